What follows belongs to an exercise in optimizing a design on an open flow for small area; a production flow would make more cautious choices. Where RTL was checked, it was by simulation tests only, not by an equivalence proof against the original. Runs are listed by start time; runs that overlapped did not see each other's results, and the first one shown may already differ from the original design. Some runs may be left out. An edit can pass the tests and still lose a function that they never use. Only the layout flow was run in runs 7 to 9; the RTL was not checked for function there. Power figures rest on the tool's default switching activity, not on a simulated workload. The flow treats the clock pin as an ideal source, which a real chip does not have.

==> design.v <==
module gfig_rx (
    input  wire         clk,
    input  wire         rst,         
    input  wire         in_valid,
    input  wire [7:0]   in_data,
    input  wire         in_last,
    output wire         in_ready,
    output reg          rep_valid,
    output reg  [2:0]   rep_code,
    output reg  [279:0] rep_data
);
    localparam [7:0] M0 = 8'hB2;
    localparam [7:0] M1 = 8'hA1;
    localparam [7:0] VERSION = 8'h01;
    localparam integer NOISE_KEEP = 256;
    localparam integer CHUNK_MAX  = 32;
    localparam integer CAP        = NOISE_KEEP + CHUNK_MAX;    
    localparam [2:0] R_DATA      = 3'd1;
    localparam [2:0] R_CONFIG    = 3'd2;
    localparam [2:0] R_STATUS    = 3'd3;
    localparam [2:0] R_UNKNOWN   = 3'd4;
    localparam [2:0] R_MALFORMED = 3'd5;
    localparam [2:0] R_STORM     = 3'd6;
    localparam [2:0] S_RECV  = 3'd0;
    localparam [2:0] S_GUARD = 3'd1;
    localparam [2:0] S_SCAN  = 3'd2;
    localparam [2:0] S_HDR   = 3'd3;
    localparam [2:0] S_FRAME = 3'd4;
    localparam [2:0] S_STORM = 3'd5;
    reg [7:0] mem [0:CAP-1];
    reg [8:0] head;
    reg [8:0] len;
    reg [3:0] inv;
    reg [2:0] state;
    reg [8:0] scan_i;        
    reg [7:0] prev;          
    reg [5:0] fk;            
    reg [6:0] fn;            
    reg [1:0] ftype;
    reg [15:0] crc;
    reg [7:0] crc_lo;
    reg       ver_ok;
    reg [279:0] payload;
    function [8:0] bidx;
        input [8:0] h;
        input [8:0] k;
        reg   [9:0] s;
        begin
            s = {1'b0, h} + {1'b0, k};
            if (s >= CAP)
                s = s - CAP;
            bidx = s[8:0];
        end
    endfunction
    function [15:0] crc_byte;
        input [15:0] c;
        input [7:0]  b;
        integer j;
        reg [15:0] r;
        begin
            r = c ^ {b, 8'h00};
            for (j = 0; j < 8; j = j + 1)
                r = r[15] ? ((r << 1) ^ 16'h1021) : (r << 1);
            crc_byte = r;
        end
    endfunction
    reg [8:0] rd_k;
    always @* begin
        case (state)
            S_SCAN:  rd_k = scan_i;
            S_HDR:   rd_k = 9'd3;
            default: rd_k = {3'b000, fk};
        endcase
    end
    wire [7:0] rd_byte = mem[bidx(head, rd_k)];
    reg [6:0] hdr_n;
    always @* begin
        case (rd_byte)
            8'h01:   hdr_n = 7'd16;
            8'h02:   hdr_n = 7'd64;
            8'h03:   hdr_n = 7'd14;
            default: hdr_n = 7'd0;
        endcase
    end
    reg [5:0] last_field;
    always @* begin
        case (ftype)
            2'd1:    last_field = 6'd12;
            2'd2:    last_field = 6'd38;
            default: last_field = 6'd11;
        endcase
    end
    assign in_ready = (state == S_RECV);
    always @(posedge clk) begin
        if (in_valid && in_ready)
            mem[bidx(head, len)] <= in_data;
    end
    always @(posedge clk) begin
        if (rst) begin
            state     <= S_RECV;
            head      <= 9'd0;
            len       <= 9'd0;
            inv       <= 4'd0;
            rep_valid <= 1'b0;
            rep_code  <= 3'd0;
            rep_data  <= 280'd0;
        end else begin
            rep_valid <= 1'b0;
            case (state)
                S_RECV: begin
                    if (in_valid) begin
                        len <= len + 9'd1;
                        if (in_last)
                            state <= S_GUARD;
                    end
                end
                S_GUARD: begin
                    if (len < 9'd8) begin
                        state <= S_RECV;
                    end else begin
                        scan_i <= 9'd0;
                        state  <= S_SCAN;
                    end
                end
                S_SCAN: begin
                    if (scan_i == len) begin
                        if (len > NOISE_KEEP) begin
                            head <= bidx(head, len - NOISE_KEEP);
                            len  <= NOISE_KEEP;
                        end
                        state <= S_RECV;
                    end else begin
                        prev   <= rd_byte;
                        scan_i <= scan_i + 9'd1;
                        if (scan_i != 9'd0 && prev == M0 && rd_byte == M1) begin
                            head  <= bidx(head, scan_i - 9'd1);
                            len   <= len - (scan_i - 9'd1);
                            state <= S_HDR;
                        end
                    end
                end
                S_HDR: begin
                    if (len < 9'd4) begin
                        state <= S_RECV;
                    end else if (hdr_n == 7'd0) begin
                        head      <= bidx(head, 9'd1);
                        len       <= len - 9'd1;
                        inv       <= inv + 4'd1;
                        rep_valid <= 1'b1;
                        rep_code  <= R_UNKNOWN;
                        rep_data  <= 280'd0;
                        state     <= S_STORM;
                    end else if (len < {2'b00, hdr_n}) begin
                        state <= S_RECV;
                    end else begin
                        fn      <= hdr_n;
                        ftype   <= rd_byte[1:0];
                        fk      <= 6'd0;
                        crc     <= 16'hFFFF;
                        ver_ok  <= 1'b0;
                        payload <= 280'd0;
                        state   <= S_FRAME;
                    end
                end
                S_FRAME: begin
                    fk <= fk + 6'd1;
                    if ({1'b0, fk} < fn - 7'd2) begin
                        crc <= crc_byte(crc, rd_byte);
                        if (fk == 6'd2)
                            ver_ok <= (rd_byte == VERSION);
                        if (fk >= 6'd4 && fk <= last_field)
                            payload[8*(fk-6'd4) +: 8] <= rd_byte;
                    end else if ({1'b0, fk} == fn - 7'd2) begin
                        crc_lo <= rd_byte;
                    end else begin
                        head <= bidx(head, {2'b00, fn});
                        len  <= len - {2'b00, fn};
                        rep_valid <= 1'b1;
                        if (ver_ok && {rd_byte, crc_lo} == crc) begin
                            inv      <= 4'd0;
                            rep_code <= {1'b0, ftype};
                            rep_data <= payload;
                        end else begin
                            inv      <= inv + 4'd1;
                            rep_code <= R_MALFORMED;
                            rep_data <= 280'd0;
                        end
                        state <= S_STORM;
                    end
                end
                S_STORM: begin
                    if (inv > 4'd10) begin
                        head      <= 9'd0;
                        len       <= 9'd0;
                        inv       <= 4'd0;
                        rep_valid <= 1'b1;
                        rep_code  <= R_STORM;
                        rep_data  <= 280'd0;
                    end
                    state <= S_GUARD;
                end
                default: state <= S_RECV;
            endcase
        end
    end
endmodule
==> run.sh <==
#!/bin/bash
# synth_recipe.tcl (not shown) runs the flow's synth.tcl, then flattens the netlist and writes it again
# the make line also repeats each setting of config.mk as NAME=value (left out here)
make -C /OpenROAD-flow-scripts/flow DESIGN_CONFIG=/design/flow/config.mk WORK_HOME=/design/flow/orfs CLKGATE_MAP_FILE= SYNTH_SCRIPT=/design/flow/synth_recipe.tcl finish
==> config.mk <==
export PLATFORM = sky130hd
export DESIGN_NAME = gfig_rx
export DESIGN_NICKNAME = gfig_rx
export VERILOG_FILES = /design/flow/design.v
export SDC_FILE = /design/flow/constraint.sdc
export NUM_CORES = 4
export LEC_CHECK = 0
export CAP_MARGIN = 20
export CORE_MARGIN = 2
export CORE_UTILIZATION = 40
export SLEW_MARGIN = 20
==> constraint.sdc <==
create_clock -name core_clock -period 14.0 [get_ports {clk}]
set_input_delay 2.8000 -clock core_clock [delete_from_list [all_inputs] [get_ports {clk}]]
set_output_delay 2.8000 -clock core_clock [all_outputs]
set_load 0.01 [all_outputs]
==> results of run 1 <==
## cell families (layout without fill, tap and decap cells)
kind of cell,Yosys count,after routing,share of synthesized area [%]
AOI/OAI and AO/OA,723,723,4.14
other,0,2,0
and+or+nand+nor,2023,2023,6.80
buffers and inverters,492,1058,1.98
adders and majority gates,97,97,1.04
muxes,879,879,14.4
DFF,2946,2946,70.8
xor gates and xnor gates,122,122,0.910
## synthesized netlist by cell type (all sizes together), types with 14 or more instances
library cell	number	area, um^2
nand4	35	219
ha	91	1140
nor2	631	2370
clkbuf	234	878
xor2	44	393
edfxtp	2637	79200
o21ai	41	209
o21bai	14	105
o211ai	25	198
o22ai	16	100
a21o	27	203
nand2	1111	4170
and3	24	150
a21oi	496	3240
nand3	100	500
nor2b	17	106
inv	66	248
mux4	680	15300
dfxtp	309	6190
mux2i	193	1930
xnor2	77	682
buf	192	1260
nor3	34	181
## metal layers
metal	vias to the layer above	track usage, %
met5	-	0
met4	2	6.40
met3	495	3.44
met2	2742	31.2
met1	34400	28.7
li1	28700	-
## final cells by class
cell class              count  area [um^2]  area share, %
repair buffers            424         4310           3.12
flip-flops and latches   2946        85400           61.8
diodes                      2         5.00        0.00362
well taps                3958         4950           3.58
inverters                  66          255          0.185
clock inverters           174         1730           1.25
multi-input cells        3844        33100           24.0
clock buffers             394         8460           6.12
## path summary, 6_finish.rpt
| check | start | end | slack, ns | depth (start not counted) |
|---|---|---|---|---|
| setup / recovery | state[1] | payload[113] | 2.71 | 27 |
| hold / removal | rep_data[74] | rep_data[74] | 0.45 | 2 |
| setup reg to reg | state[1] | payload[113] | 2.71 | 27 |
| hold reg to reg | rep_data[74] | rep_data[74] | 0.45 | 2 |
## worst register-to-register path, cell delays in order (launching register included)
cell       delay [ns]
dfxtp_1          0.48
nor2b_1          0.54
nand2_1          0.40
nor2_1           0.25
a21oi_1          0.12
ha_4             0.22
fa_4             1.02
buf_4            0.72
mux4_2           0.45
mux4_2           0.47
mux2i_1          0.31
o21ai_0          0.15
o211ai_1         0.40
and4_1           0.52
a21boi_4         0.09
buf_4            0.37
or4_4            0.64
nor3_1           0.36
and3_1           0.25
inv_1            0.07
ha_1             0.29
a21o_1           0.17
a211o_1          0.27
a2111oi_0        0.61
inv_1            0.11
o211ai_1         0.41
nand2_4          0.42
buf_12           0.46
## power groups by stage
stage          Clock [mW]  Sequential (mW)  Combinational (mW)
2_1_floorplan           0             9.78                1.05
3_3_place_gp            0             9.79                1.77
3_5_place_dp            0             9.79                1.79
4_1_cts              8.37             9.60                1.79
5_1_grt              8.71             9.60                1.87
6_report             8.24             9.60                1.78
## metrics by stage
step / instances / setup slack (ns)
floorplan: 7282 / 0.146
global placement: 11200 / 3.23
detailed placement: 11200 / 3.07
CTS: 11800 / 3.06
global route: 11800 / 2.36
finish: 11800 / 2.71
## registers in the layout, indices dropped and copies added, names as in the netlist, 4 cells and up
| name | cells |
|---|---|
| crc_lo | 8 |
| mem | 2304 |
| len | 9 |
| payload | 280 |
| rep_data | 280 |
| prev | 8 |
| crc | 16 |
| fk | 6 |
| inv | 4 |
| head | 9 |
| scan_i | 9 |
==> flow_metrics.env, run 1 <==
export IMPL_status="no timing/DRC/antenna violations"
export IMPL_netlist_area_um2=121000
export IMPL_fillCellCount=25600
export IMPL_crit_arrival_ns=11.72
export IMPL_drive_gt1_share_pct=19.7
export IMPL_cp_end_kind="flip-flop"
export IMPL_skew_ns=0.0611
export IMPL_cts_root_buf="clkbuf_16"
export IMPL_layout_commonest_cell="edfxtp_1"
export IMPL_grt_ovfl_total=0
export IMPL_place_congestion=0.843
export IMPL_fin_crit_sh_pct=80.6
export IMPL_hpwl_um=187000
export IMPL_grt_start_max_net_pins=230
export IMPL_worstMarginPinSlew_ns=1.27
export IMPL_grt_pass1_wl_um=458000
export IMPL_initial_core_util_pct=40.2
export IMPL_crit_family="simple AND/OR/NAND/NOR gates"
export IMPL_top_layer="met5"
export IMPL_clock_path_buffers=4
export IMPL_cts_hold_buf=0
export IMPL_dominantRegCellSynth="edfxtp_1"
export IMPL_io_buffers=296
export IMPL_core_area_um2=300000
export IMPL_setup_viol=0
export IMPL_design_die_area_um2=306000
export IMPL_crit_buf_inv=5
export IMPL_track_usage_pct=20.0
export IMPL_routed_wl_um=312000
export IMPL_placementRows=201
export IMPL_finalNetCount=7707
export IMPL_clock_latency_ns=0.92
export IMPL_seqPwrFrac_pct=48.9
export IMPL_cts_sinks=2946
export IMPL_slowest_delay_ns=1.02
export IMPL_syn_avg_cell_area_um2=16.6
export IMPL_io_pins=297
export IMPL_final_cell_mix="2637 x edfxtp_1, 1093 x nand2_1, 680 x mux4_2"
export IMPL_synth_edf_count=2637
export IMPL_path_max_fanout=179
export IMPL_vias=66300
export IMPL_ir_drop_mv=0.123
export IMPL_dr_wl_met2_um=145000
export IMPL_ys_warnings_count=1
export IMPL_yosys_cell_types_count=89
export IMPL_cap_violations=0
export IMPL_rsz0062_at_grt="false"
export IMPL_finalSetupTns_ns=0
export IMPL_clk_pin_slew_ns=0.06
export IMPL_post_cts_resized=0
export IMPL_drt_initial_drc_count=7620
export IMPL_fmax_mhz=88.6
export IMPL_drc_errors=0
export IMPL_syn_to_final_growth_pct=14.6
export IMPL_cts_tree="done"
export IMPL_max_slew_margin_rel_pct=15.4
export IMPL_ant_nets=0
export IMPL_finalPower_mw=19.6
export IMPL_p_leak_nw=44.3
export IMPL_drv_slew=0
export IMPL_synth_fp_nets=7391
export IMPL_dieWidth_um=553
export IMPL_antenna_found_initial=9
export IMPL_fin_crit_ns=11.29
export IMPL_fin_hold_ws_ns=0.452
export IMPL_vias_per_cell=5.61
export IMPL_required_ns=14.44
export IMPL_routedWlPerCell_um=26.5
export IMPL_htreeDepth=5
export IMPL_finalCoreUtilization_pct=46.1
export IMPL_fin_area_um2=138000
export IMPL_cp_start_kind="flip-flop"
export IMPL_hp_class="reg2reg"
export IMPL_swShare_pct=23.8
export IMPL_clockPowerShare_pct=42.0
export IMPL_combPwrFrac_pct=9.1
export IMPL_async_flop_share_pct=0
export IMPL_ys_ff_latch=2946
export IMPL_placedInstanceArea_um2=128000
export IMPL_synth_cells=7282
export IMPL_yosysSeqAreaShare_pct=70.8
export IMPL_crit_type="reg2reg"
export IMPL_dr_wl_met3_um=23700
export IMPL_numCtsBuffers=316
export IMPL_wl_met1_um=134000
export IMPL_p_int_mw=15.0
export IMPL_hold_violations=0
export IMPL_grt_pass1_vias=65700
export IMPL_postCtsSetupBuffers=0
export IMPL_critPathSlowestCell="fa_4"
export IMPL_fp_dieH_um=553
export IMPL_first_pass_iters=6
export IMPL_p_per_area_nw_per_um2=142
export IMPL_power_switching_mw=4.67
==> run 2: changes to the inputs <==
==> design.v (replaced) <==
module gfig_rx (
    input  wire         clk,
    input  wire         rst,         
    input  wire         in_valid,
    input  wire [7:0]   in_data,
    input  wire         in_last,
    output wire         in_ready,
    output reg          rep_valid,
    output reg  [2:0]   rep_code,
    output wire [279:0] rep_data
);
    localparam integer N = 39;               
    localparam [7:0] M0 = 8'hB2;
    localparam [7:0] M1 = 8'hA1;
    localparam [15:0] CRC_MAGIC = 16'hC0AB;  
    localparam [3:0] S_RECV  = 4'd0;
    localparam [3:0] S_LOOP  = 4'd1;
    localparam [3:0] S_SCAN  = 4'd2;
    localparam [3:0] S_HDR   = 4'd3;
    localparam [3:0] S_HDRT  = 4'd4;
    localparam [3:0] S_ABS   = 4'd5;
    localparam [3:0] S_RWAIT = 4'd6;
    localparam [3:0] S_CLEAR = 4'd7;
    localparam [3:0] S_CHK   = 4'd8;
    reg [8*N-1:0] rr;        
    reg [8*N-1:0] pr;        
    reg [5:0] ph;            
    wire [5:0] ph_n = (ph == N-1) ? 6'd0 : ph + 6'd1;
    wire [7:0] x = rr[8*N-1 -: 8];
    reg [3:0]  st;
    reg [5:0]  hd;           
    reg [5:0]  ln;           
    reg [5:0]  p0;           
    reg [5:0]  k;            
    reg [3:0]  inv;
    reg [15:0] crc;
    reg        ok;           
    reg        cm;           
    reg        nz;           
    reg        mg;           
    reg        ux;           
    reg        pb;           
    reg        mal;          
    reg        ini;          
    reg [1:0]  tp;
    function [15:0] crc_byte;
        input [15:0] c;
        input [7:0]  b;
        integer j;
        reg [15:0] r;
        begin
            r = c ^ {b, 8'h00};
            for (j = 0; j < 8; j = j + 1)
                r = r[15] ? ((r << 1) ^ 16'h1021) : (r << 1);
            crc_byte = r;
        end
    endfunction
    wire [15:0] crc_nx = crc_byte(crc, x);
    wire [6:0] tsum = {1'b0, hd} + {1'b0, ln};
    wire [5:0] tl = (tsum >= N) ? tsum - N : tsum[5:0];
    assign in_ready = (st == S_RECV) && (ph == tl);
    wire take = in_valid && in_ready;
    reg [5:0] n2, n1, lastf;
    always @* begin
        case (tp)
            2'd1:    begin n2 = 6'd14; n1 = 6'd15; lastf = 6'd12; end
            2'd2:    begin n2 = 6'd62; n1 = 6'd63; lastf = 6'd38; end
            default: begin n2 = 6'd12; n1 = 6'd13; lastf = 6'd11; end
        endcase
    end
    wire rd_abs = (st == S_ABS) && (ln != 6'd0) && (ph == hd);
    wire pwr = rd_abs && (k >= 6'd4) && (k <= lastf);
    wire [7:0] rr_in = take ? in_data : x;
    wire [7:0] pr_in = pwr ? x : (st == S_CLEAR) ? 8'h00 : pr[8*N-1 -: 8];
    genvar g;
    generate
        for (g = 0; g < 35; g = g + 1) begin : g_rep
            assign rep_data[8*g +: 8] = pr[8*(N-1-g) +: 8];
        end
    endgenerate
    always @(posedge clk) begin
        rr <= {rr[8*N-9:0], rr_in};
        pr <= {pr[8*N-9:0], pr_in};
    end
    always @(posedge clk) begin
        if (rst) begin
            st        <= S_CLEAR;
            ini       <= 1'b1;
            mal       <= 1'b0;
            ph        <= 6'd0;
            p0        <= 6'd0;
            hd        <= 6'd0;
            ln        <= 6'd0;
            inv       <= 4'd0;
            cm        <= 1'b0;
            nz        <= 1'b0;
            mg        <= 1'b0;
            ux        <= 1'b0;
            pb        <= 1'b0;
            rep_valid <= 1'b0;
            rep_code  <= 3'd0;
        end else begin
            ph        <= ph_n;
            rep_valid <= 1'b0;
            case (st)
                S_RECV: begin
                    if (take) begin
                        ln <= ln + 6'd1;
                        if (in_last)
                            st <= S_LOOP;
                    end
                end
                S_LOOP: begin
                    if (cm) begin
                        st <= (ln == 6'd0) ? S_RECV : S_ABS;
                    end else if (!(nz || ln >= 6'd8 || (ux && ln >= 6'd7) || (mg && ln >= 6'd6))) begin
                        st <= S_RECV;
                    end else if (mg) begin
                        st <= S_HDR;
                    end else begin
                        if (!nz)
                            pb <= 1'b0;
                        ux <= 1'b0;
                        st <= S_SCAN;
                    end
                end
                S_SCAN: begin
                    if (ln == 6'd0) begin
                        nz <= 1'b1;
                        st <= S_RECV;
                    end else if (ph == hd) begin
                        hd <= ph_n;
                        ln <= ln - 6'd1;
                        pb <= (x == M0);
                        if (pb && x == M1) begin
                            nz  <= 1'b0;
                            mg  <= 1'b1;
                            crc <= CRC_MAGIC;
                            st  <= (ln >= 6'd3) ? S_HDR : S_RECV;
                        end
                    end
                end
                S_HDR: begin
                    if (ph == hd) begin
                        ok  <= (x == 8'h01);
                        crc <= crc_nx;
                        st  <= S_HDRT;
                    end
                end
                S_HDRT: begin
                    mg  <= 1'b0;
                    crc <= crc_nx;
                    if (x == 8'h01 || x == 8'h02 || x == 8'h03) begin
                        cm <= 1'b1;
                        tp <= x[1:0];
                        k  <= 6'd4;
                        hd <= ph_n;
                        ln <= ln - 6'd2;
                        st <= S_ABS;
                    end else begin
                        ux        <= 1'b1;
                        inv       <= inv + 4'd1;
                        rep_valid <= 1'b1;
                        rep_code  <= 3'd4;
                        st        <= S_CHK;
                    end
                end
                S_ABS: begin
                    if (ln == 6'd0) begin
                        st <= S_RECV;
                    end else if (ph == hd) begin
                        hd <= ph_n;
                        ln <= ln - 6'd1;
                        k  <= k + 6'd1;
                        if (k == 6'd4)
                            p0 <= ph;
                        if (k < n2)
                            crc <= crc_nx;
                        else
                            ok <= ok && (x == ((k == n2) ? crc[7:0] : crc[15:8]));
                        if (k == n1) begin
                            cm <= 1'b0;
                            st <= S_RWAIT;
                        end
                    end
                end
                S_RWAIT: begin
                    if (ph_n == p0) begin
                        if (ok) begin
                            inv       <= 4'd0;
                            rep_valid <= 1'b1;
                            rep_code  <= {1'b0, tp};
                            mal       <= 1'b0;
                        end else begin
                            inv <= inv + 4'd1;
                            mal <= 1'b1;
                        end
                        st <= S_CLEAR;
                    end
                end
                S_CLEAR: begin
                    if (ph_n == p0) begin
                        ini <= 1'b0;
                        if (ini) begin
                            st <= S_RECV;
                        end else if (mal) begin
                            rep_valid <= 1'b1;
                            rep_code  <= 3'd5;
                            st        <= S_CHK;
                        end else begin
                            st <= S_LOOP;
                        end
                    end
                end
                S_CHK: begin
                    if (inv > 4'd10) begin
                        inv       <= 4'd0;
                        ln        <= 6'd0;
                        nz        <= 1'b0;
                        ux        <= 1'b0;
                        mg        <= 1'b0;
                        rep_valid <= 1'b1;
                        rep_code  <= 3'd6;
                    end
                    st <= S_LOOP;
                end
                default: st <= S_RECV;
            endcase
        end
    end
endmodule
==> run 2 against run 1 <==
Effect of this change: synthesized cell count decreased by 79%; critical endpoint is now in_ready; highest routed layer is now met4; sequential power decreased by 77%; worst setup slack improved by 4.4 ns; clock-buffer cell count decreased by 293; maximum frequency increased by 63%; hold slack got worse by 0.15 ns; total power decreased by 76%.
==> flow_metrics.env, run 2 <==
export IMPL_ys_warnings_count=1
export IMPL_postCtsSetupBuffers=0
export IMPL_ys_ff_latch=692
export IMPL_ir_drop_mv=0.111
export IMPL_hpwl_um=24800
export IMPL_yosysMostFrequentCell="dfxtp_1"
export IMPL_first_pass_iters=5
export IMPL_fin_crit_sh_pct=49.4
export IMPL_syn_to_final_growth_pct=19.8
export IMPL_fin_crit_ns=6.91
export IMPL_place_congestion=0.843
export IMPL_status="no timing/DRC/antenna violations"
export IMPL_ant_nets=0
export IMPL_yosysSeqAreaShare_pct=71.4
export IMPL_finalNetCount=1632
export IMPL_final_cell_mix="667 x dfxtp_1, 296 x clkdlybuf4s50_1, 73 x nor2_1"
export IMPL_yosys_cell_types_count=70
export IMPL_placedInstanceArea_um2=21400
export IMPL_syn_avg_cell_area_um2=12.9
export IMPL_crit_path_cell_trace="ha_1 -> inv_1 -> fa_1 -> xnor2_1 -> nand3_1 -> o21a_1 -> a2111oi_0 -> a211o_1 -> nand2_1 -> nor4b_1 -> clkdlybuf4s50_1"
export IMPL_cts_hold_buf=0
export IMPL_cp_start_kind="flip-flop"
export IMPL_dieWidth_um=226
export IMPL_routed_wl_um=35500
export IMPL_cp_end_kind="primary output"
export IMPL_drt_initial_drc_count=525
export IMPL_worstMarginPinSlew_ns=1.03
export IMPL_grt_ovfl_total=0
export IMPL_fp_dieH_um=226
export IMPL_reg2reg_setup_slack_ns=9.35
export IMPL_synthTopCellsByArea="dfxtp_1 68%, buf_4 11%, edfxtp_1 3.8%"
export IMPL_rsz0062_at_grt="false"
export IMPL_drv_slew=0
export IMPL_drc_errors=0
export IMPL_grt_start_max_net_pins=48
export IMPL_routedWlPerCell_um=15.4
export IMPL_max_slew_margin_rel_pct=31.1
export IMPL_required_ns=11.20
export IMPL_clock_latency_ns=0.58
export IMPL_yosys_area_top_type="dfxtp_1"
export IMPL_cts_root_buf="clkbuf_16"
export IMPL_hp_class="reg2reg"
export IMPL_initial_core_util_pct=40.5
export IMPL_grt_pass1_wl_um=54800
export IMPL_core_area_um2=48800
export IMPL_post_cts_resized=0
export IMPL_htreeDepth=3
export IMPL_track_usage_pct=13.7
export IMPL_async_flop_share_pct=0
export IMPL_synth_fp_nets=1569
export IMPL_slowest_delay_ns=0.58
export IMPL_cts_sinks=692
export IMPL_crit_type="reg2out"
export IMPL_p_leak_nw=9.13
export IMPL_netlist_area_um2=19800
export IMPL_finalSetupTns_ns=0
export IMPL_placementRows=81
export IMPL_reg_top3="pr x312, rr x312, crc x16"
export IMPL_cts_tree="done"
export IMPL_synth_edf_count=25
export IMPL_p_per_area_nw_per_um2=196
export IMPL_cap_violations=0
export IMPL_io_buffers=296
export IMPL_synth_top_cell_area_share_pct=67.6
export IMPL_dominantRegCellSynth="dfxtp_1"
export IMPL_crit_arrival_ns=4.11
export IMPL_clk_pin_slew_ns=0.06
export IMPL_layout_commonest_cell="dfxtp_1"
export IMPL_fin_area_um2=23700
export IMPL_critPathSlowestCell="clkdlybuf4s50_1"
export IMPL_design_die_area_um2=51200
export IMPL_hold_violations=0
export IMPL_vias_per_cell=4.35
export IMPL_setup_viol=0
export IMPL_antenna_found_initial=0
export IMPL_grt_pass1_vias=9749
export IMPL_antennaDiodeCount=0
export IMPL_clock_path_buffers=3
export IMPL_numCtsBuffers=69
export IMPL_fmax_mhz=145
export IMPL_skew_ns=0.0185
export IMPL_path_max_fanout=10
export IMPL_io_pins=297
export IMPL_drive_gt1_share_pct=8.11
export IMPL_synth_top_cells_by_count="667 x dfxtp_1, 280 x buf_4, 73 x nor2_1, 44 x nand2_1, 37 x xnor2_1"
export IMPL_synth_cells=1527
export IMPL_vias=10000
-- run 2: cell type report --
cell class	instances	area [um^2]
clock buffer	101	2050
clock inverter	20	236
fill	4294	25200
inverter	33	124
multi-input combinational	495	3330
sequential	692	14100
tap	664	831
timing repair buffer	299	2990
-- run 2: routing by layer --
layer  track usage [%]  share of wire [%]
met5                 0                  0
met4              5.73                3.2
met3              4.57                8.2
met2              21.4                 45
met1              17.5                 44
-- run 2: final timing paths --
check | startpoint | endpoint | cells past startpoint
hold / removal | pr[8] | pr[16] | 0
setup reg to reg | ln[0] | st[1] | 12
setup / recovery | ln[0] | in_ready | 11
hold reg to reg | pr[8] | pr[16] | 0
-- run 2: power breakdown --
| part | internal (mW) | switching, mW |
|---|---|---|
| clock | 1.08 | 0.724 |
| combinational | 0.287 | 0.351 |
| sequential | 2.11 | 0.0953 |
| total | 3.48 | 1.17 |
-- run 2: cells by family after synthesis --
group / after synthesis / synth area share (%)
compound gates: 147 / 4.98
flops: 692 / 71.4
mux: 18 / 0.962
simple gates: 237 / 5.93
buf+inv: 340 / 11.8
xor+xnor: 63 / 2.97
fa+ha+maj: 30 / 1.98
-- run 2: stage by stage --
stage	instances	hold slack [ns]	power, mW	setup slack (ns)	utilization [%]
global placement	2183	0.310	2.88	7.79	43.8
global route	2304	0.317	4.87	6.80	48.4
floorplan	1527	0.310	2.70	8.47	-
CTS	2304	0.310	4.71	7.07	48.4
detailed placement	2183	0.312	2.89	7.71	43.8
finish	2304	0.306	4.65	7.09	48.4
-- run 2: critical path, delay by kind of cell (launching register included) --
kind,cells,cell delay (ns)
DFF,1,0.53
xor gates and xnor gates,1,0.34
adders and majority gates,2,0.66
AOI/OAI and AO/OA,3,0.86
buffers and inverters,2,0.65
and+or+nand+nor,3,0.49
==> run 3: changes to the inputs <==
==> design.v (replaced) <==
module gfig_rx (
    input  wire         clk,
    input  wire         rst,         
    input  wire         in_valid,
    input  wire [7:0]   in_data,
    input  wire         in_last,
    output wire         in_ready,
    output reg          rep_valid,
    output reg  [2:0]   rep_code,
    output wire [279:0] rep_data
);
    localparam integer N = 35;               
    localparam [7:0] M0 = 8'hB2;
    localparam [7:0] M1 = 8'hA1;
    localparam [15:0] CRC_MAGIC = 16'hC0AB;  
    localparam [3:0] S_IDLE  = 4'd0;         
    localparam [3:0] S_LOOP  = 4'd1;         
    localparam [3:0] S_SCAN  = 4'd2;         
    localparam [3:0] S_MG    = 4'd3;         
    localparam [3:0] S_HDRV  = 4'd4;
    localparam [3:0] S_HDRT  = 4'd5;
    localparam [3:0] S_USTL  = 4'd6;         
    localparam [3:0] S_ABS   = 4'd7;         
    localparam [3:0] S_FDONE = 4'd8;         
    localparam [3:0] S_RWAIT = 4'd9;
    localparam [3:0] S_CLEAR = 4'd10;
    localparam [3:0] S_CHK   = 4'd11;
    reg [8*N-1:0] rr;        
    reg [8*N-1:0] pr;        
    reg [5:0] ph;            
    wire [5:0] ph_n = (ph == N-1) ? 6'd0 : ph + 6'd1;
    reg [3:0]  st;
    reg [5:0]  hd;           
    reg [5:0]  ln;           
    reg [5:0]  p0;           
    reg [5:0]  k;            
    reg [3:0]  inv;
    reg [15:0] crc;
    reg        ok;           
    reg        ce;           
    reg        cm;           
    reg        nz;           
    reg        mg;           
    reg        ux;           
    reg        pb;           
    reg        vb;           
    reg        mal;          
    reg        ini;          
    reg [1:0]  tp;
    function [15:0] crc_byte;
        input [15:0] c;
        input [7:0]  b;
        integer j;
        reg [15:0] r;
        begin
            r = c ^ {b, 8'h00};
            for (j = 0; j < 8; j = j + 1)
                r = r[15] ? ((r << 1) ^ 16'h1021) : (r << 1);
            crc_byte = r;
        end
    endfunction
    wire [6:0] tsum = {1'b0, hd} + {1'b0, ln};
    wire [5:0] tl = (tsum >= N) ? tsum - N : tsum[5:0];
    wire       empty = (ln == 6'd0);
    wire byp_st = (st == S_SCAN) || (st == S_ABS);
    wire acc = (st == S_IDLE) ||
               (!ce && st != S_RWAIT && st != S_CLEAR && st != S_CHK) ||
               (st == S_ABS && empty);
    assign in_ready = acc && (ph == tl) && (ln != N);
    wire take = in_valid && in_ready;
    wire [7:0] x = empty ? in_data : rr[8*N-1 -: 8];
    wire       rd = (ph == hd) && (!empty || take);
    wire [15:0] crc_nx = crc_byte(crc, x);
    reg [5:0] n2, n1, lastf;
    always @* begin
        case (tp)
            2'd1:    begin n2 = 6'd14; n1 = 6'd15; lastf = 6'd12; end
            2'd2:    begin n2 = 6'd62; n1 = 6'd63; lastf = 6'd38; end
            default: begin n2 = 6'd12; n1 = 6'd13; lastf = 6'd11; end
        endcase
    end
    wire rd_scan = (st == S_SCAN) && rd;
    wire rd_abs  = (st == S_ABS) && rd;
    wire rd_hdr  = ((st == S_HDRV) && (ph == hd)) || (st == S_HDRT);
    wire consume = rd_scan || rd_abs || rd_hdr;
    wire pwr = rd_abs && (k >= 6'd4) && (k <= lastf);
    wire [7:0] rr_in = take ? in_data : rr[8*N-1 -: 8];
    wire [7:0] pr_in = pwr ? x : (st == S_CLEAR) ? 8'h00 : pr[8*N-1 -: 8];
    genvar g;
    generate
        for (g = 0; g < N; g = g + 1) begin : g_rep
            assign rep_data[8*g +: 8] = pr[8*(N-1-g) +: 8];
        end
    endgenerate
    always @(posedge clk) begin
        rr <= {rr[8*N-9:0], rr_in};
        pr <= {pr[8*N-9:0], pr_in};
    end
    always @(posedge clk) begin
        if (rst) begin
            st        <= S_CLEAR;
            ini       <= 1'b1;
            mal       <= 1'b0;
            ph        <= 6'd0;
            p0        <= 6'd0;
            hd        <= 6'd0;
            ln        <= 6'd0;
            inv       <= 4'd0;
            ce        <= 1'b1;
            cm        <= 1'b0;
            nz        <= 1'b0;
            mg        <= 1'b0;
            ux        <= 1'b0;
            pb        <= 1'b0;
            rep_valid <= 1'b0;
            rep_code  <= 3'd0;
        end else begin
            ph        <= ph_n;
            rep_valid <= 1'b0;
            if (take)
                ce <= in_last;
            if (consume)
                hd <= ph_n;
            if (take && !consume)
                ln <= ln + 6'd1;
            else if (consume && !empty && !take)
                ln <= ln - 6'd1;
            case (st)
                S_IDLE: begin
                    if (take)
                        st <= S_LOOP;
                end
                S_LOOP: begin
                    if (nz || ln >= 6'd8 || (ux && ln >= 6'd5) || (mg && ln >= 6'd6)) begin
                        ux <= 1'b0;
                        if (mg) begin
                            st <= S_MG;
                        end else begin
                            if (!nz && !ux)
                                pb <= 1'b0;
                            st <= S_SCAN;
                        end
                    end else if (ce) begin
                        st <= S_IDLE;
                    end
                end
                S_SCAN: begin
                    if (rd) begin
                        pb <= (x == M0);
                        if (pb && x == M1) begin
                            nz  <= 1'b0;
                            mg  <= 1'b1;
                            crc <= CRC_MAGIC;
                            st  <= S_MG;
                        end
                    end else if (empty && ce) begin
                        nz <= 1'b1;
                        st <= S_IDLE;
                    end
                end
                S_MG: begin
                    if (ln >= 6'd2)
                        st <= S_HDRV;
                    else if (ce)
                        st <= S_IDLE;
                end
                S_HDRV: begin
                    if (ph == hd) begin
                        ok  <= (x == 8'h01);
                        vb  <= (x == M0);
                        crc <= crc_nx;
                        st  <= S_HDRT;
                    end
                end
                S_HDRT: begin
                    if (x == 8'h01 || x == 8'h02 || x == 8'h03) begin
                        crc <= crc_nx;
                        mg <= 1'b0;
                        cm <= 1'b1;
                        tp <= x[1:0];
                        k  <= 6'd4;
                        st <= S_ABS;
                    end else begin
                        mg  <= vb && (x == M1);
                        crc <= CRC_MAGIC;
                        pb  <= (x == M0);
                        ux <= 1'b1;
                        st <= S_USTL;
                    end
                end
                S_USTL: begin
                    if (ce) begin
                        inv       <= inv + 4'd1;
                        rep_valid <= 1'b1;
                        rep_code  <= 3'd4;
                        st        <= S_CHK;
                    end
                end
                S_ABS: begin
                    if (rd) begin
                        k <= k + 6'd1;
                        if (k == 6'd4)
                            p0 <= ph;
                        if (k < n2)
                            crc <= crc_nx;
                        else
                            ok <= ok && (x == ((k == n2) ? crc[7:0] : crc[15:8]));
                        if (k == n1) begin
                            cm <= 1'b0;
                            st <= S_FDONE;
                        end
                    end
                end
                S_FDONE: begin
                    if (ce)
                        st <= S_RWAIT;
                end
                S_RWAIT: begin
                    if (ph_n == p0) begin
                        if (ok) begin
                            inv       <= 4'd0;
                            rep_valid <= 1'b1;
                            rep_code  <= {1'b0, tp};
                            mal       <= 1'b0;
                        end else begin
                            inv <= inv + 4'd1;
                            mal <= 1'b1;
                        end
                        st <= S_CLEAR;
                    end
                end
                S_CLEAR: begin
                    if (ph_n == p0) begin
                        ini <= 1'b0;
                        if (ini) begin
                            st <= S_IDLE;
                        end else if (mal) begin
                            rep_valid <= 1'b1;
                            rep_code  <= 3'd5;
                            st        <= S_CHK;
                        end else begin
                            st <= S_LOOP;
                        end
                    end
                end
                S_CHK: begin
                    if (inv > 4'd10) begin
                        inv       <= 4'd0;
                        ln        <= 6'd0;
                        nz        <= 1'b0;
                        ux        <= 1'b0;
                        mg        <= 1'b0;
                        rep_valid <= 1'b1;
                        rep_code  <= 3'd6;
                        st        <= S_IDLE;
                    end else begin
                        st <= S_LOOP;
                    end
                end
                default: st <= S_IDLE;
            endcase
        end
    end
endmodule
==> run 3 against run 2 <==
Effect of this change: first-iteration DRC count fell by 10%; global-route usage up 2.5 points; via count down 0.30%; still clean; combinational power decreased by 25%; hold slack gained 0.015 ns; sequential power fell by 14%; critical path depth unchanged; total power shrank 14%; worst setup slack lost 0.13 ns; final cell count down 6.5%.
==> flow_metrics.env, run 3 <==
export IMPL_post_cts_resized=0
export IMPL_crit_path_cell_trace="ha_1 -> inv_1 -> fa_1 -> and2b_1 -> o22ai_2 -> xnor2_1 -> o41ai_2 -> or4b_1 -> o41a_2 -> nor4_1 -> clkdlybuf4s50_1"
export IMPL_routed_wl_um=36200
export IMPL_drt_initial_drc_count=471
export IMPL_numCtsBuffers=58
export IMPL_grt_start_max_net_pins=46
export IMPL_first_pass_iters=5
export IMPL_cts_root_buf="clkbuf_16"
export IMPL_path_max_fanout=7
export IMPL_p_per_area_nw_per_um2=178
export IMPL_crit_family="simple AND/OR/NAND/NOR gates"
export IMPL_finalSetupTns_ns=0
export IMPL_crit_type="reg2out"
export IMPL_cap_violations=0
export IMPL_rsz0062_at_grt="false"
export IMPL_routedWlPerCell_um=16.8
export IMPL_power_switching_uw=979
export IMPL_synth_top_cells_by_count="603 x dfxtp_1, 66 x nor2_1, 60 x nand2_1, 44 x xnor2_1, 41 x a21oi_1"
export IMPL_finalNetCount=1607
export IMPL_skew_ns=0.0180
export IMPL_clockPowerShare_pct=40.3
export IMPL_status="no timing/DRC/antenna violations"
export IMPL_vias_per_cell=4.64
export IMPL_cts_tree="done"
export IMPL_clock_path_buffers=3
export IMPL_slowest_delay_ns=0.58
export IMPL_p_int_mw=3.02
export IMPL_place_congestion=0.866
export IMPL_drc_errors=0
export IMPL_p_leak_nw=8.61
export IMPL_synth_fp_nets=1275
export IMPL_drv_slew=0
export IMPL_grt_ovfl_total=0
export IMPL_synth_edf_count=26
export IMPL_crit_arrival_ns=4.24
export IMPL_cp_end_kind="primary output"
export IMPL_placementRows=75
export IMPL_final_cell_mix="603 x dfxtp_1, 296 x clkdlybuf4s50_1, 66 x nor2_1"
export IMPL_setup_viol=0
export IMPL_seqPwrFrac_pct=47.8
export IMPL_htreeDepth=2
export IMPL_hpwl_um=26100
export IMPL_antennaDiodeCount=0
export IMPL_syn_avg_cell_area_um2=13.6
export IMPL_clk_pin_slew_ns=0.06
export IMPL_core_area_um2=41800
export IMPL_dieWidth_um=209
export IMPL_fin_crit_ns=7.04
export IMPL_synth_top_cell_area_share_pct=71.6
export IMPL_layout_commonest_cell="dfxtp_1"
export IMPL_critPathSlowestCell="clkdlybuf4s50_1"
export IMPL_synthTopCellsByArea="dfxtp_1 72%, edfxtp_1 4.6%, xnor2_1 2.3%"
export IMPL_dominantRegCellSynth="dfxtp_1"
export IMPL_finalPower_mw=4.00
export IMPL_ys_warnings_count=1
export IMPL_antenna_found_initial=2
export IMPL_io_pins=297
export IMPL_ys_ff_latch=629
export IMPL_required_ns=11.20
export IMPL_reg2reg_depth=14
export IMPL_postCtsSetupBuffers=0
export IMPL_grt_pass1_wl_um=55600
export IMPL_initial_core_util_pct=40.4
export IMPL_netlist_area_um2=16900
export IMPL_hold_depth=0
export IMPL_crit_buf_inv=2
export IMPL_yosys_area_top_type="dfxtp_1"
export IMPL_cp_start_kind="flip-flop"
export IMPL_drive_gt1_share_pct=8.24
export IMPL_fp_dieH_um=209
export IMPL_hp_class="reg2reg"
export IMPL_combPwrFrac_pct=11.9
export IMPL_clock_latency_ns=0.59
export IMPL_synth_cells=1236
export IMPL_cts_hold_buf=0
export IMPL_track_usage_pct=16.2
export IMPL_reg_top3="pr x280, rr x280, crc x16"
export IMPL_ir_drop_mv=0.106
export IMPL_fin_crit_sh_pct=50.3
export IMPL_fillCellCount=3459
export IMPL_design_die_area_um2=43800
export IMPL_vias=9986
export IMPL_fmax_mhz=142
export IMPL_cp_depth=11
export IMPL_syn_to_final_growth_pct=33.1
export IMPL_yosys_cell_types_count=78
export IMPL_yosysMostFrequentCell="dfxtp_1"
export IMPL_worstMarginPinSlew_ns=0.908
export IMPL_yosysSeqAreaShare_pct=76.2
export IMPL_grt_pass1_vias=9672
export IMPL_cts_sinks=629
export IMPL_swShare_pct=24.5
export IMPL_io_buffers=296
export IMPL_hold_violations=0
export IMPL_max_slew_margin_rel_pct=39.4
export IMPL_ant_nets=0
export IMPL_async_flop_share_pct=0
[run 3: worst reg2reg max path, delay by kind of cell (launching register included)]
| kind | cells | cell delay (ns) |
|---|---|---|
| DFF | 1 | 0.46 |
| adders and majority gates | 2 | 0.67 |
| AOI/OAI and AO/OA | 4 | 0.85 |
| muxes | 1 | 0.31 |
| and+or+nand+nor | 4 | 1.63 |
| xor gates and xnor gates | 1 | 0.21 |
| buffers and inverters | 2 | 0.46 |
[run 3: routing by layer]
layer	up-vias	track usage, %	part of all wire, %
li1	4897	-	-
met1	4720	19.6	42
met2	318	28.0	49
met3	47	4.62	7.3
met4	4	4.98	1.7
met5	-	0	0.083
[run 3: path summary, 6_finish.rpt]
check                            start        to  slack (ns)
worst min-delay path            rr[36]    rr[44]        0.32
worst max-delay path             ln[0]  in_ready        6.96
worst min register to register  rr[36]    rr[44]        0.32
worst max register to register   ln[0]     pr[1]        9.29
[run 3: cell type report]
cell class	count	area, um^2	area share [%]
sequential	629	12900	57.3
multi-input combinational	553	3780	16.9
timing repair buffer	305	3030	13.5
clock buffer	88	1750	7.78
tap	539	674	3.01
clock inverter	19	270	1.20
inverter	21	78.8	0.351
[run 3: per-stage QoR]
step | hold slack (ns) | std cells | utilization, % | setup slack (ns) | cell area (um^2)
finish | 0.321 | 2154 | 53.7 | 6.96 | 22400
CTS | 0.324 | 2153 | 53.7 | 6.83 | 22400
floorplan | 0.310 | 1236 | - | 8.18 | 16900
global route | 0.327 | 2154 | 53.7 | 6.72 | 22400
detailed placement | 0.312 | 2046 | 48.9 | 7.50 | 20400
global placement | 0.310 | 2046 | 48.9 | 7.57 | 20400
[run 3: kinds of logic (layout without fill, tap and decap cells)]
logic type | after synthesis | after routing | synth area share (%)
flip-flops | 629 | 629 | 76.2
adder cells (fa/ha/maj) | 27 | 27 | 2.05
XOR/XNOR | 64 | 64 | 3.50
AND/OR/NAND/NOR | 275 | 275 | 8.40
AO/OA/AOI/OAI | 143 | 143 | 5.76
buffers and inverters | 54 | 433 | 1.39
multiplexers | 44 | 44 | 2.69
[run 3: power groups by stage]
stage,logic (mW),clock network (mW),registers (mW)
2_1_floorplan,0.341,0,1.93
3_3_place_gp,0.477,0,1.95
3_5_place_dp,0.474,0,1.95
4_1_cts,0.477,1.66,1.91
5_1_grt,0.523,1.73,1.92
6_report,0.477,1.61,1.91
==> run 4: changes to the inputs <==
==> flow/run.sh (new file) <==
#!/bin/bash
# Standard ORFS layout with single-drive port buffers and a leaner clock tree.
set -euo pipefail
export BUFFER_PORTS_ARGS="-buffer_cell sky130_fd_sc_hd__buf_1"
export CTS_ARGS="-sink_clustering_enable -repair_clock_nets -dont_use_dummy_load -buf_list {sky130_fd_sc_hd__clkbuf_8} -sink_clustering_size 18 -sink_clustering_max_diameter 50"
bash standard.sh > run_standard.log 2>&1
==> standard.sh (new file) <==
#!/bin/bash
# synth_recipe.tcl (not shown) runs the flow's synth.tcl, then flattens the netlist and writes it again
# the make line also repeats each setting of config.mk as NAME=value (left out here)
make -C /OpenROAD-flow-scripts/flow DESIGN_CONFIG=/design/flow/config.mk WORK_HOME=/design/flow/orfs CLKGATE_MAP_FILE= SYNTH_SCRIPT=/design/flow/synth_recipe.tcl "${@:-finish}"
--- a/config.mk
+++ b/config.mk
@@ -7,5 +7,5 @@
 export LEC_CHECK = 0
 export CAP_MARGIN = 20
 export CORE_MARGIN = 2
-export CORE_UTILIZATION = 40
+export CORE_UTILIZATION = 60
 export SLEW_MARGIN = 20
removed: run.sh
==> run 4 against run 3 <==
Effect of this change: global-route usage is 4.0 points higher; non-clock buffer count stayed put; clock power fell by 51%; maximum frequency grew 5.4%; highest routed layer unchanged; still clean; largest cell class unchanged.
==> flow_metrics.env, run 4 <==
export IMPL_ys_warnings_count=1
export IMPL_cts_hold_buf=0
export IMPL_antennaDiodeCount=0
export IMPL_p_leak_nw=7.30
export IMPL_synth_edf_count=26
export IMPL_synth_cells=1236
export IMPL_final_cell_mix="603 x dfxtp_1, 295 x buf_1, 66 x nor2_1"
export IMPL_synth_top_cells_by_count="603 x dfxtp_1, 66 x nor2_1, 60 x nand2_1, 44 x xnor2_1, 41 x a21oi_1"
export IMPL_clock_path_buffers=3
export IMPL_grt_pass1_wl_um=47100
export IMPL_fin_crit_ns=6.69
export IMPL_routed_wl_um=31000
export IMPL_reg_top3="pr x280, rr x280, crc x16"
export IMPL_crit_type="reg2out"
export IMPL_grt_start_max_net_pins=46
export IMPL_finalNetCount=1596
export IMPL_cts_sinks=629
export IMPL_htreeDepth=2
export IMPL_cap_violations=0
export IMPL_layout_commonest_cell="dfxtp_1"
export IMPL_clock_latency_ns=0.59
export IMPL_worstMarginPinSlew_ns=0.925
export IMPL_rsz0062_at_grt="false"
export IMPL_yosys_area_top_type="dfxtp_1"
export IMPL_path_max_fanout=7
export IMPL_fin_crit_sh_pct=47.8
export IMPL_swShare_pct=26.2
export IMPL_drc_errors=0
export IMPL_place_ws_ns=7.93
export IMPL_status="no timing/DRC/antenna violations"
export IMPL_min_from="rr[160]"
export IMPL_setup_slack_ns=7.31
export IMPL_p_int_mw=2.33
export IMPL_numCtsBuffers=47
export IMPL_skew_ns=0.108
export IMPL_vias_per_cell=5.06
export IMPL_routedWlPerCell_um=16.1
export IMPL_drv_slew=0
export IMPL_initial_core_util_pct=60.9
export IMPL_seqPwrFrac_pct=60.5
export IMPL_hold_violations=0
export IMPL_grt_pass1_vias=8994
export IMPL_p_per_area_nw_per_um2=166
export IMPL_post_cts_resized=0
export IMPL_track_usage_pct=20.2
export IMPL_hpwl_um=22000
export IMPL_ant_nets=0
export IMPL_cp_end_kind="primary output"
export IMPL_syn_to_final_growth_pct=12.8
export IMPL_clockPowerShare_pct=25.1
export IMPL_syn_avg_cell_area_um2=13.6
export IMPL_fmax_mhz=150
export IMPL_yosysMostFrequentCell="dfxtp_1"
export IMPL_placementRows=61
export IMPL_netlist_area_um2=16900
export IMPL_finalSetupTns_ns=0
export IMPL_fp_dieH_um=172
export IMPL_design_die_area_um2=29500
export IMPL_setup_viol=0
export IMPL_ys_ff_latch=629
export IMPL_place_congestion=0.864
export IMPL_cts_root_buf="clkbuf_8"
export IMPL_drt_initial_drc_count=612
export IMPL_io_pins=297
export IMPL_required_ns=11.20
export IMPL_synth_top_cell_area_share_pct=71.6
export IMPL_max_slew_margin_rel_pct=38.3
export IMPL_cp_startpoint="ln[0]"
export IMPL_synthTopCellsByArea="dfxtp_1 72%, edfxtp_1 4.6%, xnor2_1 2.3%"
export IMPL_power_switching_uw=825
export IMPL_postCtsSetupBuffers=0
export IMPL_dominantRegCellSynth="dfxtp_1"
export IMPL_dieWidth_um=172
export IMPL_grt_ovfl_total=0
export IMPL_first_pass_iters=5
export IMPL_synth_fp_nets=1275
export IMPL_drive_gt1_share_pct=5.59
export IMPL_yosysSeqAreaShare_pct=76.2
export IMPL_yosys_cell_types_count=78
export IMPL_cts_tree="done"
export IMPL_combPwrFrac_pct=14.4
export IMPL_async_flop_share_pct=0
export IMPL_io_buffers=296
export IMPL_reg2reg_from="ln[0]"
export IMPL_vias=9790
export IMPL_hp_class="reg2reg"
export IMPL_cp_start_kind="flip-flop"
export IMPL_core_area_um2=27700
export IMPL_finalPower_mw=3.16
export IMPL_ir_drop_mv=0.120
export IMPL_crit_arrival_ns=3.89
export IMPL_antenna_found_initial=1
export IMPL_clk_pin_slew_ns=0.10
==> run 4: cell types whose count changed in the layout (fill, tap and decap cells not counted), sizes merged <==
cell / change
buf: +296
clkdlybuf4s50: -296
clkbuf: -41
clkinv: -8
bufinv: -6
inv: -4
clkinvlp: -1
==> run 4: final timing paths <==
kind         depth (start not counted)        to  slack (ns)
max                                 11  in_ready        7.31
min                                  0   rr[168]        0.28
max reg2reg                         14     pr[1]        9.28
min reg2reg                          0   rr[168]        0.28
==> run 4: final cells by class <==
class                           count  area (um^2)
Multi-Input combinational cell    553         3780
Fill cell                        2026         8690
Clock buffer                       47          647
Timing Repair Buffer              305         1180
Sequential cell                   629        12900
Inverter                           21         78.8
Tap cell                          378          473
==> run 4: worst max-delay path, cell delays in order (launching register included) <==
cell and delay [ns]:
dfxtp_1 0.48, ha_1 0.26, inv_1 0.07, fa_1 0.42, and2b_1 0.26, o22ai_2 0.13
xnor2_1 0.21, o41ai_2 0.41, or4b_1 0.47, o41a_2 0.16, nor4_1 0.28, buf_1 0.18
==> run 4: cells by family after synthesis <==
family,synth area share [%]
AO/OA/AOI/OAI,5.76
AND/OR/NAND/NOR,8.40
adder cells (fa/ha/maj),2.05
XOR/XNOR,3.50
multiplexers,2.69
buffers and inverters,1.39
flip-flops,76.2
==> run 4: power groups by stage <==
stage	Combinational, mW	Clock [mW]	Sequential [mW]
finish	0.455	0.791	1.91
global route	0.497	0.878	1.92
CTS	0.450	0.817	1.91
detailed placement	0.446	0	1.95
global placement	0.445	0	1.95
floorplan	0.341	0	1.93
==> run 4: through the flow <==
step	hold slack, ns	util, %	cell area, um^2	instances
3_3_place_gp	0.310	66.3	18400	1886
6_report	0.280	68.6	19000	1933
4_1_cts	0.275	68.6	19000	1933
2_1_floorplan	0.310	-	16900	1236
5_1_grt	0.274	68.6	19000	1933
3_5_place_dp	0.312	66.3	18400	1886
==> run 4: layer usage <==
layer	wire (um)	global-route usage (%)	vias up
li1	-	-	4813
met1	14300	28.0	4590
met4	538	5.75	2
met5	13	0	-
met2	13900	31.7	342
met3	2300	4.90	43
==> run 5: changes to the inputs <==
==> flow/run.sh (replaced) <==
#!/bin/bash
# Standard ORFS layout with single-drive port buffers and a leaner clock tree.
set -euo pipefail
export BUFFER_PORTS_ARGS="-buffer_cell sky130_fd_sc_hd__buf_1"
export CTS_ARGS="-sink_clustering_enable -repair_clock_nets -dont_use_dummy_load -buf_list {sky130_fd_sc_hd__clkbuf_16} -sink_clustering_size 36 -sink_clustering_max_diameter 80"
bash standard.sh > run_standard.log 2>&1
--- a/config.mk
+++ b/config.mk
@@ -5,6 +5,7 @@
 export SDC_FILE = /design/flow/constraint.sdc
 export NUM_CORES = 4
 export LEC_CHECK = 0
+export ABC_AREA = 1
 export CAP_MARGIN = 20
 export CORE_MARGIN = 2
 export CORE_UTILIZATION = 60
==> run 5 against run 4 <==
Effect of this change: still clean on timing, DRC and antenna; clock-buffer cell count down 25; first-iteration DRC count down 24%; sequential power up 5%; wire length down 0.49%; hold slack better by 0.0040 ns; area after synthesis down 1.8%.
==> flow_metrics.env, run 5 <==
export IMPL_finalNetCount=1682
export IMPL_slowest_delay_ns=0.50
export IMPL_drc_errors=0
export IMPL_htreeDepth=1
export IMPL_fmax_mhz=168
export IMPL_placementRows=60
export IMPL_antenna_found_initial=0
export IMPL_hold_depth=0
export IMPL_combPwrFrac_pct=12.5
export IMPL_reg2reg_depth=20
export IMPL_cts_root_buf="clkbuf_16"
export IMPL_fin_crit_sh_pct=42.6
export IMPL_clk_pin_slew_ns=0.12
export IMPL_ys_warnings_count=1
export IMPL_cts_tree="done"
export IMPL_cts_sinks=629
export IMPL_hpwl_um=22500
export IMPL_numCtsBuffers=22
export IMPL_crit_path_cell_trace="ha_1 -> inv_1 -> fa_1 -> inv_1 -> ha_1 -> nor2_1 -> nand3_2 -> nand2_2 -> nand2_2 -> nand2_1 -> nand2_1 -> nand2_1 -> inv_1 -> nor2_2 -> nand3_1 -> inv_1 -> buf_1"
export IMPL_layout_commonest_cell="dfxtp_1"
export IMPL_rsz0062_at_grt="false"
export IMPL_drv_slew=0
export IMPL_final_cell_mix="603 x dfxtp_1, 296 x buf_1, 157 x nand2_1"
export IMPL_crit_arrival_ns=3.17
export IMPL_grt_pass1_wl_um=47400
export IMPL_syn_avg_cell_area_um2=12.4
export IMPL_clock_path_buffers=3
export IMPL_io_pins=297
export IMPL_vias=9486
export IMPL_hold_violations=0
export IMPL_yosys_cell_types_count=54
export IMPL_crit_type="reg2out"
export IMPL_fin_area_um2=18600
export IMPL_cp_end_kind="primary output"
export IMPL_reg2reg_setup_slack_ns=10.03
export IMPL_min_from="rr[22]"
export IMPL_grt_pass1_vias=8995
export IMPL_cpMostUsedCell="inv_1"
export IMPL_synth_fp_nets=1376
export IMPL_io_buffers=296
export IMPL_syn_to_final_growth_pct=12.2
export IMPL_first_pass_iters=5
export IMPL_yosysMostFrequentCell="dfxtp_1"
export IMPL_status="no timing/DRC/antenna violations"
export IMPL_ant_nets=0
export IMPL_critPathSlowestCell="fa_1"
export IMPL_netlist_area_um2=16600
export IMPL_synth_top_cells_by_count="603 x dfxtp_1, 157 x nand2_1, 133 x inv_1, 86 x nor2_1, 62 x nand3_1"
export IMPL_dominantRegCellSynth="dfxtp_1"
export IMPL_dieWidth_um=170
export IMPL_vias_per_cell=4.79
export IMPL_design_die_area_um2=28900
export IMPL_cts_hold_buf=0
export IMPL_grt_start_max_net_pins=37
export IMPL_grt_ovfl_total=0
export IMPL_worstMarginPinSlew_ns=1.09
export IMPL_setup_viol=0
export IMPL_placedInstanceArea_um2=18000
export IMPL_reg2reg_from="ln[0]"
export IMPL_core_area_um2=27000
export IMPL_cap_violations=0
export IMPL_swShare_pct=25.4
export IMPL_max_slew_margin_rel_pct=25.5
export IMPL_path_max_fanout=11
export IMPL_routedWlPerCell_um=15.6
export IMPL_fin_crit_ns=5.97
export IMPL_hp_class="reg2reg"
export IMPL_drt_initial_drc_count=465
export IMPL_holdPathEnd="rr[30]"
export IMPL_cp_start_kind="flip-flop"
export IMPL_routed_wl_um=30900
export IMPL_finalPower_mw=3.17
export IMPL_yosysSeqAreaShare_pct=77.6
export IMPL_p_per_area_nw_per_um2=171
export IMPL_seqPwrFrac_pct=63.4
export IMPL_synth_edf_count=26
export IMPL_antennaDiodeCount=0
export IMPL_p_int_mw=2.36
export IMPL_finalSetupTns_ns=0
export IMPL_synthTopCellsByArea="dfxtp_1 73%, edfxtp_1 4.7%, nand2_1 3.6%"
export IMPL_skew_ns=0.0610
export IMPL_drive_gt1_share_pct=3.53
export IMPL_place_congestion=0.871
export IMPL_clock_latency_ns=0.56
export IMPL_yosys_area_top_type="dfxtp_1"
export IMPL_required_ns=11.20
export IMPL_fp_dieH_um=170
export IMPL_reg_top3="pr x280, rr x280, crc x16"
export IMPL_postCtsSetupBuffers=0
export IMPL_ys_ff_latch=629
export IMPL_synth_cells=1337
export IMPL_power_switching_uw=805
export IMPL_track_usage_pct=20.7
export IMPL_synth_top_cell_area_share_pct=72.9
export IMPL_regToRegEndpoint="crc[2]"
export IMPL_post_cts_resized=0
export IMPL_clockPowerShare_pct=24.1
export IMPL_initial_core_util_pct=61.3
export IMPL_p_leak_nw=7.68
export IMPL_ir_drop_mv=0.132
export IMPL_async_flop_share_pct=0
[run 5: cell count changes after synthesis, sizes merged, moves of 16 or more]
cell,previous run,this run
clkbuf,24,8
inv,19,133
mux2i,34,0
nand2,60,169
nand3,24,65
nor2,66,91
o21ai,28,60
xnor2,44,18
[run 5: how the worst max path moves through the flow]
stage               start  endpoint  slack, ns  depth (start not counted)
3_3_place_gp   in_data[3]    crc[7]       8.47                         12
5_1_grt             ln[0]  in_ready       7.67                         15
3_5_place_dp        ln[0]  in_ready       8.58                         17
6_report            ln[0]  in_ready       8.03                         17
2_1_floorplan  in_data[2]    crc[0]       8.53                         11
4_1_cts             ln[0]  in_ready       8.00                         17
[run 5: per-stage QoR]
step	hold slack, ns	utilization, %	instances	worst slack [ns]
after CTS	0.286	68.7	1982	8.00
after detailed placement	0.312	66.7	1960	8.58
final	0.284	68.7	1982	8.03
after global routing	0.291	68.7	1982	7.67
after global placement	0.310	66.7	1960	8.47
after floorplan	0.310	-	1337	8.53
[run 5: power by group through the flow]
stage | registers, mW | clock network [mW] | logic, mW
after floorplan | 2.02 | 0 | 0.314
after global placement | 2.05 | 0 | 0.387
after detailed placement | 2.05 | 0 | 0.393
after CTS | 2.01 | 0.784 | 0.396
after global routing | 2.03 | 0.841 | 0.451
final | 2.01 | 0.764 | 0.396
[run 5: cell families (layout without fill, tap and decap cells)]
| kind of cell | after synthesis | in the layout | synth area share [%] |
|---|---|---|---|
| simple gates | 364 | 364 | 9.88 |
| xor+xnor | 44 | 44 | 2.33 |
| buf+inv | 152 | 456 | 3.70 |
| compound gates | 121 | 121 | 4.37 |
| flops | 629 | 629 | 77.6 |
| fa+ha+maj | 27 | 27 | 2.09 |
[run 5: critical path, delay by kind of cell (launching register included)]
kind                     cells  cell delay, ns
AND/OR/NAND/NOR              9            0.92
buffers and inverters        5            0.36
flip-flops                   1            0.43
adder cells (fa/ha/maj)      3            0.92
[run 5: metal layers]
layer | vias up | GRT usage (%) | routed length (um) | part of all wire [%]
met5 | - | 0 | 0 | 0
met4 | 0 | 5.35 | 815 | 2.6
met3 | 54 | 3.60 | 1570 | 5.1
met1 | 4390 | 26.9 | 13600 | 44
met2 | 227 | 36.0 | 14900 | 48
li1 | 4815 | - | - | -
[run 5: layout make-up]
type / instances / area (um^2)
clock buffers: 22 / 551
repair buffers: 299 / 1130
fillers: 2058 / 8460
flip-flops and latches: 629 / 12900
well taps: 341 / 427
multi-input cells: 556 / 3100
inverters: 135 / 507
==> run 6: changes to the inputs <==
==> flow/run.sh (replaced) <==
#!/bin/bash
# Standard ORFS layout with single-drive port buffers and a leaner clock tree.
set -euo pipefail
export BUFFER_PORTS_ARGS="-buffer_cell sky130_fd_sc_hd__buf_1"
export CTS_ARGS="-sink_clustering_enable -repair_clock_nets -dont_use_dummy_load -buf_list {sky130_fd_sc_hd__clkbuf_4} -sink_clustering_size 10 -sink_clustering_max_diameter 40"
bash standard.sh > run_standard.log 2>&1
==> run 6 against run 5 <==
Effect of this change: sequential share of layout area decreased by 0.084 points; cell area grew 0.12%; critical endpoint unchanged; register-to-register slack is essentially flat; wire length rose by 0.21%; critical path type unchanged; clock power shrank 2%; sequential power barely moved; die area unchanged; largest cell class unchanged; global-route usage increased by 0.56 points; area after synthesis unchanged.
==> flow_metrics.env, run 6 <==
export IMPL_fin_crit_ns=6.07
export IMPL_cts_sinks=629
export IMPL_worstMarginPinSlew_ns=1.02
export IMPL_hpwl_um=22500
export IMPL_fp_dieH_um=170
export IMPL_dr_wl_met2_um=14900
export IMPL_cp_end_kind="primary output"
export IMPL_crit_arrival_ns=3.27
export IMPL_vias=9799
export IMPL_fin_hold_ws_ns=0.242
export IMPL_setup_viol=0
export IMPL_grt_pass1_wl_um=48100
export IMPL_place_ws_ns=8.58
export IMPL_place_congestion=0.871
export IMPL_placementRows=60
export IMPL_cap_violations=0
export IMPL_clock_latency_ns=0.71
export IMPL_numCtsBuffers=76
export IMPL_drc_errors=0
export IMPL_clock_path_buffers=3
export IMPL_reg2reg_depth=20
export IMPL_synthTopCellsByArea="dfxtp_1 73%, edfxtp_1 4.7%, nand2_1 3.6%"
export IMPL_routedWlPerCell_um=15.2
export IMPL_initial_core_util_pct=61.3
export IMPL_rsz0062_at_grt="false"
export IMPL_syn_avg_cell_area_um2=12.4
export IMPL_fillCellCount=2088
export IMPL_crit_type="reg2out"
export IMPL_ant_nets=0
export IMPL_status="no timing/DRC/antenna violations"
export IMPL_synth_cells=1337
export IMPL_placedInstanceArea_um2=18000
export IMPL_p_per_area_nw_per_um2=169
export IMPL_grt_pass1_vias=9477
export IMPL_layout_commonest_cell="dfxtp_1"
export IMPL_routed_wl_um=31000
export IMPL_grt_ovfl_total=0
export IMPL_finalNetCount=1736
export IMPL_max_slew_margin_rel_pct=30.3
export IMPL_top_layer="met4"
export IMPL_cp_start_kind="flip-flop"
export IMPL_wl_met1_um=13100
export IMPL_synthAdderAreaFrac_pct=2.09
export IMPL_drive_gt1_share_pct=6.61
export IMPL_reg2reg_setup_slack_ns=10.04
export IMPL_regToRegEndpoint="crc[11]"
export IMPL_dominantRegCellSynth="dfxtp_1"
export IMPL_yosysMostFrequentCell="dfxtp_1"
export IMPL_yosys_area_top_type="dfxtp_1"
export IMPL_postCtsSetupBuffers=0
export IMPL_dieWidth_um=170
export IMPL_multi_input_area_um2=3100
export IMPL_regArea_um2=12900
export IMPL_reg_top3="pr x280, rr x280, crc x16"
export IMPL_reg2reg_from="ln[0]"
export IMPL_ys_warnings_count=1
export IMPL_ir_drop_mv=0.114
export IMPL_synth_comb_area_leader="simple AND/OR/NAND/NOR gates"
export IMPL_synth_top_cells_by_count="603 x dfxtp_1, 157 x nand2_1, 133 x inv_1, 86 x nor2_1, 62 x nand3_1"
export IMPL_skew_ns=0.117
export IMPL_netlist_area_um2=16600
export IMPL_yosys_cell_types_count=54
export IMPL_holdPathEnd="rr[256]"
export IMPL_synthMuxAreaShare_pct=0
export IMPL_yosys_area_share_simple_pct=9.88
export IMPL_core_area_um2=27000
export IMPL_drv_slew=0
export IMPL_synth_xor_area_share_pct=2.33
export IMPL_drt_initial_drc_count=452
export IMPL_grt_start_max_net_pins=25
export IMPL_synth_top_cell_area_share_pct=72.9
export IMPL_min_from="rr[248]"
export IMPL_hold_depth=0
export IMPL_dr_wl_met3_um=2010
export IMPL_cts_tree="done"
export IMPL_track_usage_pct=21.2
export IMPL_final_cell_mix="603 x dfxtp_1, 296 x buf_1, 157 x nand2_1"
export IMPL_p_leak_nw=7.76
export IMPL_cts_hold_buf=0
export IMPL_required_ns=11.20
export IMPL_setup_slack_ns=7.93
export IMPL_vias_per_cell=4.81
export IMPL_io_buffers=296
export IMPL_ys_ff_latch=629
export IMPL_synth_edf_count=26
export IMPL_antenna_found_initial=0
export IMPL_htreeDepth=3
export IMPL_hp_class="reg2reg"
export IMPL_fmax_mhz=165
export IMPL_clk_pin_slew_ns=0.10
export IMPL_async_flop_share_pct=0
export IMPL_fin_area_um2=18600
export IMPL_yosysSeqAreaShare_pct=77.6
export IMPL_hold_violations=0
export IMPL_synth_fp_nets=1376
export IMPL_path_max_fanout=11
export IMPL_cts_root_buf="clkbuf_4"
export IMPL_io_pins=297
export IMPL_fin_crit_sh_pct=43.3
export IMPL_post_cts_resized=0
export IMPL_syn_to_final_growth_pct=12.3
export IMPL_design_die_area_um2=28900
export IMPL_first_pass_iters=5
export IMPL_synth_compound_area_share_pct=4.37
export IMPL_finalSetupTns_ns=0
run 6: changes by cell type in the layout (fill, tap and decap cells not counted), sizes merged:
cell,change
clkbuf,+54
diode,+1
run 6: routing by layer:
layer | global-route usage (%) | vias up
li1 | - | 4951
met1 | 26.3 | 4476
met2 | 35.9 | 296
met3 | 5.40 | 76
met4 | 8.18 | 0
met5 | 0 | -
run 6: final cells by class:
class | count | share of cell area [%]
well taps | 341 | 2.29
repair buffers | 299 | 6.10
multi-input cells | 556 | 16.7
diodes | 1 | 0.0135
flip-flops and latches | 629 | 69.1
inverters | 135 | 2.73
clock buffers | 76 | 3.07
run 6: how the worst max path moves through the flow:
stage	slack, ns	cells past startpoint	from	end
final	7.93	17	ln[0]	in_ready
after global routing	7.54	15	ln[0]	in_ready
after CTS	7.85	17	ln[0]	in_ready
after detailed placement	8.58	17	ln[0]	in_ready
after global placement	8.47	12	in_data[3]	crc[7]
after floorplan	8.53	11	in_data[2]	crc[0]
run 6: cell families (layout without fill, tap and decap cells):
family / after synthesis / count (layout)
flip-flops: 629 / 629
AND/OR/NAND/NOR: 364 / 364
other: 0 / 1
XOR/XNOR: 44 / 44
AO/OA/AOI/OAI: 121 / 121
buffers and inverters: 152 / 510
adder cells (fa/ha/maj): 27 / 27
run 6: critical path: stages (launching register included):
cell     delay, ns
dfxtp_1       0.41
ha_1          0.22
inv_1         0.06
fa_1          0.50
inv_1         0.07
ha_1          0.20
nor2_1        0.13
nand3_2       0.09
nand2_2       0.10
nand2_2       0.15
nand2_1       0.11
nand2_1       0.05
nand2_1       0.05
inv_1         0.04
nor2_2        0.15
nand3_1       0.09
inv_1         0.05
buf_1         0.14
run 6: through the flow:
stage	std cells	power, mW	utilization [%]
after floorplan	1337	2.34	-
after global placement	1960	2.43	66.7
after detailed placement	1960	2.44	66.7
after CTS	2036	3.19	68.8
after global routing	2036	3.33	68.8
final	2037	3.15	68.8
run 6: power breakdown:
| part | internal (mW) | switching (mW) | leakage [nW] |
|---|---|---|---|
| logic | 0.124 | 0.272 | 2.33 |
| registers | 1.95 | 0.0539 | 5.08 |
| clock network | 0.251 | 0.498 | 0.350 |
==> run 7: changes to the inputs <==
--- a/design.v
+++ b/design.v
@@ -38,15 +38,13 @@
     reg [15:0] crc;
     reg        ok;           
     reg        ce;           
-    reg        cm;           
     reg        nz;           
     reg        mg;           
     reg        ux;           
     reg        pb;           
     reg        vb;           
     reg        mal;          
-    reg        ini;          
-    reg [1:0]  tp;
+    reg [1:0]  tp;           
     function [15:0] crc_byte;
         input [15:0] c;
         input [7:0]  b;
@@ -99,7 +97,7 @@
     always @(posedge clk) begin
         if (rst) begin
             st        <= S_CLEAR;
-            ini       <= 1'b1;
+            tp        <= 2'd0;
             mal       <= 1'b0;
             ph        <= 6'd0;
             p0        <= 6'd0;
@@ -107,7 +105,6 @@
             ln        <= 6'd0;
             inv       <= 4'd0;
             ce        <= 1'b1;
-            cm        <= 1'b0;
             nz        <= 1'b0;
             mg        <= 1'b0;
             ux        <= 1'b0;
@@ -176,7 +173,6 @@
                     if (x == 8'h01 || x == 8'h02 || x == 8'h03) begin
                         crc <= crc_nx;
                         mg <= 1'b0;
-                        cm <= 1'b1;
                         tp <= x[1:0];
                         k  <= 6'd4;
                         st <= S_ABS;
@@ -205,10 +201,8 @@
                             crc <= crc_nx;
                         else
                             ok <= ok && (x == ((k == n2) ? crc[7:0] : crc[15:8]));
-                        if (k == n1) begin
-                            cm <= 1'b0;
+                        if (k == n1)
                             st <= S_FDONE;
-                        end
                     end
                 end
                 S_FDONE: begin
@@ -231,8 +225,7 @@
                 end
                 S_CLEAR: begin
                     if (ph_n == p0) begin
-                        ini <= 1'b0;
-                        if (ini) begin
+                        if (tp == 2'd0) begin
                             st <= S_IDLE;
                         end else if (mal) begin
                             rep_valid <= 1'b1;
==> flow/run.sh (replaced) <==
#!/bin/bash
# Standard ORFS layout with single-drive port buffers and a leaner clock tree.
set -euo pipefail
export BUFFER_PORTS_ARGS="-buffer_cell sky130_fd_sc_hd__buf_1"
export CTS_ARGS="-sink_clustering_enable -repair_clock_nets -dont_use_dummy_load -buf_list {sky130_fd_sc_hd__clkbuf_4} -sink_clustering_size 13 -sink_clustering_max_diameter 35"
bash standard.sh > run_standard.log 2>&1
==> run 7 against run 6 <==
Effect of this change: core utilization decreased by 0.12 points; first-iteration DRC count grew 2.0%; register-to-register slack is essentially flat; flip-flop and latch count shrank 1.
==> flow_metrics.env, run 7 <==
export IMPL_status="no timing/DRC/antenna violations"
export IMPL_synth_cells=1306
export IMPL_holdPathEnd="rr[20]"
export IMPL_syn_avg_cell_area_um2=12.6
export IMPL_cts_hold_buf=0
export IMPL_crit_arrival_ns=3.26
export IMPL_clk_pin_slew_ns=0.12
export IMPL_routedWlPerCell_um=15.8
export IMPL_fin_crit_sh_pct=43.3
export IMPL_grt_ovfl_total=0
export IMPL_core_area_um2=27000
export IMPL_ant_nets=0
export IMPL_dieWidth_um=170
export IMPL_antennaDiodeCount=0
export IMPL_ir_drop_mv=0.112
export IMPL_crit_family="adder cells"
export IMPL_yosys_area_top_type="dfxtp_1"
export IMPL_antenna_found_initial=0
export IMPL_track_usage_pct=21.7
export IMPL_reg2reg_from="ln[0]"
export IMPL_fp_dieH_um=170
export IMPL_vias=9773
export IMPL_drt_initial_drc_count=461
export IMPL_hpwl_um=22900
export IMPL_routed_wl_um=31600
export IMPL_cap_violations=0
export IMPL_ys_warnings_count=1
export IMPL_yosysSeqAreaShare_pct=77.6
export IMPL_drive_gt1_share_pct=7.47
export IMPL_io_buffers=296
export IMPL_required_ns=11.20
export IMPL_fin_crit_ns=6.06
export IMPL_critPathSlowestCell="fa_1"
export IMPL_place_ws_ns=8.55
export IMPL_placedInstanceArea_um2=18000
export IMPL_async_flop_share_pct=0
export IMPL_vias_per_cell=4.88
export IMPL_post_cts_resized=0
export IMPL_placementRows=60
export IMPL_grt_start_max_net_pins=24
export IMPL_crit_path_cell_trace="ha_1 -> inv_1 -> fa_1 -> inv_1 -> ha_1 -> nor2_1 -> nand3_2 -> nand2_2 -> nand2_2 -> nand2_2 -> nand2_1 -> nor2_1 -> nand2_1 -> nor2_4 -> nand2_1 -> inv_1 -> buf_1"
export IMPL_synth_top_cells_by_count="604 x dfxtp_1, 134 x nand2_1, 114 x inv_1, 77 x nor2_1, 63 x nand3_1"
export IMPL_final_cell_mix="604 x dfxtp_1, 296 x buf_1, 134 x nand2_1"
export IMPL_netlist_area_um2=16500
export IMPL_synth_edf_count=24
export IMPL_place_congestion=0.908
export IMPL_clock_latency_ns=0.68
export IMPL_fin_area_um2=18500
export IMPL_layout_commonest_cell="dfxtp_1"
export IMPL_p_per_area_nw_per_um2=172
export IMPL_p_leak_nw=7.56
export IMPL_fmax_mhz=165
export IMPL_initial_core_util_pct=61.2
export IMPL_io_pins=297
export IMPL_cts_root_buf="clkbuf_4"
export IMPL_setup_slack_ns=7.94
export IMPL_cts_sinks=628
export IMPL_setup_viol=0
export IMPL_finalSetupTns_ns=0
export IMPL_finalNetCount=1701
export IMPL_yosys_cell_types_count=54
export IMPL_cp_end_kind="primary output"
export IMPL_drc_errors=0
export IMPL_crit_buf_inv=4
export IMPL_synthTopCellsByArea="dfxtp_1 73%, edfxtp_1 4.4%, nand2_1 3.0%"
export IMPL_path_max_fanout=12
export IMPL_reg_top3="pr x280, rr x280, crc x16"
export IMPL_synth_fp_nets=1345
export IMPL_hp_class="reg2reg"
export IMPL_max_slew_margin_rel_pct=39.9
export IMPL_numCtsBuffers=70
export IMPL_finalCoreUtilization_pct=68.7
export IMPL_regToRegEndpoint="k[3]"
export IMPL_syn_to_final_growth_pct=12.2
export IMPL_dominantRegCellSynth="dfxtp_1"
export IMPL_worstMarginPinSlew_ns=0.878
export IMPL_htreeDepth=3
export IMPL_rsz0062_at_grt="false"
export IMPL_synth_top_cell_area_share_pct=73.3
export IMPL_first_pass_iters=5
export IMPL_hold_depth=0
export IMPL_min_from="rr[12]"
export IMPL_skew_ns=0.100
export IMPL_ys_ff_latch=628
export IMPL_crit_type="reg2out"
export IMPL_dp_cells=1931
export IMPL_postCtsSetupBuffers=0
export IMPL_cp_start_kind="flip-flop"
export IMPL_drv_slew=0
export IMPL_cts_tree="done"
export IMPL_cp_startpoint="ln[0]"
export IMPL_final_cells=2001
export IMPL_clock_path_buffers=3
export IMPL_design_die_area_um2=28800
export IMPL_reg2reg_setup_slack_ns=10.03
export IMPL_grt_pass1_vias=9494
export IMPL_yosysMostFrequentCell="dfxtp_1"
export IMPL_hold_violations=0
export IMPL_slowest_delay_ns=0.50
export IMPL_reg2reg_depth=20
export IMPL_grt_pass1_wl_um=49000
run 7: kinds of logic after synthesis:
| kind of cell | after synthesis | synth area share [%] |
|---|---|---|
| buffers and inverters | 131 | 3.19 |
| XOR/XNOR | 49 | 2.60 |
| multiplexers | 2 | 0.121 |
| flip-flops | 628 | 77.6 |
| AND/OR/NAND/NOR | 340 | 9.64 |
| AO/OA/AOI/OAI | 129 | 4.72 |
| adder cells (fa/ha/maj) | 27 | 2.09 |
run 7: per-layer routing:
layer  wire length, um  global-route usage, %  vias up
li1                  -                      -     4883
met1             13600                   27.1     4529
met2             15400                   36.9      295
met3              1730                   4.77       66
met4               908                   8.44        0
met5                 0                      0        -
run 7: worst max path at each step:
| stage | endpoint | cells past startpoint | slack (ns) |
|---|---|---|---|
| 3_3_place_gp | in_ready | 17 | 8.70 |
| 3_5_place_dp | in_ready | 17 | 8.55 |
| 5_1_grt | in_ready | 17 | 7.68 |
| 6_report | in_ready | 17 | 7.94 |
| 2_1_floorplan | crc[0] | 9 | 8.63 |
| 4_1_cts | in_ready | 17 | 7.90 |
run 7: report_power, final:
| group | leakage [nW] | total [mW] | switching [mW] | internal [mW] |
|---|---|---|---|---|
| clock network | 0.322 | 0.723 | 0.491 | 0.232 |
| logic | 2.16 | 0.527 | 0.355 | 0.172 |
| registers | 5.08 | 1.94 | 0.0449 | 1.89 |
run 7: stage by stage:
stage / power [mW] / hold slack (ns)
4_1_cts: 3.22 / 0.282
2_1_floorplan: 2.38 / 0.310
3_3_place_gp: 2.49 / 0.310
5_1_grt: 3.37 / 0.278
6_report: 3.19 / 0.283
3_5_place_dp: 2.50 / 0.312
run 7: layout make-up:
type	instances	area [um^2]
fillers	2085	8440
repair buffers	299	1130
multi-input cells	547	3180
clock buffers	70	526
well taps	341	427
flip-flops and latches	628	12800
inverters	116	435
==> run 8: changes to the inputs <==
==> flow/run.sh (replaced) <==
#!/bin/bash
# Standard ORFS layout with single-drive port buffers and a leaner clock tree.
set -euo pipefail
export BUFFER_PORTS_ARGS="-buffer_cell sky130_fd_sc_hd__buf_1"
export CTS_ARGS="-sink_clustering_enable -repair_clock_nets -dont_use_dummy_load -buf_list {sky130_fd_sc_hd__clkbuf_2} -sink_clustering_size 6 -sink_clustering_max_diameter 25"
bash standard.sh > run_standard.log 2>&1
--- a/config.mk
+++ b/config.mk
@@ -8,5 +8,5 @@
 export ABC_AREA = 1
 export CAP_MARGIN = 20
 export CORE_MARGIN = 2
-export CORE_UTILIZATION = 60
+export CORE_UTILIZATION = 70
 export SLEW_MARGIN = 20
==> run 8 against run 7 <==
Effect of this change: clock power grew 5.5%; total power increased by 1.6%; non-clock buffer count is the same; sequential power barely moved; combinational power is 2% higher; worst setup slack worse by 0.15 ns; core utilization up 11 points; cell area up 0.28%; final cell count up 1.5%; global-route usage increased by 4.8 points; die area decreased by 14%; clock-buffer cell count is 51 higher; largest cell class unchanged; highest routed layer unchanged.
==> flow_metrics.env, run 8 <==
export IMPL_status="no timing/DRC/antenna violations"
export IMPL_p_leak_nw=7.74
export IMPL_grt_pass1_wl_um=50700
export IMPL_swShare_pct=29.4
export IMPL_yosysMostFrequentCell="dfxtp_1"
export IMPL_power_switching_uw=952
export IMPL_synthTopCellsByArea="dfxtp_1 73%, edfxtp_1 4.4%, nand2_1 3.0%"
export IMPL_async_flop_share_pct=0
export IMPL_layout_commonest_cell="dfxtp_1"
export IMPL_initial_core_util_pct=70.7
export IMPL_final_cell_mix="604 x dfxtp_1, 296 x buf_1, 134 x nand2_1"
export IMPL_dieWidth_um=158
export IMPL_grt_start_max_net_pins=24
export IMPL_worstMarginPinSlew_ns=1.04
export IMPL_drc_errors=0
export IMPL_cts_hold_buf=0
export IMPL_synth_cells=1306
export IMPL_clock_latency_ns=0.93
export IMPL_path_max_fanout=12
export IMPL_core_area_um2=23300
export IMPL_dominantRegCellSynth="dfxtp_1"
export IMPL_postCtsSetupBuffers=0
export IMPL_design_die_area_um2=24800
export IMPL_antenna_found_initial=1
export IMPL_drv_slew=0
export IMPL_synth_fp_nets=1345
export IMPL_htreeDepth=3
export IMPL_clock_path_buffers=3
export IMPL_grt_pass1_vias=10100
export IMPL_ys_ff_latch=628
export IMPL_syn_avg_cell_area_um2=12.6
export IMPL_cts_sinks=628
export IMPL_vias_per_cell=4.98
export IMPL_fin_hold_ws_ns=0.234
export IMPL_ir_drop_mv=0.125
export IMPL_synth_edf_count=24
export IMPL_place_congestion=0.897
export IMPL_clk_pin_slew_ns=0.11
export IMPL_p_int_mw=2.29
export IMPL_ant_nets=0
export IMPL_routed_wl_um=33400
export IMPL_fin_crit_ns=6.21
export IMPL_io_buffers=296
export IMPL_dr_wl_met2_um=16200
export IMPL_max_slew_margin_rel_pct=28.9
export IMPL_crit_type="reg2out"
export IMPL_rsz0062_at_grt="false"
export IMPL_synth_top_cell_area_share_pct=73.3
export IMPL_cts_tree="done"
export IMPL_top_layer="met4"
export IMPL_cp_start_kind="flip-flop"
export IMPL_cp_end_kind="primary output"
export IMPL_place_ws_ns=8.61
export IMPL_seqPwrFrac_pct=59.9
export IMPL_track_usage_pct=26.4
export IMPL_drive_gt1_share_pct=10.2
export IMPL_wl_met1_um=13600
export IMPL_p_per_area_nw_per_um2=175
export IMPL_netlist_area_um2=16500
export IMPL_finalSetupTns_ns=0
export IMPL_reg_top3="pr x280, rr x280, crc x16"
export IMPL_routedWlPerCell_um=16.4
export IMPL_setup_slack_ns=7.79
export IMPL_cap_violations=0
export IMPL_first_pass_iters=6
export IMPL_post_cts_resized=0
export IMPL_dr_wl_met3_um=2370
export IMPL_yosys_cell_types_count=54
export IMPL_yosys_area_top_type="dfxtp_1"
export IMPL_syn_to_final_growth_pct=12.5
export IMPL_numCtsBuffers=121
export IMPL_grt_ovfl_total=0
export IMPL_setup_viol=0
export IMPL_required_ns=11.20
export IMPL_combPwrFrac_pct=16.6
export IMPL_synth_top_cells_by_count="604 x dfxtp_1, 134 x nand2_1, 114 x inv_1, 77 x nor2_1, 63 x nand3_1"
export IMPL_cts_root_buf="clkbuf_2"
export IMPL_io_pins=297
export IMPL_finalNetCount=1752
export IMPL_drt_initial_drc_count=675
export IMPL_fin_crit_sh_pct=44.3
export IMPL_skew_ns=0.168
export IMPL_hold_violations=0
export IMPL_placementRows=56
export IMPL_hp_class="reg2reg"
export IMPL_clockPowerShare_pct=23.5
export IMPL_crit_arrival_ns=3.41
export IMPL_fp_dieH_um=158
export IMPL_hpwl_um=24200
export IMPL_fmax_mhz=161
export IMPL_yosysSeqAreaShare_pct=77.6
export IMPL_ys_warnings_count=1
export IMPL_finalPower_mw=3.24
export IMPL_vias=10100
-- run 8: cell counts after synthesis --
No cell type changed its count.
-- run 8: per-layer routing --
metal / up-vias / GRT usage, %
met5: - / 0
met3: 85 / 8.23
met4: 0 / 11.8
li1: 4986 / -
met2: 402 / 44.0
met1: 4643 / 31.6
-- run 8: power groups by stage --
stage | logic, mW | clock network [mW] | registers [mW]
after detailed placement | 0.524 | 0 | 1.98
after floorplan | 0.426 | 0 | 1.96
after global placement | 0.506 | 0 | 1.98
after CTS | 0.531 | 0.788 | 1.94
final | 0.537 | 0.763 | 1.94
after global routing | 0.597 | 0.862 | 1.95
-- run 8: stage by stage --
step | std cells | cell area [um^2] | util, %
final | 2031 | 18600 | 79.6
after detailed placement | 1909 | 18000 | 76.9
after floorplan | 1306 | 16500 | -
after global placement | 1908 | 17900 | 76.9
after global routing | 2031 | 18600 | 79.6
after CTS | 2030 | 18600 | 79.5
-- run 8: path summary, 6_finish.rpt --
kind,from,endpoint,slack (ns),cells after the start
worst max-delay path,ln[0],in_ready,7.79,17
worst min-delay path,pr[239],pr[247],0.23,0
worst max register to register,ln[0],crc[15],9.91,20
worst min register to register,pr[239],pr[247],0.23,0
-- run 8: area by class of cell --
cell class | count | area (um^2)
multi-input combinational | 547 | 3180
tap | 319 | 399
antenna | 1 | 2.50
sequential | 628 | 12800
timing repair buffer | 299 | 1130
inverter | 116 | 435
fill | 1406 | 4770
clock buffer | 121 | 606
-- run 8: kinds of logic (layout without fill, tap and decap cells) --
logic type,after synthesis,count (layout),synth area share (%)
adders and majority gates,27,27,2.09
DFF,628,628,77.6
muxes,2,2,0.121
xor gates and xnor gates,49,49,2.60
AOI/OAI and AO/OA,129,129,4.72
other,0,1,0
and+or+nand+nor,340,340,9.64
buffers and inverters,131,536,3.19
-- run 8: critical path, stage by stage, from the launching register on --
cell	delay, ns
dfxtp_1	0.42
ha_1	0.22
inv_1	0.06
fa_1	0.50
inv_1	0.07
ha_1	0.21
nor2_1	0.14
nand3_2	0.09
nand2_2	0.09
nand2_2	0.14
nand2_2	0.09
nand2_1	0.05
nor2_1	0.09
nand2_1	0.09
nor2_4	0.11
nand2_1	0.06
inv_1	0.05
buf_1	0.14
==> run 9: changes to the inputs <==
--- a/design.v
+++ b/design.v
@@ -25,6 +25,7 @@
     localparam [3:0] S_RWAIT = 4'd9;
     localparam [3:0] S_CLEAR = 4'd10;
     localparam [3:0] S_CHK   = 4'd11;
+    localparam [3:0] S_RCNT  = 4'd12;
     reg [8*N-1:0] rr;        
     reg [8*N-1:0] pr;        
     reg [5:0] ph;            
@@ -32,7 +33,6 @@
     reg [3:0]  st;
     reg [5:0]  hd;           
     reg [5:0]  ln;           
-    reg [5:0]  p0;           
     reg [5:0]  k;            
     reg [3:0]  inv;
     reg [15:0] crc;
@@ -60,21 +60,25 @@
     wire [6:0] tsum = {1'b0, hd} + {1'b0, ln};
     wire [5:0] tl = (tsum >= N) ? tsum - N : tsum[5:0];
     wire       empty = (ln == 6'd0);
-    wire byp_st = (st == S_SCAN) || (st == S_ABS);
     wire acc = (st == S_IDLE) ||
-               (!ce && st != S_RWAIT && st != S_CLEAR && st != S_CHK) ||
+               !ce ||
                (st == S_ABS && empty);
     assign in_ready = acc && (ph == tl) && (ln != N);
     wire take = in_valid && in_ready;
-    wire [7:0] x = empty ? in_data : rr[8*N-1 -: 8];
-    wire       rd = (ph == hd) && (!empty || take);
+    wire [7:0] x = rr[8*N-1 -: 8];
+    wire       rd = (ph == hd) && !empty;
     wire [15:0] crc_nx = crc_byte(crc, x);
-    reg [5:0] n2, n1, lastf;
+    reg [5:0] n2, n1, lastf, kst;
     always @* begin
         case (tp)
             2'd1:    begin n2 = 6'd14; n1 = 6'd15; lastf = 6'd12; end
             2'd2:    begin n2 = 6'd62; n1 = 6'd63; lastf = 6'd38; end
             default: begin n2 = 6'd12; n1 = 6'd13; lastf = 6'd11; end
+        endcase
+        case (tp)
+            2'd1:    kst = 6'd42;
+            2'd2:    kst = 6'd55;
+            default: kst = 6'd40;
         endcase
     end
     wire rd_scan = (st == S_SCAN) && rd;
@@ -100,7 +104,7 @@
             tp        <= 2'd0;
             mal       <= 1'b0;
             ph        <= 6'd0;
-            p0        <= 6'd0;
+            k         <= 6'd29;
             hd        <= 6'd0;
             ln        <= 6'd0;
             inv       <= 4'd0;
@@ -118,9 +122,9 @@
                 ce <= in_last;
             if (consume)
                 hd <= ph_n;
-            if (take && !consume)
+            if (take)
                 ln <= ln + 6'd1;
-            else if (consume && !empty && !take)
+            else if (consume)
                 ln <= ln - 6'd1;
             case (st)
                 S_IDLE: begin
@@ -195,8 +199,6 @@
                 S_ABS: begin
                     if (rd) begin
                         k <= k + 6'd1;
-                        if (k == 6'd4)
-                            p0 <= ph;
                         if (k < n2)
                             crc <= crc_nx;
                         else
@@ -210,7 +212,15 @@
                         st <= S_RWAIT;
                 end
                 S_RWAIT: begin
-                    if (ph_n == p0) begin
+                    if (ph == hd) begin
+                        k  <= kst;
+                        st <= S_RCNT;
+                    end
+                end
+                S_RCNT: begin
+                    k <= k + 6'd1;
+                    if (k == 6'd63) begin
+                        k <= 6'd29;
                         if (ok) begin
                             inv       <= 4'd0;
                             rep_valid <= 1'b1;
@@ -224,7 +234,8 @@
                     end
                 end
                 S_CLEAR: begin
-                    if (ph_n == p0) begin
+                    k <= k + 6'd1;
+                    if (k == 6'd63) begin
                         if (tp == 2'd0) begin
                             st <= S_IDLE;
                         end else if (mal) begin
==> flow/run.sh (replaced) <==
#!/bin/bash
# Standard ORFS layout with single-drive port buffers and a leaner clock tree.
set -euo pipefail
export BUFFER_PORTS_ARGS="-buffer_cell sky130_fd_sc_hd__buf_1"
export CTS_ARGS="-sink_clustering_enable -repair_clock_nets -dont_use_dummy_load -buf_list {sky130_fd_sc_hd__clkbuf_4} -sink_clustering_size 10 -sink_clustering_max_diameter 40"
bash standard.sh > run_standard.log 2>&1
==> run 9 against run 8 <==
Effect of this change: total power is 2.4% lower; clock skew is 0.11 ns lower; core utilization is 0.29 points higher.
==> flow_metrics.env, run 9 <==
export IMPL_clockPowerShare_pct=23.4
export IMPL_worstMarginPinSlew_ns=0.625
export IMPL_final_cell_mix="604 x dfxtp_1, 296 x buf_1, 131 x nand2_1"
export IMPL_grt_start_max_net_pins=23
export IMPL_rsz0062_at_grt="false"
export IMPL_grt_ovfl_total=0
export IMPL_vias=9622
export IMPL_synth_top_cells_by_count="604 x dfxtp_1, 131 x nand2_1, 97 x inv_1, 86 x nor2_1, 45 x o21ai_0"
export IMPL_finalSetupTns_ns=0
export IMPL_vias_per_cell=5.04
export IMPL_finalNetCount=1666
export IMPL_drt_initial_drc_count=500
export IMPL_p_leak_nw=7.37
export IMPL_dieWidth_um=155
export IMPL_cp_end_kind="primary output"
export IMPL_synth_top_cell_area_share_pct=75.4
export IMPL_p_per_area_nw_per_um2=175
export IMPL_hold_violations=0
export IMPL_netlist_area_um2=16000
export IMPL_first_pass_iters=5
export IMPL_async_flop_share_pct=0
export IMPL_max_slew_margin_rel_pct=57.3
export IMPL_postCtsSetupBuffers=0
export IMPL_seqPwrFrac_pct=64.4
export IMPL_cts_sinks=622
export IMPL_htreeDepth=3
export IMPL_core_area_um2=22600
export IMPL_power_switching_uw=824
export IMPL_track_usage_pct=24.2
export IMPL_clock_latency_ns=0.67
export IMPL_ant_nets=0
export IMPL_fillCellCount=1400
export IMPL_cp_start_kind="flip-flop"
export IMPL_hpwl_um=20800
export IMPL_crit_type="reg2out"
export IMPL_place_congestion=0.956
export IMPL_clock_path_buffers=3
export IMPL_drv_slew=0
export IMPL_drive_gt1_share_pct=6.53
export IMPL_ys_warnings_count=1
export IMPL_status="no timing/DRC/antenna violations"
export IMPL_skew_ns=0.0583
export IMPL_yosys_cell_types_count=50
export IMPL_yosysMostFrequentCell="dfxtp_1"
export IMPL_fin_crit_sh_pct=43.7
export IMPL_grt_pass1_vias=9391
export IMPL_cts_tree="done"
export IMPL_syn_avg_cell_area_um2=12.7
export IMPL_io_pins=297
export IMPL_setup_viol=0
export IMPL_numCtsBuffers=74
export IMPL_crit_arrival_ns=3.32
export IMPL_fin_crit_ns=6.12
export IMPL_io_buffers=296
export IMPL_path_max_fanout=9
export IMPL_reg2reg_from="ln[0]"
export IMPL_design_die_area_um2=24100
export IMPL_synth_fp_nets=1303
export IMPL_layout_commonest_cell="dfxtp_1"
export IMPL_ir_drop_mv=0.105
export IMPL_antenna_found_initial=1
export IMPL_yosys_area_top_type="dfxtp_1"
export IMPL_cts_hold_buf=0
export IMPL_synth_edf_count=18
export IMPL_grt_pass1_wl_um=46400
export IMPL_cp_startpoint="ln[0]"
export IMPL_routed_wl_um=29700
export IMPL_routedWlPerCell_um=15.6
export IMPL_swShare_pct=26.1
export IMPL_cap_violations=0
export IMPL_syn_to_final_growth_pct=12.4
export IMPL_synth_cells=1263
export IMPL_p_int_mw=2.34
export IMPL_post_cts_resized=0
export IMPL_cts_root_buf="clkbuf_4"
export IMPL_fmax_mhz=163
export IMPL_reg_top3="pr x280, rr x280, crc x16"
export IMPL_min_from="rr[198]"
export IMPL_hp_class="reg2reg"
export IMPL_synthTopCellsByArea="dfxtp_1 75%, edfxtp_1 3.4%, nand2_1 3.1%"
export IMPL_combPwrFrac_pct=12.2
export IMPL_clk_pin_slew_ns=0.10
export IMPL_finalPower_mw=3.16
export IMPL_yosysSeqAreaShare_pct=78.8
export IMPL_ys_ff_latch=622
export IMPL_required_ns=11.20
export IMPL_fp_dieH_um=155
export IMPL_placementRows=55
export IMPL_drc_errors=0
export IMPL_reg2reg_setup_slack_ns=10.74
export IMPL_finalCoreUtilization_pct=79.8
export IMPL_initial_core_util_pct=71.0
export IMPL_dominantRegCellSynth="dfxtp_1"
==> run 9: cell types whose count changed in the layout (fill, tap and decap cells not counted), moves of 9 or more <==
cell,change
clkbuf_4,+75
clkbuf_2,-121
nor2_1,+9
nand3_1,-20
nand2_2,-9
a21oi_1,+9
inv_1,-17
o21ai_0,+12
o21ai_1,-20
==> run 9: cell type report <==
| cell class | count | area, um^2 | area share, % |
|---|---|---|---|
| Tap cell | 285 | 357 | 1.98 |
| Inverter | 108 | 407 | 2.26 |
| Multi-Input combinational cell | 521 | 2930 | 16.3 |
| Sequential cell | 622 | 12600 | 70.1 |
| Antenna cell | 1 | 2.50 | 0.0139 |
| Timing Repair Buffer | 299 | 1130 | 6.29 |
| Clock buffer | 74 | 556 | 3.08 |
==> run 9: per-stage QoR <==
stage / hold WS [ns] / std cells / worst slack (ns) / area (um^2)
floorplan: 0.310 / 1263 / 8.82 / 16000
global placement: 0.310 / 1834 / 8.66 / 17500
detailed placement: 0.312 / 1834 / 8.59 / 17500
CTS: 0.280 / 1908 / 7.81 / 18000
global route: 0.281 / 1910 / 7.65 / 18000
finish: 0.284 / 1910 / 7.88 / 18000
==> run 9: worst paths after layout <==
path,end,cells after the start
setup / recovery,in_ready,15
hold / removal,rr[206],0
setup reg to reg,rr[1],16
hold reg to reg,rr[206],0
==> run 9: metal layers <==
metal	vias up	GRT usage (%)	part of all wire (%)
met5	-	0	0
met4	0	7.08	2.0
met3	58	6.10	7.1
met2	372	41.5	48
met1	4440	30.7	43
li1	4752	-	-
==> run 9: kinds of logic after synthesis <==
group,count (synthesis),share of synthesized area [%]
xor gates and xnor gates,49,2.72
AOI/OAI and AO/OA,123,4.47
buffers and inverters,120,2.94
DFF,622,78.8
adders and majority gates,28,2.23
and+or+nand+nor,321,8.84
==> run 9: critical path, stage by stage (launching register included) <==
cell	delay, ns
dfxtp_1	0.47
ha_1	0.26
inv_1	0.07
fa_1	0.52
inv_1	0.07
ha_1	0.19
inv_1	0.10
nand4_1	0.12
nand2_2	0.11
nand2_4	0.09
nand2_2	0.07
nand2_1	0.04
nand2_1	0.05
nand2_1	0.09
nor4_1	0.23
buf_1	0.18
==> run 9: power by group through the flow <==
stage	sequential (mW)	combinational [mW]	clock, mW
after floorplan	2.05	0.304	0
after global placement	2.07	0.370	0
after detailed placement	2.07	0.379	0
after CTS	2.04	0.383	0.760
after global routing	2.05	0.436	0.828
final	2.04	0.386	0.739
==> run 10: changes to the inputs <==
--- a/design.v
+++ b/design.v
@@ -28,10 +28,11 @@
     localparam [3:0] S_RCNT  = 4'd12;
     reg [8*N-1:0] rr;        
     reg [8*N-1:0] pr;        
-    reg [5:0] ph;            
-    wire [5:0] ph_n = (ph == N-1) ? 6'd0 : ph + 6'd1;
+    reg [5:0] ph;
+    wire [5:0] ph_n = {ph[4:3], ~(ph[5] ^ ph[4]), ph[1:0], ~(ph[2] | ph[1])};
     reg [3:0]  st;
     reg [5:0]  hd;           
+    reg [5:0]  tl;           
     reg [5:0]  ln;           
     reg [5:0]  k;            
     reg [3:0]  inv;
@@ -57,8 +58,6 @@
             crc_byte = r;
         end
     endfunction
-    wire [6:0] tsum = {1'b0, hd} + {1'b0, ln};
-    wire [5:0] tl = (tsum >= N) ? tsum - N : tsum[5:0];
     wire       empty = (ln == 6'd0);
     wire acc = (st == S_IDLE) ||
                !ce ||
@@ -106,6 +105,7 @@
             ph        <= 6'd0;
             k         <= 6'd29;
             hd        <= 6'd0;
+            tl        <= 6'd0;
             ln        <= 6'd0;
             inv       <= 4'd0;
             ce        <= 1'b1;
@@ -123,6 +123,8 @@
             if (consume)
                 hd <= ph_n;
             if (take)
+                tl <= ph_n;
+            if (take)
                 ln <= ln + 6'd1;
             else if (consume)
                 ln <= ln - 6'd1;
@@ -250,6 +252,7 @@
                 S_CHK: begin
                     if (inv > 4'd10) begin
                         inv       <= 4'd0;
+                        hd        <= tl;
                         ln        <= 6'd0;
                         nz        <= 1'b0;
                         ux        <= 1'b0;
==> run 10 against run 9 <==
Effect of this change: cell area is 0.76% lower; hold slack worse by 0.023 ns; sequential power is 7% lower; critical path depth is 7 lower; maximum frequency is 25% higher; die area is 0.64% lower; final cell count is 1.3% lower; clock-buffer cell count stayed put; clock skew is 0.019 ns higher; clock power is 0.7% higher; sequential share of layout area is 1.2 points higher; highest routed layer unchanged.
==> flow_metrics.env, run 10 <==
export IMPL_crit_arrival_ns=2.11
export IMPL_place_congestion=0.922
export IMPL_core_area_um2=22500
export IMPL_io_pins=297
export IMPL_synth_xor_area_share_pct=1.98
export IMPL_syn_avg_cell_area_um2=12.8
export IMPL_fin_crit_sh_pct=35.0
export IMPL_clockPowerShare_pct=25.7
export IMPL_drive_gt1_share_pct=8.12
export IMPL_numCtsBuffers=74
export IMPL_synthAdderAreaFrac_pct=1.41
export IMPL_netlist_area_um2=15900
export IMPL_path_max_fanout=6
export IMPL_cts_tree="done"
export IMPL_placementRows=55
export IMPL_fin_crit_ns=4.91
export IMPL_clock_path_buffers=3
export IMPL_hp_class="reg2reg"
export IMPL_routedWlPerCell_um=17.0
export IMPL_cap_violations=0
export IMPL_fmax_mhz=204
export IMPL_layout_commonest_cell="dfxtp_1"
export IMPL_p_int_mw=2.19
export IMPL_io_buffers=296
export IMPL_async_flop_share_pct=0
export IMPL_reg_top3="pr x280, rr x280, crc x16"
export IMPL_yosysSeqAreaShare_pct=80.1
export IMPL_antenna_found_initial=1
export IMPL_fin_hold_ws_ns=0.261
export IMPL_synth_fp_nets=1272
export IMPL_grt_pass1_vias=9709
export IMPL_finalSetupTns_ns=0
export IMPL_grt_start_max_net_pins=24
export IMPL_yosys_area_share_simple_pct=9.42
export IMPL_hpwl_um=23300
export IMPL_ys_ff_latch=628
export IMPL_setup_slack_ns=9.09
export IMPL_vias=9435
export IMPL_ant_nets=0
export IMPL_setup_viol=0
export IMPL_dominantRegCellSynth="dfxtp_1"
export IMPL_drc_errors=0
export IMPL_hold_depth=0
export IMPL_yosys_cell_types_count=49
export IMPL_rsz0062_at_grt="false"
export IMPL_synth_top_cell_area_share_pct=76.7
export IMPL_combPwrFrac_pct=8.7
export IMPL_reg2reg_depth=13
export IMPL_cts_root_buf="clkbuf_4"
export IMPL_place_ws_ns=9.47
export IMPL_crit_type="reg2out"
export IMPL_initial_core_util_pct=70.8
export IMPL_ys_warnings_count=1
export IMPL_power_switching_uw=709
export IMPL_finalCoreUtilization_pct=79.5
export IMPL_clock_latency_ns=0.70
export IMPL_synth_compound_area_share_pct=4.35
export IMPL_cts_sinks=628
export IMPL_grt_ovfl_total=0
export IMPL_htreeDepth=3
export IMPL_swShare_pct=24.5
export IMPL_track_usage_pct=26.8
export IMPL_first_pass_iters=5
export IMPL_synthMuxAreaShare_pct=0
export IMPL_grt_pass1_wl_um=49900
export IMPL_fp_dieH_um=155
export IMPL_synth_top_cells_by_count="610 x dfxtp_1, 155 x nand2_1, 81 x nor2_1, 75 x inv_1, 52 x o21ai_0"
export IMPL_clk_pin_slew_ns=0.11
export IMPL_required_ns=11.20
export IMPL_worstMarginPinSlew_ns=0.562
export IMPL_antennaDiodeCount=0
export IMPL_max_slew_margin_rel_pct=62.5
export IMPL_cts_hold_buf=0
export IMPL_yosys_area_top_type="dfxtp_1"
export IMPL_cp_end_kind="primary output"
export IMPL_drv_slew=0
export IMPL_vias_per_cell=5.00
export IMPL_routed_wl_um=32000
export IMPL_post_cts_resized=0
export IMPL_ir_drop_mv=0.135
export IMPL_status="no timing/DRC/antenna violations"
export IMPL_design_die_area_um2=24000
export IMPL_final_cell_mix="610 x dfxtp_1, 296 x buf_1, 155 x nand2_1"
export IMPL_postCtsSetupBuffers=0
export IMPL_hold_violations=0
export IMPL_cp_start_kind="flip-flop"
export IMPL_synthTopCellsByArea="dfxtp_1 77%, nand2_1 3.7%, edfxtp_1 3.4%"
export IMPL_p_leak_nw=7.24
export IMPL_seqPwrFrac_pct=65.7
export IMPL_skew_ns=0.0773
export IMPL_drt_initial_drc_count=559
export IMPL_yosysMostFrequentCell="dfxtp_1"
export IMPL_dieWidth_um=155
export IMPL_finalNetCount=1633
export IMPL_synth_cells=1242
export IMPL_syn_to_final_growth_pct=12.3
export IMPL_synth_comb_area_leader="simple AND/OR/NAND/NOR gates"
export IMPL_p_per_area_nw_per_um2=162
export IMPL_synth_edf_count=18
==> run 10: cell types whose count changed in the layout (fill, tap and decap cells not counted), moves of 7 or more <==
cell      previous run  this run
inv_1               97        75
xnor2_1             21        12
ha_1                27        18
nand2_1            131       155
o211ai_1            10         3
inv_2                7        16
nand3_1             43        34
o21ai_1              2        17
o21ai_0             45        52
==> run 10: cells by family (layout without fill, tap and decap cells) <==
| group | Yosys count | in the layout |
|---|---|---|
| AO/OA/AOI/OAI | 124 | 124 |
| XOR/XNOR | 36 | 36 |
| adder cells (fa/ha/maj) | 18 | 18 |
| buffers and inverters | 107 | 466 |
| flip-flops | 628 | 628 |
| AND/OR/NAND/NOR | 329 | 329 |
==> run 10: worst paths after layout <==
path,startpoint,to,slack (ns)
worst max register to register,ln[1],ln[5],11.52
worst max-delay path,ln[1],in_ready,9.09
worst min register to register,rr[218],rr[226],0.26
worst min-delay path,rr[218],rr[226],0.26
==> run 10: layout make-up <==
cell class              instances  area, um^2
flip-flops and latches        628       12800
inverters                      94         359
multi-input cells             507        2730
clock buffers                  74         556
well taps                     285         357
fillers                      1355        4620
repair buffers                298        1130
==> run 10: layer usage <==
| layer | global-route usage [%] | wire length [um] | share of wire [%] |
|---|---|---|---|
| met3 | 8.32 | 2330 | 7.3 |
| met2 | 44.8 | 15500 | 48 |
| met5 | 0 | 0 | 0 |
| met1 | 32.2 | 13000 | 41 |
| met4 | 11.7 | 1220 | 3.8 |
==> run 10: power groups by stage <==
| stage | clock, mW | sequential [mW] | combinational [mW] |
|---|---|---|---|
| global placement | 0 | 1.94 | 0.243 |
| CTS | 0.768 | 1.91 | 0.249 |
| floorplan | 0 | 1.93 | 0.197 |
| detailed placement | 0 | 1.95 | 0.248 |
| finish | 0.744 | 1.90 | 0.252 |
| global route | 0.838 | 1.91 | 0.286 |
==> run 10: per-stage QoR <==
| stage | cell area (um^2) | power (mW) | std cells |
|---|---|---|---|
| 2_1_floorplan | 15900 | 2.13 | 1242 |
| 3_3_place_gp | 17300 | 2.19 | 1812 |
| 3_5_place_dp | 17300 | 2.19 | 1812 |
| 4_1_cts | 17900 | 2.92 | 1886 |
| 5_1_grt | 17900 | 3.04 | 1886 |
| 6_report | 17900 | 2.90 | 1886 |
==> run 10: worst max-delay path: stages, from the launching register on <==
cell,delay (ns)
dfxtp_1,0.45
inv_1,0.12
ha_1,0.21
nand3_2,0.10
clkinv_2,0.12
nand2_2,0.09
nand2_1,0.07
and2_1,0.16
buf_1,0.12
==> run 11: changes to the inputs <==
--- a/design.v
+++ b/design.v
@@ -6,7 +6,7 @@
     input  wire         in_last,
     output wire         in_ready,
     output reg          rep_valid,
-    output reg  [2:0]   rep_code,
+    output wire [2:0]   rep_code,
     output wire [279:0] rep_data
 );
     localparam integer N = 35;               
@@ -87,6 +87,8 @@
     wire pwr = rd_abs && (k >= 6'd4) && (k <= lastf);
     wire [7:0] rr_in = take ? in_data : rr[8*N-1 -: 8];
     wire [7:0] pr_in = pwr ? x : (st == S_CLEAR) ? 8'h00 : pr[8*N-1 -: 8];
+    assign rep_code = (st == S_CLEAR) ? {1'b0, tp} :
+                      (st == S_CHK)   ? {2'b10, mal} : 3'd6;
     genvar g;
     generate
         for (g = 0; g < N; g = g + 1) begin : g_rep
@@ -114,7 +116,6 @@
             ux        <= 1'b0;
             pb        <= 1'b0;
             rep_valid <= 1'b0;
-            rep_code  <= 3'd0;
         end else begin
             ph        <= ph_n;
             rep_valid <= 1'b0;
@@ -194,7 +195,6 @@
                     if (ce) begin
                         inv       <= inv + 4'd1;
                         rep_valid <= 1'b1;
-                        rep_code  <= 3'd4;
                         st        <= S_CHK;
                     end
                 end
@@ -226,8 +226,6 @@
                         if (ok) begin
                             inv       <= 4'd0;
                             rep_valid <= 1'b1;
-                            rep_code  <= {1'b0, tp};
-                            mal       <= 1'b0;
                         end else begin
                             inv <= inv + 4'd1;
                             mal <= 1'b1;
@@ -242,7 +240,6 @@
                             st <= S_IDLE;
                         end else if (mal) begin
                             rep_valid <= 1'b1;
-                            rep_code  <= 3'd5;
                             st        <= S_CHK;
                         end else begin
                             st <= S_LOOP;
@@ -250,6 +247,7 @@
                     end
                 end
                 S_CHK: begin
+                    mal <= 1'b0;
                     if (inv > 4'd10) begin
                         inv       <= 4'd0;
                         hd        <= tl;
@@ -258,7 +256,6 @@
                         ux        <= 1'b0;
                         mg        <= 1'b0;
                         rep_valid <= 1'b1;
-                        rep_code  <= 3'd6;
                         st        <= S_IDLE;
                     end else begin
                         st <= S_LOOP;
==> run 11 against run 10 <==
Effect of this change: still clean; hold slack better by 0.0095 ns; critical path depth down 3; first-iteration DRC count down 8.2%; global-route usage down 1.4 points; total power about the same; flip-flop and latch count down 3; area after synthesis down 0.90%; combinational power up 9.5%; sequential power about the same; sequential share of layout area up 0.11 points; clock power down 2%; maximum frequency down 1.0%.
==> flow_metrics.env, run 11 <==
export IMPL_status="no timing/DRC/antenna violations"
export IMPL_swShare_pct=24.4
export IMPL_fmax_mhz=202
export IMPL_vias_per_cell=5.04
export IMPL_ir_drop_mv=0.107
export IMPL_final_cells=1875
export IMPL_syn_avg_cell_area_um2=12.8
export IMPL_clock_path_buffers=3
export IMPL_seqPwrFrac_pct=65.5
export IMPL_cap_violations=0
export IMPL_path_max_fanout=10
export IMPL_grt_ovfl_total=0
export IMPL_track_usage_pct=25.4
export IMPL_combPwrFrac_pct=9.5
export IMPL_synth_cells=1231
export IMPL_p_per_area_nw_per_um2=163
export IMPL_vias=9442
export IMPL_cp_start_kind="flip-flop"
export IMPL_p_int_mw=2.19
export IMPL_fp_dieH_um=154
export IMPL_fin_crit_ns=4.96
export IMPL_yosys_cell_types_count=43
export IMPL_design_die_area_um2=23800
export IMPL_synth_top_cell_area_share_pct=77.0
export IMPL_post_cts_resized=0
export IMPL_crit_type="reg2out"
export IMPL_power_switching_uw=710
export IMPL_yosysMostFrequentCell="dfxtp_1"
export IMPL_reg2reg_setup_slack_ns=11.19
export IMPL_numCtsBuffers=73
export IMPL_cts_sinks=625
export IMPL_clockPowerShare_pct=25.0
export IMPL_hpwl_um=22400
export IMPL_io_buffers=296
export IMPL_crit_arrival_ns=2.16
export IMPL_finalSetupTns_ns=0
export IMPL_routed_wl_um=30400
export IMPL_synth_top_cells_by_count="607 x dfxtp_1, 169 x nand2_1, 92 x inv_1, 72 x nor2_1, 50 x o21ai_0"
export IMPL_synthTopCellsByArea="dfxtp_1 77%, nand2_1 4.0%, edfxtp_1 3.4%"
export IMPL_fillCellCount=1304
export IMPL_io_pins=297
export IMPL_rsz0062_at_grt="false"
export IMPL_htreeDepth=3
export IMPL_netlist_area_um2=15800
export IMPL_cts_hold_buf=0
export IMPL_ys_warnings_count=1
export IMPL_dp_cells=1799
export IMPL_yosysSeqAreaShare_pct=80.4
export IMPL_clock_latency_ns=0.70
export IMPL_yosys_area_top_type="dfxtp_1"
export IMPL_fin_crit_sh_pct=35.4
export IMPL_drv_slew=0
export IMPL_routedWlPerCell_um=16.2
export IMPL_drc_errors=0
export IMPL_placementRows=54
export IMPL_ant_nets=0
export IMPL_postCtsSetupBuffers=0
export IMPL_grt_pass1_vias=9223
export IMPL_cts_root_buf="clkbuf_4"
export IMPL_drt_initial_drc_count=513
export IMPL_cp_end_kind="primary output"
export IMPL_required_ns=11.20
export IMPL_clk_pin_slew_ns=0.10
export IMPL_async_flop_share_pct=0
export IMPL_core_area_um2=22000
export IMPL_dominantRegCellSynth="dfxtp_1"
export IMPL_hold_violations=0
export IMPL_setup_viol=0
export IMPL_final_cell_mix="607 x dfxtp_1, 296 x buf_1, 169 x nand2_1"
export IMPL_cts_tree="done"
export IMPL_worstMarginPinSlew_ns=0.737
export IMPL_grt_start_max_net_pins=26
export IMPL_synth_edf_count=18
export IMPL_reg_top3="pr x280, rr x280, crc x16"
export IMPL_layout_commonest_cell="dfxtp_1"
export IMPL_syn_to_final_growth_pct=12.6
export IMPL_p_leak_nw=7.28
export IMPL_hp_class="reg2reg"
export IMPL_dieWidth_um=154
export IMPL_antenna_found_initial=1
export IMPL_drive_gt1_share_pct=6.91
export IMPL_fin_hold_ws_ns=0.271
export IMPL_first_pass_iters=5
export IMPL_initial_core_util_pct=71.9
export IMPL_grt_pass1_wl_um=47300
export IMPL_place_congestion=0.857
export IMPL_skew_ns=0.0888
export IMPL_max_slew_margin_rel_pct=50.7
export IMPL_finalNetCount=1624
export IMPL_synth_fp_nets=1261
export IMPL_ys_ff_latch=625
## run 11: changes by cell type after synthesis, sizes merged, moves of 5 or more
cell and change:
inv +8, nand2 +12, nor2 -12, nor3 -5, o21ai -18, xnor2 +5
## run 11: path summary, 6_finish.rpt
kind,from,endpoint,cells after the start
worst max-delay path,ln[2],in_ready,5
worst min-delay path,rr[204],rr[212],0
worst max register to register,tp[0],crc[1],9
worst min register to register,rr[204],rr[212],0
## run 11: cell families (layout without fill, tap and decap cells)
family / after synthesis / count (layout) / share of synthesized area (%)
xor+xnor: 39 / 39 / 2.16
fa+ha+maj: 18 / 18 / 1.43
buf+inv: 109 / 470 / 2.70
flops: 625 / 625 / 80.4
other cells: 0 / 3 / 0
compound gates: 106 / 106 / 3.82
simple gates: 334 / 334 / 9.47
## run 11: stage by stage
stage                     utilization (%)  area (um^2)  worst slack (ns)  total power, mW
after floorplan                         -        15800              9.44             2.14
after global placement               78.4        17200              9.03             2.20
after detailed placement             78.4        17200              8.94             2.21
after CTS                            80.9        17800              9.00             2.93
after global routing                 80.9        17800              8.86             3.04
final                                80.9        17800              9.04             2.90
## run 11: cell type report
class / instances / area, um^2 / share of cell area (%)
repair buffers: 298 / 1130 / 6.34
clock buffers: 73 / 548 / 3.08
diodes: 3 / 7.51 / 0.0422
multi-input cells: 497 / 2680 / 15.1
well taps: 280 / 350 / 1.97
flip-flops and latches: 625 / 12700 / 71.4
inverters: 99 / 372 / 2.09
## run 11: worst max-delay path, stage by stage, from the launching register on
cell     delay [ns]
dfxtp_1        0.43
nor2_1         0.25
nand3_1        0.24
o21ai_2        0.25
and2_1         0.15
buf_1          0.15
## run 11: power by group through the flow
stage	sequential [mW]	clock, mW	combinational (mW)
after detailed placement	1.94	0	0.273
final	1.90	0.727	0.276
after global placement	1.94	0	0.267
after global routing	1.91	0.816	0.314
after floorplan	1.93	0	0.210
after CTS	1.90	0.751	0.274
## run 11: layer usage
layer	GRT usage, %	part of all wire (%)	up-vias
met2	43.0	48	356
li1	-	-	4615
met1	30.8	41	4378
met5	0	0	-
met3	6.20	6.9	93
met4	12.1	3.8	0
==> run 12: changes to the inputs <==
==> flow/run.sh (replaced) <==
#!/bin/bash
# Standard ORFS layout with single-drive port buffers and a leaner clock tree.
set -euo pipefail
export BUFFER_PORTS_ARGS="-buffer_cell sky130_fd_sc_hd__buf_1"
export CTS_ARGS="-sink_clustering_enable -repair_clock_nets -dont_use_dummy_load -buf_list {sky130_fd_sc_hd__clkbuf_4} -sink_clustering_size 11 -sink_clustering_max_diameter 30"
bash standard.sh > run_standard.log 2>&1
==> run 12 against run 11 <==
Effect of this change: final cell count grew 0.43%; sequential power is essentially flat; flip-flop and latch count is the same; register-to-register slack got worse by 0.04 ns; critical path depth did not move; hold slack got worse by 0.032 ns; wire length increased by 0.66%; core utilization rose by 0.30 points; die area did not move; critical path type unchanged; critical endpoint unchanged; largest power group unchanged.
==> flow_metrics.env, run 12 <==
export IMPL_place_congestion=0.857
export IMPL_drt_initial_drc_count=488
export IMPL_finalSetupTns_ns=0
export IMPL_htreeDepth=3
export IMPL_combPwrFrac_pct=9.4
export IMPL_clk_pin_slew_ns=0.10
export IMPL_swShare_pct=24.5
export IMPL_clock_path_buffers=3
export IMPL_vias_per_cell=5.01
export IMPL_p_per_area_nw_per_um2=165
export IMPL_crit_family="simple AND/OR/NAND/NOR gates"
export IMPL_yosysMostFrequentCell="dfxtp_1"
export IMPL_holdPathEnd="rr[228]"
export IMPL_crit_buf_inv=1
export IMPL_skew_ns=0.0962
export IMPL_yosys_cell_types_count=43
export IMPL_power_switching_uw=720
export IMPL_slowest_delay_ns=0.43
export IMPL_synth_fp_nets=1261
export IMPL_crit_type="reg2out"
export IMPL_post_cts_resized=0
export IMPL_p_leak_nw=7.32
export IMPL_reg_top3="pr x280, rr x280, crc x16"
export IMPL_fin_crit_sh_pct=35.5
export IMPL_cts_hold_buf=0
export IMPL_ant_nets=0
export IMPL_design_die_area_um2=23800
export IMPL_fillCellCount=1297
export IMPL_worstMarginPinSlew_ns=0.745
export IMPL_fp_dieH_um=154
export IMPL_crit_path_cell_trace="nor2_1 -> nand3_1 -> o21ai_2 -> and2_1 -> buf_1"
export IMPL_core_area_um2=22000
export IMPL_routedWlPerCell_um=16.2
export IMPL_rsz0062_at_grt="false"
export IMPL_hold_violations=0
export IMPL_synth_edf_count=18
export IMPL_io_pins=297
export IMPL_fin_crit_ns=4.98
export IMPL_grt_start_max_net_pins=26
export IMPL_required_ns=11.20
export IMPL_cp_start_kind="flip-flop"
export IMPL_dominantRegCellSynth="dfxtp_1"
export IMPL_grt_pass1_vias=9314
export IMPL_setup_viol=0
export IMPL_regToRegEndpoint="crc[6]"
export IMPL_numCtsBuffers=82
export IMPL_cp_end_kind="primary output"
export IMPL_synth_top_cells_by_count="607 x dfxtp_1, 169 x nand2_1, 92 x inv_1, 72 x nor2_1, 50 x o21ai_0"
export IMPL_fin_hold_ws_ns=0.239
export IMPL_yosysSeqAreaShare_pct=80.4
export IMPL_final_cell_mix="607 x dfxtp_1, 296 x buf_1, 169 x nand2_1"
export IMPL_seqPwrFrac_pct=64.6
export IMPL_hp_class="reg2reg"
export IMPL_finalPower_mw=2.94
export IMPL_clock_latency_ns=0.70
export IMPL_routed_wl_um=30600
export IMPL_crit_arrival_ns=2.18
export IMPL_status="no timing/DRC/antenna violations"
export IMPL_min_from="rr[220]"
export IMPL_synth_cells=1231
export IMPL_cp_startpoint="ln[2]"
export IMPL_postCtsSetupBuffers=0
export IMPL_layout_commonest_cell="dfxtp_1"
export IMPL_cts_sinks=625
export IMPL_syn_to_final_growth_pct=13.0
export IMPL_reg2reg_depth=9
export IMPL_placementRows=54
export IMPL_hpwl_um=22400
export IMPL_critPathSlowestCell="dfxtp_1"
export IMPL_first_pass_iters=6
export IMPL_ir_drop_mv=0.125
export IMPL_ys_warnings_count=1
export IMPL_finalCoreUtilization_pct=81.2
export IMPL_dieWidth_um=154
export IMPL_path_max_fanout=10
export IMPL_io_buffers=296
export IMPL_drive_gt1_share_pct=7.43
export IMPL_async_flop_share_pct=0
export IMPL_max_slew_margin_rel_pct=50.2
export IMPL_yosys_area_top_type="dfxtp_1"
export IMPL_hold_depth=0
export IMPL_reg2reg_setup_slack_ns=11.15
export IMPL_ys_ff_latch=625
export IMPL_regArea_um2=12700
export IMPL_multi_input_area_um2=2680
export IMPL_cts_tree="done"
export IMPL_drc_errors=0
export IMPL_cts_root_buf="clkbuf_4"
export IMPL_initial_core_util_pct=71.9
export IMPL_synthTopCellsByArea="dfxtp_1 77%, nand2_1 4.0%, edfxtp_1 3.4%"
export IMPL_grt_ovfl_total=0
export IMPL_reg2reg_from="tp[0]"
export IMPL_antenna_found_initial=1
export IMPL_synth_top_cell_area_share_pct=77.0
export IMPL_grt_pass1_wl_um=47600
export IMPL_syn_avg_cell_area_um2=12.8
export IMPL_clockPowerShare_pct=26.0
export IMPL_finalNetCount=1633
export IMPL_vias=9427
export IMPL_track_usage_pct=25.6
export IMPL_cap_violations=0
export IMPL_p_int_mw=2.22
export IMPL_netlist_area_um2=15800
export IMPL_fmax_mhz=201
export IMPL_drv_slew=0
run 12: cell counts after synthesis:
Identical to the previous run, type by type.
run 12: per-layer routing:
layer / vias up / routed length [um] / part of all wire (%) / global-route usage, %
li1: 4635 / - / - / -
met1: 4348 / 12400 / 41 / 30.5
met2: 361 / 14800 / 48 / 43.4
met3: 83 / 2250 / 7.4 / 7.50
met4: 0 / 1080 / 3.5 / 11.0
met5: - / 0 / 0 / 0
run 12: worst max path at each step:
stage,slack [ns],endpoint,cells past startpoint
floorplan,9.44,crc[0],3
global placement,9.03,crc[11],5
detailed placement,8.94,crc[11],5
CTS,8.98,in_ready,5
global route,8.82,in_ready,5
finish,9.02,in_ready,5
run 12: power by group through the flow:
stage | Sequential (mW) | Clock [mW] | Combinational, mW
after floorplan | 1.93 | 0 | 0.210
after global placement | 1.94 | 0 | 0.267
after detailed placement | 1.94 | 0 | 0.273
after CTS | 1.90 | 0.787 | 0.274
after global routing | 1.91 | 0.856 | 0.314
final | 1.90 | 0.764 | 0.276
run 12: cell type report:
type / instances / share of cell area, %
Inverter: 99 / 2.08
Tap cell: 280 / 1.96
Timing Repair Buffer: 298 / 6.31
Sequential cell: 625 / 71.2
Clock buffer: 82 / 3.45
Multi-Input combinational cell: 497 / 15.0
Antenna cell: 2 / 0.0281
run 12: through the flow:
step	worst slack, ns	cells	cell area, um^2
4_1_cts	8.98	1881	17800
3_5_place_dp	8.94	1799	17200
6_report	9.02	1883	17800
5_1_grt	8.82	1882	17800
3_3_place_gp	9.03	1799	17200
2_1_floorplan	9.44	1231	15800
run 12: logic make-up after synthesis:
family | synth area share, %
adder cells (fa/ha/maj) | 1.43
AO/OA/AOI/OAI | 3.82
buffers and inverters | 2.70
flip-flops | 80.4
XOR/XNOR | 2.16
AND/OR/NAND/NOR | 9.47
==> run 13: changes to the inputs <==
==> flow/run.sh (replaced) <==
#!/bin/bash
# Standard ORFS layout with single-drive port buffers and a leaner clock tree.
set -euo pipefail
export BUFFER_PORTS_ARGS="-buffer_cell sky130_fd_sc_hd__buf_1"
export CTS_ARGS="-sink_clustering_enable -repair_clock_nets -dont_use_dummy_load -buf_list {sky130_fd_sc_hd__clkbuf_16} -sink_clustering_size 30 -sink_clustering_max_diameter 50"
bash standard.sh > run_standard.log 2>&1
==> run 13 against run 12 <==
Effect of this change: core utilization grew 1.2 points; global-route usage is 2.3 points higher; critical path depth is the same; combinational power rose by 2%; largest power group unchanged.
==> flow_metrics.env, run 13 <==
export IMPL_netlist_area_um2=15800
export IMPL_rsz0062_at_grt="false"
export IMPL_synth_top_cell_area_share_pct=77.0
export IMPL_hold_depth=0
export IMPL_core_area_um2=22000
export IMPL_skew_ns=0.0730
export IMPL_p_per_area_nw_per_um2=174
export IMPL_p_leak_nw=7.38
export IMPL_holdPathEnd="rr[189]"
export IMPL_cp_start_kind="flip-flop"
export IMPL_min_from="rr[181]"
export IMPL_post_cts_resized=0
export IMPL_status="no timing/DRC/antenna violations"
export IMPL_place_congestion=0.857
export IMPL_grt_ovfl_total=0
export IMPL_ys_warnings_count=1
export IMPL_fin_crit_ns=4.88
export IMPL_fillCellCount=1166
export IMPL_io_buffers=296
export IMPL_ir_drop_mv=0.144
export IMPL_drt_initial_drc_count=578
export IMPL_crit_type="reg2out"
export IMPL_antennaDiodeCount=0
export IMPL_yosys_area_top_type="dfxtp_1"
export IMPL_yosys_cell_types_count=43
export IMPL_reg_top3="pr x280, rr x280, crc x16"
export IMPL_setup_viol=0
export IMPL_first_pass_iters=6
export IMPL_max_slew_margin_rel_pct=51.1
export IMPL_hp_class="reg2reg"
export IMPL_synth_edf_count=18
export IMPL_cts_hold_buf=0
export IMPL_drive_gt1_share_pct=4.63
export IMPL_hpwl_um=22400
export IMPL_vias=9432
export IMPL_postCtsSetupBuffers=0
export IMPL_finalPower_mw=3.14
export IMPL_clock_latency_ns=0.53
export IMPL_antenna_found_initial=1
export IMPL_cts_tree="done"
export IMPL_synth_fp_nets=1261
export IMPL_fin_crit_sh_pct=34.8
export IMPL_cts_root_buf="clkbuf_16"
export IMPL_clk_pin_slew_ns=0.10
export IMPL_cap_violations=0
export IMPL_yosysMostFrequentCell="dfxtp_1"
export IMPL_hold_violations=0
export IMPL_finalSetupTns_ns=0
export IMPL_clock_path_buffers=3
export IMPL_syn_to_final_growth_pct=14.6
export IMPL_multi_input_area_um2=2680
export IMPL_reg2reg_from="tp[0]"
export IMPL_cp_end_kind="primary output"
export IMPL_dominantRegCellSynth="dfxtp_1"
export IMPL_required_ns=11.20
export IMPL_drc_errors=0
export IMPL_reg2reg_depth=9
export IMPL_grt_pass1_wl_um=51300
export IMPL_numCtsBuffers=35
export IMPL_crit_arrival_ns=2.08
export IMPL_fp_dieH_um=154
export IMPL_ant_nets=0
export IMPL_regToRegEndpoint="crc[1]"
export IMPL_synth_cells=1231
export IMPL_io_pins=297
export IMPL_finalNetCount=1586
export IMPL_cts_sinks=625
export IMPL_fmax_mhz=205
export IMPL_routed_wl_um=33600
export IMPL_final_cell_mix="607 x dfxtp_1, 296 x buf_1, 169 x nand2_1"
export IMPL_placementRows=54
export IMPL_worstMarginPinSlew_ns=0.730
export IMPL_setup_slack_ns=9.12
export IMPL_dieWidth_um=154
export IMPL_syn_avg_cell_area_um2=12.8
export IMPL_ys_ff_latch=625
export IMPL_regArea_um2=12700
export IMPL_vias_per_cell=5.14
export IMPL_synthTopCellsByArea="dfxtp_1 77%, nand2_1 4.0%, edfxtp_1 3.4%"
export IMPL_htreeDepth=2
export IMPL_initial_core_util_pct=71.9
export IMPL_design_die_area_um2=23800
export IMPL_routedWlPerCell_um=18.3
export IMPL_synth_top_cells_by_count="607 x dfxtp_1, 169 x nand2_1, 92 x inv_1, 72 x nor2_1, 50 x o21ai_0"
export IMPL_async_flop_share_pct=0
export IMPL_layout_commonest_cell="dfxtp_1"
export IMPL_grt_start_max_net_pins=31
export IMPL_grt_pass1_vias=9377
export IMPL_reg2reg_setup_slack_ns=11.19
export IMPL_path_max_fanout=10
export IMPL_yosysSeqAreaShare_pct=80.4
export IMPL_track_usage_pct=27.8
export IMPL_drv_slew=0
export IMPL_place_ws_ns=8.94
[run 13: cell count changes in the layout (fill, tap and decap cells not counted), sizes merged]
cell | previous run | this run
diode | 2 | 0
clkbuf | 82 | 35
[run 13: layout make-up]
class	instances	share of cell area (%)
clock buffer	35	4.84
inverter	99	2.05
multi-input combinational	497	14.8
sequential	625	70.2
tap	280	1.94
timing repair buffer	298	6.22
[run 13: worst max-delay path by stage]
stage	from	to	cells after the start
final	ln[2]	in_ready	5
after global routing	ln[2]	in_ready	5
after CTS	ln[2]	in_ready	5
after detailed placement	rst	crc[11]	5
after global placement	rst	crc[11]	5
after floorplan	rst	crc[0]	3
[run 13: critical path, cell delays in order, from the launching register on]
cell and delay, ns:
dfxtp_1 0.44, nor2_1 0.30, nand3_1 0.25, o21ai_2 0.25, and2_1 0.15, buf_1 0.15
[run 13: cell families after synthesis]
kind of cell / synth area share (%)
buf+inv: 2.70
xor+xnor: 2.16
flops: 80.4
fa+ha+maj: 1.43
simple gates: 9.47
compound gates: 3.82
[run 13: metal layers]
layer  GRT usage (%)  routed length, um
met1            32.6              12900
met2            50.6              17000
met3            6.06               2640
met4            9.61               1080
met5               0                  0
[run 13: per-stage QoR]
step	hold slack (ns)	cell area, um^2	util [%]	std cells
after floorplan	0.310	15800	-	1231
after CTS	0.284	18100	82.4	1834
after global placement	0.310	17200	78.4	1799
after detailed placement	0.312	17200	78.4	1799
final	0.295	18100	82.4	1834
after global routing	0.295	18100	82.4	1834
[run 13: power breakdown]
part,total [mW],switching [mW],internal (mW)
clock network,0.958,0.511,0.447
registers,1.90,0.0454,1.86
logic,0.282,0.188,0.0936
==> run 14: changes to the inputs <==
==> flow/run.sh (replaced) <==
#!/bin/bash
# Standard ORFS layout with single-drive port buffers and a leaner clock tree.
set -euo pipefail
export BUFFER_PORTS_ARGS="-buffer_cell sky130_fd_sc_hd__buf_1"
export CTS_ARGS="-sink_clustering_enable -repair_clock_nets -dont_use_dummy_load -buf_list {sky130_fd_sc_hd__clkbuf_4} -sink_clustering_size 10 -sink_clustering_max_diameter 60"
bash standard.sh > run_standard.log 2>&1
==> run 14 against run 13 <==
Effect of this change: still clean on timing, DRC and antenna; via count is 0.82% lower; sequential power hardly changed; clock-buffer cell count is 37 higher; synthesized cell count stayed put; core utilization is 1.5 points lower; critical path depth is 1 higher; worst setup slack worse by 0.059 ns; non-clock buffer count stayed put; flip-flop and latch count stayed put.
==> flow_metrics.env, run 14 <==
export IMPL_status="no timing/DRC/antenna violations"
export IMPL_drt_initial_drc_count=529
export IMPL_skew_ns=0.0526
export IMPL_fmax_mhz=203
export IMPL_gr_usage_met1_pct=31.2
export IMPL_synthTopCellsByArea="dfxtp_1 77%, nand2_1 4.0%, edfxtp_1 3.4%"
export IMPL_syn_avg_cell_area_um2=12.8
export IMPL_worstMarginPinSlew_ns=0.756
export IMPL_async_flop_share_pct=0
export IMPL_synthMuxAreaShare_pct=0
export IMPL_routed_wl_um=30600
export IMPL_clk_pin_slew_ns=0.12
export IMPL_crit_type="reg2out"
export IMPL_dieWidth_um=154
export IMPL_ant_nets=0
export IMPL_synth_xor_area_share_pct=2.16
export IMPL_cts_hold_buf=0
export IMPL_io_buffers=296
export IMPL_syn_to_final_growth_pct=12.5
export IMPL_seqPwrFrac_pct=65.4
export IMPL_required_ns=11.20
export IMPL_cp_end_kind="primary output"
export IMPL_synth_comb_area_leader="simple AND/OR/NAND/NOR gates"
export IMPL_hold_violations=0
export IMPL_numCtsBuffers=72
export IMPL_layout_commonest_cell="dfxtp_1"
export IMPL_fin_hold_ws_ns=0.288
export IMPL_crit_buf_inv=2
export IMPL_hpwl_um=22400
export IMPL_antenna_found_initial=1
export IMPL_synth_cells=1231
export IMPL_reg_top3="pr x280, rr x280, crc x16"
export IMPL_netlist_area_um2=15800
export IMPL_postCtsSetupBuffers=0
export IMPL_clock_latency_ns=0.69
export IMPL_drc_errors=0
export IMPL_max_slew_margin_rel_pct=49.4
export IMPL_cts_sinks=625
export IMPL_finalSetupTns_ns=0
export IMPL_final_cells=1873
export IMPL_combPwrFrac_pct=9.5
export IMPL_dp_cells=1799
export IMPL_synth_compound_area_share_pct=3.82
export IMPL_synth_top_cell_area_share_pct=77.0
export IMPL_initial_core_util_pct=71.9
export IMPL_p_per_area_nw_per_um2=164
export IMPL_cts_root_buf="clkbuf_4"
export IMPL_yosys_area_share_simple_pct=9.47
export IMPL_grt_use_met3_pct=6.31
export IMPL_p_int_mw=2.19
export IMPL_design_die_area_um2=23800
export IMPL_finalNetCount=1623
export IMPL_yosys_cell_types_count=43
export IMPL_synth_edf_count=18
export IMPL_top_usage_layer="met2"
export IMPL_io_pins=297
export IMPL_yosysSeqAreaShare_pct=80.4
export IMPL_core_area_um2=22000
export IMPL_ys_ff_latch=625
export IMPL_first_pass_iters=6
export IMPL_htreeDepth=3
export IMPL_drive_gt1_share_pct=6.85
export IMPL_grt_start_max_net_pins=26
export IMPL_track_usage_pct=25.6
export IMPL_vias=9355
export IMPL_cp_start_kind="flip-flop"
export IMPL_setup_slack_ns=9.06
export IMPL_fin_crit_ns=4.94
export IMPL_synth_top_cells_by_count="607 x dfxtp_1, 169 x nand2_1, 92 x inv_1, 72 x nor2_1, 50 x o21ai_0"
export IMPL_final_cell_mix="607 x dfxtp_1, 296 x buf_1, 169 x nand2_1"
export IMPL_ys_warnings_count=1
export IMPL_crit_arrival_ns=2.14
export IMPL_place_ws_ns=8.94
export IMPL_clock_path_buffers=3
export IMPL_grt_pass1_wl_um=47600
export IMPL_path_max_fanout=9
export IMPL_post_cts_resized=0
export IMPL_p_leak_nw=7.28
export IMPL_dominantRegCellSynth="dfxtp_1"
export IMPL_routedWlPerCell_um=16.3
export IMPL_swShare_pct=24.7
export IMPL_yosys_area_top_type="dfxtp_1"
export IMPL_grt_pass1_vias=9286
export IMPL_place_congestion=0.857
export IMPL_fin_crit_sh_pct=35.3
export IMPL_crit_family="flip-flops"
export IMPL_fp_dieH_um=154
export IMPL_yosysMostFrequentCell="dfxtp_1"
export IMPL_ir_drop_mv=0.121
export IMPL_drv_slew=0
export IMPL_setup_viol=0
export IMPL_synthAdderAreaFrac_pct=1.43
export IMPL_slowest_delay_ns=0.50
export IMPL_cap_violations=0
export IMPL_vias_per_cell=4.99
export IMPL_hp_class="reg2reg"
export IMPL_cts_tree="done"
export IMPL_clockPowerShare_pct=25.1
export IMPL_placementRows=54
export IMPL_rsz0062_at_grt="false"
export IMPL_critPathSlowestCell="dfxtp_1"
export IMPL_use_met2_pct=43.9
export IMPL_grt_ovfl_total=0
export IMPL_power_switching_uw=718
export IMPL_crit_path_cell_trace="nand2_1 -> inv_2 -> nand2_4 -> o21ai_2 -> and2_1 -> buf_1"
export IMPL_synth_fp_nets=1261
run 14: cell count changes in the layout (fill, tap and decap cells not counted):
cell       delta
clkbuf_16    -35
clkbuf_4     +72
diode_2       +2
run 14: final cells by class:
| type | count | area (um^2) |
|---|---|---|
| diodes | 2 | 5.00 |
| multi-input cells | 497 | 2680 |
| repair buffers | 298 | 1130 |
| well taps | 280 | 350 |
| inverters | 99 | 372 |
| fillers | 1307 | 4200 |
| flip-flops and latches | 625 | 12700 |
| clock buffers | 72 | 541 |
run 14: per-layer routing:
layer / wire length, um / up-vias / share of wire, %
li1: - / 4614 / -
met2: 15000 / 355 / 49
met1: 12700 / 4322 / 41
met3: 2130 / 64 / 7.0
met4: 810 / 0 / 2.6
met5: 0 / - / 0
run 14: metrics by stage:
| stage | util (%) | power (mW) | instance area (um^2) |
|---|---|---|---|
| 3_3_place_gp | 78.4 | 2.20 | 17200 |
| 6_report | 80.9 | 2.91 | 17800 |
| 5_1_grt | 80.9 | 3.04 | 17800 |
| 3_5_place_dp | 78.4 | 2.21 | 17200 |
| 4_1_cts | 80.8 | 2.93 | 17800 |
| 2_1_floorplan | - | 2.14 | 15800 |
run 14: path summary, 6_finish.rpt:
check / start / endpoint / slack (ns) / depth (start not counted)
setup / recovery: st[0] / in_ready / 9.06 / 6
hold reg to reg: rr[20] / rr[28] / 0.29 / 0
hold / removal: rr[20] / rr[28] / 0.29 / 0
setup reg to reg: tp[0] / crc[15] / 11.15 / 9
run 14: cell families after synthesis:
logic type,count (synthesis)
flip-flops,625
AO/OA/AOI/OAI,106
adder cells (fa/ha/maj),18
XOR/XNOR,39
AND/OR/NAND/NOR,334
buffers and inverters,109
run 14: power groups by stage:
stage               Sequential (mW)  Clock, mW  Combinational, mW
finish                         1.90      0.731              0.277
global route                   1.91      0.816              0.315
CTS                            1.90      0.753              0.275
detailed placement             1.94          0              0.273
global placement               1.94          0              0.267
floorplan                      1.93          0              0.210
run 14: worst reg2reg max path: stages (launching register included):
cell and delay (ns):
dfxtp_1 0.34, inv_1 0.12, ha_1 0.24, inv_1 0.10, ha_1 0.33, nand2_1 0.08, nor2_1 0.06, a221oi_1 0.41
o22ai_1 0.18, nor3_4 0.62
==> run 15: changes to the inputs <==
--- a/design.v
+++ b/design.v
@@ -43,8 +43,6 @@
     reg        mg;           
     reg        ux;           
     reg        pb;           
-    reg        vb;           
-    reg        mal;          
     reg [1:0]  tp;           
     function [15:0] crc_byte;
         input [15:0] c;
@@ -88,7 +86,7 @@
     wire [7:0] rr_in = take ? in_data : rr[8*N-1 -: 8];
     wire [7:0] pr_in = pwr ? x : (st == S_CLEAR) ? 8'h00 : pr[8*N-1 -: 8];
     assign rep_code = (st == S_CLEAR) ? {1'b0, tp} :
-                      (st == S_CHK)   ? {2'b10, mal} : 3'd6;
+                      (st == S_CHK)   ? {2'b10, !ok} : 3'd6;
     genvar g;
     generate
         for (g = 0; g < N; g = g + 1) begin : g_rep
@@ -103,7 +101,7 @@
         if (rst) begin
             st        <= S_CLEAR;
             tp        <= 2'd0;
-            mal       <= 1'b0;
+            ok        <= 1'b1;
             ph        <= 6'd0;
             k         <= 6'd29;
             hd        <= 6'd0;
@@ -171,7 +169,7 @@
                 S_HDRV: begin
                     if (ph == hd) begin
                         ok  <= (x == 8'h01);
-                        vb  <= (x == M0);
+                        pb  <= (x == M0);        
                         crc <= crc_nx;
                         st  <= S_HDRT;
                     end
@@ -184,7 +182,8 @@
                         k  <= 6'd4;
                         st <= S_ABS;
                     end else begin
-                        mg  <= vb && (x == M1);
+                        ok  <= 1'b1;
+                        mg  <= pb && (x == M1);
                         crc <= CRC_MAGIC;
                         pb  <= (x == M0);
                         ux <= 1'b1;
@@ -228,7 +227,6 @@
                             rep_valid <= 1'b1;
                         end else begin
                             inv <= inv + 4'd1;
-                            mal <= 1'b1;
                         end
                         st <= S_CLEAR;
                     end
@@ -238,7 +236,7 @@
                     if (k == 6'd63) begin
                         if (tp == 2'd0) begin
                             st <= S_IDLE;
-                        end else if (mal) begin
+                        end else if (!ok) begin
                             rep_valid <= 1'b1;
                             st        <= S_CHK;
                         end else begin
@@ -247,7 +245,6 @@
                     end
                 end
                 S_CHK: begin
-                    mal <= 1'b0;
                     if (inv > 4'd10) begin
                         inv       <= 4'd0;
                         hd        <= tl;
==> flow/run.sh (replaced) <==
#!/bin/bash
# Standard ORFS layout with single-drive port buffers and a leaner clock tree.
set -euo pipefail
export BUFFER_PORTS_ARGS="-buffer_cell sky130_fd_sc_hd__buf_1"
export CTS_ARGS="-sink_clustering_enable -repair_clock_nets -dont_use_dummy_load -buf_list {sky130_fd_sc_hd__clkbuf_4} -sink_clustering_size 10 -sink_clustering_max_diameter 40"
bash standard.sh > run_standard.log 2>&1
==> run 15 against run 14 <==
Effect of this change: clock power barely moved; sequential power barely moved; maximum frequency fell by 1.5%; hold slack improved by 0.00094 ns; wire length fell by 7.3%; clock-buffer cell count rose by 1; final cell count fell by 1.2%; register-to-register slack improved by 0.13 ns.
==> flow_metrics.env, run 15 <==
export IMPL_synth_fp_nets=1241
export IMPL_hold_violations=0
export IMPL_synth_edf_count=16
export IMPL_status="no timing/DRC/antenna violations"
export IMPL_drv_slew=0
export IMPL_io_buffers=296
export IMPL_async_flop_share_pct=0
export IMPL_cts_sinks=623
export IMPL_skew_ns=0.0895
export IMPL_finalNetCount=1601
export IMPL_postCtsSetupBuffers=0
export IMPL_antenna_found_initial=1
export IMPL_first_pass_iters=5
export IMPL_io_pins=297
export IMPL_dominantRegCellSynth="dfxtp_1"
export IMPL_ant_nets=0
export IMPL_yosys_cell_types_count=45
export IMPL_initial_core_util_pct=71.7
export IMPL_fin_area_um2=17700
export IMPL_synthTopCellsByArea="dfxtp_1 77%, nand2_1 3.3%, edfxtp_1 3.1%"
export IMPL_clk_pin_slew_ns=0.10
export IMPL_yosysMostFrequentCell="dfxtp_1"
export IMPL_cts_tree="done"
export IMPL_ys_warnings_count=1
export IMPL_core_area_um2=21900
export IMPL_ir_drop_mv=0.106
export IMPL_vias_per_cell=5.00
export IMPL_reg_top3="pr x280, rr x280, crc x16"
export IMPL_rsz0062_at_grt="false"
export IMPL_cts_hold_buf=0
export IMPL_hpwl_um=20000
export IMPL_clock_path_buffers=3
export IMPL_layout_commonest_cell="dfxtp_1"
export IMPL_cts_root_buf="clkbuf_4"
export IMPL_placementRows=54
export IMPL_routed_wl_um=28400
export IMPL_fin_hold_ws_ns=0.289
export IMPL_setup_viol=0
export IMPL_clock_latency_ns=0.70
export IMPL_netlist_area_um2=15700
export IMPL_p_leak_nw=7.20
export IMPL_cp_start_kind="flip-flop"
export IMPL_htreeDepth=3
export IMPL_drt_initial_drc_count=536
export IMPL_fin_crit_ns=5.01
export IMPL_cp_startpoint="st[1]"
export IMPL_finalSetupTns_ns=0
export IMPL_place_congestion=0.905
export IMPL_drive_gt1_share_pct=6.63
export IMPL_synth_top_cell_area_share_pct=77.4
export IMPL_track_usage_pct=23.8
export IMPL_placedInstanceArea_um2=17100
export IMPL_syn_avg_cell_area_um2=13.0
export IMPL_crit_type="reg2out"
export IMPL_crit_arrival_ns=2.21
export IMPL_grt_pass1_vias=9244
export IMPL_grt_ovfl_total=0
export IMPL_fmax_mhz=199
export IMPL_cp_end_kind="primary output"
export IMPL_required_ns=11.20
export IMPL_routedWlPerCell_um=15.3
export IMPL_fp_dieH_um=154
export IMPL_reg2reg_from="tp[0]"
export IMPL_grt_start_max_net_pins=28
export IMPL_reg2reg_setup_slack_ns=11.28
export IMPL_design_die_area_um2=23600
export IMPL_worstMarginPinSlew_ns=0.630
export IMPL_yosysSeqAreaShare_pct=80.5
export IMPL_synth_top_cells_by_count="607 x dfxtp_1, 137 x nand2_1, 80 x inv_1, 70 x nor2_1, 49 x o21ai_0"
export IMPL_path_max_fanout=12
export IMPL_synth_cells=1211
export IMPL_fin_crit_sh_pct=35.8
export IMPL_post_cts_resized=0
export IMPL_vias=9246
export IMPL_hp_class="reg2reg"
export IMPL_max_slew_margin_rel_pct=57.9
export IMPL_cap_violations=0
export IMPL_dieWidth_um=154
export IMPL_final_cell_mix="607 x dfxtp_1, 296 x buf_1, 137 x nand2_1"
export IMPL_ys_ff_latch=623
export IMPL_syn_to_final_growth_pct=12.5
export IMPL_yosys_area_top_type="dfxtp_1"
export IMPL_min_from="rr[171]"
export IMPL_drc_errors=0
export IMPL_fillCellCount=1299
export IMPL_p_per_area_nw_per_um2=163
export IMPL_grt_pass1_wl_um=45400
export IMPL_numCtsBuffers=73
## run 15: worst paths after layout
| path | to | cells after the start |
|---|---|---|
| worst max-delay path | rep_code[0] | 5 |
| worst min-delay path | rr[179] | 0 |
| worst max register to register | pr[3] | 8 |
| worst min register to register | rr[179] | 0 |
## run 15: cell type report
class,count,area (um^2),area share [%]
Tap cell,280,350,1.98
Clock buffer,73,548,3.10
Timing Repair Buffer,298,1130,6.38
Antenna cell,1,2.50,0.0142
Inverter,88,330,1.87
Multi-Input combinational cell,487,2670,15.1
Sequential cell,623,12600,71.5
## run 15: report_power, final
group	internal, mW	leakage [nW]	switching, mW	total [mW]
logic	0.0838	1.83	0.169	0.252
clock network	0.242	0.336	0.490	0.731
registers	1.85	5.03	0.0390	1.89
total	2.17	7.20	0.697	2.87
## run 15: logic make-up after synthesis
| kind of cell | share of synthesized area [%] |
|---|---|
| xor gates and xnor gates | 2.62 |
| buffers and inverters | 2.54 |
| and+or+nand+nor | 8.63 |
| DFF | 80.5 |
| AOI/OAI and AO/OA | 4.27 |
| adders and majority gates | 1.44 |
## run 15: stage by stage
| step | setup WS [ns] | utilization, % | total power, mW | instances |
|---|---|---|---|---|
| after floorplan | 8.58 | - | 2.11 | 1211 |
| after global placement | 9.38 | 78.1 | 2.17 | 1776 |
| after detailed placement | 9.38 | 78.1 | 2.17 | 1776 |
| after CTS | 8.97 | 80.6 | 2.89 | 1849 |
| after global routing | 8.87 | 80.7 | 2.99 | 1850 |
| final | 8.99 | 80.7 | 2.87 | 1850 |
## run 15: metal layers
layer | vias up | global-route usage, % | part of all wire, %
li1 | 4579 | - | -
met1 | 4260 | 30.2 | 43
met2 | 343 | 39.5 | 47
met3 | 64 | 6.29 | 7.3
met4 | 0 | 9.04 | 2.4
met5 | - | 0 | 0
## run 15: worst max-delay path, cell delays in order, from the launching register on
cell,delay (ns)
dfxtp_1,0.52
nand2_2,0.14
inv_1,0.08
nand2_1,0.35
o22ai_1,0.30
buf_1,0.18
==> run 16: changes to the inputs <==
==> flow/run.sh (replaced) <==
#!/bin/bash
# Standard ORFS layout with single-drive port buffers and a leaner clock tree.
set -euo pipefail
export BUFFER_PORTS_ARGS="-buffer_cell sky130_fd_sc_hd__buf_1"
export CTS_ARGS="-sink_clustering_enable -repair_clock_nets -dont_use_dummy_load -buf_list {sky130_fd_sc_hd__clkbuf_4} -sink_clustering_size 11 -sink_clustering_max_diameter 40"
bash standard.sh > run_standard.log 2>&1
==> run 16 against run 15 <==
Effect of this change: still clean on timing, DRC and antenna; final cell count fell by 0.22%; worst setup slack improved by 0.073 ns; global-route usage rose by 0.61 points; non-clock buffer count did not move; total power fell by 0.59%; sequential share of layout area rose by 0.12 points; core utilization fell by 0.14 points; maximum frequency rose by 1.5%; combinational power barely moved; cell area fell by 0.17%; largest power group unchanged.
==> flow_metrics.env, run 16 <==
export IMPL_initial_core_util_pct=71.7
export IMPL_yosys_area_top_type="dfxtp_1"
export IMPL_place_congestion=0.905
export IMPL_finalSetupTns_ns=0
export IMPL_yosysMostFrequentCell="dfxtp_1"
export IMPL_cts_hold_buf=0
export IMPL_cp_start_kind="flip-flop"
export IMPL_cap_violations=0
export IMPL_clock_path_buffers=3
export IMPL_core_area_um2=21900
export IMPL_placementRows=54
export IMPL_yosys_cell_types_count=45
export IMPL_finalNetCount=1597
export IMPL_ys_ff_latch=623
export IMPL_dieWidth_um=154
export IMPL_worstMarginPinSlew_ns=0.640
export IMPL_fmax_mhz=202
export IMPL_track_usage_pct=24.4
export IMPL_synthTopCellsByArea="dfxtp_1 77%, nand2_1 3.3%, edfxtp_1 3.1%"
export IMPL_fin_crit_ns=4.94
export IMPL_drc_errors=0
export IMPL_syn_avg_cell_area_um2=13.0
export IMPL_io_pins=297
export IMPL_drive_gt1_share_pct=6.39
export IMPL_htreeDepth=3
export IMPL_clock_latency_ns=0.69
export IMPL_synth_top_cells_by_count="607 x dfxtp_1, 137 x nand2_1, 80 x inv_1, 70 x nor2_1, 49 x o21ai_0"
export IMPL_layout_commonest_cell="dfxtp_1"
export IMPL_ir_drop_mv=0.134
export IMPL_cts_sinks=623
export IMPL_synth_fp_nets=1241
export IMPL_synth_cells=1211
export IMPL_post_cts_resized=0
export IMPL_cts_tree="done"
export IMPL_synth_edf_count=16
export IMPL_dp_cells=1776
export IMPL_crit_arrival_ns=2.14
export IMPL_grt_ovfl_total=0
export IMPL_yosysSeqAreaShare_pct=80.5
export IMPL_syn_to_final_growth_pct=12.3
export IMPL_hp_class="reg2reg"
export IMPL_grt_pass1_wl_um=46400
export IMPL_setup_slack_ns=9.06
export IMPL_routedWlPerCell_um=15.7
export IMPL_cts_root_buf="clkbuf_4"
export IMPL_ys_warnings_count=1
export IMPL_ant_nets=0
export IMPL_rsz0062_at_grt="false"
export IMPL_path_max_fanout=12
export IMPL_place_ws_ns=9.38
export IMPL_p_leak_nw=7.18
export IMPL_hpwl_um=20000
export IMPL_dominantRegCellSynth="dfxtp_1"
export IMPL_reg_top3="pr x280, rr x280, crc x16"
export IMPL_synth_top_cell_area_share_pct=77.4
export IMPL_status="no timing/DRC/antenna violations"
export IMPL_drt_initial_drc_count=539
export IMPL_fillCellCount=1316
export IMPL_p_per_area_nw_per_um2=162
export IMPL_skew_ns=0.0958
export IMPL_grt_start_max_net_pins=28
export IMPL_io_buffers=296
export IMPL_postCtsSetupBuffers=0
export IMPL_fin_crit_sh_pct=35.3
export IMPL_fp_dieH_um=154
export IMPL_vias_per_cell=5.02
export IMPL_antenna_found_initial=1
export IMPL_fin_hold_ws_ns=0.270
export IMPL_setup_viol=0
export IMPL_final_cell_mix="607 x dfxtp_1, 296 x buf_1, 137 x nand2_1"
export IMPL_clk_pin_slew_ns=0.10
export IMPL_netlist_area_um2=15700
export IMPL_drv_slew=0
export IMPL_final_cells=1846
export IMPL_max_slew_margin_rel_pct=57.2
export IMPL_routed_wl_um=28900
export IMPL_first_pass_iters=5
export IMPL_hold_violations=0
export IMPL_cp_end_kind="primary output"
export IMPL_numCtsBuffers=69
export IMPL_crit_type="reg2out"
export IMPL_vias=9261
export IMPL_required_ns=11.20
export IMPL_grt_pass1_vias=9324
export IMPL_async_flop_share_pct=0
export IMPL_design_die_area_um2=23600
[run 16: cell type report]
class	count	area [um^2]	area share, %
Antenna cell	1	2.50	0.0142
Clock buffer	69	518	2.94
Inverter	88	330	1.87
Multi-Input combinational cell	487	2670	15.1
Sequential cell	623	12600	71.7
Tap cell	280	350	1.99
Timing Repair Buffer	298	1130	6.39
[run 16: path summary, 6_finish.rpt]
check             startpoint          end  slack (ns)  depth (start not counted)
hold / removal        rr[29]       rr[37]        0.27                          0
setup reg to reg       tp[0]        pr[2]       11.32                          8
hold reg to reg       rr[29]       rr[37]        0.27                          0
setup / recovery       st[1]  rep_code[0]        9.06                          5
[run 16: metrics by stage]
| stage | power (mW) | utilization, % | cell area [um^2] |
|---|---|---|---|
| global route | 2.97 | 80.5 | 17600 |
| global placement | 2.17 | 78.1 | 17100 |
| floorplan | 2.11 | - | 15700 |
| CTS | 2.87 | 80.5 | 17600 |
| detailed placement | 2.17 | 78.1 | 17100 |
| finish | 2.85 | 80.5 | 17600 |
[run 16: cell families (layout without fill, tap and decap cells)]
group,Yosys count,in the layout,synth area share [%]
AOI/OAI and AO/OA,123,123,4.27
xor gates and xnor gates,47,47,2.62
adders and majority gates,18,18,1.44
buffers and inverters,101,455,2.54
DFF,623,623,80.5
other,0,1,0
and+or+nand+nor,299,299,8.63
[run 16: power breakdown]
group,total (mW),switching [mW],internal (mW)
registers,1.89,0.0389,1.85
clock network,0.714,0.485,0.229
logic,0.253,0.169,0.0840
[run 16: metal layers]
layer,part of all wire (%),up-vias,track usage [%]
met2,48,353,41.7
met1,43,4292,30.4
met3,7.0,49,6.14
li1,-,4567,-
met5,0,-,0
met4,1.9,0,8.56
[run 16: critical path, stage by stage, from the launching register on]
cell	delay, ns
dfxtp_1	0.51
nand2_2	0.14
inv_1	0.07
nand2_1	0.34
o22ai_1	0.29
buf_1	0.18
==> run 17: changes to the inputs <==
==> flow/run.sh (replaced) <==
#!/bin/bash
# Standard ORFS layout with single-drive port buffers and a leaner clock tree.
set -euo pipefail
export BUFFER_PORTS_ARGS="-buffer_cell sky130_fd_sc_hd__buf_1"
export CTS_ARGS="-sink_clustering_enable -repair_clock_nets -dont_use_dummy_load -buf_list {sky130_fd_sc_hd__clkbuf_8} -sink_clustering_size 20 -sink_clustering_max_diameter 50"
bash standard.sh > run_standard.log 2>&1
==> run 17 against run 16 <==
Effect of this change: still clean on timing, DRC and antenna; die area is the same; non-clock buffer count is the same; global-route usage shrank 1.0 points; critical path type unchanged; maximum frequency grew 0.88%; core utilization grew 0.20 points.
==> flow_metrics.env, run 17 <==
export IMPL_status="no timing/DRC/antenna violations"
export IMPL_hold_violations=0
export IMPL_drc_errors=0
export IMPL_gr_usage_met1_pct=30.3
export IMPL_drt_initial_drc_count=516
export IMPL_cts_tree="done"
export IMPL_synth_edf_count=16
export IMPL_htreeDepth=2
export IMPL_yosys_cell_types_count=45
export IMPL_finalPower_mw=2.88
export IMPL_grt_use_met3_pct=5.69
export IMPL_grt_start_max_net_pins=28
export IMPL_io_buffers=296
export IMPL_ir_drop_mv=0.140
export IMPL_combPwrFrac_pct=8.8
export IMPL_dominantRegCellSynth="dfxtp_1"
export IMPL_p_leak_nw=7.16
export IMPL_netlist_area_um2=15700
export IMPL_layout_commonest_cell="dfxtp_1"
export IMPL_ant_nets=0
export IMPL_path_max_fanout=12
export IMPL_setup_viol=0
export IMPL_numCtsBuffers=41
export IMPL_antenna_found_initial=0
export IMPL_cap_violations=0
export IMPL_rsz0062_at_grt="false"
export IMPL_required_ns=11.20
export IMPL_dieWidth_um=154
export IMPL_final_cell_mix="607 x dfxtp_1, 296 x buf_1, 137 x nand2_1"
export IMPL_power_switching_uw=680
export IMPL_placedInstanceArea_um2=17100
export IMPL_routed_wl_um=27900
export IMPL_cts_hold_buf=0
export IMPL_cts_sinks=623
export IMPL_max_slew_margin_rel_pct=57.7
export IMPL_swShare_pct=23.6
export IMPL_clockPowerShare_pct=25.6
export IMPL_crit_type="reg2out"
export IMPL_seqPwrFrac_pct=65.6
export IMPL_hpwl_um=20000
export IMPL_synth_fp_nets=1241
export IMPL_p_per_area_nw_per_um2=163
export IMPL_post_cts_resized=0
export IMPL_clock_path_buffers=3
export IMPL_finalCoreUtilization_pct=80.7
export IMPL_synth_cells=1211
export IMPL_first_pass_iters=5
export IMPL_vias=9078
export IMPL_use_met2_pct=39.3
export IMPL_clk_pin_slew_ns=0.09
export IMPL_syn_to_final_growth_pct=12.6
export IMPL_top_usage_layer="met2"
export IMPL_clock_latency_ns=0.57
export IMPL_track_usage_pct=23.4
export IMPL_fin_area_um2=17700
export IMPL_p_int_mw=2.20
export IMPL_cp_end_kind="primary output"
export IMPL_fmax_mhz=204
export IMPL_synthTopCellsByArea="dfxtp_1 77%, nand2_1 3.3%, edfxtp_1 3.1%"
export IMPL_synth_top_cells_by_count="607 x dfxtp_1, 137 x nand2_1, 80 x inv_1, 70 x nor2_1, 49 x o21ai_0"
export IMPL_cts_root_buf="clkbuf_8"
export IMPL_finalSetupTns_ns=0
export IMPL_syn_avg_cell_area_um2=13.0
export IMPL_worstMarginPinSlew_ns=0.633
export IMPL_grt_ovfl_total=0
export IMPL_skew_ns=0.0866
export IMPL_io_pins=297
export IMPL_yosysMostFrequentCell="dfxtp_1"
export IMPL_fin_crit_sh_pct=35.0
export IMPL_routedWlPerCell_um=15.4
export IMPL_ys_warnings_count=1
export IMPL_fin_hold_ws_ns=0.297
export IMPL_ys_ff_latch=623
export IMPL_core_area_um2=21900
export IMPL_drive_gt1_share_pct=4.68
export IMPL_grt_pass1_wl_um=44800
export IMPL_place_congestion=0.905
export IMPL_async_flop_share_pct=0
export IMPL_hp_class="reg2reg"
export IMPL_postCtsSetupBuffers=0
export IMPL_initial_core_util_pct=71.7
export IMPL_yosys_area_top_type="dfxtp_1"
export IMPL_synth_top_cell_area_share_pct=77.4
export IMPL_drv_slew=0
export IMPL_antennaDiodeCount=0
export IMPL_fin_crit_ns=4.90
export IMPL_yosysSeqAreaShare_pct=80.5
export IMPL_finalNetCount=1569
export IMPL_fp_dieH_um=154
export IMPL_crit_arrival_ns=2.10
export IMPL_reg_top3="pr x280, rr x280, crc x16"
export IMPL_placementRows=54
export IMPL_vias_per_cell=5.00
export IMPL_grt_pass1_vias=8959
export IMPL_design_die_area_um2=23600
export IMPL_cp_start_kind="flip-flop"
-- run 17: final cells by class --
class                           instances  area [um^2]
Tap cell                              280          350
Multi-Input combinational cell        487         2670
Fill cell                            1295         4220
Sequential cell                       623        12600
Timing Repair Buffer                  298         1130
Clock buffer                           41          564
Inverter                               88          330
-- run 17: metal layers --
metal | routed length, um | vias to the layer above
met1 | 12300 | 4211
li1 | - | 4482
met5 | 0 | -
met4 | 553 | 0
met3 | 2030 | 41
met2 | 13100 | 344
-- run 17: power by group through the flow --
stage                     combinational (mW)  clock, mW  sequential, mW
after CTS                              0.249      0.755            1.89
after detailed placement               0.247          0            1.93
after floorplan                        0.197          0            1.91
after global routing                   0.285      0.809            1.90
after global placement                 0.243          0            1.92
final                                  0.252      0.737            1.89
-- run 17: metrics by stage --
stage / std cells / setup slack (ns)
2_1_floorplan: 1211 / 8.58
3_3_place_gp: 1776 / 9.38
3_5_place_dp: 1776 / 9.38
4_1_cts: 1817 / 9.11
5_1_grt: 1817 / 9.01
6_report: 1817 / 9.10
-- run 17: cells by family (layout without fill, tap and decap cells) --
logic type / count (synthesis) / in the layout / share of synthesized area [%]
buffers and inverters: 101 / 427 / 2.54
and+or+nand+nor: 299 / 299 / 8.63
AOI/OAI and AO/OA: 123 / 123 / 4.27
DFF: 623 / 623 / 80.5
xor gates and xnor gates: 47 / 47 / 2.62
adders and majority gates: 18 / 18 / 1.44
-- run 17: worst paths after layout --
kind / from / to / cells after the start / slack, ns
worst max register to register: tp[0] / pr[2] / 8 / 11.39
worst max-delay path: st[1] / rep_code[0] / 5 / 9.10
worst min register to register: rr[265] / rr[273] / 0 / 0.30
worst min-delay path: rr[265] / rr[273] / 0 / 0.30
-- run 17: worst max-delay path: stages (launching register included) --
cell and delay, ns:
dfxtp_1 0.52, nand2_2 0.14, inv_1 0.07, nand2_1 0.35, o22ai_1 0.31, buf_1 0.18

==> separate check: timing with driven ports <==
Ports are ideal in the flow. The routed layouts listed here were re-timed in OpenROAD.
Step 1, drivers: a clkbuf_16 drives clk and a buf_2 each remaining input, both assumed.
Step 2 also shifts input and output timing later by t, the mid clock arrival at the registers, as if the neighbouring blocks saw the same clock.
a / b / c = ideal / step 1 / step 2; a / b = the first two.
run	t, ns	setup slack, ns	worst setup path after step 2	latest minus earliest clock arrival (ns)	worst data-port slew with drivers (ns)
run 1	0.982	2.715 / 2.715 / 2.715	register to register	0.061 / 0.061	0.09
run 2	0.625	7.087 / 7.038 / 7.662	register to output	0.020 / 0.019	0.03
run 3	0.631	6.955 / 6.905 / 7.536	register to output	0.018 / 0.019	0.11
run 4	0.586	7.313 / 7.268 / 7.854	register to output	0.109 / 0.109	0.06
run 5	0.566	8.033 / 7.996 / 8.562	register to output	0.073 / 0.073	0.05
run 6	0.683	7.932 / 7.901 / 8.584	register to output	0.124 / 0.124	0.05
run 7	0.674	7.943 / 7.911 / 8.585	register to output	0.126 / 0.126	0.03
run 8	0.885	7.792 / 7.763 / 8.649	register to output	0.179 / 0.179	0.05
run 9	0.682	7.876 / 7.837 / 8.520	register to output	0.059 / 0.059	0.06
run 10	0.694	9.094 / 9.063 / 9.477	input to register	0.079 / 0.079	0.04
run 11	0.704	9.044 / 9.000 / 9.199	input to register	0.090 / 0.089	0.04
run 12	0.701	9.024 / 8.975 / 9.182	input to register	0.103 / 0.104	0.04
run 13	0.554	9.122 / 9.070 / 9.214	input to register	0.082 / 0.082	0.05
run 14	0.706	9.063 / 9.020 / 9.175	input to register	0.053 / 0.053	0.04
run 15	0.698	8.987 / 8.944 / 9.369	input to register	0.096 / 0.096	0.06
run 16	0.687	9.060 / 9.017 / 9.357	input to register	0.100 / 0.100	0.06
run 17	0.570	9.103 / 9.061 / 9.336	input to register	0.087 / 0.087	0.06
After both steps setup and hold are still met in every run listed.
